This design comes from an exercise in tuning for small area, a short achievable clock period and few clock cycles on the open sky130 flow, not from production work. Where RTL was checked, it was by simulation tests only, not by an equivalence proof against the original. Runs are listed by start time; runs that overlapped did not see each other's results, and the first one shown may already differ from the original design. The series may have gaps, and a smaller design here may also do less where the tests do not look. For runs 5 to 11, only the layout was checked, not whether the RTL still works. Power and IR drop assume default switching activity.

===== flow/run.sh =====
#!/bin/bash
# synth_recipe.tcl (not shown) runs the flow's synth.tcl, then flattens the netlist and writes it again
# the make line also repeats each setting of config.mk as NAME=value (left out here)
make -C /OpenROAD-flow-scripts/flow DESIGN_CONFIG=/design/flow/config.mk WORK_HOME=/design/flow/orfs CLKGATE_MAP_FILE= SYNTH_SCRIPT=/design/flow/synth_recipe.tcl finish

===== flow/config.mk =====
export PLATFORM = sky130hd
export DESIGN_NAME = rrr_codec
export DESIGN_NICKNAME = rrr_codec
export VERILOG_FILES = /design/flow/design.v
export SDC_FILE = /design/flow/constraint.sdc
export NUM_CORES = 4
export LEC_CHECK = 0
export CAP_MARGIN = 20
export CORE_MARGIN = 2
export CORE_UTILIZATION = 40
export PLACE_DENSITY = 0.6
export SLEW_MARGIN = 20

===== flow/constraint.sdc =====
create_clock -name core_clock -period 10.0 [get_ports {clk}]
set_input_delay 2.0000 -clock core_clock [delete_from_list [all_inputs] [get_ports {clk}]]
set_output_delay 2.0000 -clock core_clock [all_outputs]
set_load 0.01 [all_outputs]

===== flow/design.v =====
module rrr_codec (
    input  wire        clk,
    input  wire        rst,       
    input  wire        start,
    input  wire [1:0]  op,        
    input  wire [63:0] arg0,
    input  wire [63:0] arg1,
    output wire        ready,
    output reg         done,
    output reg         fault,     
    output reg  [63:0] finfo,     
    output reg  [63:0] res0,
    output reg  [63:0] res1
);
    localparam [1:0] OP_BINOM  = 2'd0;
    localparam [1:0] OP_CLSZ   = 2'd1;
    localparam [1:0] OP_ENCODE = 2'd2;
    localparam [1:0] OP_DECODE = 2'd3;
    localparam [3:0] S_IDLE  = 4'd0;
    localparam [3:0] S_INIT  = 4'd1;    
    localparam [3:0] S_BIN   = 4'd2;    
    localparam [3:0] S_BDONE = 4'd3;    
    localparam [3:0] S_MUL   = 4'd4;    
    localparam [3:0] S_DIV   = 4'd5;    
    localparam [3:0] S_ENC   = 4'd6;    
    localparam [3:0] S_DEC   = 4'd7;    
    localparam [3:0] S_DFIX  = 4'd8;    
    reg [3:0]  state;
    reg [3:0]  ret;       
    reg [1:0]  op_q;
    reg [63:0] a0_q;
    reg [63:0] a1_q;
    reg [5:0]  bn;
    reg [5:0]  bk;        
    reg [5:0]  bi;
    reg [59:0] v;
    reg [5:0]  mul;
    reg [5:0]  dvs;
    reg [65:0] p;         
    reg [59:0] q;         
    reg [5:0]  rem;
    reg [6:0]  cnt;
    reg [62:0] blk;       
    reg [5:0]  n;         
    reg [5:0]  kk;        
    reg [5:0]  pos;       
    reg [59:0] acc;       
    assign ready = (state == S_IDLE);
    wire [6:0] rtrial = {rem, p[65]};
    wire       qbit   = (rtrial >= {1'b0, dvs});
    wire [6:0] rnext  = qbit ? (rtrial - {1'b0, dvs}) : rtrial;
    reg [5:0] clsz;
    always @* begin
        case (a0_q[5:0])
            6'd0:  clsz = 6'd1;   6'd1:  clsz = 6'd6;   6'd2:  clsz = 6'd11;  6'd3:  clsz = 6'd16;
            6'd4:  clsz = 6'd20;  6'd5:  clsz = 6'd23;  6'd6:  clsz = 6'd27;  6'd7:  clsz = 6'd30;
            6'd8:  clsz = 6'd32;  6'd9:  clsz = 6'd35;  6'd10: clsz = 6'd37;  6'd11: clsz = 6'd40;
            6'd12: clsz = 6'd42;  6'd13: clsz = 6'd44;  6'd14: clsz = 6'd46;  6'd15: clsz = 6'd47;
            6'd16: clsz = 6'd49;  6'd17: clsz = 6'd50;  6'd18: clsz = 6'd52;  6'd19: clsz = 6'd53;
            6'd20: clsz = 6'd54;  6'd21: clsz = 6'd55;  6'd22: clsz = 6'd56;  6'd23: clsz = 6'd57;
            6'd24: clsz = 6'd58;  6'd25: clsz = 6'd58;  6'd26: clsz = 6'd59;  6'd27: clsz = 6'd59;
            6'd28: clsz = 6'd60;  6'd29: clsz = 6'd60;  6'd30: clsz = 6'd60;  6'd31: clsz = 6'd60;
            6'd32: clsz = 6'd60;  6'd33: clsz = 6'd60;  6'd34: clsz = 6'd60;  6'd35: clsz = 6'd60;
            6'd36: clsz = 6'd59;  6'd37: clsz = 6'd59;  6'd38: clsz = 6'd58;  6'd39: clsz = 6'd58;
            6'd40: clsz = 6'd57;  6'd41: clsz = 6'd56;  6'd42: clsz = 6'd55;  6'd43: clsz = 6'd54;
            6'd44: clsz = 6'd53;  6'd45: clsz = 6'd52;  6'd46: clsz = 6'd50;  6'd47: clsz = 6'd49;
            6'd48: clsz = 6'd47;  6'd49: clsz = 6'd46;  6'd50: clsz = 6'd44;  6'd51: clsz = 6'd42;
            6'd52: clsz = 6'd40;  6'd53: clsz = 6'd37;  6'd54: clsz = 6'd35;  6'd55: clsz = 6'd32;
            6'd56: clsz = 6'd30;  6'd57: clsz = 6'd27;  6'd58: clsz = 6'd23;  6'd59: clsz = 6'd20;
            6'd60: clsz = 6'd16;  6'd61: clsz = 6'd11;  6'd62: clsz = 6'd6;   default: clsz = 6'd1;
        endcase
    end
    reg [5:0] pop;
    integer j;
    always @* begin
        pop = 6'd0;
        for (j = 0; j < 63; j = j + 1)
            pop = pop + {5'd0, a0_q[j]};
    end
    reg [5:0] init_n;
    reg [5:0] init_k;
    always @* begin
        case (op_q)
            OP_ENCODE: begin init_n = 6'd62; init_k = pop;       end
            OP_DECODE: begin init_n = 6'd63; init_k = a0_q[5:0]; end
            default:   begin init_n = a0_q[5:0]; init_k = a1_q[5:0]; end
        endcase
    end
    wire [5:0] init_nk = init_n - init_k;
    always @(posedge clk) begin
        if (rst) begin
            state <= S_IDLE;
            done  <= 1'b0;
            fault <= 1'b0;
            finfo <= 64'd0;
            res0  <= 64'd0;
            res1  <= 64'd0;
        end else begin
            done <= 1'b0;
            case (state)
                S_IDLE: begin
                    if (start) begin
                        op_q  <= op;
                        a0_q  <= arg0;
                        a1_q  <= arg1;
                        state <= S_INIT;
                    end
                end
                S_INIT: begin
                    fault <= 1'b0;
                    bn <= init_n;
                    bk <= (init_k > init_nk) ? init_nk : init_k;
                    bi <= 6'd1;
                    v  <= (init_k > init_n) ? 60'd0 : 60'd1;
                    case (op_q)
                        OP_BINOM: begin
                            if (a0_q > 64'd63) begin
                                fault <= 1'b1; finfo <= a0_q;
                                done  <= 1'b1;
                                state <= S_IDLE;
                            end else if (a1_q > 64'd63) begin
                                fault <= 1'b1; finfo <= a1_q;
                                done  <= 1'b1;
                                state <= S_IDLE;
                            end else begin
                                state <= S_BIN;
                            end
                        end
                        OP_CLSZ: begin
                            if (a0_q > 64'd63) begin
                                fault <= 1'b1; finfo <= a0_q;
                            end else begin
                                res0 <= {58'd0, clsz};
                            end
                            done  <= 1'b1;
                            state <= S_IDLE;
                        end
                        OP_ENCODE: begin
                            if (a0_q[63]) begin
                                fault <= 1'b1; finfo <= a0_q;
                                done  <= 1'b1;
                                state <= S_IDLE;
                            end else begin
                                blk   <= a0_q[62:0];
                                n     <= 6'd63;
                                kk    <= pop;
                                acc   <= 60'd0;
                                res0  <= {58'd0, pop};
                                state <= S_BIN;
                            end
                        end
                        default: begin  
                            if (a0_q > 64'd63) begin
                                fault <= 1'b1; finfo <= a0_q;
                                done  <= 1'b1;
                                state <= S_IDLE;
                            end else begin
                                kk    <= a0_q[5:0];
                                state <= S_BIN;
                            end
                        end
                    endcase
                end
                S_BIN: begin
                    if (bi > bk || v == 60'd0) begin
                        state <= S_BDONE;
                    end else begin
                        mul   <= bn - bk + bi;
                        dvs   <= bi;
                        bi    <= bi + 6'd1;
                        ret   <= S_BIN;
                        state <= S_MUL;
                    end
                end
                S_BDONE: begin
                    case (op_q)
                        OP_BINOM: begin
                            res0  <= {4'd0, v};
                            done  <= 1'b1;
                            state <= S_IDLE;
                        end
                        OP_ENCODE: begin
                            state <= S_ENC;
                        end
                        default: begin
                            if (a1_q >= {4'd0, v}) begin
                                fault <= 1'b1; finfo <= a1_q;
                                done  <= 1'b1;
                                state <= S_IDLE;
                            end else if (kk == 6'd0) begin
                                res0  <= 64'd0;
                                done  <= 1'b1;
                                state <= S_IDLE;
                            end else begin
                                blk   <= 63'd0;
                                n     <= 6'd63;
                                pos   <= 6'd0;
                                acc   <= a1_q[59:0];
                                mul   <= 6'd63 - kk;
                                dvs   <= 6'd63;
                                ret   <= S_DEC;
                                state <= S_MUL;
                            end
                        end
                    endcase
                end
                S_MUL: begin
                    p     <= {6'd0, v} * {60'd0, mul};
                    rem   <= 6'd0;
                    cnt   <= 7'd66;
                    state <= S_DIV;
                end
                S_DIV: begin
                    rem <= rnext[5:0];
                    q   <= {q[58:0], qbit};
                    p   <= {p[64:0], 1'b0};
                    cnt <= cnt - 7'd1;
                    if (cnt == 7'd1) begin
                        v     <= {q[58:0], qbit};
                        state <= ret;
                    end
                end
                S_ENC: begin
                    if (blk[0]) begin
                        acc <= acc + v;
                        kk  <= kk - 6'd1;
                    end
                    blk <= blk >> 1;
                    n   <= n - 6'd1;
                    if (n == 6'd1) begin
                        res1  <= {4'd0, (blk[0] ? acc + v : acc)};
                        done  <= 1'b1;
                        state <= S_IDLE;
                    end else begin
                        mul   <= blk[0] ? kk : (n - 6'd1 - kk);
                        dvs   <= n - 6'd1;
                        ret   <= S_ENC;
                        state <= S_MUL;
                    end
                end
                S_DEC: begin
                    if (kk > 6'd1) begin
                        if (acc >= v) begin
                            blk[pos] <= 1'b1;
                            acc      <= acc - v;
                            kk       <= kk - 6'd1;
                            mul      <= kk;
                        end else begin
                            mul      <= n - 6'd1 - kk;
                        end
                        pos   <= pos + 6'd1;
                        n     <= n - 6'd1;
                        dvs   <= n - 6'd1;
                        ret   <= S_DEC;
                        state <= S_MUL;
                    end else begin
                        res0  <= {1'b0, blk | (63'd1 << (6'd62 - acc[5:0]))};
                        done  <= 1'b1;
                        state <= S_IDLE;
                    end
                end
                default: state <= S_IDLE;
            endcase
        end
    end
endmodule

==> impl_metrics.ini, run 1 <==
[timing]
drv_slew = 0
max_freq_mhz = 114
setup_viol_count_final = 0
min_period_over_period_pct = 87.5
rsz0062_at_grt = no
setup_tns_ps = 0
tightest_slew_ps = 1190
finClkSkew_ps = 54.5
slew_headroom_pct = 20.1
hold_viol = 0
hold_slack_ps = 419
period_minus_slack_ps = 8750

[critical_path]
cp_max_fo = 5
cpPeakStageDelay_ps = 600
critical_path.slowest_cell = fa_1
cp_common_cell = fa_1
setup.worst_path.class = reg2reg
cp.required_ps = 10550
start_kind = flop
critical_path_arrival_ps = 9300
cp-end-kind = flop

[clock_tree]
clock-root-buffer = clkbuf_16
cts_tree = done
clock_latency_ps = 730
cts_sinks = 699
cts_hold_buffers = 0
cts_resized = 0
cts-buffers-inserted = 85
clk_pin_slew_ps = 70
cts_max_path_buffers = 3
cts_setup_buffers = 0
h-tree-depth = 3

[route]
avgRoutedWirePerCell_um = 28.4
firstDrtPassIters = 6
antenna_left = 0
via_per_inst = 6.05
drc_errors = 0
drtIter0Drc = 5372
vias = 48300
drt_wl_total_um = 226000

[synth]
synth_area_per_cell_um2 = 8.93
synthTopCellsByArea = edfxtp_1, fa_1, ha_1
ys_types = 103
seq_area_frac_synth_pct = 35.3
synth_common_cells = nand2_1, a21oi_1, nor2_1, inv_1, edfxtp_1
synthArstFlopShare_pct = 0
yosysMostFrequentCell = nand2_1
synth_top_area_cell = edfxtp_1
syn_area_um2 = 53800
synth_edf_count = 501
yosysWarnings = 1
synth_top_area_share_pct = 27.9
syn_inst = 6027
synth-seq-cells = 699
ys.flop_type = edfxtp_1

[place]
io_buffers = 322
dpl_cell_area_um2 = 58600
dp_cells = 7821
dpl.hpwl_um = 172000
place_congestion = 0.996

[global_routing]
overflow = 0
antenna_found_initial = 10
grt_pass1_vias = 46300
grt_pass1_wl_um = 324000
grt_util_all_layers_pct = 32.3
grt_max_degree = 92

[finish]
nets = 6890
syn2layout_area_growth_pct = 14.2
layout.area.seq_um2 = 19000
instances_no_fill = 7987
multiInputGateArea_um2 = 31300
design_area_um2 = 61500
fillers = 12900
drive_gt1_share_pct = 5.28

[status]
status = finished clean

[floorplanning]
initial_utilization_pct = 40.3
die_w_um = 371
num_rows = 134
io_pins = 328
die_h_um = 371
core_um2 = 133000
die_area_um2 = 138000

[worst_hold_path]
hold_class = reg2reg

[run]
cap_violations = 0
## cell usage in the layout (no fill, tap or decap), types with 100 or more instances in the layout
cell type / count
a211oi_1: 195
a21oi_1: 636
buf_4: 108
clkdlybuf4s50_1: 321
dfxtp_1: 196
edfxtp_1: 501
fa_1: 296
ha_1: 320
inv_1: 531
mux2i_1: 100
nand2_1: 675
nor2_1: 602
o21ai_0: 253
xnor2_1: 166
## logic make-up (layout without fill, tap and decap cells)
| family | Yosys count | in the layout | synth area share, % |
|---|---|---|---|
| flops | 699 | 699 | 35.3 |
| mux | 105 | 105 | 1.96 |
| compound gates | 1597 | 1597 | 18.6 |
| simple gates | 1851 | 1851 | 15.4 |
| xor+xnor | 210 | 210 | 3.42 |
| other cells | 1 | 12 | 0.00697 |
| buf+inv | 947 | 1128 | 6.80 |
| fa+ha+maj | 617 | 617 | 18.5 |
## worst max-delay path, delay by kind of cell (launching register included)
family | cells | cell delay (ps)
AND/OR/NAND/NOR | 2 | 380
flip-flops | 1 | 380
adder cells (fa/ha/maj) | 11 | 5330
buffers and inverters | 7 | 560
multiplexers | 2 | 330
AO/OA/AOI/OAI | 8 | 1440
XOR/XNOR | 1 | 120
## flip-flops by register name, indices dropped and copies added, names as in the netlist, 59 cells and up
signal and cells:
res1 60, finfo 64, a1_q 64, q 59, blk 63, p 66
v 60, acc 60, a0_q 64, res0 63
## path summary, 6_finish.rpt
kind,from,end,slack [ps],depth (start not counted)
worst max-delay path,a0_q[35]$_DFFE_PP_,bk[2]$_DFFE_PP_,1250,31
worst min-delay path,q[35]$_DFFE_PP_,q[36]$_DFFE_PP_,420,0
worst max register to register,a0_q[35]$_DFFE_PP_,bk[2]$_DFFE_PP_,1250,31
worst min register to register,q[35]$_DFFE_PP_,q[36]$_DFFE_PP_,420,0
## stage by stage
stage / setup slack [ps] / utilization [%]
floorplan: 1620 / -
global placement: 1390 / 43.9
detailed placement: 1250 / 43.9
CTS: 1220 / 46.0
global route: 847 / 46.0
finish: 1250 / 46.1
## metal layers
layer | GRT usage, % | part of all wire [%] | routed length, um | vias up
met5 | 0 | 0.021 | 47 | -
met4 | 17.2 | 6.0 | 13600 | 8
met3 | 7.23 | 9.7 | 22000 | 519
met2 | 48.9 | 43 | 98000 | 2637
met1 | 43.1 | 41 | 92900 | 23800
li1 | - | - | - | 21300
## final cells by class
cell class              instances  area share, %
multi-input cells            4385           51.0
inverters                     540           3.31
diodes                          7         0.0285
flip-flops and latches        699           30.9
clock inverters                55          0.869
well taps                    1768           3.60
clock buffers                 103           3.72
repair buffers                430           6.57
Testbench counts, summed over its fixed seeds: cycles 11,442,552.
Power of run 1 is not shown: the default activity estimate is doubtful for this run.
==> inputs of run 2 (changes only) <==
==> flow/design.v (replaced) <==
module rrr_codec (
    input  wire        clk,
    input  wire        rst,       
    input  wire        start,
    input  wire [1:0]  op,        
    input  wire [63:0] arg0,
    input  wire [63:0] arg1,
    output wire        ready,
    output reg         done,
    output reg         fault,     
    output wire [63:0] finfo,     
    output wire [63:0] res0,
    output wire [63:0] res1
);
    localparam [1:0] OP_BINOM  = 2'd0;
    localparam [1:0] OP_CLSZ   = 2'd1;
    localparam [1:0] OP_ENCODE = 2'd2;
    localparam [1:0] OP_DECODE = 2'd3;
    localparam [2:0] S_IDLE  = 3'd0;
    localparam [2:0] S_INIT  = 3'd1;    
    localparam [2:0] S_BRD   = 3'd2;    
    localparam [2:0] S_ELOOP = 3'd3;    
    localparam [2:0] S_EFIN  = 3'd4;    
    localparam [2:0] S_DCHK  = 3'd5;    
    localparam [2:0] S_DSTEP = 3'd6;    
    reg [2:0]  state;
    reg [1:0]  op_q;
    reg [63:0] a;         
    reg [63:0] b;         
    reg [5:0]  rn;        
    reg [4:0]  rk;        
    reg [4:0]  kq;        
    reg [5:0]  kpop;      
    reg        dense;     
    assign ready = (state == S_IDLE);
    assign res0  = a;
    assign finfo = a;
    assign res1  = b;
    function [59:0] binom;
        input [5:0] n;
        input [4:0] k;
        begin
            case ({n, k})
                11'd0: binom = 60'd1;
                11'd32: binom = 60'd1;
                11'd33: binom = 60'd1;
                11'd64: binom = 60'd1;
                11'd65: binom = 60'd2;
                11'd66: binom = 60'd1;
                11'd96: binom = 60'd1;
                11'd97: binom = 60'd3;
                11'd98: binom = 60'd3;
                11'd99: binom = 60'd1;
                11'd128: binom = 60'd1;
                11'd129: binom = 60'd4;
                11'd130: binom = 60'd6;
                11'd131: binom = 60'd4;
                11'd132: binom = 60'd1;
                11'd160: binom = 60'd1;
                11'd161: binom = 60'd5;
                11'd162: binom = 60'd10;
                11'd163: binom = 60'd10;
                11'd164: binom = 60'd5;
                11'd165: binom = 60'd1;
                11'd192: binom = 60'd1;
                11'd193: binom = 60'd6;
                11'd194: binom = 60'd15;
                11'd195: binom = 60'd20;
                11'd196: binom = 60'd15;
                11'd197: binom = 60'd6;
                11'd198: binom = 60'd1;
                11'd224: binom = 60'd1;
                11'd225: binom = 60'd7;
                11'd226: binom = 60'd21;
                11'd227: binom = 60'd35;
                11'd228: binom = 60'd35;
                11'd229: binom = 60'd21;
                11'd230: binom = 60'd7;
                11'd231: binom = 60'd1;
                11'd256: binom = 60'd1;
                11'd257: binom = 60'd8;
                11'd258: binom = 60'd28;
                11'd259: binom = 60'd56;
                11'd260: binom = 60'd70;
                11'd261: binom = 60'd56;
                11'd262: binom = 60'd28;
                11'd263: binom = 60'd8;
                11'd264: binom = 60'd1;
                11'd288: binom = 60'd1;
                11'd289: binom = 60'd9;
                11'd290: binom = 60'd36;
                11'd291: binom = 60'd84;
                11'd292: binom = 60'd126;
                11'd293: binom = 60'd126;
                11'd294: binom = 60'd84;
                11'd295: binom = 60'd36;
                11'd296: binom = 60'd9;
                11'd297: binom = 60'd1;
                11'd320: binom = 60'd1;
                11'd321: binom = 60'd10;
                11'd322: binom = 60'd45;
                11'd323: binom = 60'd120;
                11'd324: binom = 60'd210;
                11'd325: binom = 60'd252;
                11'd326: binom = 60'd210;
                11'd327: binom = 60'd120;
                11'd328: binom = 60'd45;
                11'd329: binom = 60'd10;
                11'd330: binom = 60'd1;
                11'd352: binom = 60'd1;
                11'd353: binom = 60'd11;
                11'd354: binom = 60'd55;
                11'd355: binom = 60'd165;
                11'd356: binom = 60'd330;
                11'd357: binom = 60'd462;
                11'd358: binom = 60'd462;
                11'd359: binom = 60'd330;
                11'd360: binom = 60'd165;
                11'd361: binom = 60'd55;
                11'd362: binom = 60'd11;
                11'd363: binom = 60'd1;
                11'd384: binom = 60'd1;
                11'd385: binom = 60'd12;
                11'd386: binom = 60'd66;
                11'd387: binom = 60'd220;
                11'd388: binom = 60'd495;
                11'd389: binom = 60'd792;
                11'd390: binom = 60'd924;
                11'd391: binom = 60'd792;
                11'd392: binom = 60'd495;
                11'd393: binom = 60'd220;
                11'd394: binom = 60'd66;
                11'd395: binom = 60'd12;
                11'd396: binom = 60'd1;
                11'd416: binom = 60'd1;
                11'd417: binom = 60'd13;
                11'd418: binom = 60'd78;
                11'd419: binom = 60'd286;
                11'd420: binom = 60'd715;
                11'd421: binom = 60'd1287;
                11'd422: binom = 60'd1716;
                11'd423: binom = 60'd1716;
                11'd424: binom = 60'd1287;
                11'd425: binom = 60'd715;
                11'd426: binom = 60'd286;
                11'd427: binom = 60'd78;
                11'd428: binom = 60'd13;
                11'd429: binom = 60'd1;
                11'd448: binom = 60'd1;
                11'd449: binom = 60'd14;
                11'd450: binom = 60'd91;
                11'd451: binom = 60'd364;
                11'd452: binom = 60'd1001;
                11'd453: binom = 60'd2002;
                11'd454: binom = 60'd3003;
                11'd455: binom = 60'd3432;
                11'd456: binom = 60'd3003;
                11'd457: binom = 60'd2002;
                11'd458: binom = 60'd1001;
                11'd459: binom = 60'd364;
                11'd460: binom = 60'd91;
                11'd461: binom = 60'd14;
                11'd462: binom = 60'd1;
                11'd480: binom = 60'd1;
                11'd481: binom = 60'd15;
                11'd482: binom = 60'd105;
                11'd483: binom = 60'd455;
                11'd484: binom = 60'd1365;
                11'd485: binom = 60'd3003;
                11'd486: binom = 60'd5005;
                11'd487: binom = 60'd6435;
                11'd488: binom = 60'd6435;
                11'd489: binom = 60'd5005;
                11'd490: binom = 60'd3003;
                11'd491: binom = 60'd1365;
                11'd492: binom = 60'd455;
                11'd493: binom = 60'd105;
                11'd494: binom = 60'd15;
                11'd495: binom = 60'd1;
                11'd512: binom = 60'd1;
                11'd513: binom = 60'd16;
                11'd514: binom = 60'd120;
                11'd515: binom = 60'd560;
                11'd516: binom = 60'd1820;
                11'd517: binom = 60'd4368;
                11'd518: binom = 60'd8008;
                11'd519: binom = 60'd11440;
                11'd520: binom = 60'd12870;
                11'd521: binom = 60'd11440;
                11'd522: binom = 60'd8008;
                11'd523: binom = 60'd4368;
                11'd524: binom = 60'd1820;
                11'd525: binom = 60'd560;
                11'd526: binom = 60'd120;
                11'd527: binom = 60'd16;
                11'd528: binom = 60'd1;
                11'd544: binom = 60'd1;
                11'd545: binom = 60'd17;
                11'd546: binom = 60'd136;
                11'd547: binom = 60'd680;
                11'd548: binom = 60'd2380;
                11'd549: binom = 60'd6188;
                11'd550: binom = 60'd12376;
                11'd551: binom = 60'd19448;
                11'd552: binom = 60'd24310;
                11'd553: binom = 60'd24310;
                11'd554: binom = 60'd19448;
                11'd555: binom = 60'd12376;
                11'd556: binom = 60'd6188;
                11'd557: binom = 60'd2380;
                11'd558: binom = 60'd680;
                11'd559: binom = 60'd136;
                11'd560: binom = 60'd17;
                11'd561: binom = 60'd1;
                11'd576: binom = 60'd1;
                11'd577: binom = 60'd18;
                11'd578: binom = 60'd153;
                11'd579: binom = 60'd816;
                11'd580: binom = 60'd3060;
                11'd581: binom = 60'd8568;
                11'd582: binom = 60'd18564;
                11'd583: binom = 60'd31824;
                11'd584: binom = 60'd43758;
                11'd585: binom = 60'd48620;
                11'd586: binom = 60'd43758;
                11'd587: binom = 60'd31824;
                11'd588: binom = 60'd18564;
                11'd589: binom = 60'd8568;
                11'd590: binom = 60'd3060;
                11'd591: binom = 60'd816;
                11'd592: binom = 60'd153;
                11'd593: binom = 60'd18;
                11'd594: binom = 60'd1;
                11'd608: binom = 60'd1;
                11'd609: binom = 60'd19;
                11'd610: binom = 60'd171;
                11'd611: binom = 60'd969;
                11'd612: binom = 60'd3876;
                11'd613: binom = 60'd11628;
                11'd614: binom = 60'd27132;
                11'd615: binom = 60'd50388;
                11'd616: binom = 60'd75582;
                11'd617: binom = 60'd92378;
                11'd618: binom = 60'd92378;
                11'd619: binom = 60'd75582;
                11'd620: binom = 60'd50388;
                11'd621: binom = 60'd27132;
                11'd622: binom = 60'd11628;
                11'd623: binom = 60'd3876;
                11'd624: binom = 60'd969;
                11'd625: binom = 60'd171;
                11'd626: binom = 60'd19;
                11'd627: binom = 60'd1;
                11'd640: binom = 60'd1;
                11'd641: binom = 60'd20;
                11'd642: binom = 60'd190;
                11'd643: binom = 60'd1140;
                11'd644: binom = 60'd4845;
                11'd645: binom = 60'd15504;
                11'd646: binom = 60'd38760;
                11'd647: binom = 60'd77520;
                11'd648: binom = 60'd125970;
                11'd649: binom = 60'd167960;
                11'd650: binom = 60'd184756;
                11'd651: binom = 60'd167960;
                11'd652: binom = 60'd125970;
                11'd653: binom = 60'd77520;
                11'd654: binom = 60'd38760;
                11'd655: binom = 60'd15504;
                11'd656: binom = 60'd4845;
                11'd657: binom = 60'd1140;
                11'd658: binom = 60'd190;
                11'd659: binom = 60'd20;
                11'd660: binom = 60'd1;
                11'd672: binom = 60'd1;
                11'd673: binom = 60'd21;
                11'd674: binom = 60'd210;
                11'd675: binom = 60'd1330;
                11'd676: binom = 60'd5985;
                11'd677: binom = 60'd20349;
                11'd678: binom = 60'd54264;
                11'd679: binom = 60'd116280;
                11'd680: binom = 60'd203490;
                11'd681: binom = 60'd293930;
                11'd682: binom = 60'd352716;
                11'd683: binom = 60'd352716;
                11'd684: binom = 60'd293930;
                11'd685: binom = 60'd203490;
                11'd686: binom = 60'd116280;
                11'd687: binom = 60'd54264;
                11'd688: binom = 60'd20349;
                11'd689: binom = 60'd5985;
                11'd690: binom = 60'd1330;
                11'd691: binom = 60'd210;
                11'd692: binom = 60'd21;
                11'd693: binom = 60'd1;
                11'd704: binom = 60'd1;
                11'd705: binom = 60'd22;
                11'd706: binom = 60'd231;
                11'd707: binom = 60'd1540;
                11'd708: binom = 60'd7315;
                11'd709: binom = 60'd26334;
                11'd710: binom = 60'd74613;
                11'd711: binom = 60'd170544;
                11'd712: binom = 60'd319770;
                11'd713: binom = 60'd497420;
                11'd714: binom = 60'd646646;
                11'd715: binom = 60'd705432;
                11'd716: binom = 60'd646646;
                11'd717: binom = 60'd497420;
                11'd718: binom = 60'd319770;
                11'd719: binom = 60'd170544;
                11'd720: binom = 60'd74613;
                11'd721: binom = 60'd26334;
                11'd722: binom = 60'd7315;
                11'd723: binom = 60'd1540;
                11'd724: binom = 60'd231;
                11'd725: binom = 60'd22;
                11'd726: binom = 60'd1;
                11'd736: binom = 60'd1;
                11'd737: binom = 60'd23;
                11'd738: binom = 60'd253;
                11'd739: binom = 60'd1771;
                11'd740: binom = 60'd8855;
                11'd741: binom = 60'd33649;
                11'd742: binom = 60'd100947;
                11'd743: binom = 60'd245157;
                11'd744: binom = 60'd490314;
                11'd745: binom = 60'd817190;
                11'd746: binom = 60'd1144066;
                11'd747: binom = 60'd1352078;
                11'd748: binom = 60'd1352078;
                11'd749: binom = 60'd1144066;
                11'd750: binom = 60'd817190;
                11'd751: binom = 60'd490314;
                11'd752: binom = 60'd245157;
                11'd753: binom = 60'd100947;
                11'd754: binom = 60'd33649;
                11'd755: binom = 60'd8855;
                11'd756: binom = 60'd1771;
                11'd757: binom = 60'd253;
                11'd758: binom = 60'd23;
                11'd759: binom = 60'd1;
                11'd768: binom = 60'd1;
                11'd769: binom = 60'd24;
                11'd770: binom = 60'd276;
                11'd771: binom = 60'd2024;
                11'd772: binom = 60'd10626;
                11'd773: binom = 60'd42504;
                11'd774: binom = 60'd134596;
                11'd775: binom = 60'd346104;
                11'd776: binom = 60'd735471;
                11'd777: binom = 60'd1307504;
                11'd778: binom = 60'd1961256;
                11'd779: binom = 60'd2496144;
                11'd780: binom = 60'd2704156;
                11'd781: binom = 60'd2496144;
                11'd782: binom = 60'd1961256;
                11'd783: binom = 60'd1307504;
                11'd784: binom = 60'd735471;
                11'd785: binom = 60'd346104;
                11'd786: binom = 60'd134596;
                11'd787: binom = 60'd42504;
                11'd788: binom = 60'd10626;
                11'd789: binom = 60'd2024;
                11'd790: binom = 60'd276;
                11'd791: binom = 60'd24;
                11'd792: binom = 60'd1;
                11'd800: binom = 60'd1;
                11'd801: binom = 60'd25;
                11'd802: binom = 60'd300;
                11'd803: binom = 60'd2300;
                11'd804: binom = 60'd12650;
                11'd805: binom = 60'd53130;
                11'd806: binom = 60'd177100;
                11'd807: binom = 60'd480700;
                11'd808: binom = 60'd1081575;
                11'd809: binom = 60'd2042975;
                11'd810: binom = 60'd3268760;
                11'd811: binom = 60'd4457400;
                11'd812: binom = 60'd5200300;
                11'd813: binom = 60'd5200300;
                11'd814: binom = 60'd4457400;
                11'd815: binom = 60'd3268760;
                11'd816: binom = 60'd2042975;
                11'd817: binom = 60'd1081575;
                11'd818: binom = 60'd480700;
                11'd819: binom = 60'd177100;
                11'd820: binom = 60'd53130;
                11'd821: binom = 60'd12650;
                11'd822: binom = 60'd2300;
                11'd823: binom = 60'd300;
                11'd824: binom = 60'd25;
                11'd825: binom = 60'd1;
                11'd832: binom = 60'd1;
                11'd833: binom = 60'd26;
                11'd834: binom = 60'd325;
                11'd835: binom = 60'd2600;
                11'd836: binom = 60'd14950;
                11'd837: binom = 60'd65780;
                11'd838: binom = 60'd230230;
                11'd839: binom = 60'd657800;
                11'd840: binom = 60'd1562275;
                11'd841: binom = 60'd3124550;
                11'd842: binom = 60'd5311735;
                11'd843: binom = 60'd7726160;
                11'd844: binom = 60'd9657700;
                11'd845: binom = 60'd10400600;
                11'd846: binom = 60'd9657700;
                11'd847: binom = 60'd7726160;
                11'd848: binom = 60'd5311735;
                11'd849: binom = 60'd3124550;
                11'd850: binom = 60'd1562275;
                11'd851: binom = 60'd657800;
                11'd852: binom = 60'd230230;
                11'd853: binom = 60'd65780;
                11'd854: binom = 60'd14950;
                11'd855: binom = 60'd2600;
                11'd856: binom = 60'd325;
                11'd857: binom = 60'd26;
                11'd858: binom = 60'd1;
                11'd864: binom = 60'd1;
                11'd865: binom = 60'd27;
                11'd866: binom = 60'd351;
                11'd867: binom = 60'd2925;
                11'd868: binom = 60'd17550;
                11'd869: binom = 60'd80730;
                11'd870: binom = 60'd296010;
                11'd871: binom = 60'd888030;
                11'd872: binom = 60'd2220075;
                11'd873: binom = 60'd4686825;
                11'd874: binom = 60'd8436285;
                11'd875: binom = 60'd13037895;
                11'd876: binom = 60'd17383860;
                11'd877: binom = 60'd20058300;
                11'd878: binom = 60'd20058300;
                11'd879: binom = 60'd17383860;
                11'd880: binom = 60'd13037895;
                11'd881: binom = 60'd8436285;
                11'd882: binom = 60'd4686825;
                11'd883: binom = 60'd2220075;
                11'd884: binom = 60'd888030;
                11'd885: binom = 60'd296010;
                11'd886: binom = 60'd80730;
                11'd887: binom = 60'd17550;
                11'd888: binom = 60'd2925;
                11'd889: binom = 60'd351;
                11'd890: binom = 60'd27;
                11'd891: binom = 60'd1;
                11'd896: binom = 60'd1;
                11'd897: binom = 60'd28;
                11'd898: binom = 60'd378;
                11'd899: binom = 60'd3276;
                11'd900: binom = 60'd20475;
                11'd901: binom = 60'd98280;
                11'd902: binom = 60'd376740;
                11'd903: binom = 60'd1184040;
                11'd904: binom = 60'd3108105;
                11'd905: binom = 60'd6906900;
                11'd906: binom = 60'd13123110;
                11'd907: binom = 60'd21474180;
                11'd908: binom = 60'd30421755;
                11'd909: binom = 60'd37442160;
                11'd910: binom = 60'd40116600;
                11'd911: binom = 60'd37442160;
                11'd912: binom = 60'd30421755;
                11'd913: binom = 60'd21474180;
                11'd914: binom = 60'd13123110;
                11'd915: binom = 60'd6906900;
                11'd916: binom = 60'd3108105;
                11'd917: binom = 60'd1184040;
                11'd918: binom = 60'd376740;
                11'd919: binom = 60'd98280;
                11'd920: binom = 60'd20475;
                11'd921: binom = 60'd3276;
                11'd922: binom = 60'd378;
                11'd923: binom = 60'd28;
                11'd924: binom = 60'd1;
                11'd928: binom = 60'd1;
                11'd929: binom = 60'd29;
                11'd930: binom = 60'd406;
                11'd931: binom = 60'd3654;
                11'd932: binom = 60'd23751;
                11'd933: binom = 60'd118755;
                11'd934: binom = 60'd475020;
                11'd935: binom = 60'd1560780;
                11'd936: binom = 60'd4292145;
                11'd937: binom = 60'd10015005;
                11'd938: binom = 60'd20030010;
                11'd939: binom = 60'd34597290;
                11'd940: binom = 60'd51895935;
                11'd941: binom = 60'd67863915;
                11'd942: binom = 60'd77558760;
                11'd943: binom = 60'd77558760;
                11'd944: binom = 60'd67863915;
                11'd945: binom = 60'd51895935;
                11'd946: binom = 60'd34597290;
                11'd947: binom = 60'd20030010;
                11'd948: binom = 60'd10015005;
                11'd949: binom = 60'd4292145;
                11'd950: binom = 60'd1560780;
                11'd951: binom = 60'd475020;
                11'd952: binom = 60'd118755;
                11'd953: binom = 60'd23751;
                11'd954: binom = 60'd3654;
                11'd955: binom = 60'd406;
                11'd956: binom = 60'd29;
                11'd957: binom = 60'd1;
                11'd960: binom = 60'd1;
                11'd961: binom = 60'd30;
                11'd962: binom = 60'd435;
                11'd963: binom = 60'd4060;
                11'd964: binom = 60'd27405;
                11'd965: binom = 60'd142506;
                11'd966: binom = 60'd593775;
                11'd967: binom = 60'd2035800;
                11'd968: binom = 60'd5852925;
                11'd969: binom = 60'd14307150;
                11'd970: binom = 60'd30045015;
                11'd971: binom = 60'd54627300;
                11'd972: binom = 60'd86493225;
                11'd973: binom = 60'd119759850;
                11'd974: binom = 60'd145422675;
                11'd975: binom = 60'd155117520;
                11'd976: binom = 60'd145422675;
                11'd977: binom = 60'd119759850;
                11'd978: binom = 60'd86493225;
                11'd979: binom = 60'd54627300;
                11'd980: binom = 60'd30045015;
                11'd981: binom = 60'd14307150;
                11'd982: binom = 60'd5852925;
                11'd983: binom = 60'd2035800;
                11'd984: binom = 60'd593775;
                11'd985: binom = 60'd142506;
                11'd986: binom = 60'd27405;
                11'd987: binom = 60'd4060;
                11'd988: binom = 60'd435;
                11'd989: binom = 60'd30;
                11'd990: binom = 60'd1;
                11'd992: binom = 60'd1;
                11'd993: binom = 60'd31;
                11'd994: binom = 60'd465;
                11'd995: binom = 60'd4495;
                11'd996: binom = 60'd31465;
                11'd997: binom = 60'd169911;
                11'd998: binom = 60'd736281;
                11'd999: binom = 60'd2629575;
                11'd1000: binom = 60'd7888725;
                11'd1001: binom = 60'd20160075;
                11'd1002: binom = 60'd44352165;
                11'd1003: binom = 60'd84672315;
                11'd1004: binom = 60'd141120525;
                11'd1005: binom = 60'd206253075;
                11'd1006: binom = 60'd265182525;
                11'd1007: binom = 60'd300540195;
                11'd1008: binom = 60'd300540195;
                11'd1009: binom = 60'd265182525;
                11'd1010: binom = 60'd206253075;
                11'd1011: binom = 60'd141120525;
                11'd1012: binom = 60'd84672315;
                11'd1013: binom = 60'd44352165;
                11'd1014: binom = 60'd20160075;
                11'd1015: binom = 60'd7888725;
                11'd1016: binom = 60'd2629575;
                11'd1017: binom = 60'd736281;
                11'd1018: binom = 60'd169911;
                11'd1019: binom = 60'd31465;
                11'd1020: binom = 60'd4495;
                11'd1021: binom = 60'd465;
                11'd1022: binom = 60'd31;
                11'd1023: binom = 60'd1;
                11'd1024: binom = 60'd1;
                11'd1025: binom = 60'd32;
                11'd1026: binom = 60'd496;
                11'd1027: binom = 60'd4960;
                11'd1028: binom = 60'd35960;
                11'd1029: binom = 60'd201376;
                11'd1030: binom = 60'd906192;
                11'd1031: binom = 60'd3365856;
                11'd1032: binom = 60'd10518300;
                11'd1033: binom = 60'd28048800;
                11'd1034: binom = 60'd64512240;
                11'd1035: binom = 60'd129024480;
                11'd1036: binom = 60'd225792840;
                11'd1037: binom = 60'd347373600;
                11'd1038: binom = 60'd471435600;
                11'd1039: binom = 60'd565722720;
                11'd1040: binom = 60'd601080390;
                11'd1041: binom = 60'd565722720;
                11'd1042: binom = 60'd471435600;
                11'd1043: binom = 60'd347373600;
                11'd1044: binom = 60'd225792840;
                11'd1045: binom = 60'd129024480;
                11'd1046: binom = 60'd64512240;
                11'd1047: binom = 60'd28048800;
                11'd1048: binom = 60'd10518300;
                11'd1049: binom = 60'd3365856;
                11'd1050: binom = 60'd906192;
                11'd1051: binom = 60'd201376;
                11'd1052: binom = 60'd35960;
                11'd1053: binom = 60'd4960;
                11'd1054: binom = 60'd496;
                11'd1055: binom = 60'd32;
                11'd1056: binom = 60'd1;
                11'd1057: binom = 60'd33;
                11'd1058: binom = 60'd528;
                11'd1059: binom = 60'd5456;
                11'd1060: binom = 60'd40920;
                11'd1061: binom = 60'd237336;
                11'd1062: binom = 60'd1107568;
                11'd1063: binom = 60'd4272048;
                11'd1064: binom = 60'd13884156;
                11'd1065: binom = 60'd38567100;
                11'd1066: binom = 60'd92561040;
                11'd1067: binom = 60'd193536720;
                11'd1068: binom = 60'd354817320;
                11'd1069: binom = 60'd573166440;
                11'd1070: binom = 60'd818809200;
                11'd1071: binom = 60'd1037158320;
                11'd1072: binom = 60'd1166803110;
                11'd1073: binom = 60'd1166803110;
                11'd1074: binom = 60'd1037158320;
                11'd1075: binom = 60'd818809200;
                11'd1076: binom = 60'd573166440;
                11'd1077: binom = 60'd354817320;
                11'd1078: binom = 60'd193536720;
                11'd1079: binom = 60'd92561040;
                11'd1080: binom = 60'd38567100;
                11'd1081: binom = 60'd13884156;
                11'd1082: binom = 60'd4272048;
                11'd1083: binom = 60'd1107568;
                11'd1084: binom = 60'd237336;
                11'd1085: binom = 60'd40920;
                11'd1086: binom = 60'd5456;
                11'd1087: binom = 60'd528;
                11'd1088: binom = 60'd1;
                11'd1089: binom = 60'd34;
                11'd1090: binom = 60'd561;
                11'd1091: binom = 60'd5984;
                11'd1092: binom = 60'd46376;
                11'd1093: binom = 60'd278256;
                11'd1094: binom = 60'd1344904;
                11'd1095: binom = 60'd5379616;
                11'd1096: binom = 60'd18156204;
                11'd1097: binom = 60'd52451256;
                11'd1098: binom = 60'd131128140;
                11'd1099: binom = 60'd286097760;
                11'd1100: binom = 60'd548354040;
                11'd1101: binom = 60'd927983760;
                11'd1102: binom = 60'd1391975640;
                11'd1103: binom = 60'd1855967520;
                11'd1104: binom = 60'd2203961430;
                11'd1105: binom = 60'd2333606220;
                11'd1106: binom = 60'd2203961430;
                11'd1107: binom = 60'd1855967520;
                11'd1108: binom = 60'd1391975640;
                11'd1109: binom = 60'd927983760;
                11'd1110: binom = 60'd548354040;
                11'd1111: binom = 60'd286097760;
                11'd1112: binom = 60'd131128140;
                11'd1113: binom = 60'd52451256;
                11'd1114: binom = 60'd18156204;
                11'd1115: binom = 60'd5379616;
                11'd1116: binom = 60'd1344904;
                11'd1117: binom = 60'd278256;
                11'd1118: binom = 60'd46376;
                11'd1119: binom = 60'd5984;
                11'd1120: binom = 60'd1;
                11'd1121: binom = 60'd35;
                11'd1122: binom = 60'd595;
                11'd1123: binom = 60'd6545;
                11'd1124: binom = 60'd52360;
                11'd1125: binom = 60'd324632;
                11'd1126: binom = 60'd1623160;
                11'd1127: binom = 60'd6724520;
                11'd1128: binom = 60'd23535820;
                11'd1129: binom = 60'd70607460;
                11'd1130: binom = 60'd183579396;
                11'd1131: binom = 60'd417225900;
                11'd1132: binom = 60'd834451800;
                11'd1133: binom = 60'd1476337800;
                11'd1134: binom = 60'd2319959400;
                11'd1135: binom = 60'd3247943160;
                11'd1136: binom = 60'd4059928950;
                11'd1137: binom = 60'd4537567650;
                11'd1138: binom = 60'd4537567650;
                11'd1139: binom = 60'd4059928950;
                11'd1140: binom = 60'd3247943160;
                11'd1141: binom = 60'd2319959400;
                11'd1142: binom = 60'd1476337800;
                11'd1143: binom = 60'd834451800;
                11'd1144: binom = 60'd417225900;
                11'd1145: binom = 60'd183579396;
                11'd1146: binom = 60'd70607460;
                11'd1147: binom = 60'd23535820;
                11'd1148: binom = 60'd6724520;
                11'd1149: binom = 60'd1623160;
                11'd1150: binom = 60'd324632;
                11'd1151: binom = 60'd52360;
                11'd1152: binom = 60'd1;
                11'd1153: binom = 60'd36;
                11'd1154: binom = 60'd630;
                11'd1155: binom = 60'd7140;
                11'd1156: binom = 60'd58905;
                11'd1157: binom = 60'd376992;
                11'd1158: binom = 60'd1947792;
                11'd1159: binom = 60'd8347680;
                11'd1160: binom = 60'd30260340;
                11'd1161: binom = 60'd94143280;
                11'd1162: binom = 60'd254186856;
                11'd1163: binom = 60'd600805296;
                11'd1164: binom = 60'd1251677700;
                11'd1165: binom = 60'd2310789600;
                11'd1166: binom = 60'd3796297200;
                11'd1167: binom = 60'd5567902560;
                11'd1168: binom = 60'd7307872110;
                11'd1169: binom = 60'd8597496600;
                11'd1170: binom = 60'd9075135300;
                11'd1171: binom = 60'd8597496600;
                11'd1172: binom = 60'd7307872110;
                11'd1173: binom = 60'd5567902560;
                11'd1174: binom = 60'd3796297200;
                11'd1175: binom = 60'd2310789600;
                11'd1176: binom = 60'd1251677700;
                11'd1177: binom = 60'd600805296;
                11'd1178: binom = 60'd254186856;
                11'd1179: binom = 60'd94143280;
                11'd1180: binom = 60'd30260340;
                11'd1181: binom = 60'd8347680;
                11'd1182: binom = 60'd1947792;
                11'd1183: binom = 60'd376992;
                11'd1184: binom = 60'd1;
                11'd1185: binom = 60'd37;
                11'd1186: binom = 60'd666;
                11'd1187: binom = 60'd7770;
                11'd1188: binom = 60'd66045;
                11'd1189: binom = 60'd435897;
                11'd1190: binom = 60'd2324784;
                11'd1191: binom = 60'd10295472;
                11'd1192: binom = 60'd38608020;
                11'd1193: binom = 60'd124403620;
                11'd1194: binom = 60'd348330136;
                11'd1195: binom = 60'd854992152;
                11'd1196: binom = 60'd1852482996;
                11'd1197: binom = 60'd3562467300;
                11'd1198: binom = 60'd6107086800;
                11'd1199: binom = 60'd9364199760;
                11'd1200: binom = 60'd12875774670;
                11'd1201: binom = 60'd15905368710;
                11'd1202: binom = 60'd17672631900;
                11'd1203: binom = 60'd17672631900;
                11'd1204: binom = 60'd15905368710;
                11'd1205: binom = 60'd12875774670;
                11'd1206: binom = 60'd9364199760;
                11'd1207: binom = 60'd6107086800;
                11'd1208: binom = 60'd3562467300;
                11'd1209: binom = 60'd1852482996;
                11'd1210: binom = 60'd854992152;
                11'd1211: binom = 60'd348330136;
                11'd1212: binom = 60'd124403620;
                11'd1213: binom = 60'd38608020;
                11'd1214: binom = 60'd10295472;
                11'd1215: binom = 60'd2324784;
                11'd1216: binom = 60'd1;
                11'd1217: binom = 60'd38;
                11'd1218: binom = 60'd703;
                11'd1219: binom = 60'd8436;
                11'd1220: binom = 60'd73815;
                11'd1221: binom = 60'd501942;
                11'd1222: binom = 60'd2760681;
                11'd1223: binom = 60'd12620256;
                11'd1224: binom = 60'd48903492;
                11'd1225: binom = 60'd163011640;
                11'd1226: binom = 60'd472733756;
                11'd1227: binom = 60'd1203322288;
                11'd1228: binom = 60'd2707475148;
                11'd1229: binom = 60'd5414950296;
                11'd1230: binom = 60'd9669554100;
                11'd1231: binom = 60'd15471286560;
                11'd1232: binom = 60'd22239974430;
                11'd1233: binom = 60'd28781143380;
                11'd1234: binom = 60'd33578000610;
                11'd1235: binom = 60'd35345263800;
                11'd1236: binom = 60'd33578000610;
                11'd1237: binom = 60'd28781143380;
                11'd1238: binom = 60'd22239974430;
                11'd1239: binom = 60'd15471286560;
                11'd1240: binom = 60'd9669554100;
                11'd1241: binom = 60'd5414950296;
                11'd1242: binom = 60'd2707475148;
                11'd1243: binom = 60'd1203322288;
                11'd1244: binom = 60'd472733756;
                11'd1245: binom = 60'd163011640;
                11'd1246: binom = 60'd48903492;
                11'd1247: binom = 60'd12620256;
                11'd1248: binom = 60'd1;
                11'd1249: binom = 60'd39;
                11'd1250: binom = 60'd741;
                11'd1251: binom = 60'd9139;
                11'd1252: binom = 60'd82251;
                11'd1253: binom = 60'd575757;
                11'd1254: binom = 60'd3262623;
                11'd1255: binom = 60'd15380937;
                11'd1256: binom = 60'd61523748;
                11'd1257: binom = 60'd211915132;
                11'd1258: binom = 60'd635745396;
                11'd1259: binom = 60'd1676056044;
                11'd1260: binom = 60'd3910797436;
                11'd1261: binom = 60'd8122425444;
                11'd1262: binom = 60'd15084504396;
                11'd1263: binom = 60'd25140840660;
                11'd1264: binom = 60'd37711260990;
                11'd1265: binom = 60'd51021117810;
                11'd1266: binom = 60'd62359143990;
                11'd1267: binom = 60'd68923264410;
                11'd1268: binom = 60'd68923264410;
                11'd1269: binom = 60'd62359143990;
                11'd1270: binom = 60'd51021117810;
                11'd1271: binom = 60'd37711260990;
                11'd1272: binom = 60'd25140840660;
                11'd1273: binom = 60'd15084504396;
                11'd1274: binom = 60'd8122425444;
                11'd1275: binom = 60'd3910797436;
                11'd1276: binom = 60'd1676056044;
                11'd1277: binom = 60'd635745396;
                11'd1278: binom = 60'd211915132;
                11'd1279: binom = 60'd61523748;
                11'd1280: binom = 60'd1;
                11'd1281: binom = 60'd40;
                11'd1282: binom = 60'd780;
                11'd1283: binom = 60'd9880;
                11'd1284: binom = 60'd91390;
                11'd1285: binom = 60'd658008;
                11'd1286: binom = 60'd3838380;
                11'd1287: binom = 60'd18643560;
                11'd1288: binom = 60'd76904685;
                11'd1289: binom = 60'd273438880;
                11'd1290: binom = 60'd847660528;
                11'd1291: binom = 60'd2311801440;
                11'd1292: binom = 60'd5586853480;
                11'd1293: binom = 60'd12033222880;
                11'd1294: binom = 60'd23206929840;
                11'd1295: binom = 60'd40225345056;
                11'd1296: binom = 60'd62852101650;
                11'd1297: binom = 60'd88732378800;
                11'd1298: binom = 60'd113380261800;
                11'd1299: binom = 60'd131282408400;
                11'd1300: binom = 60'd137846528820;
                11'd1301: binom = 60'd131282408400;
                11'd1302: binom = 60'd113380261800;
                11'd1303: binom = 60'd88732378800;
                11'd1304: binom = 60'd62852101650;
                11'd1305: binom = 60'd40225345056;
                11'd1306: binom = 60'd23206929840;
                11'd1307: binom = 60'd12033222880;
                11'd1308: binom = 60'd5586853480;
                11'd1309: binom = 60'd2311801440;
                11'd1310: binom = 60'd847660528;
                11'd1311: binom = 60'd273438880;
                11'd1312: binom = 60'd1;
                11'd1313: binom = 60'd41;
                11'd1314: binom = 60'd820;
                11'd1315: binom = 60'd10660;
                11'd1316: binom = 60'd101270;
                11'd1317: binom = 60'd749398;
                11'd1318: binom = 60'd4496388;
                11'd1319: binom = 60'd22481940;
                11'd1320: binom = 60'd95548245;
                11'd1321: binom = 60'd350343565;
                11'd1322: binom = 60'd1121099408;
                11'd1323: binom = 60'd3159461968;
                11'd1324: binom = 60'd7898654920;
                11'd1325: binom = 60'd17620076360;
                11'd1326: binom = 60'd35240152720;
                11'd1327: binom = 60'd63432274896;
                11'd1328: binom = 60'd103077446706;
                11'd1329: binom = 60'd151584480450;
                11'd1330: binom = 60'd202112640600;
                11'd1331: binom = 60'd244662670200;
                11'd1332: binom = 60'd269128937220;
                11'd1333: binom = 60'd269128937220;
                11'd1334: binom = 60'd244662670200;
                11'd1335: binom = 60'd202112640600;
                11'd1336: binom = 60'd151584480450;
                11'd1337: binom = 60'd103077446706;
                11'd1338: binom = 60'd63432274896;
                11'd1339: binom = 60'd35240152720;
                11'd1340: binom = 60'd17620076360;
                11'd1341: binom = 60'd7898654920;
                11'd1342: binom = 60'd3159461968;
                11'd1343: binom = 60'd1121099408;
                11'd1344: binom = 60'd1;
                11'd1345: binom = 60'd42;
                11'd1346: binom = 60'd861;
                11'd1347: binom = 60'd11480;
                11'd1348: binom = 60'd111930;
                11'd1349: binom = 60'd850668;
                11'd1350: binom = 60'd5245786;
                11'd1351: binom = 60'd26978328;
                11'd1352: binom = 60'd118030185;
                11'd1353: binom = 60'd445891810;
                11'd1354: binom = 60'd1471442973;
                11'd1355: binom = 60'd4280561376;
                11'd1356: binom = 60'd11058116888;
                11'd1357: binom = 60'd25518731280;
                11'd1358: binom = 60'd52860229080;
                11'd1359: binom = 60'd98672427616;
                11'd1360: binom = 60'd166509721602;
                11'd1361: binom = 60'd254661927156;
                11'd1362: binom = 60'd353697121050;
                11'd1363: binom = 60'd446775310800;
                11'd1364: binom = 60'd513791607420;
                11'd1365: binom = 60'd538257874440;
                11'd1366: binom = 60'd513791607420;
                11'd1367: binom = 60'd446775310800;
                11'd1368: binom = 60'd353697121050;
                11'd1369: binom = 60'd254661927156;
                11'd1370: binom = 60'd166509721602;
                11'd1371: binom = 60'd98672427616;
                11'd1372: binom = 60'd52860229080;
                11'd1373: binom = 60'd25518731280;
                11'd1374: binom = 60'd11058116888;
                11'd1375: binom = 60'd4280561376;
                11'd1376: binom = 60'd1;
                11'd1377: binom = 60'd43;
                11'd1378: binom = 60'd903;
                11'd1379: binom = 60'd12341;
                11'd1380: binom = 60'd123410;
                11'd1381: binom = 60'd962598;
                11'd1382: binom = 60'd6096454;
                11'd1383: binom = 60'd32224114;
                11'd1384: binom = 60'd145008513;
                11'd1385: binom = 60'd563921995;
                11'd1386: binom = 60'd1917334783;
                11'd1387: binom = 60'd5752004349;
                11'd1388: binom = 60'd15338678264;
                11'd1389: binom = 60'd36576848168;
                11'd1390: binom = 60'd78378960360;
                11'd1391: binom = 60'd151532656696;
                11'd1392: binom = 60'd265182149218;
                11'd1393: binom = 60'd421171648758;
                11'd1394: binom = 60'd608359048206;
                11'd1395: binom = 60'd800472431850;
                11'd1396: binom = 60'd960566918220;
                11'd1397: binom = 60'd1052049481860;
                11'd1398: binom = 60'd1052049481860;
                11'd1399: binom = 60'd960566918220;
                11'd1400: binom = 60'd800472431850;
                11'd1401: binom = 60'd608359048206;
                11'd1402: binom = 60'd421171648758;
                11'd1403: binom = 60'd265182149218;
                11'd1404: binom = 60'd151532656696;
                11'd1405: binom = 60'd78378960360;
                11'd1406: binom = 60'd36576848168;
                11'd1407: binom = 60'd15338678264;
                11'd1408: binom = 60'd1;
                11'd1409: binom = 60'd44;
                11'd1410: binom = 60'd946;
                11'd1411: binom = 60'd13244;
                11'd1412: binom = 60'd135751;
                11'd1413: binom = 60'd1086008;
                11'd1414: binom = 60'd7059052;
                11'd1415: binom = 60'd38320568;
                11'd1416: binom = 60'd177232627;
                11'd1417: binom = 60'd708930508;
                11'd1418: binom = 60'd2481256778;
                11'd1419: binom = 60'd7669339132;
                11'd1420: binom = 60'd21090682613;
                11'd1421: binom = 60'd51915526432;
                11'd1422: binom = 60'd114955808528;
                11'd1423: binom = 60'd229911617056;
                11'd1424: binom = 60'd416714805914;
                11'd1425: binom = 60'd686353797976;
                11'd1426: binom = 60'd1029530696964;
                11'd1427: binom = 60'd1408831480056;
                11'd1428: binom = 60'd1761039350070;
                11'd1429: binom = 60'd2012616400080;
                11'd1430: binom = 60'd2104098963720;
                11'd1431: binom = 60'd2012616400080;
                11'd1432: binom = 60'd1761039350070;
                11'd1433: binom = 60'd1408831480056;
                11'd1434: binom = 60'd1029530696964;
                11'd1435: binom = 60'd686353797976;
                11'd1436: binom = 60'd416714805914;
                11'd1437: binom = 60'd229911617056;
                11'd1438: binom = 60'd114955808528;
                11'd1439: binom = 60'd51915526432;
                11'd1440: binom = 60'd1;
                11'd1441: binom = 60'd45;
                11'd1442: binom = 60'd990;
                11'd1443: binom = 60'd14190;
                11'd1444: binom = 60'd148995;
                11'd1445: binom = 60'd1221759;
                11'd1446: binom = 60'd8145060;
                11'd1447: binom = 60'd45379620;
                11'd1448: binom = 60'd215553195;
                11'd1449: binom = 60'd886163135;
                11'd1450: binom = 60'd3190187286;
                11'd1451: binom = 60'd10150595910;
                11'd1452: binom = 60'd28760021745;
                11'd1453: binom = 60'd73006209045;
                11'd1454: binom = 60'd166871334960;
                11'd1455: binom = 60'd344867425584;
                11'd1456: binom = 60'd646626422970;
                11'd1457: binom = 60'd1103068603890;
                11'd1458: binom = 60'd1715884494940;
                11'd1459: binom = 60'd2438362177020;
                11'd1460: binom = 60'd3169870830126;
                11'd1461: binom = 60'd3773655750150;
                11'd1462: binom = 60'd4116715363800;
                11'd1463: binom = 60'd4116715363800;
                11'd1464: binom = 60'd3773655750150;
                11'd1465: binom = 60'd3169870830126;
                11'd1466: binom = 60'd2438362177020;
                11'd1467: binom = 60'd1715884494940;
                11'd1468: binom = 60'd1103068603890;
                11'd1469: binom = 60'd646626422970;
                11'd1470: binom = 60'd344867425584;
                11'd1471: binom = 60'd166871334960;
                11'd1472: binom = 60'd1;
                11'd1473: binom = 60'd46;
                11'd1474: binom = 60'd1035;
                11'd1475: binom = 60'd15180;
                11'd1476: binom = 60'd163185;
                11'd1477: binom = 60'd1370754;
                11'd1478: binom = 60'd9366819;
                11'd1479: binom = 60'd53524680;
                11'd1480: binom = 60'd260932815;
                11'd1481: binom = 60'd1101716330;
                11'd1482: binom = 60'd4076350421;
                11'd1483: binom = 60'd13340783196;
                11'd1484: binom = 60'd38910617655;
                11'd1485: binom = 60'd101766230790;
                11'd1486: binom = 60'd239877544005;
                11'd1487: binom = 60'd511738760544;
                11'd1488: binom = 60'd991493848554;
                11'd1489: binom = 60'd1749695026860;
                11'd1490: binom = 60'd2818953098830;
                11'd1491: binom = 60'd4154246671960;
                11'd1492: binom = 60'd5608233007146;
                11'd1493: binom = 60'd6943526580276;
                11'd1494: binom = 60'd7890371113950;
                11'd1495: binom = 60'd8233430727600;
                11'd1496: binom = 60'd7890371113950;
                11'd1497: binom = 60'd6943526580276;
                11'd1498: binom = 60'd5608233007146;
                11'd1499: binom = 60'd4154246671960;
                11'd1500: binom = 60'd2818953098830;
                11'd1501: binom = 60'd1749695026860;
                11'd1502: binom = 60'd991493848554;
                11'd1503: binom = 60'd511738760544;
                11'd1504: binom = 60'd1;
                11'd1505: binom = 60'd47;
                11'd1506: binom = 60'd1081;
                11'd1507: binom = 60'd16215;
                11'd1508: binom = 60'd178365;
                11'd1509: binom = 60'd1533939;
                11'd1510: binom = 60'd10737573;
                11'd1511: binom = 60'd62891499;
                11'd1512: binom = 60'd314457495;
                11'd1513: binom = 60'd1362649145;
                11'd1514: binom = 60'd5178066751;
                11'd1515: binom = 60'd17417133617;
                11'd1516: binom = 60'd52251400851;
                11'd1517: binom = 60'd140676848445;
                11'd1518: binom = 60'd341643774795;
                11'd1519: binom = 60'd751616304549;
                11'd1520: binom = 60'd1503232609098;
                11'd1521: binom = 60'd2741188875414;
                11'd1522: binom = 60'd4568648125690;
                11'd1523: binom = 60'd6973199770790;
                11'd1524: binom = 60'd9762479679106;
                11'd1525: binom = 60'd12551759587422;
                11'd1526: binom = 60'd14833897694226;
                11'd1527: binom = 60'd16123801841550;
                11'd1528: binom = 60'd16123801841550;
                11'd1529: binom = 60'd14833897694226;
                11'd1530: binom = 60'd12551759587422;
                11'd1531: binom = 60'd9762479679106;
                11'd1532: binom = 60'd6973199770790;
                11'd1533: binom = 60'd4568648125690;
                11'd1534: binom = 60'd2741188875414;
                11'd1535: binom = 60'd1503232609098;
                11'd1536: binom = 60'd1;
                11'd1537: binom = 60'd48;
                11'd1538: binom = 60'd1128;
                11'd1539: binom = 60'd17296;
                11'd1540: binom = 60'd194580;
                11'd1541: binom = 60'd1712304;
                11'd1542: binom = 60'd12271512;
                11'd1543: binom = 60'd73629072;
                11'd1544: binom = 60'd377348994;
                11'd1545: binom = 60'd1677106640;
                11'd1546: binom = 60'd6540715896;
                11'd1547: binom = 60'd22595200368;
                11'd1548: binom = 60'd69668534468;
                11'd1549: binom = 60'd192928249296;
                11'd1550: binom = 60'd482320623240;
                11'd1551: binom = 60'd1093260079344;
                11'd1552: binom = 60'd2254848913647;
                11'd1553: binom = 60'd4244421484512;
                11'd1554: binom = 60'd7309837001104;
                11'd1555: binom = 60'd11541847896480;
                11'd1556: binom = 60'd16735679449896;
                11'd1557: binom = 60'd22314239266528;
                11'd1558: binom = 60'd27385657281648;
                11'd1559: binom = 60'd30957699535776;
                11'd1560: binom = 60'd32247603683100;
                11'd1561: binom = 60'd30957699535776;
                11'd1562: binom = 60'd27385657281648;
                11'd1563: binom = 60'd22314239266528;
                11'd1564: binom = 60'd16735679449896;
                11'd1565: binom = 60'd11541847896480;
                11'd1566: binom = 60'd7309837001104;
                11'd1567: binom = 60'd4244421484512;
                11'd1568: binom = 60'd1;
                11'd1569: binom = 60'd49;
                11'd1570: binom = 60'd1176;
                11'd1571: binom = 60'd18424;
                11'd1572: binom = 60'd211876;
                11'd1573: binom = 60'd1906884;
                11'd1574: binom = 60'd13983816;
                11'd1575: binom = 60'd85900584;
                11'd1576: binom = 60'd450978066;
                11'd1577: binom = 60'd2054455634;
                11'd1578: binom = 60'd8217822536;
                11'd1579: binom = 60'd29135916264;
                11'd1580: binom = 60'd92263734836;
                11'd1581: binom = 60'd262596783764;
                11'd1582: binom = 60'd675248872536;
                11'd1583: binom = 60'd1575580702584;
                11'd1584: binom = 60'd3348108992991;
                11'd1585: binom = 60'd6499270398159;
                11'd1586: binom = 60'd11554258485616;
                11'd1587: binom = 60'd18851684897584;
                11'd1588: binom = 60'd28277527346376;
                11'd1589: binom = 60'd39049918716424;
                11'd1590: binom = 60'd49699896548176;
                11'd1591: binom = 60'd58343356817424;
                11'd1592: binom = 60'd63205303218876;
                11'd1593: binom = 60'd63205303218876;
                11'd1594: binom = 60'd58343356817424;
                11'd1595: binom = 60'd49699896548176;
                11'd1596: binom = 60'd39049918716424;
                11'd1597: binom = 60'd28277527346376;
                11'd1598: binom = 60'd18851684897584;
                11'd1599: binom = 60'd11554258485616;
                11'd1600: binom = 60'd1;
                11'd1601: binom = 60'd50;
                11'd1602: binom = 60'd1225;
                11'd1603: binom = 60'd19600;
                11'd1604: binom = 60'd230300;
                11'd1605: binom = 60'd2118760;
                11'd1606: binom = 60'd15890700;
                11'd1607: binom = 60'd99884400;
                11'd1608: binom = 60'd536878650;
                11'd1609: binom = 60'd2505433700;
                11'd1610: binom = 60'd10272278170;
                11'd1611: binom = 60'd37353738800;
                11'd1612: binom = 60'd121399651100;
                11'd1613: binom = 60'd354860518600;
                11'd1614: binom = 60'd937845656300;
                11'd1615: binom = 60'd2250829575120;
                11'd1616: binom = 60'd4923689695575;
                11'd1617: binom = 60'd9847379391150;
                11'd1618: binom = 60'd18053528883775;
                11'd1619: binom = 60'd30405943383200;
                11'd1620: binom = 60'd47129212243960;
                11'd1621: binom = 60'd67327446062800;
                11'd1622: binom = 60'd88749815264600;
                11'd1623: binom = 60'd108043253365600;
                11'd1624: binom = 60'd121548660036300;
                11'd1625: binom = 60'd126410606437752;
                11'd1626: binom = 60'd121548660036300;
                11'd1627: binom = 60'd108043253365600;
                11'd1628: binom = 60'd88749815264600;
                11'd1629: binom = 60'd67327446062800;
                11'd1630: binom = 60'd47129212243960;
                11'd1631: binom = 60'd30405943383200;
                11'd1632: binom = 60'd1;
                11'd1633: binom = 60'd51;
                11'd1634: binom = 60'd1275;
                11'd1635: binom = 60'd20825;
                11'd1636: binom = 60'd249900;
                11'd1637: binom = 60'd2349060;
                11'd1638: binom = 60'd18009460;
                11'd1639: binom = 60'd115775100;
                11'd1640: binom = 60'd636763050;
                11'd1641: binom = 60'd3042312350;
                11'd1642: binom = 60'd12777711870;
                11'd1643: binom = 60'd47626016970;
                11'd1644: binom = 60'd158753389900;
                11'd1645: binom = 60'd476260169700;
                11'd1646: binom = 60'd1292706174900;
                11'd1647: binom = 60'd3188675231420;
                11'd1648: binom = 60'd7174519270695;
                11'd1649: binom = 60'd14771069086725;
                11'd1650: binom = 60'd27900908274925;
                11'd1651: binom = 60'd48459472266975;
                11'd1652: binom = 60'd77535155627160;
                11'd1653: binom = 60'd114456658306760;
                11'd1654: binom = 60'd156077261327400;
                11'd1655: binom = 60'd196793068630200;
                11'd1656: binom = 60'd229591913401900;
                11'd1657: binom = 60'd247959266474052;
                11'd1658: binom = 60'd247959266474052;
                11'd1659: binom = 60'd229591913401900;
                11'd1660: binom = 60'd196793068630200;
                11'd1661: binom = 60'd156077261327400;
                11'd1662: binom = 60'd114456658306760;
                11'd1663: binom = 60'd77535155627160;
                11'd1664: binom = 60'd1;
                11'd1665: binom = 60'd52;
                11'd1666: binom = 60'd1326;
                11'd1667: binom = 60'd22100;
                11'd1668: binom = 60'd270725;
                11'd1669: binom = 60'd2598960;
                11'd1670: binom = 60'd20358520;
                11'd1671: binom = 60'd133784560;
                11'd1672: binom = 60'd752538150;
                11'd1673: binom = 60'd3679075400;
                11'd1674: binom = 60'd15820024220;
                11'd1675: binom = 60'd60403728840;
                11'd1676: binom = 60'd206379406870;
                11'd1677: binom = 60'd635013559600;
                11'd1678: binom = 60'd1768966344600;
                11'd1679: binom = 60'd4481381406320;
                11'd1680: binom = 60'd10363194502115;
                11'd1681: binom = 60'd21945588357420;
                11'd1682: binom = 60'd42671977361650;
                11'd1683: binom = 60'd76360380541900;
                11'd1684: binom = 60'd125994627894135;
                11'd1685: binom = 60'd191991813933920;
                11'd1686: binom = 60'd270533919634160;
                11'd1687: binom = 60'd352870329957600;
                11'd1688: binom = 60'd426384982032100;
                11'd1689: binom = 60'd477551179875952;
                11'd1690: binom = 60'd495918532948104;
                11'd1691: binom = 60'd477551179875952;
                11'd1692: binom = 60'd426384982032100;
                11'd1693: binom = 60'd352870329957600;
                11'd1694: binom = 60'd270533919634160;
                11'd1695: binom = 60'd191991813933920;
                11'd1696: binom = 60'd1;
                11'd1697: binom = 60'd53;
                11'd1698: binom = 60'd1378;
                11'd1699: binom = 60'd23426;
                11'd1700: binom = 60'd292825;
                11'd1701: binom = 60'd2869685;
                11'd1702: binom = 60'd22957480;
                11'd1703: binom = 60'd154143080;
                11'd1704: binom = 60'd886322710;
                11'd1705: binom = 60'd4431613550;
                11'd1706: binom = 60'd19499099620;
                11'd1707: binom = 60'd76223753060;
                11'd1708: binom = 60'd266783135710;
                11'd1709: binom = 60'd841392966470;
                11'd1710: binom = 60'd2403979904200;
                11'd1711: binom = 60'd6250347750920;
                11'd1712: binom = 60'd14844575908435;
                11'd1713: binom = 60'd32308782859535;
                11'd1714: binom = 60'd64617565719070;
                11'd1715: binom = 60'd119032357903550;
                11'd1716: binom = 60'd202355008436035;
                11'd1717: binom = 60'd317986441828055;
                11'd1718: binom = 60'd462525733568080;
                11'd1719: binom = 60'd623404249591760;
                11'd1720: binom = 60'd779255311989700;
                11'd1721: binom = 60'd903936161908052;
                11'd1722: binom = 60'd973469712824056;
                11'd1723: binom = 60'd973469712824056;
                11'd1724: binom = 60'd903936161908052;
                11'd1725: binom = 60'd779255311989700;
                11'd1726: binom = 60'd623404249591760;
                11'd1727: binom = 60'd462525733568080;
                11'd1728: binom = 60'd1;
                11'd1729: binom = 60'd54;
                11'd1730: binom = 60'd1431;
                11'd1731: binom = 60'd24804;
                11'd1732: binom = 60'd316251;
                11'd1733: binom = 60'd3162510;
                11'd1734: binom = 60'd25827165;
                11'd1735: binom = 60'd177100560;
                11'd1736: binom = 60'd1040465790;
                11'd1737: binom = 60'd5317936260;
                11'd1738: binom = 60'd23930713170;
                11'd1739: binom = 60'd95722852680;
                11'd1740: binom = 60'd343006888770;
                11'd1741: binom = 60'd1108176102180;
                11'd1742: binom = 60'd3245372870670;
                11'd1743: binom = 60'd8654327655120;
                11'd1744: binom = 60'd21094923659355;
                11'd1745: binom = 60'd47153358767970;
                11'd1746: binom = 60'd96926348578605;
                11'd1747: binom = 60'd183649923622620;
                11'd1748: binom = 60'd321387366339585;
                11'd1749: binom = 60'd520341450264090;
                11'd1750: binom = 60'd780512175396135;
                11'd1751: binom = 60'd1085929983159840;
                11'd1752: binom = 60'd1402659561581460;
                11'd1753: binom = 60'd1683191473897752;
                11'd1754: binom = 60'd1877405874732108;
                11'd1755: binom = 60'd1946939425648112;
                11'd1756: binom = 60'd1877405874732108;
                11'd1757: binom = 60'd1683191473897752;
                11'd1758: binom = 60'd1402659561581460;
                11'd1759: binom = 60'd1085929983159840;
                11'd1760: binom = 60'd1;
                11'd1761: binom = 60'd55;
                11'd1762: binom = 60'd1485;
                11'd1763: binom = 60'd26235;
                11'd1764: binom = 60'd341055;
                11'd1765: binom = 60'd3478761;
                11'd1766: binom = 60'd28989675;
                11'd1767: binom = 60'd202927725;
                11'd1768: binom = 60'd1217566350;
                11'd1769: binom = 60'd6358402050;
                11'd1770: binom = 60'd29248649430;
                11'd1771: binom = 60'd119653565850;
                11'd1772: binom = 60'd438729741450;
                11'd1773: binom = 60'd1451182990950;
                11'd1774: binom = 60'd4353548972850;
                11'd1775: binom = 60'd11899700525790;
                11'd1776: binom = 60'd29749251314475;
                11'd1777: binom = 60'd68248282427325;
                11'd1778: binom = 60'd144079707346575;
                11'd1779: binom = 60'd280576272201225;
                11'd1780: binom = 60'd505037289962205;
                11'd1781: binom = 60'd841728816603675;
                11'd1782: binom = 60'd1300853625660225;
                11'd1783: binom = 60'd1866442158555975;
                11'd1784: binom = 60'd2488589544741300;
                11'd1785: binom = 60'd3085851035479212;
                11'd1786: binom = 60'd3560597348629860;
                11'd1787: binom = 60'd3824345300380220;
                11'd1788: binom = 60'd3824345300380220;
                11'd1789: binom = 60'd3560597348629860;
                11'd1790: binom = 60'd3085851035479212;
                11'd1791: binom = 60'd2488589544741300;
                11'd1792: binom = 60'd1;
                11'd1793: binom = 60'd56;
                11'd1794: binom = 60'd1540;
                11'd1795: binom = 60'd27720;
                11'd1796: binom = 60'd367290;
                11'd1797: binom = 60'd3819816;
                11'd1798: binom = 60'd32468436;
                11'd1799: binom = 60'd231917400;
                11'd1800: binom = 60'd1420494075;
                11'd1801: binom = 60'd7575968400;
                11'd1802: binom = 60'd35607051480;
                11'd1803: binom = 60'd148902215280;
                11'd1804: binom = 60'd558383307300;
                11'd1805: binom = 60'd1889912732400;
                11'd1806: binom = 60'd5804731963800;
                11'd1807: binom = 60'd16253249498640;
                11'd1808: binom = 60'd41648951840265;
                11'd1809: binom = 60'd97997533741800;
                11'd1810: binom = 60'd212327989773900;
                11'd1811: binom = 60'd424655979547800;
                11'd1812: binom = 60'd785613562163430;
                11'd1813: binom = 60'd1346766106565880;
                11'd1814: binom = 60'd2142582442263900;
                11'd1815: binom = 60'd3167295784216200;
                11'd1816: binom = 60'd4355031703297275;
                11'd1817: binom = 60'd5574440580220512;
                11'd1818: binom = 60'd6646448384109072;
                11'd1819: binom = 60'd7384942649010080;
                11'd1820: binom = 60'd7648690600760440;
                11'd1821: binom = 60'd7384942649010080;
                11'd1822: binom = 60'd6646448384109072;
                11'd1823: binom = 60'd5574440580220512;
                11'd1824: binom = 60'd1;
                11'd1825: binom = 60'd57;
                11'd1826: binom = 60'd1596;
                11'd1827: binom = 60'd29260;
                11'd1828: binom = 60'd395010;
                11'd1829: binom = 60'd4187106;
                11'd1830: binom = 60'd36288252;
                11'd1831: binom = 60'd264385836;
                11'd1832: binom = 60'd1652411475;
                11'd1833: binom = 60'd8996462475;
                11'd1834: binom = 60'd43183019880;
                11'd1835: binom = 60'd184509266760;
                11'd1836: binom = 60'd707285522580;
                11'd1837: binom = 60'd2448296039700;
                11'd1838: binom = 60'd7694644696200;
                11'd1839: binom = 60'd22057981462440;
                11'd1840: binom = 60'd57902201338905;
                11'd1841: binom = 60'd139646485582065;
                11'd1842: binom = 60'd310325523515700;
                11'd1843: binom = 60'd636983969321700;
                11'd1844: binom = 60'd1210269541711230;
                11'd1845: binom = 60'd2132379668729310;
                11'd1846: binom = 60'd3489348548829780;
                11'd1847: binom = 60'd5309878226480100;
                11'd1848: binom = 60'd7522327487513475;
                11'd1849: binom = 60'd9929472283517787;
                11'd1850: binom = 60'd12220888964329584;
                11'd1851: binom = 60'd14031391033119152;
                11'd1852: binom = 60'd15033633249770520;
                11'd1853: binom = 60'd15033633249770520;
                11'd1854: binom = 60'd14031391033119152;
                11'd1855: binom = 60'd12220888964329584;
                11'd1856: binom = 60'd1;
                11'd1857: binom = 60'd58;
                11'd1858: binom = 60'd1653;
                11'd1859: binom = 60'd30856;
                11'd1860: binom = 60'd424270;
                11'd1861: binom = 60'd4582116;
                11'd1862: binom = 60'd40475358;
                11'd1863: binom = 60'd300674088;
                11'd1864: binom = 60'd1916797311;
                11'd1865: binom = 60'd10648873950;
                11'd1866: binom = 60'd52179482355;
                11'd1867: binom = 60'd227692286640;
                11'd1868: binom = 60'd891794789340;
                11'd1869: binom = 60'd3155581562280;
                11'd1870: binom = 60'd10142940735900;
                11'd1871: binom = 60'd29752626158640;
                11'd1872: binom = 60'd79960182801345;
                11'd1873: binom = 60'd197548686920970;
                11'd1874: binom = 60'd449972009097765;
                11'd1875: binom = 60'd947309492837400;
                11'd1876: binom = 60'd1847253511032930;
                11'd1877: binom = 60'd3342649210440540;
                11'd1878: binom = 60'd5621728217559090;
                11'd1879: binom = 60'd8799226775309880;
                11'd1880: binom = 60'd12832205713993575;
                11'd1881: binom = 60'd17451799771031262;
                11'd1882: binom = 60'd22150361247847371;
                11'd1883: binom = 60'd26252279997448736;
                11'd1884: binom = 60'd29065024282889672;
                11'd1885: binom = 60'd30067266499541040;
                11'd1886: binom = 60'd29065024282889672;
                11'd1887: binom = 60'd26252279997448736;
                11'd1888: binom = 60'd1;
                11'd1889: binom = 60'd59;
                11'd1890: binom = 60'd1711;
                11'd1891: binom = 60'd32509;
                11'd1892: binom = 60'd455126;
                11'd1893: binom = 60'd5006386;
                11'd1894: binom = 60'd45057474;
                11'd1895: binom = 60'd341149446;
                11'd1896: binom = 60'd2217471399;
                11'd1897: binom = 60'd12565671261;
                11'd1898: binom = 60'd62828356305;
                11'd1899: binom = 60'd279871768995;
                11'd1900: binom = 60'd1119487075980;
                11'd1901: binom = 60'd4047376351620;
                11'd1902: binom = 60'd13298522298180;
                11'd1903: binom = 60'd39895566894540;
                11'd1904: binom = 60'd109712808959985;
                11'd1905: binom = 60'd277508869722315;
                11'd1906: binom = 60'd647520696018735;
                11'd1907: binom = 60'd1397281501935165;
                11'd1908: binom = 60'd2794563003870330;
                11'd1909: binom = 60'd5189902721473470;
                11'd1910: binom = 60'd8964377427999630;
                11'd1911: binom = 60'd14420954992868970;
                11'd1912: binom = 60'd21631432489303455;
                11'd1913: binom = 60'd30284005485024837;
                11'd1914: binom = 60'd39602161018878633;
                11'd1915: binom = 60'd48402641245296107;
                11'd1916: binom = 60'd55317304280338408;
                11'd1917: binom = 60'd59132290782430712;
                11'd1918: binom = 60'd59132290782430712;
                11'd1919: binom = 60'd55317304280338408;
                11'd1920: binom = 60'd1;
                11'd1921: binom = 60'd60;
                11'd1922: binom = 60'd1770;
                11'd1923: binom = 60'd34220;
                11'd1924: binom = 60'd487635;
                11'd1925: binom = 60'd5461512;
                11'd1926: binom = 60'd50063860;
                11'd1927: binom = 60'd386206920;
                11'd1928: binom = 60'd2558620845;
                11'd1929: binom = 60'd14783142660;
                11'd1930: binom = 60'd75394027566;
                11'd1931: binom = 60'd342700125300;
                11'd1932: binom = 60'd1399358844975;
                11'd1933: binom = 60'd5166863427600;
                11'd1934: binom = 60'd17345898649800;
                11'd1935: binom = 60'd53194089192720;
                11'd1936: binom = 60'd149608375854525;
                11'd1937: binom = 60'd387221678682300;
                11'd1938: binom = 60'd925029565741050;
                11'd1939: binom = 60'd2044802197953900;
                11'd1940: binom = 60'd4191844505805495;
                11'd1941: binom = 60'd7984465725343800;
                11'd1942: binom = 60'd14154280149473100;
                11'd1943: binom = 60'd23385332420868600;
                11'd1944: binom = 60'd36052387482172425;
                11'd1945: binom = 60'd51915437974328292;
                11'd1946: binom = 60'd69886166503903470;
                11'd1947: binom = 60'd88004802264174740;
                11'd1948: binom = 60'd103719945525634515;
                11'd1949: binom = 60'd114449595062769120;
                11'd1950: binom = 60'd118264581564861424;
                11'd1951: binom = 60'd114449595062769120;
                11'd1952: binom = 60'd1;
                11'd1953: binom = 60'd61;
                11'd1954: binom = 60'd1830;
                11'd1955: binom = 60'd35990;
                11'd1956: binom = 60'd521855;
                11'd1957: binom = 60'd5949147;
                11'd1958: binom = 60'd55525372;
                11'd1959: binom = 60'd436270780;
                11'd1960: binom = 60'd2944827765;
                11'd1961: binom = 60'd17341763505;
                11'd1962: binom = 60'd90177170226;
                11'd1963: binom = 60'd418094152866;
                11'd1964: binom = 60'd1742058970275;
                11'd1965: binom = 60'd6566222272575;
                11'd1966: binom = 60'd22512762077400;
                11'd1967: binom = 60'd70539987842520;
                11'd1968: binom = 60'd202802465047245;
                11'd1969: binom = 60'd536830054536825;
                11'd1970: binom = 60'd1312251244423350;
                11'd1971: binom = 60'd2969831763694950;
                11'd1972: binom = 60'd6236646703759395;
                11'd1973: binom = 60'd12176310231149295;
                11'd1974: binom = 60'd22138745874816900;
                11'd1975: binom = 60'd37539612570341700;
                11'd1976: binom = 60'd59437719903041025;
                11'd1977: binom = 60'd87967825456500717;
                11'd1978: binom = 60'd121801604478231762;
                11'd1979: binom = 60'd157890968768078210;
                11'd1980: binom = 60'd191724747789809255;
                11'd1981: binom = 60'd218169540588403635;
                11'd1982: binom = 60'd232714176627630544;
                11'd1983: binom = 60'd232714176627630544;
                11'd1984: binom = 60'd1;
                11'd1985: binom = 60'd62;
                11'd1986: binom = 60'd1891;
                11'd1987: binom = 60'd37820;
                11'd1988: binom = 60'd557845;
                11'd1989: binom = 60'd6471002;
                11'd1990: binom = 60'd61474519;
                11'd1991: binom = 60'd491796152;
                11'd1992: binom = 60'd3381098545;
                11'd1993: binom = 60'd20286591270;
                11'd1994: binom = 60'd107518933731;
                11'd1995: binom = 60'd508271323092;
                11'd1996: binom = 60'd2160153123141;
                11'd1997: binom = 60'd8308281242850;
                11'd1998: binom = 60'd29078984349975;
                11'd1999: binom = 60'd93052749919920;
                11'd2000: binom = 60'd273342452889765;
                11'd2001: binom = 60'd739632519584070;
                11'd2002: binom = 60'd1849081298960175;
                11'd2003: binom = 60'd4282083008118300;
                11'd2004: binom = 60'd9206478467454345;
                11'd2005: binom = 60'd18412956934908690;
                11'd2006: binom = 60'd34315056105966195;
                11'd2007: binom = 60'd59678358445158600;
                11'd2008: binom = 60'd96977332473382725;
                11'd2009: binom = 60'd147405545359541742;
                11'd2010: binom = 60'd209769429934732479;
                11'd2011: binom = 60'd279692573246309972;
                11'd2012: binom = 60'd349615716557887465;
                11'd2013: binom = 60'd409894288378212890;
                11'd2014: binom = 60'd450883717216034179;
                11'd2015: binom = 60'd465428353255261088;
                11'd2016: binom = 60'd1;
                11'd2017: binom = 60'd63;
                11'd2018: binom = 60'd1953;
                11'd2019: binom = 60'd39711;
                11'd2020: binom = 60'd595665;
                11'd2021: binom = 60'd7028847;
                11'd2022: binom = 60'd67945521;
                11'd2023: binom = 60'd553270671;
                11'd2024: binom = 60'd3872894697;
                11'd2025: binom = 60'd23667689815;
                11'd2026: binom = 60'd127805525001;
                11'd2027: binom = 60'd615790256823;
                11'd2028: binom = 60'd2668424446233;
                11'd2029: binom = 60'd10468434365991;
                11'd2030: binom = 60'd37387265592825;
                11'd2031: binom = 60'd122131734269895;
                11'd2032: binom = 60'd366395202809685;
                11'd2033: binom = 60'd1012974972473835;
                11'd2034: binom = 60'd2588713818544245;
                11'd2035: binom = 60'd6131164307078475;
                11'd2036: binom = 60'd13488561475572645;
                11'd2037: binom = 60'd27619435402363035;
                11'd2038: binom = 60'd52728013040874885;
                11'd2039: binom = 60'd93993414551124795;
                11'd2040: binom = 60'd156655690918541325;
                11'd2041: binom = 60'd244382877832924467;
                11'd2042: binom = 60'd357174975294274221;
                11'd2043: binom = 60'd489462003181042451;
                11'd2044: binom = 60'd629308289804197437;
                11'd2045: binom = 60'd759510004936100355;
                11'd2046: binom = 60'd860778005594247069;
                11'd2047: binom = 60'd916312070471295267;
                default: binom = 60'd0;
            endcase
        end
    endfunction
    wire [59:0] tab = binom(rn, rk);
    reg [5:0] clsz;
    always @* begin
        case (a[5:0])
            6'd0:  clsz = 6'd1;   6'd1:  clsz = 6'd6;   6'd2:  clsz = 6'd11;  6'd3:  clsz = 6'd16;
            6'd4:  clsz = 6'd20;  6'd5:  clsz = 6'd23;  6'd6:  clsz = 6'd27;  6'd7:  clsz = 6'd30;
            6'd8:  clsz = 6'd32;  6'd9:  clsz = 6'd35;  6'd10: clsz = 6'd37;  6'd11: clsz = 6'd40;
            6'd12: clsz = 6'd42;  6'd13: clsz = 6'd44;  6'd14: clsz = 6'd46;  6'd15: clsz = 6'd47;
            6'd16: clsz = 6'd49;  6'd17: clsz = 6'd50;  6'd18: clsz = 6'd52;  6'd19: clsz = 6'd53;
            6'd20: clsz = 6'd54;  6'd21: clsz = 6'd55;  6'd22: clsz = 6'd56;  6'd23: clsz = 6'd57;
            6'd24: clsz = 6'd58;  6'd25: clsz = 6'd58;  6'd26: clsz = 6'd59;  6'd27: clsz = 6'd59;
            6'd28: clsz = 6'd60;  6'd29: clsz = 6'd60;  6'd30: clsz = 6'd60;  6'd31: clsz = 6'd60;
            6'd32: clsz = 6'd60;  6'd33: clsz = 6'd60;  6'd34: clsz = 6'd60;  6'd35: clsz = 6'd60;
            6'd36: clsz = 6'd59;  6'd37: clsz = 6'd59;  6'd38: clsz = 6'd58;  6'd39: clsz = 6'd58;
            6'd40: clsz = 6'd57;  6'd41: clsz = 6'd56;  6'd42: clsz = 6'd55;  6'd43: clsz = 6'd54;
            6'd44: clsz = 6'd53;  6'd45: clsz = 6'd52;  6'd46: clsz = 6'd50;  6'd47: clsz = 6'd49;
            6'd48: clsz = 6'd47;  6'd49: clsz = 6'd46;  6'd50: clsz = 6'd44;  6'd51: clsz = 6'd42;
            6'd52: clsz = 6'd40;  6'd53: clsz = 6'd37;  6'd54: clsz = 6'd35;  6'd55: clsz = 6'd32;
            6'd56: clsz = 6'd30;  6'd57: clsz = 6'd27;  6'd58: clsz = 6'd23;  6'd59: clsz = 6'd20;
            6'd60: clsz = 6'd16;  6'd61: clsz = 6'd11;  6'd62: clsz = 6'd6;   default: clsz = 6'd1;
        endcase
    end
    reg [5:0] pop;
    integer j;
    always @* begin
        pop = 6'd0;
        for (j = 0; j < 63; j = j + 1)
            pop = pop + {5'd0, a[j]};
    end
    reg [5:0] low;
    always @* begin
        low = 6'd0;
        for (j = 62; j >= 0; j = j - 1)
            if (a[j]) low = j[5:0];
    end
    wire [62:0] a_clr = a[62:0] & (a[62:0] - 63'd1);
    reg         inv_b, inv_t, cin;
    wire [64:0] sum = {1'b0, b ^ {64{inv_b}}} + {1'b0, {4'd0, tab} ^ {64{inv_t}}} + {64'd0, cin};
    wire        cout = sum[64];
    always @* begin
        inv_b = 1'b0; inv_t = 1'b0; cin = 1'b0;
        case (state)
            S_EFIN:  inv_b = 1'b1;
            S_DCHK:  if (dense) inv_b = 1'b1; else begin inv_t = 1'b1; cin = 1'b1; end
            S_DSTEP: begin inv_t = 1'b1; cin = 1'b1; end
            default: ;
        endcase
    end
    reg [62:0] last1;
    reg [62:0] rest;
    always @* begin
        for (j = 0; j < 63; j = j + 1) begin
            last1[j] = (b[5:0] == 6'd62 - j[5:0]);
            rest[j]  = ({1'b0, rn} + j[6:0] >= 7'd62);
        end
    end
    reg [62:0] setp;
    always @* begin
        for (j = 0; j < 63; j = j + 1)
            setp[j] = (rn == 6'd62 - j[5:0]);
    end
    wire        hi0  = |a[63:6];
    wire        hi1  = |b[63:6];
    wire [4:0]  kc   = pop[4:0] ^ {5{pop[5]}};        
    wire [4:0]  dk   = a[4:0] ^ {5{a[5]}};
    wire [5:0]  bn   = a[5:0];
    wire [5:0]  bk   = b[5:0];
    wire [5:0]  bnk  = bn - bk;
    wire [5:0]  bkm  = (bk > bnk) ? bnk : bk;
    always @(posedge clk) begin
        if (rst) begin
            state <= S_IDLE;
            done  <= 1'b0;
            fault <= 1'b0;
        end else begin
            done <= 1'b0;
            case (state)
                S_IDLE: begin
                    a    <= arg0;
                    b    <= arg1;
                    op_q <= op;
                    if (start) state <= S_INIT;
                end
                S_INIT: begin
                    fault <= 1'b0;
                    case (op_q)
                        OP_BINOM: begin
                            if (hi0) begin
                                fault <= 1'b1; done <= 1'b1; state <= S_IDLE;
                            end else if (hi1) begin
                                a <= b;
                                fault <= 1'b1; done <= 1'b1; state <= S_IDLE;
                            end else begin
                                if (bk > bn) begin
                                    rn <= 6'd0; rk <= 5'd1;
                                end else begin
                                    rn <= bn; rk <= bkm[4:0];
                                end
                                state <= S_BRD;
                            end
                        end
                        OP_CLSZ: begin
                            if (hi0) fault <= 1'b1;
                            else a <= {58'd0, clsz};
                            done  <= 1'b1;
                            state <= S_IDLE;
                        end
                        OP_ENCODE: begin
                            if (a[63]) begin
                                fault <= 1'b1; done <= 1'b1; state <= S_IDLE;
                            end else begin
                                a[62:0] <= a[62:0] ^ {63{pop[5]}};
                                dense   <= pop[5];
                                kpop    <= pop;
                                kq      <= kc;
                                b       <= 64'd0;
                                rn      <= 6'd0;
                                rk      <= 5'd1;
                                state   <= S_ELOOP;
                            end
                        end
                        default: begin  
                            if (hi0) begin
                                fault <= 1'b1; done <= 1'b1; state <= S_IDLE;
                            end else begin
                                dense <= a[5];
                                rn    <= 6'd63;
                                rk    <= dk;
                                state <= S_DCHK;
                            end
                        end
                    endcase
                end
                S_BRD: begin
                    a     <= {4'd0, tab};
                    done  <= 1'b1;
                    state <= S_IDLE;
                end
                S_ELOOP: begin
                    b <= sum[63:0];
                    if (kq != 5'd0) begin
                        rn <= 6'd62 - low;
                        rk <= kq;
                        kq <= kq - 5'd1;
                        a[62:0] <= a_clr;
                    end else if (dense) begin
                        rn    <= 6'd63;
                        rk    <= kpop[4:0] ^ 5'h1f;
                        state <= S_EFIN;
                    end else begin
                        a     <= {58'd0, kpop};
                        done  <= 1'b1;
                        state <= S_IDLE;
                    end
                end
                S_EFIN: begin
                    b     <= sum[63:0];
                    a     <= {58'd0, kpop};
                    done  <= 1'b1;
                    state <= S_IDLE;
                end
                S_DCHK: begin
                    if (cout != dense) begin
                        a     <= b;
                        fault <= 1'b1;
                        done  <= 1'b1;
                        state <= S_IDLE;
                    end else begin
                        if (dense) b <= sum[63:0];
                        a     <= 64'd0;
                        rn    <= 6'd62;
                        state <= S_DSTEP;
                    end
                end
                S_DSTEP: begin
                    if (rk == 5'd0 || rk == 5'd1 || {1'b0, rk} == rn + 6'd1) begin
                        a[62:0] <= (a[62:0]
                                    | ((rk == 5'd1) ? last1 : 63'd0)
                                    | (({1'b0, rk} == rn + 6'd1 && rk != 5'd0) ? rest : 63'd0))
                                   ^ {63{dense}};
                        done  <= 1'b1;
                        state <= S_IDLE;
                    end else begin
                        if (cout) begin
                            b       <= sum[63:0];
                            a[62:0] <= a[62:0] | setp;
                            rk      <= rk - 5'd1;
                        end
                        rn <= rn - 6'd1;
                    end
                end
                default: state <= S_IDLE;
            endcase
        end
    end
endmodule
==> run 2 against run 1 <==
  * The flow now stops in synthesis (1_2_yosys)
==> impl_metrics.ini, run 2 <==
[status]
status = did not finish
haltStage = synthesis (1_2_yosys)
tool.error = ERROR: TCL interpreter returned an error: Source files actually used in the design:

[synth]
yosysWarnings = 1
Testbench counts for the RTL of run 2, summed over its fixed seeds: cycles 81,293.
==> inputs of run 3 (changes only) <==
--- a/flow/config.mk
+++ b/flow/config.mk
@@ -5,8 +5,10 @@
 export SDC_FILE = /design/flow/constraint.sdc
 export NUM_CORES = 4
 export LEC_CHECK = 0
+export ABC_AREA = 1
 export CAP_MARGIN = 20
 export CORE_MARGIN = 2
 export CORE_UTILIZATION = 40
 export PLACE_DENSITY = 0.6
 export SLEW_MARGIN = 20
+export SYNTH_MEMORY_MAX_BITS = 262144
==> run 3 against run 2 <==
  * The run fails in global routing (5_1_grt)
==> impl_metrics.ini, run 3 <==
[clock_tree]
clock-root-buffer = clkbuf_16
cts_sinks = 164
cts_hold_buffers = 0
h-tree-depth = 4
cts-buffers-inserted = 17
cts_resized = 0
cts_setup_buffers = 0
cts_max_path_buffers = 2

[place]
dp_cells = 12500
dpl.hpwl_um = 550000
place_congestion = 2.64
io_buffers = 327

[synth]
synth_top_area_share_pct = 11.9
synth_area_per_cell_um2 = 5.63
synthTopCellsByArea = o21ai_0, nand2_1, nor2_1
synthArstFlopShare_pct = 0
ys_types = 76
synth-seq-cells = 164
seq_area_frac_synth_pct = 8.42
yosysWarnings = 1
syn_inst = 10200
synth_top_area_cell = o21ai_0
syn_area_um2 = 57200
yosysMostFrequentCell = nand2_1
ys.flop_type = edfxtp_1
synth_edf_count = 153
synth_common_cells = nand2_1, nor2_1, o21ai_0, inv_1, a21oi_1

[global_routing]
grt_max_degree = 119
overflow = 31900
grt_util_all_layers_pct = 119
grt_pass1_wl_um = 1180000
grt_pass1_vias = 115000

[status]
tool.error = [ERROR GRT-0116] Global routing finished with congestion. Check the congestion regions in the DRC Viewer.
haltStage = global routing (5_1_grt)
status = did not finish

[floorplanning]
io_pins = 328
die_h_um = 382
initial_utilization_pct = 40.3
num_rows = 138
die_w_um = 382
## run 3: how the worst max path moves through the flow
stage                    startpoint              end  slack [ps]  cells past startpoint
floorplan           rk[3]$_DFFE_PP_  clsz[0]$_DFF_P_          10                     51
global placement    rk[1]$_DFFE_PP_  clsz[1]$_DFF_P_          20                     38
detailed placement  rk[2]$_DFFE_PP_  clsz[1]$_DFF_P_         390                     47
CTS                 rk[2]$_DFFE_PP_  clsz[1]$_DFF_P_         340                     47
## run 3: cells by family after synthesis
| family | count (synthesis) | share of synthesized area, % |
|---|---|---|
| adders and majority gates | 269 | 6.61 |
| and+or+nand+nor | 3871 | 27.7 |
| AOI/OAI and AO/OA | 3701 | 40.7 |
| xor gates and xnor gates | 218 | 3.34 |
| DFF | 164 | 8.42 |
| buffers and inverters | 1933 | 13.3 |
## run 3: per-stage QoR
stage,worst slack [ps],instance area [um2],util (%)
floorplan,14.0,57300,-
global placement,21.2,67100,47.4
detailed placement,390,67200,47.4
CTS,344,67800,47.9
## run 3: metal layers
| metal | GRT overflow | GRT usage, % |
|---|---|---|
| met4 | 3201 | 110 |
| met3 | 3752 | 103 |
| met2 | 14800 | 144 |
| met5 | 482 | 95.2 |
| met1 | 9715 | 114 |
==> inputs of run 4 (changes only) <==
--- a/flow/config.mk
+++ b/flow/config.mk
@@ -8,7 +8,7 @@
 export ABC_AREA = 1
 export CAP_MARGIN = 20
 export CORE_MARGIN = 2
-export CORE_UTILIZATION = 40
-export PLACE_DENSITY = 0.6
+export CORE_UTILIZATION = 20
+export PLACE_DENSITY = 0.35
 export SLEW_MARGIN = 20
 export SYNTH_MEMORY_MAX_BITS = 262144
==> run 4 against run 3 <==
  * The flow again stops in global routing (5_1_grt)
  * Synthesized cell count unchanged
  * Synthesized area unchanged
==> impl_metrics.ini, run 4 <==
[floorplanning]
num_rows = 196
initial_utilization_pct = 20.1
die_h_um = 539
io_pins = 328
die_w_um = 539

[synth]
syn_inst = 10200
synth-seq-cells = 164
yosysMostFrequentCell = nand2_1
synth_edf_count = 153
ys.flop_type = edfxtp_1
seq_area_frac_synth_pct = 8.42
synthArstFlopShare_pct = 0
ys_types = 76
synth_top_area_share_pct = 11.9
yosysWarnings = 1
synth_common_cells = nand2_1, nor2_1, o21ai_0, inv_1, a21oi_1
synth_area_per_cell_um2 = 5.63
synthTopCellsByArea = o21ai_0, nand2_1, nor2_1
syn_area_um2 = 57200
synth_top_area_cell = o21ai_0

[clock_tree]
cts_sinks = 164
cts_max_path_buffers = 2
cts-buffers-inserted = 17
h-tree-depth = 4
clock-root-buffer = clkbuf_16

[status]
status = did not finish
haltStage = global routing (5_1_grt)
tool.error = [ERROR GRT-0116] Global routing finished with congestion. Check the congestion regions in the DRC Viewer.

[global_routing]
grt_pass1_wl_um = 1880000
grt_max_degree = 92
grt_util_all_layers_pct = 94.5
overflow = 15700
grt_pass1_vias = 150000

[place]
post-place-ws_ps = -1090
io_buffers = 327
place_congestion = 1.79
dp_cells = 16200
dpl.hpwl_um = 951000
## run 4: timing repair
action                                  CTS
endpoints found under the setup margin  189
hold buffers                              0
setup buffers                             8
pin swaps                                14
resized for setup                       130
## run 4: how the worst min path moves through the flow
stage	end	cells past startpoint	start	slack [ps]
3_3_place_gp	fault$_SDFFE_PP0P_	2	fault$_SDFFE_PP0P_	510
2_1_floorplan	fault$_SDFFE_PP0P_	2	fault$_SDFFE_PP0P_	530
3_5_place_dp	fault$_SDFFE_PP0P_	2	fault$_SDFFE_PP0P_	540
4_1_cts	fault$_SDFFE_PP0P_	2	fault$_SDFFE_PP0P_	560
## run 4: kinds of logic after synthesis
| group | synth area share, % |
|---|---|
| AND/OR/NAND/NOR | 27.7 |
| adder cells (fa/ha/maj) | 6.61 |
| flip-flops | 8.42 |
| buffers and inverters | 13.3 |
| AO/OA/AOI/OAI | 40.7 |
| XOR/XNOR | 3.34 |
## run 4: routing by layer
metal	GRT usage [%]	overflow
met5	72.3	221
met3	87.3	1805
met1	91.6	2134
met2	107	8839
met4	92.3	2680
## run 4: metrics by stage
stage	util [%]	area, um2
after floorplan	-	57300
after global placement	30.0	85400
after detailed placement	30.0	85400
after CTS	30.4	86600
==> inputs of run 5 (changes only) <==
--- a/flow/design.v
+++ b/flow/design.v
@@ -17,21 +17,27 @@
     localparam [1:0] OP_ENCODE = 2'd2;
     localparam [1:0] OP_DECODE = 2'd3;
     localparam [2:0] S_IDLE  = 3'd0;
-    localparam [2:0] S_INIT  = 3'd1;    
-    localparam [2:0] S_BRD   = 3'd2;    
+    localparam [2:0] S_BRD   = 3'd1;    
+    localparam [2:0] S_EPOP  = 3'd2;    
     localparam [2:0] S_ELOOP = 3'd3;    
-    localparam [2:0] S_EFIN  = 3'd4;    
+    localparam [2:0] S_DLD   = 3'd4;    
     localparam [2:0] S_DCHK  = 3'd5;    
-    localparam [2:0] S_DSTEP = 3'd6;    
+    localparam [2:0] S_DLDY  = 3'd6;    
+    localparam [2:0] S_DSTEP = 3'd7;    
     reg [2:0]  state;
-    reg [1:0]  op_q;
     reg [63:0] a;         
     reg [63:0] b;         
     reg [5:0]  rn;        
     reg [4:0]  rk;        
+    reg [59:0] x;         
+    reg [59:0] yp;        
+    reg [59:0] ym;
     reg [4:0]  kq;        
+    reg [5:0]  ecnt;      
     reg [5:0]  kpop;      
     reg        dense;     
+    reg        xadd;      
+    reg        nadd;      
     assign ready = (state == S_IDLE);
     assign res0  = a;
     assign finfo = a;
@@ -1600,7 +1606,7 @@
     wire [59:0] tab = binom(rn, rk);
     reg [5:0] clsz;
     always @* begin
-        case (a[5:0])
+        case (arg0[5:0])
             6'd0:  clsz = 6'd1;   6'd1:  clsz = 6'd6;   6'd2:  clsz = 6'd11;  6'd3:  clsz = 6'd16;
             6'd4:  clsz = 6'd20;  6'd5:  clsz = 6'd23;  6'd6:  clsz = 6'd27;  6'd7:  clsz = 6'd30;
             6'd8:  clsz = 6'd32;  6'd9:  clsz = 6'd35;  6'd10: clsz = 6'd37;  6'd11: clsz = 6'd40;
@@ -1626,46 +1632,47 @@
         for (j = 0; j < 63; j = j + 1)
             pop = pop + {5'd0, a[j]};
     end
-    reg [5:0] low;
+    wire [62:0] sel = a[62:0] ^ {63{dense & (state == S_ELOOP)}};
+    wire [62:0] lowbit = sel & ~(sel - 63'd1);
+    reg  [5:0]  low;
     always @* begin
         low = 6'd0;
         for (j = 62; j >= 0; j = j - 1)
-            if (a[j]) low = j[5:0];
+            if (sel[j]) low = j[5:0];
     end
-    wire [62:0] a_clr = a[62:0] & (a[62:0] - 63'd1);
-    reg         inv_b, inv_t, cin;
-    wire [64:0] sum = {1'b0, b ^ {64{inv_b}}} + {1'b0, {4'd0, tab} ^ {64{inv_t}}} + {64'd0, cin};
+    reg         inv_b, inv_x;
+    wire [64:0] sum = {1'b0, b ^ {64{inv_b}}} + {1'b0, {4'd0, x} ^ {64{inv_x}}} + {64'd0, inv_x};
     wire        cout = sum[64];
     always @* begin
-        inv_b = 1'b0; inv_t = 1'b0; cin = 1'b0;
+        inv_b = 1'b0; inv_x = 1'b0;
         case (state)
-            S_EFIN:  inv_b = 1'b1;
-            S_DCHK:  if (dense) inv_b = 1'b1; else begin inv_t = 1'b1; cin = 1'b1; end
-            S_DSTEP: begin inv_t = 1'b1; cin = 1'b1; end
+            S_ELOOP: inv_x = ~xadd;
+            S_DCHK:  if (dense) inv_b = 1'b1; else inv_x = 1'b1;
+            S_DSTEP: inv_x = 1'b1;
             default: ;
         endcase
     end
+    wire [59:0] yv  = yp - ym;
+    wire [59:0] xmy = x - yp + ym;
+    wire [5:0]  lr = (state == S_DCHK && !dense) ? b[5:0] : sum[5:0];
     reg [62:0] last1;
+    reg [62:0] setp;
     reg [62:0] rest;
     always @* begin
         for (j = 0; j < 63; j = j + 1) begin
-            last1[j] = (b[5:0] == 6'd62 - j[5:0]);
-            rest[j]  = ({1'b0, rn} + j[6:0] >= 7'd62);
+            last1[j] = (lr == 6'd62 - j[5:0]);
+            setp[j]  = (rn == 6'd60 - j[5:0]);
+            rest[j]  = ({1'b0, rk} + j[6:0] >= 7'd63);
         end
     end
-    reg [62:0] setp;
-    always @* begin
-        for (j = 0; j < 63; j = j + 1)
-            setp[j] = (rn == 6'd62 - j[5:0]);
-    end
-    wire        hi0  = |a[63:6];
-    wire        hi1  = |b[63:6];
-    wire [4:0]  kc   = pop[4:0] ^ {5{pop[5]}};        
-    wire [4:0]  dk   = a[4:0] ^ {5{a[5]}};
-    wire [5:0]  bn   = a[5:0];
-    wire [5:0]  bk   = b[5:0];
+    wire        hi0  = |arg0[63:6];
+    wire        hi1  = |arg1[63:6];
+    wire [4:0]  kc   = pop[4:0] ^ {5{pop[5]}};         
+    wire [5:0]  bn   = arg0[5:0];
+    wire [5:0]  bk   = arg1[5:0];
     wire [5:0]  bnk  = bn - bk;
     wire [5:0]  bkm  = (bk > bnk) ? bnk : bk;
+    wire        bzero = (b[59:0] == 60'd0);
     always @(posedge clk) begin
         if (rst) begin
             state <= S_IDLE;
@@ -1675,90 +1682,106 @@
             done <= 1'b0;
             case (state)
                 S_IDLE: begin
-                    a    <= arg0;
-                    b    <= arg1;
-                    op_q <= op;
-                    if (start) state <= S_INIT;
-                end
-                S_INIT: begin
-                    fault <= 1'b0;
-                    case (op_q)
-                        OP_BINOM: begin
-                            if (hi0) begin
-                                fault <= 1'b1; done <= 1'b1; state <= S_IDLE;
-                            end else if (hi1) begin
-                                a <= b;
-                                fault <= 1'b1; done <= 1'b1; state <= S_IDLE;
-                            end else begin
-                                if (bk > bn) begin
-                                    rn <= 6'd0; rk <= 5'd1;
+                    if (start) begin
+                        fault <= 1'b0;
+                        a     <= arg0;
+                        case (op)
+                            OP_BINOM: begin
+                                if (hi0) begin
+                                    fault <= 1'b1; done <= 1'b1;
+                                end else if (hi1) begin
+                                    a <= arg1;
+                                    fault <= 1'b1; done <= 1'b1;
                                 end else begin
-                                    rn <= bn; rk <= bkm[4:0];
+                                    if (bk > bn) begin
+                                        rn <= 6'd0; rk <= 5'd1;
+                                    end else begin
+                                        rn <= bn; rk <= bkm[4:0];
+                                    end
+                                    state <= S_BRD;
                                 end
-                                state <= S_BRD;
                             end
-                        end
-                        OP_CLSZ: begin
-                            if (hi0) fault <= 1'b1;
-                            else a <= {58'd0, clsz};
-                            done  <= 1'b1;
-                            state <= S_IDLE;
-                        end
-                        OP_ENCODE: begin
-                            if (a[63]) begin
-                                fault <= 1'b1; done <= 1'b1; state <= S_IDLE;
-                            end else begin
-                                a[62:0] <= a[62:0] ^ {63{pop[5]}};
-                                dense   <= pop[5];
-                                kpop    <= pop;
-                                kq      <= kc;
-                                b       <= 64'd0;
-                                rn      <= 6'd0;
-                                rk      <= 5'd1;
-                                state   <= S_ELOOP;
+                            OP_CLSZ: begin
+                                if (hi0) fault <= 1'b1;
+                                else a <= {58'd0, clsz};
+                                done <= 1'b1;
                             end
-                        end
-                        default: begin  
-                            if (hi0) begin
-                                fault <= 1'b1; done <= 1'b1; state <= S_IDLE;
-                            end else begin
-                                dense <= a[5];
-                                rn    <= 6'd63;
-                                rk    <= dk;
-                                state <= S_DCHK;
+                            OP_ENCODE: begin
+                                if (arg0[63]) begin
+                                    fault <= 1'b1; done <= 1'b1;
+                                end else begin
+                                    state <= S_EPOP;
+                                end
                             end
-                        end
-                    endcase
+                            default: begin  
+                                if (hi0) begin
+                                    fault <= 1'b1; done <= 1'b1;
+                                end else begin
+                                    b     <= arg1;
+                                    dense <= arg0[5];
+                                    rn    <= 6'd63;
+                                    rk    <= arg0[4:0] ^ {5{arg0[5]}};
+                                    state <= S_DLD;
+                                end
+                            end
+                        endcase
+                    end
                 end
                 S_BRD: begin
                     a     <= {4'd0, tab};
                     done  <= 1'b1;
                     state <= S_IDLE;
                 end
+                S_EPOP: begin
+                    dense <= pop[5];
+                    kpop  <= pop;
+                    b     <= {64{pop[5]}};
+                    x     <= 60'd0;
+                    xadd  <= 1'b1;
+                    nadd  <= 1'b1;
+                    ecnt  <= {1'b0, kc} + {5'd0, pop[5]};
+                    if (pop[5]) begin
+                        rn <= 6'd63;
+                        rk <= kc;
+                        kq <= kc;
+                    end else if (kc != 5'd0) begin
+                        rn <= 6'd62 - low;
+                        rk <= kc;
+                        kq <= kc - 5'd1;
+                        a[62:0] <= a[62:0] ^ lowbit;
+                    end else begin
+                        rn <= 6'd0;
+                        rk <= 5'd1;
+                        kq <= 5'd0;
+                    end
+                    state <= S_ELOOP;
+                end
                 S_ELOOP: begin
-                    b <= sum[63:0];
+                    b    <= sum[63:0];
+                    x    <= tab;
+                    xadd <= nadd;
+                    nadd <= ~dense;
+                    ecnt <= ecnt - 6'd1;
                     if (kq != 5'd0) begin
                         rn <= 6'd62 - low;
                         rk <= kq;
                         kq <= kq - 5'd1;
-                        a[62:0] <= a_clr;
-                    end else if (dense) begin
-                        rn    <= 6'd63;
-                        rk    <= kpop[4:0] ^ 5'h1f;
-                        state <= S_EFIN;
-                    end else begin
+                        a[62:0] <= a[62:0] ^ lowbit;
+                    end
+                    if (ecnt == 6'd0) begin
                         a     <= {58'd0, kpop};
                         done  <= 1'b1;
                         state <= S_IDLE;
                     end
                 end
-                S_EFIN: begin
-                    b     <= sum[63:0];
-                    a     <= {58'd0, kpop};
-                    done  <= 1'b1;
-                    state <= S_IDLE;
+                S_DLD: begin
+                    x     <= tab;
+                    rn    <= 6'd62;
+                    state <= S_DCHK;
                 end
                 S_DCHK: begin
+                    x  <= tab;
+                    rn <= 6'd61;
                     if (cout != dense) begin
                         a     <= b;
                         fault <= 1'b1;
@@ -1766,24 +1789,49 @@
                         state <= S_IDLE;
                     end else begin
                         if (dense) b <= sum[63:0];
-                        a     <= 64'd0;
-                        rn    <= 6'd62;
-                        state <= S_DSTEP;
+                        if (rk == 5'd0) begin
+                            a     <= {1'b0, {63{dense}}};
+                            done  <= 1'b1;
+                            state <= S_IDLE;
+                        end else if (rk == 5'd1) begin
+                            a     <= {1'b0, last1 ^ {63{dense}}};
+                            done  <= 1'b1;
+                            state <= S_IDLE;
+                        end else begin
+                            state <= S_DLDY;
+                        end
                     end
                 end
+                S_DLDY: begin
+                    yp    <= tab;
+                    ym    <= 60'd0;
+                    a     <= 64'd0;
+                    rn    <= 6'd60;
+                    state <= S_DSTEP;
+                end
                 S_DSTEP: begin
-                    if (rk == 5'd0 || rk == 5'd1 || {1'b0, rk} == rn + 6'd1) begin
-                        a[62:0] <= (a[62:0]
-                                    | ((rk == 5'd1) ? last1 : 63'd0)
-                                    | (({1'b0, rk} == rn + 6'd1 && rk != 5'd0) ? rest : 63'd0))
-                                   ^ {63{dense}};
-                        done  <= 1'b1;
-                        state <= S_IDLE;
+                    if (bzero) begin
+                        a[62:0] <= (a[62:0] | rest) ^ {63{dense}};
+                        done    <= 1'b1;
+                        state   <= S_IDLE;
                     end else begin
                         if (cout) begin
-                            b       <= sum[63:0];
-                            a[62:0] <= a[62:0] | setp;
-                            rk      <= rk - 5'd1;
+                            b  <= sum[63:0];
+                            x  <= xmy;
+                            yp <= yv;
+                            ym <= tab;
+                            rk <= rk - 5'd1;
+                            if (rk == 5'd2) begin
+                                a[62:0] <= (a[62:0] | setp | last1) ^ {63{dense}};
+                                done    <= 1'b1;
+                                state   <= S_IDLE;
+                            end else begin
+                                a[62:0] <= a[62:0] | setp;
+                            end
+                        end else begin
+                            x  <= yv;
+                            yp <= tab;
+                            ym <= 60'd0;
                         end
                         rn <= rn - 6'd1;
                     end
--- a/flow/config.mk
+++ b/flow/config.mk
@@ -8,7 +8,7 @@
 export ABC_AREA = 1
 export CAP_MARGIN = 20
 export CORE_MARGIN = 2
-export CORE_UTILIZATION = 20
-export PLACE_DENSITY = 0.35
+export CORE_UTILIZATION = 30
+export PLACE_DENSITY = 0.45
 export SLEW_MARGIN = 20
 export SYNTH_MEMORY_MAX_BITS = 262144
==> run 5 against run 4 <==
  * The run again fails in global routing (5_1_grt)
  * Synthesized area is 31% higher
  * Synthesized cell count is 22% higher
==> impl_metrics.ini, run 5 <==
[clock_tree]
cts_hold_buffers = 0
cts_sinks = 344
clock-root-buffer = clkbuf_16
cts_setup_buffers = 0
cts_max_path_buffers = 3
h-tree-depth = 2
cts-buffers-inserted = 46

[synth]
synthTopCellsByArea = edfxtp_1, o21ai_0, nand2_1
yosysMostFrequentCell = nand2_1
yosysWarnings = 1
ys.flop_type = edfxtp_1
synth_common_cells = nand2_1, nor2_1, inv_1, o21ai_0, a21oi_1
synthArstFlopShare_pct = 0
ys_types = 94
seq_area_frac_synth_pct = 13.8
syn_inst = 12400
synth_edf_count = 339
synth-seq-cells = 344
syn_area_um2 = 74700
synth_area_per_cell_um2 = 6.05
synth_top_area_cell = edfxtp_1
synth_top_area_share_pct = 13.6

[place]
io_buffers = 327
dpl.hpwl_um = 888000
place_congestion = 1.84

[status]
tool.error = [ERROR GRT-0116] Global routing finished with congestion. Check the congestion regions in the DRC Viewer.
haltStage = global routing (5_1_grt)
status = did not finish

[floorplanning]
initial_utilization_pct = 30.1
die_w_um = 503
num_rows = 183
io_pins = 328
die_h_um = 503

[global_routing]
grt_util_all_layers_pct = 102
grt_max_degree = 103
grt_pass1_wl_um = 1780000
grt_pass1_vias = 156000
overflow = 21600
run 5: cell count changes after synthesis, sizes merged, moves of 63 or more:
cell / change
a21oi: +254
a31oi: +88
clkbuf: +85
edfxtp: +186
fa: +64
ha: +130
inv: +458
nand2: +342
nand3: +87
nor2: +129
o211ai: +63
o21ai: +77
xnor2: +75
xor2: +89
run 5: cell families after synthesis:
logic type / count (synthesis) / share of synthesized area, %
flops: 344 / 13.8
simple gates: 4539 / 25.1
buf+inv: 2468 / 12.9
xor+xnor: 382 / 4.56
mux: 2 / 0.0268
fa+ha+maj: 463 / 8.95
compound gates: 4163 / 34.7
run 5: worst min-delay path by stage:
stage / to / slack, ps / cells past startpoint
4_1_cts: fault$_SDFFE_PP0P_ / 460 / 2
2_1_floorplan: fault$_SDFFE_PP0P_ / 470 / 2
3_5_place_dp: fault$_SDFFE_PP0P_ / 450 / 2
3_3_place_gp: fault$_SDFFE_PP0P_ / 490 / 2
run 5: repair_timing:
item,4_1_cts
hold endpoints to repair,0
setup endpoints to repair,11
gates resized for setup,1
run 5: routing by layer:
layer | overflow | GRT usage, %
met1 | 3383 | 96.7
met2 | 11700 | 118
met3 | 2921 | 93.7
met4 | 3210 | 98.9
met5 | 353 | 83.1
run 5: per-stage QoR:
stage                     utilization (%)  setup WS (ps)  hold WS (ps)  instances  instance area (um2)
after floorplan                         -           1100           467      12400                74700
after global placement               35.7           -508           487      16300                88700
after detailed placement             35.8           83.6           448      16300                88800
after CTS                            36.4           24.2           460      16400                90400
==> inputs of run 6 (changes only) <==
--- a/flow/config.mk
+++ b/flow/config.mk
@@ -8,7 +8,7 @@
 export ABC_AREA = 1
 export CAP_MARGIN = 20
 export CORE_MARGIN = 2
-export CORE_UTILIZATION = 30
-export PLACE_DENSITY = 0.45
+export CORE_UTILIZATION = 22
+export PLACE_DENSITY = 0.35
 export SLEW_MARGIN = 20
 export SYNTH_MEMORY_MAX_BITS = 262144
==> run 6 against run 5 <==
  * The run again fails in global routing (5_1_grt)
  * Synthesized area stayed put
  * Synthesized cell count stayed put
==> impl_metrics.ini, run 6 <==
[status]
status = did not finish
haltStage = global routing (5_1_grt)
tool.error = [ERROR GRT-0116] Global routing finished with congestion. Check the congestion regions in the DRC Viewer.

[synth]
synth_edf_count = 339
seq_area_frac_synth_pct = 13.8
syn_area_um2 = 74700
yosysWarnings = 1
synth_top_area_share_pct = 13.6
synthTopCellsByArea = edfxtp_1, o21ai_0, nand2_1
ys_types = 94
yosysMostFrequentCell = nand2_1
ys.flop_type = edfxtp_1
synthArstFlopShare_pct = 0
synth_area_per_cell_um2 = 6.05
synth_top_area_cell = edfxtp_1
syn_inst = 12400
synth-seq-cells = 344
synth_common_cells = nand2_1, nor2_1, inv_1, o21ai_0, a21oi_1

[clock_tree]
cts-buffers-inserted = 45
clock-root-buffer = clkbuf_16
cts_sinks = 344
cts_setup_buffers = 0
cts_hold_buffers = 0
h-tree-depth = 2
cts_max_path_buffers = 3

[global_routing]
grt_util_all_layers_pct = 88.3
grt_pass1_wl_um = 2090000
grt_max_degree = 100
overflow = 15300
grt_pass1_vias = 165000

[place]
dpl.hpwl_um = 923000
io_buffers = 327
place_congestion = 1.94

[floorplanning]
io_pins = 328
num_rows = 213
initial_utilization_pct = 22.1
die_w_um = 587
die_h_um = 587
-- run 6: cell counts after synthesis --
Identical to the previous run, type by type.
-- run 6: through the flow --
step                      util [%]  cell area (um2)  worst slack (ps)  hold slack (ps)  cells
after CTS                     27.1            91400              25.7              520  17600
after floorplan                  -            74700              1100              467  12400
after global placement        26.6            89700             -1390              489  17500
after detailed placement      26.6            89800              -348              519  17500
-- run 6: layer usage --
metal | overflow | global-route usage [%]
met5 | 233 | 63.0
met4 | 2417 | 79.6
met3 | 1945 | 80.4
met2 | 8132 | 101
met1 | 2525 | 87.9
-- run 6: worst min path at each step --
stage | startpoint | to | depth (start not counted)
CTS | nadd$_SDFFCE_PN1P_ | xadd$_SDFFCE_PN1P_ | 1
detailed placement | nadd$_SDFFCE_PN1P_ | xadd$_SDFFCE_PN1P_ | 1
global placement | nadd$_SDFFCE_PN1P_ | xadd$_SDFFCE_PN1P_ | 1
floorplan | fault$_SDFFE_PP0P_ | fault$_SDFFE_PP0P_ | 2
-- run 6: cell families after synthesis --
| kind of cell | share of synthesized area [%] |
|---|---|
| muxes | 0.0268 |
| xor gates and xnor gates | 4.56 |
| and+or+nand+nor | 25.1 |
| adders and majority gates | 8.95 |
| buffers and inverters | 12.9 |
| AOI/OAI and AO/OA | 34.7 |
| DFF | 13.8 |
-- run 6: repair_timing --
item / in CTS
pin swaps: 1
endpoints found under the setup margin: 73
cloned: 1
resized for setup: 15
==> inputs of run 7 (changes only) <==
--- a/flow/config.mk
+++ b/flow/config.mk
@@ -8,7 +8,7 @@
 export ABC_AREA = 1
 export CAP_MARGIN = 20
 export CORE_MARGIN = 2
-export CORE_UTILIZATION = 22
-export PLACE_DENSITY = 0.35
+export CORE_UTILIZATION = 15
+export PLACE_DENSITY = 0.25
 export SLEW_MARGIN = 20
 export SYNTH_MEMORY_MAX_BITS = 262144
==> run 7 against run 6 <==
  * The flow again stops in global routing (5_1_grt)
  * Synthesized area unchanged
  * Synthesized cell count unchanged
==> impl_metrics.ini, run 7 <==
[place]
dpl.hpwl_um = 1490000
place_congestion = 1.36
io_buffers = 327
post-place-ws_ps = 797

[floorplanning]
die_h_um = 710
io_pins = 328
initial_utilization_pct = 15.0
die_w_um = 710
num_rows = 259

[synth]
synth_top_area_share_pct = 13.6
syn_area_um2 = 74700
synth_common_cells = nand2_1, nor2_1, inv_1, o21ai_0, a21oi_1
syn_inst = 12400
synth-seq-cells = 344
seq_area_frac_synth_pct = 13.8
yosysMostFrequentCell = nand2_1
synth_area_per_cell_um2 = 6.05
synthTopCellsByArea = edfxtp_1, o21ai_0, nand2_1
yosysWarnings = 1
ys_types = 94
synth_edf_count = 339
ys.flop_type = edfxtp_1
synthArstFlopShare_pct = 0
synth_top_area_cell = edfxtp_1

[clock_tree]
cts_max_path_buffers = 3
cts_resized = 0
cts-buffers-inserted = 45
cts_sinks = 344
cts_setup_buffers = 0
cts_hold_buffers = 0
clock-root-buffer = clkbuf_16
h-tree-depth = 2

[global_routing]
overflow = 89
grt_max_degree = 74
grt_pass1_wl_um = 2320000
grt_util_all_layers_pct = 73.9
grt_pass1_vias = 143000

[status]
status = did not finish
haltStage = global routing (5_1_grt)
tool.error = [ERROR GRT-0116] Global routing finished with congestion. Check the congestion regions in the DRC Viewer.
==> run 7: cell counts after synthesis <==
No cell type changed its count.
==> run 7: routing by layer <==
layer  global-route usage, %  overflow
met1                    76.5         4
met2                    84.4        51
met3                    63.6         4
met4                    66.2        29
met5                    52.9         1
==> run 7: how the worst max path moves through the flow <==
| stage | cells after the start | startpoint | slack (ps) | to |
|---|---|---|---|---|
| 3_5_place_dp | 37 | a[53]$_DFFE_PP_ | 800 | rn[0]$_DFFE_PP_ |
| 2_1_floorplan | 33 | a[53]$_DFFE_PP_ | 1100 | a[0]$_DFFE_PP_ |
| 4_1_cts | 35 | a[25]$_DFFE_PP_ | 730 | rn[0]$_DFFE_PP_ |
| 3_3_place_gp | 37 | a[53]$_DFFE_PP_ | -40 | rn[0]$_DFFE_PP_ |
==> run 7: through the flow <==
stage | setup TNS (ps) | hold WS (ps) | cells | instance area (um2)
after floorplan | 0 | 467 | 12400 | 74700
after global placement | -45.3 | 458 | 20300 | 100000
after detailed placement | 0 | 449 | 20300 | 100000
after CTS | 0 | 459 | 20400 | 102000
==> run 7: logic make-up after synthesis <==
| logic type | synth area share, % |
|---|---|
| and+or+nand+nor | 25.1 |
| AOI/OAI and AO/OA | 34.7 |
| buffers and inverters | 12.9 |
| adders and majority gates | 8.95 |
| xor gates and xnor gates | 4.56 |
| DFF | 13.8 |
| muxes | 0.0268 |
==> inputs of run 8 (changes only) <==
--- a/flow/design.v
+++ b/flow/design.v
@@ -49,82 +49,46 @@
             case ({n, k})
                 11'd0: binom = 60'd1;
                 11'd32: binom = 60'd1;
-                11'd33: binom = 60'd1;
                 11'd64: binom = 60'd1;
                 11'd65: binom = 60'd2;
-                11'd66: binom = 60'd1;
                 11'd96: binom = 60'd1;
                 11'd97: binom = 60'd3;
-                11'd98: binom = 60'd3;
-                11'd99: binom = 60'd1;
                 11'd128: binom = 60'd1;
                 11'd129: binom = 60'd4;
                 11'd130: binom = 60'd6;
-                11'd131: binom = 60'd4;
-                11'd132: binom = 60'd1;
                 11'd160: binom = 60'd1;
                 11'd161: binom = 60'd5;
                 11'd162: binom = 60'd10;
-                11'd163: binom = 60'd10;
-                11'd164: binom = 60'd5;
-                11'd165: binom = 60'd1;
                 11'd192: binom = 60'd1;
                 11'd193: binom = 60'd6;
                 11'd194: binom = 60'd15;
                 11'd195: binom = 60'd20;
-                11'd196: binom = 60'd15;
-                11'd197: binom = 60'd6;
-                11'd198: binom = 60'd1;
                 11'd224: binom = 60'd1;
                 11'd225: binom = 60'd7;
                 11'd226: binom = 60'd21;
                 11'd227: binom = 60'd35;
-                11'd228: binom = 60'd35;
-                11'd229: binom = 60'd21;
-                11'd230: binom = 60'd7;
-                11'd231: binom = 60'd1;
                 11'd256: binom = 60'd1;
                 11'd257: binom = 60'd8;
                 11'd258: binom = 60'd28;
                 11'd259: binom = 60'd56;
                 11'd260: binom = 60'd70;
-                11'd261: binom = 60'd56;
-                11'd262: binom = 60'd28;
-                11'd263: binom = 60'd8;
-                11'd264: binom = 60'd1;
                 11'd288: binom = 60'd1;
                 11'd289: binom = 60'd9;
                 11'd290: binom = 60'd36;
                 11'd291: binom = 60'd84;
                 11'd292: binom = 60'd126;
-                11'd293: binom = 60'd126;
-                11'd294: binom = 60'd84;
-                11'd295: binom = 60'd36;
-                11'd296: binom = 60'd9;
-                11'd297: binom = 60'd1;
                 11'd320: binom = 60'd1;
                 11'd321: binom = 60'd10;
                 11'd322: binom = 60'd45;
                 11'd323: binom = 60'd120;
                 11'd324: binom = 60'd210;
                 11'd325: binom = 60'd252;
-                11'd326: binom = 60'd210;
-                11'd327: binom = 60'd120;
-                11'd328: binom = 60'd45;
-                11'd329: binom = 60'd10;
-                11'd330: binom = 60'd1;
                 11'd352: binom = 60'd1;
                 11'd353: binom = 60'd11;
                 11'd354: binom = 60'd55;
                 11'd355: binom = 60'd165;
                 11'd356: binom = 60'd330;
                 11'd357: binom = 60'd462;
-                11'd358: binom = 60'd462;
-                11'd359: binom = 60'd330;
-                11'd360: binom = 60'd165;
-                11'd361: binom = 60'd55;
-                11'd362: binom = 60'd11;
-                11'd363: binom = 60'd1;
                 11'd384: binom = 60'd1;
                 11'd385: binom = 60'd12;
                 11'd386: binom = 60'd66;
@@ -132,12 +96,6 @@
                 11'd388: binom = 60'd495;
                 11'd389: binom = 60'd792;
                 11'd390: binom = 60'd924;
-                11'd391: binom = 60'd792;
-                11'd392: binom = 60'd495;
-                11'd393: binom = 60'd220;
-                11'd394: binom = 60'd66;
-                11'd395: binom = 60'd12;
-                11'd396: binom = 60'd1;
                 11'd416: binom = 60'd1;
                 11'd417: binom = 60'd13;
                 11'd418: binom = 60'd78;
@@ -145,13 +103,6 @@
                 11'd420: binom = 60'd715;
                 11'd421: binom = 60'd1287;
                 11'd422: binom = 60'd1716;
-                11'd423: binom = 60'd1716;
-                11'd424: binom = 60'd1287;
-                11'd425: binom = 60'd715;
-                11'd426: binom = 60'd286;
-                11'd427: binom = 60'd78;
-                11'd428: binom = 60'd13;
-                11'd429: binom = 60'd1;
                 11'd448: binom = 60'd1;
                 11'd449: binom = 60'd14;
                 11'd450: binom = 60'd91;
@@ -160,13 +111,6 @@
                 11'd453: binom = 60'd2002;
                 11'd454: binom = 60'd3003;
                 11'd455: binom = 60'd3432;
-                11'd456: binom = 60'd3003;
-                11'd457: binom = 60'd2002;
-                11'd458: binom = 60'd1001;
-                11'd459: binom = 60'd364;
-                11'd460: binom = 60'd91;
-                11'd461: binom = 60'd14;
-                11'd462: binom = 60'd1;
                 11'd480: binom = 60'd1;
                 11'd481: binom = 60'd15;
                 11'd482: binom = 60'd105;
@@ -175,14 +119,6 @@
                 11'd485: binom = 60'd3003;
                 11'd486: binom = 60'd5005;
                 11'd487: binom = 60'd6435;
-                11'd488: binom = 60'd6435;
-                11'd489: binom = 60'd5005;
-                11'd490: binom = 60'd3003;
-                11'd491: binom = 60'd1365;
-                11'd492: binom = 60'd455;
-                11'd493: binom = 60'd105;
-                11'd494: binom = 60'd15;
-                11'd495: binom = 60'd1;
                 11'd512: binom = 60'd1;
                 11'd513: binom = 60'd16;
                 11'd514: binom = 60'd120;
@@ -192,14 +128,6 @@
                 11'd518: binom = 60'd8008;
                 11'd519: binom = 60'd11440;
                 11'd520: binom = 60'd12870;
-                11'd521: binom = 60'd11440;
-                11'd522: binom = 60'd8008;
-                11'd523: binom = 60'd4368;
-                11'd524: binom = 60'd1820;
-                11'd525: binom = 60'd560;
-                11'd526: binom = 60'd120;
-                11'd527: binom = 60'd16;
-                11'd528: binom = 60'd1;
                 11'd544: binom = 60'd1;
                 11'd545: binom = 60'd17;
                 11'd546: binom = 60'd136;
@@ -209,15 +137,6 @@
                 11'd550: binom = 60'd12376;
                 11'd551: binom = 60'd19448;
                 11'd552: binom = 60'd24310;
-                11'd553: binom = 60'd24310;
-                11'd554: binom = 60'd19448;
-                11'd555: binom = 60'd12376;
-                11'd556: binom = 60'd6188;
-                11'd557: binom = 60'd2380;
-                11'd558: binom = 60'd680;
-                11'd559: binom = 60'd136;
-                11'd560: binom = 60'd17;
-                11'd561: binom = 60'd1;
                 11'd576: binom = 60'd1;
                 11'd577: binom = 60'd18;
                 11'd578: binom = 60'd153;
@@ -228,15 +147,6 @@
                 11'd583: binom = 60'd31824;
                 11'd584: binom = 60'd43758;
                 11'd585: binom = 60'd48620;
-                11'd586: binom = 60'd43758;
-                11'd587: binom = 60'd31824;
-                11'd588: binom = 60'd18564;
-                11'd589: binom = 60'd8568;
-                11'd590: binom = 60'd3060;
-                11'd591: binom = 60'd816;
-                11'd592: binom = 60'd153;
-                11'd593: binom = 60'd18;
-                11'd594: binom = 60'd1;
                 11'd608: binom = 60'd1;
                 11'd609: binom = 60'd19;
                 11'd610: binom = 60'd171;
@@ -247,16 +157,6 @@
                 11'd615: binom = 60'd50388;
                 11'd616: binom = 60'd75582;
                 11'd617: binom = 60'd92378;
-                11'd618: binom = 60'd92378;
-                11'd619: binom = 60'd75582;
-                11'd620: binom = 60'd50388;
-                11'd621: binom = 60'd27132;
-                11'd622: binom = 60'd11628;
-                11'd623: binom = 60'd3876;
-                11'd624: binom = 60'd969;
-                11'd625: binom = 60'd171;
-                11'd626: binom = 60'd19;
-                11'd627: binom = 60'd1;
                 11'd640: binom = 60'd1;
                 11'd641: binom = 60'd20;
                 11'd642: binom = 60'd190;
@@ -268,16 +168,6 @@
                 11'd648: binom = 60'd125970;
                 11'd649: binom = 60'd167960;
                 11'd650: binom = 60'd184756;
-                11'd651: binom = 60'd167960;
-                11'd652: binom = 60'd125970;
-                11'd653: binom = 60'd77520;
-                11'd654: binom = 60'd38760;
-                11'd655: binom = 60'd15504;
-                11'd656: binom = 60'd4845;
-                11'd657: binom = 60'd1140;
-                11'd658: binom = 60'd190;
-                11'd659: binom = 60'd20;
-                11'd660: binom = 60'd1;
                 11'd672: binom = 60'd1;
                 11'd673: binom = 60'd21;
                 11'd674: binom = 60'd210;
@@ -289,17 +179,6 @@
                 11'd680: binom = 60'd203490;
                 11'd681: binom = 60'd293930;
                 11'd682: binom = 60'd352716;
-                11'd683: binom = 60'd352716;
-                11'd684: binom = 60'd293930;
-                11'd685: binom = 60'd203490;
-                11'd686: binom = 60'd116280;
-                11'd687: binom = 60'd54264;
-                11'd688: binom = 60'd20349;
-                11'd689: binom = 60'd5985;
-                11'd690: binom = 60'd1330;
-                11'd691: binom = 60'd210;
-                11'd692: binom = 60'd21;
-                11'd693: binom = 60'd1;
                 11'd704: binom = 60'd1;
                 11'd705: binom = 60'd22;
                 11'd706: binom = 60'd231;
@@ -312,17 +191,6 @@
                 11'd713: binom = 60'd497420;
                 11'd714: binom = 60'd646646;
                 11'd715: binom = 60'd705432;
-                11'd716: binom = 60'd646646;
-                11'd717: binom = 60'd497420;
-                11'd718: binom = 60'd319770;
-                11'd719: binom = 60'd170544;
-                11'd720: binom = 60'd74613;
-                11'd721: binom = 60'd26334;
-                11'd722: binom = 60'd7315;
-                11'd723: binom = 60'd1540;
-                11'd724: binom = 60'd231;
-                11'd725: binom = 60'd22;
-                11'd726: binom = 60'd1;
                 11'd736: binom = 60'd1;
                 11'd737: binom = 60'd23;
                 11'd738: binom = 60'd253;
@@ -335,18 +203,6 @@
                 11'd745: binom = 60'd817190;
                 11'd746: binom = 60'd1144066;
                 11'd747: binom = 60'd1352078;
-                11'd748: binom = 60'd1352078;
-                11'd749: binom = 60'd1144066;
-                11'd750: binom = 60'd817190;
-                11'd751: binom = 60'd490314;
-                11'd752: binom = 60'd245157;
-                11'd753: binom = 60'd100947;
-                11'd754: binom = 60'd33649;
-                11'd755: binom = 60'd8855;
-                11'd756: binom = 60'd1771;
-                11'd757: binom = 60'd253;
-                11'd758: binom = 60'd23;
-                11'd759: binom = 60'd1;
                 11'd768: binom = 60'd1;
                 11'd769: binom = 60'd24;
                 11'd770: binom = 60'd276;
@@ -360,18 +216,6 @@
                 11'd778: binom = 60'd1961256;
                 11'd779: binom = 60'd2496144;
                 11'd780: binom = 60'd2704156;
-                11'd781: binom = 60'd2496144;
-                11'd782: binom = 60'd1961256;
-                11'd783: binom = 60'd1307504;
-                11'd784: binom = 60'd735471;
-                11'd785: binom = 60'd346104;
-                11'd786: binom = 60'd134596;
-                11'd787: binom = 60'd42504;
-                11'd788: binom = 60'd10626;
-                11'd789: binom = 60'd2024;
-                11'd790: binom = 60'd276;
-                11'd791: binom = 60'd24;
-                11'd792: binom = 60'd1;
                 11'd800: binom = 60'd1;
                 11'd801: binom = 60'd25;
                 11'd802: binom = 60'd300;
@@ -385,19 +229,6 @@
                 11'd810: binom = 60'd3268760;
                 11'd811: binom = 60'd4457400;
                 11'd812: binom = 60'd5200300;
-                11'd813: binom = 60'd5200300;
-                11'd814: binom = 60'd4457400;
-                11'd815: binom = 60'd3268760;
-                11'd816: binom = 60'd2042975;
-                11'd817: binom = 60'd1081575;
-                11'd818: binom = 60'd480700;
-                11'd819: binom = 60'd177100;
-                11'd820: binom = 60'd53130;
-                11'd821: binom = 60'd12650;
-                11'd822: binom = 60'd2300;
-                11'd823: binom = 60'd300;
-                11'd824: binom = 60'd25;
-                11'd825: binom = 60'd1;
                 11'd832: binom = 60'd1;
                 11'd833: binom = 60'd26;
                 11'd834: binom = 60'd325;
@@ -412,19 +243,6 @@
                 11'd843: binom = 60'd7726160;
                 11'd844: binom = 60'd9657700;
                 11'd845: binom = 60'd10400600;
-                11'd846: binom = 60'd9657700;
-                11'd847: binom = 60'd7726160;
-                11'd848: binom = 60'd5311735;
-                11'd849: binom = 60'd3124550;
-                11'd850: binom = 60'd1562275;
-                11'd851: binom = 60'd657800;
-                11'd852: binom = 60'd230230;
-                11'd853: binom = 60'd65780;
-                11'd854: binom = 60'd14950;
-                11'd855: binom = 60'd2600;
-                11'd856: binom = 60'd325;
-                11'd857: binom = 60'd26;
-                11'd858: binom = 60'd1;
                 11'd864: binom = 60'd1;
                 11'd865: binom = 60'd27;
                 11'd866: binom = 60'd351;
@@ -439,20 +257,6 @@
                 11'd875: binom = 60'd13037895;
                 11'd876: binom = 60'd17383860;
                 11'd877: binom = 60'd20058300;
-                11'd878: binom = 60'd20058300;
-                11'd879: binom = 60'd17383860;
-                11'd880: binom = 60'd13037895;
-                11'd881: binom = 60'd8436285;
-                11'd882: binom = 60'd4686825;
-                11'd883: binom = 60'd2220075;
-                11'd884: binom = 60'd888030;
-                11'd885: binom = 60'd296010;
-                11'd886: binom = 60'd80730;
-                11'd887: binom = 60'd17550;
-                11'd888: binom = 60'd2925;
-                11'd889: binom = 60'd351;
-                11'd890: binom = 60'd27;
-                11'd891: binom = 60'd1;
                 11'd896: binom = 60'd1;
                 11'd897: binom = 60'd28;
                 11'd898: binom = 60'd378;
@@ -468,20 +272,6 @@
                 11'd908: binom = 60'd30421755;
                 11'd909: binom = 60'd37442160;
                 11'd910: binom = 60'd40116600;
-                11'd911: binom = 60'd37442160;
-                11'd912: binom = 60'd30421755;
-                11'd913: binom = 60'd21474180;
-                11'd914: binom = 60'd13123110;
-                11'd915: binom = 60'd6906900;
-                11'd916: binom = 60'd3108105;
-                11'd917: binom = 60'd1184040;
-                11'd918: binom = 60'd376740;
-                11'd919: binom = 60'd98280;
-                11'd920: binom = 60'd20475;
-                11'd921: binom = 60'd3276;
-                11'd922: binom = 60'd378;
-                11'd923: binom = 60'd28;
-                11'd924: binom = 60'd1;
                 11'd928: binom = 60'd1;
                 11'd929: binom = 60'd29;
                 11'd930: binom = 60'd406;
@@ -497,21 +287,6 @@
                 11'd940: binom = 60'd51895935;
                 11'd941: binom = 60'd67863915;
                 11'd942: binom = 60'd77558760;
-                11'd943: binom = 60'd77558760;
-                11'd944: binom = 60'd67863915;
-                11'd945: binom = 60'd51895935;
-                11'd946: binom = 60'd34597290;
-                11'd947: binom = 60'd20030010;
-                11'd948: binom = 60'd10015005;
-                11'd949: binom = 60'd4292145;
-                11'd950: binom = 60'd1560780;
-                11'd951: binom = 60'd475020;
-                11'd952: binom = 60'd118755;
-                11'd953: binom = 60'd23751;
-                11'd954: binom = 60'd3654;
-                11'd955: binom = 60'd406;
-                11'd956: binom = 60'd29;
-                11'd957: binom = 60'd1;
                 11'd960: binom = 60'd1;
                 11'd961: binom = 60'd30;
                 11'd962: binom = 60'd435;
@@ -528,21 +303,6 @@
                 11'd973: binom = 60'd119759850;
                 11'd974: binom = 60'd145422675;
                 11'd975: binom = 60'd155117520;
-                11'd976: binom = 60'd145422675;
-                11'd977: binom = 60'd119759850;
-                11'd978: binom = 60'd86493225;
-                11'd979: binom = 60'd54627300;
-                11'd980: binom = 60'd30045015;
-                11'd981: binom = 60'd14307150;
-                11'd982: binom = 60'd5852925;
-                11'd983: binom = 60'd2035800;
-                11'd984: binom = 60'd593775;
-                11'd985: binom = 60'd142506;
-                11'd986: binom = 60'd27405;
-                11'd987: binom = 60'd4060;
-                11'd988: binom = 60'd435;
-                11'd989: binom = 60'd30;
-                11'd990: binom = 60'd1;
                 11'd992: binom = 60'd1;
                 11'd993: binom = 60'd31;
                 11'd994: binom = 60'd465;
@@ -559,22 +319,6 @@
                 11'd1005: binom = 60'd206253075;
                 11'd1006: binom = 60'd265182525;
                 11'd1007: binom = 60'd300540195;
-                11'd1008: binom = 60'd300540195;
-                11'd1009: binom = 60'd265182525;
-                11'd1010: binom = 60'd206253075;
-                11'd1011: binom = 60'd141120525;
-                11'd1012: binom = 60'd84672315;
-                11'd1013: binom = 60'd44352165;
-                11'd1014: binom = 60'd20160075;
-                11'd1015: binom = 60'd7888725;
-                11'd1016: binom = 60'd2629575;
-                11'd1017: binom = 60'd736281;
-                11'd1018: binom = 60'd169911;
-                11'd1019: binom = 60'd31465;
-                11'd1020: binom = 60'd4495;
-                11'd1021: binom = 60'd465;
-                11'd1022: binom = 60'd31;
-                11'd1023: binom = 60'd1;
                 11'd1024: binom = 60'd1;
                 11'd1025: binom = 60'd32;
                 11'd1026: binom = 60'd496;
@@ -592,21 +336,6 @@
                 11'd1038: binom = 60'd471435600;
                 11'd1039: binom = 60'd565722720;
                 11'd1040: binom = 60'd601080390;
-                11'd1041: binom = 60'd565722720;
-                11'd1042: binom = 60'd471435600;
-                11'd1043: binom = 60'd347373600;
-                11'd1044: binom = 60'd225792840;
-                11'd1045: binom = 60'd129024480;
-                11'd1046: binom = 60'd64512240;
-                11'd1047: binom = 60'd28048800;
-                11'd1048: binom = 60'd10518300;
-                11'd1049: binom = 60'd3365856;
-                11'd1050: binom = 60'd906192;
-                11'd1051: binom = 60'd201376;
-                11'd1052: binom = 60'd35960;
-                11'd1053: binom = 60'd4960;
-                11'd1054: binom = 60'd496;
-                11'd1055: binom = 60'd32;
                 11'd1056: binom = 60'd1;
                 11'd1057: binom = 60'd33;
                 11'd1058: binom = 60'd528;
@@ -624,21 +353,6 @@
                 11'd1070: binom = 60'd818809200;
                 11'd1071: binom = 60'd1037158320;
                 11'd1072: binom = 60'd1166803110;
-                11'd1073: binom = 60'd1166803110;
-                11'd1074: binom = 60'd1037158320;
-                11'd1075: binom = 60'd818809200;
-                11'd1076: binom = 60'd573166440;
-                11'd1077: binom = 60'd354817320;
-                11'd1078: binom = 60'd193536720;
-                11'd1079: binom = 60'd92561040;
-                11'd1080: binom = 60'd38567100;
-                11'd1081: binom = 60'd13884156;
-                11'd1082: binom = 60'd4272048;
-                11'd1083: binom = 60'd1107568;
-                11'd1084: binom = 60'd237336;
-                11'd1085: binom = 60'd40920;
-                11'd1086: binom = 60'd5456;
-                11'd1087: binom = 60'd528;
                 11'd1088: binom = 60'd1;
                 11'd1089: binom = 60'd34;
                 11'd1090: binom = 60'd561;
@@ -657,20 +371,6 @@
                 11'd1103: binom = 60'd1855967520;
                 11'd1104: binom = 60'd2203961430;
                 11'd1105: binom = 60'd2333606220;
-                11'd1106: binom = 60'd2203961430;
-                11'd1107: binom = 60'd1855967520;
-                11'd1108: binom = 60'd1391975640;
-                11'd1109: binom = 60'd927983760;
-                11'd1110: binom = 60'd548354040;
-                11'd1111: binom = 60'd286097760;
-                11'd1112: binom = 60'd131128140;
-                11'd1113: binom = 60'd52451256;
-                11'd1114: binom = 60'd18156204;
-                11'd1115: binom = 60'd5379616;
-                11'd1116: binom = 60'd1344904;
-                11'd1117: binom = 60'd278256;
-                11'd1118: binom = 60'd46376;
-                11'd1119: binom = 60'd5984;
                 11'd1120: binom = 60'd1;
                 11'd1121: binom = 60'd35;
                 11'd1122: binom = 60'd595;
@@ -689,20 +389,6 @@
                 11'd1135: binom = 60'd3247943160;
                 11'd1136: binom = 60'd4059928950;
                 11'd1137: binom = 60'd4537567650;
-                11'd1138: binom = 60'd4537567650;
-                11'd1139: binom = 60'd4059928950;
-                11'd1140: binom = 60'd3247943160;
-                11'd1141: binom = 60'd2319959400;
-                11'd1142: binom = 60'd1476337800;
-                11'd1143: binom = 60'd834451800;
-                11'd1144: binom = 60'd417225900;
-                11'd1145: binom = 60'd183579396;
-                11'd1146: binom = 60'd70607460;
-                11'd1147: binom = 60'd23535820;
-                11'd1148: binom = 60'd6724520;
-                11'd1149: binom = 60'd1623160;
-                11'd1150: binom = 60'd324632;
-                11'd1151: binom = 60'd52360;
                 11'd1152: binom = 60'd1;
                 11'd1153: binom = 60'd36;
                 11'd1154: binom = 60'd630;
@@ -722,19 +408,6 @@
                 11'd1168: binom = 60'd7307872110;
                 11'd1169: binom = 60'd8597496600;
                 11'd1170: binom = 60'd9075135300;
-                11'd1171: binom = 60'd8597496600;
-                11'd1172: binom = 60'd7307872110;
-                11'd1173: binom = 60'd5567902560;
-                11'd1174: binom = 60'd3796297200;
-                11'd1175: binom = 60'd2310789600;
-                11'd1176: binom = 60'd1251677700;
-                11'd1177: binom = 60'd600805296;
-                11'd1178: binom = 60'd254186856;
-                11'd1179: binom = 60'd94143280;
-                11'd1180: binom = 60'd30260340;
-                11'd1181: binom = 60'd8347680;
-                11'd1182: binom = 60'd1947792;
-                11'd1183: binom = 60'd376992;
                 11'd1184: binom = 60'd1;
                 11'd1185: binom = 60'd37;
                 11'd1186: binom = 60'd666;
@@ -754,19 +427,6 @@
                 11'd1200: binom = 60'd12875774670;
                 11'd1201: binom = 60'd15905368710;
                 11'd1202: binom = 60'd17672631900;
-                11'd1203: binom = 60'd17672631900;
-                11'd1204: binom = 60'd15905368710;
-                11'd1205: binom = 60'd12875774670;
-                11'd1206: binom = 60'd9364199760;
-                11'd1207: binom = 60'd6107086800;
-                11'd1208: binom = 60'd3562467300;
-                11'd1209: binom = 60'd1852482996;
-                11'd1210: binom = 60'd854992152;
-                11'd1211: binom = 60'd348330136;
-                11'd1212: binom = 60'd124403620;
-                11'd1213: binom = 60'd38608020;
-                11'd1214: binom = 60'd10295472;
-                11'd1215: binom = 60'd2324784;
                 11'd1216: binom = 60'd1;
                 11'd1217: binom = 60'd38;
                 11'd1218: binom = 60'd703;
@@ -787,18 +447,6 @@
                 11'd1233: binom = 60'd28781143380;
                 11'd1234: binom = 60'd33578000610;
                 11'd1235: binom = 60'd35345263800;
-                11'd1236: binom = 60'd33578000610;
-                11'd1237: binom = 60'd28781143380;
-                11'd1238: binom = 60'd22239974430;
-                11'd1239: binom = 60'd15471286560;
-                11'd1240: binom = 60'd9669554100;
-                11'd1241: binom = 60'd5414950296;
-                11'd1242: binom = 60'd2707475148;
-                11'd1243: binom = 60'd1203322288;
-                11'd1244: binom = 60'd472733756;
-                11'd1245: binom = 60'd163011640;
-                11'd1246: binom = 60'd48903492;
-                11'd1247: binom = 60'd12620256;
                 11'd1248: binom = 60'd1;
                 11'd1249: binom = 60'd39;
                 11'd1250: binom = 60'd741;
@@ -819,18 +467,6 @@
                 11'd1265: binom = 60'd51021117810;
                 11'd1266: binom = 60'd62359143990;
                 11'd1267: binom = 60'd68923264410;
-                11'd1268: binom = 60'd68923264410;
-                11'd1269: binom = 60'd62359143990;
-                11'd1270: binom = 60'd51021117810;
-                11'd1271: binom = 60'd37711260990;
-                11'd1272: binom = 60'd25140840660;
-                11'd1273: binom = 60'd15084504396;
-                11'd1274: binom = 60'd8122425444;
-                11'd1275: binom = 60'd3910797436;
-                11'd1276: binom = 60'd1676056044;
-                11'd1277: binom = 60'd635745396;
-                11'd1278: binom = 60'd211915132;
-                11'd1279: binom = 60'd61523748;
                 11'd1280: binom = 60'd1;
                 11'd1281: binom = 60'd40;
                 11'd1282: binom = 60'd780;
@@ -852,17 +488,6 @@
                 11'd1298: binom = 60'd113380261800;
                 11'd1299: binom = 60'd131282408400;
                 11'd1300: binom = 60'd137846528820;
-                11'd1301: binom = 60'd131282408400;
-                11'd1302: binom = 60'd113380261800;
-                11'd1303: binom = 60'd88732378800;
-                11'd1304: binom = 60'd62852101650;
-                11'd1305: binom = 60'd40225345056;
-                11'd1306: binom = 60'd23206929840;
-                11'd1307: binom = 60'd12033222880;
-                11'd1308: binom = 60'd5586853480;
-                11'd1309: binom = 60'd2311801440;
-                11'd1310: binom = 60'd847660528;
-                11'd1311: binom = 60'd273438880;
                 11'd1312: binom = 60'd1;
                 11'd1313: binom = 60'd41;
                 11'd1314: binom = 60'd820;
@@ -884,17 +509,6 @@
                 11'd1330: binom = 60'd202112640600;
                 11'd1331: binom = 60'd244662670200;
                 11'd1332: binom = 60'd269128937220;
-                11'd1333: binom = 60'd269128937220;
-                11'd1334: binom = 60'd244662670200;
-                11'd1335: binom = 60'd202112640600;
-                11'd1336: binom = 60'd151584480450;
-                11'd1337: binom = 60'd103077446706;
-                11'd1338: binom = 60'd63432274896;
-                11'd1339: binom = 60'd35240152720;
-                11'd1340: binom = 60'd17620076360;
-                11'd1341: binom = 60'd7898654920;
-                11'd1342: binom = 60'd3159461968;
-                11'd1343: binom = 60'd1121099408;
                 11'd1344: binom = 60'd1;
                 11'd1345: binom = 60'd42;
                 11'd1346: binom = 60'd861;
@@ -917,16 +531,6 @@
                 11'd1363: binom = 60'd446775310800;
                 11'd1364: binom = 60'd513791607420;
                 11'd1365: binom = 60'd538257874440;
-                11'd1366: binom = 60'd513791607420;
-                11'd1367: binom = 60'd446775310800;
-                11'd1368: binom = 60'd353697121050;
-                11'd1369: binom = 60'd254661927156;
-                11'd1370: binom = 60'd166509721602;
-                11'd1371: binom = 60'd98672427616;
-                11'd1372: binom = 60'd52860229080;
-                11'd1373: binom = 60'd25518731280;
-                11'd1374: binom = 60'd11058116888;
-                11'd1375: binom = 60'd4280561376;
                 11'd1376: binom = 60'd1;
                 11'd1377: binom = 60'd43;
                 11'd1378: binom = 60'd903;
@@ -949,16 +553,6 @@
                 11'd1395: binom = 60'd800472431850;
                 11'd1396: binom = 60'd960566918220;
                 11'd1397: binom = 60'd1052049481860;
-                11'd1398: binom = 60'd1052049481860;
-                11'd1399: binom = 60'd960566918220;
-                11'd1400: binom = 60'd800472431850;
-                11'd1401: binom = 60'd608359048206;
-                11'd1402: binom = 60'd421171648758;
-                11'd1403: binom = 60'd265182149218;
-                11'd1404: binom = 60'd151532656696;
-                11'd1405: binom = 60'd78378960360;
-                11'd1406: binom = 60'd36576848168;
-                11'd1407: binom = 60'd15338678264;
                 11'd1408: binom = 60'd1;
                 11'd1409: binom = 60'd44;
                 11'd1410: binom = 60'd946;
@@ -982,15 +576,6 @@
                 11'd1428: binom = 60'd1761039350070;
                 11'd1429: binom = 60'd2012616400080;
                 11'd1430: binom = 60'd2104098963720;
-                11'd1431: binom = 60'd2012616400080;
-                11'd1432: binom = 60'd1761039350070;
-                11'd1433: binom = 60'd1408831480056;
-                11'd1434: binom = 60'd1029530696964;
-                11'd1435: binom = 60'd686353797976;
-                11'd1436: binom = 60'd416714805914;
-                11'd1437: binom = 60'd229911617056;
-                11'd1438: binom = 60'd114955808528;
-                11'd1439: binom = 60'd51915526432;
                 11'd1440: binom = 60'd1;
                 11'd1441: binom = 60'd45;
                 11'd1442: binom = 60'd990;
@@ -1014,15 +599,6 @@
                 11'd1460: binom = 60'd3169870830126;
                 11'd1461: binom = 60'd3773655750150;
                 11'd1462: binom = 60'd4116715363800;
-                11'd1463: binom = 60'd4116715363800;
-                11'd1464: binom = 60'd3773655750150;
-                11'd1465: binom = 60'd3169870830126;
-                11'd1466: binom = 60'd2438362177020;
-                11'd1467: binom = 60'd1715884494940;
-                11'd1468: binom = 60'd1103068603890;
-                11'd1469: binom = 60'd646626422970;
-                11'd1470: binom = 60'd344867425584;
-                11'd1471: binom = 60'd166871334960;
                 11'd1472: binom = 60'd1;
                 11'd1473: binom = 60'd46;
                 11'd1474: binom = 60'd1035;
@@ -1047,14 +623,6 @@
                 11'd1493: binom = 60'd6943526580276;
                 11'd1494: binom = 60'd7890371113950;
                 11'd1495: binom = 60'd8233430727600;
-                11'd1496: binom = 60'd7890371113950;
-                11'd1497: binom = 60'd6943526580276;
-                11'd1498: binom = 60'd5608233007146;
-                11'd1499: binom = 60'd4154246671960;
-                11'd1500: binom = 60'd2818953098830;
-                11'd1501: binom = 60'd1749695026860;
-                11'd1502: binom = 60'd991493848554;
-                11'd1503: binom = 60'd511738760544;
                 11'd1504: binom = 60'd1;
                 11'd1505: binom = 60'd47;
                 11'd1506: binom = 60'd1081;
@@ -1079,14 +647,6 @@
                 11'd1525: binom = 60'd12551759587422;
                 11'd1526: binom = 60'd14833897694226;
                 11'd1527: binom = 60'd16123801841550;
-                11'd1528: binom = 60'd16123801841550;
-                11'd1529: binom = 60'd14833897694226;
-                11'd1530: binom = 60'd12551759587422;
-                11'd1531: binom = 60'd9762479679106;
-                11'd1532: binom = 60'd6973199770790;
-                11'd1533: binom = 60'd4568648125690;
-                11'd1534: binom = 60'd2741188875414;
-                11'd1535: binom = 60'd1503232609098;
                 11'd1536: binom = 60'd1;
                 11'd1537: binom = 60'd48;
                 11'd1538: binom = 60'd1128;
@@ -1112,13 +672,6 @@
                 11'd1558: binom = 60'd27385657281648;
                 11'd1559: binom = 60'd30957699535776;
                 11'd1560: binom = 60'd32247603683100;
-                11'd1561: binom = 60'd30957699535776;
-                11'd1562: binom = 60'd27385657281648;
-                11'd1563: binom = 60'd22314239266528;
-                11'd1564: binom = 60'd16735679449896;
-                11'd1565: binom = 60'd11541847896480;
-                11'd1566: binom = 60'd7309837001104;
-                11'd1567: binom = 60'd4244421484512;
                 11'd1568: binom = 60'd1;
                 11'd1569: binom = 60'd49;
                 11'd1570: binom = 60'd1176;
@@ -1144,13 +697,6 @@
                 11'd1590: binom = 60'd49699896548176;
                 11'd1591: binom = 60'd58343356817424;
                 11'd1592: binom = 60'd63205303218876;
-                11'd1593: binom = 60'd63205303218876;
-                11'd1594: binom = 60'd58343356817424;
-                11'd1595: binom = 60'd49699896548176;
-                11'd1596: binom = 60'd39049918716424;
-                11'd1597: binom = 60'd28277527346376;
-                11'd1598: binom = 60'd18851684897584;
-                11'd1599: binom = 60'd11554258485616;
                 11'd1600: binom = 60'd1;
                 11'd1601: binom = 60'd50;
                 11'd1602: binom = 60'd1225;
@@ -1177,12 +723,6 @@
                 11'd1623: binom = 60'd108043253365600;
                 11'd1624: binom = 60'd121548660036300;
                 11'd1625: binom = 60'd126410606437752;
-                11'd1626: binom = 60'd121548660036300;
-                11'd1627: binom = 60'd108043253365600;
-                11'd1628: binom = 60'd88749815264600;
-                11'd1629: binom = 60'd67327446062800;
-                11'd1630: binom = 60'd47129212243960;
-                11'd1631: binom = 60'd30405943383200;
                 11'd1632: binom = 60'd1;
                 11'd1633: binom = 60'd51;
                 11'd1634: binom = 60'd1275;
@@ -1209,12 +749,6 @@
                 11'd1655: binom = 60'd196793068630200;
                 11'd1656: binom = 60'd229591913401900;
                 11'd1657: binom = 60'd247959266474052;
-                11'd1658: binom = 60'd247959266474052;
-                11'd1659: binom = 60'd229591913401900;
-                11'd1660: binom = 60'd196793068630200;
-                11'd1661: binom = 60'd156077261327400;
-                11'd1662: binom = 60'd114456658306760;
-                11'd1663: binom = 60'd77535155627160;
                 11'd1664: binom = 60'd1;
                 11'd1665: binom = 60'd52;
                 11'd1666: binom = 60'd1326;
@@ -1242,11 +776,6 @@
                 11'd1688: binom = 60'd426384982032100;
                 11'd1689: binom = 60'd477551179875952;
                 11'd1690: binom = 60'd495918532948104;
-                11'd1691: binom = 60'd477551179875952;
-                11'd1692: binom = 60'd426384982032100;
-                11'd1693: binom = 60'd352870329957600;
-                11'd1694: binom = 60'd270533919634160;
-                11'd1695: binom = 60'd191991813933920;
                 11'd1696: binom = 60'd1;
                 11'd1697: binom = 60'd53;
                 11'd1698: binom = 60'd1378;
@@ -1274,11 +803,6 @@
                 11'd1720: binom = 60'd779255311989700;
                 11'd1721: binom = 60'd903936161908052;
                 11'd1722: binom = 60'd973469712824056;
-                11'd1723: binom = 60'd973469712824056;
-                11'd1724: binom = 60'd903936161908052;
-                11'd1725: binom = 60'd779255311989700;
-                11'd1726: binom = 60'd623404249591760;
-                11'd1727: binom = 60'd462525733568080;
                 11'd1728: binom = 60'd1;
                 11'd1729: binom = 60'd54;
                 11'd1730: binom = 60'd1431;
@@ -1307,10 +831,6 @@
                 11'd1753: binom = 60'd1683191473897752;
                 11'd1754: binom = 60'd1877405874732108;
                 11'd1755: binom = 60'd1946939425648112;
-                11'd1756: binom = 60'd1877405874732108;
-                11'd1757: binom = 60'd1683191473897752;
-                11'd1758: binom = 60'd1402659561581460;
-                11'd1759: binom = 60'd1085929983159840;
                 11'd1760: binom = 60'd1;
                 11'd1761: binom = 60'd55;
                 11'd1762: binom = 60'd1485;
@@ -1339,10 +859,6 @@
                 11'd1785: binom = 60'd3085851035479212;
                 11'd1786: binom = 60'd3560597348629860;
                 11'd1787: binom = 60'd3824345300380220;
-                11'd1788: binom = 60'd3824345300380220;
-                11'd1789: binom = 60'd3560597348629860;
-                11'd1790: binom = 60'd3085851035479212;
-                11'd1791: binom = 60'd2488589544741300;
                 11'd1792: binom = 60'd1;
                 11'd1793: binom = 60'd56;
                 11'd1794: binom = 60'd1540;
@@ -1372,9 +888,6 @@
                 11'd1818: binom = 60'd6646448384109072;
                 11'd1819: binom = 60'd7384942649010080;
                 11'd1820: binom = 60'd7648690600760440;
-                11'd1821: binom = 60'd7384942649010080;
-                11'd1822: binom = 60'd6646448384109072;
-                11'd1823: binom = 60'd5574440580220512;
                 11'd1824: binom = 60'd1;
                 11'd1825: binom = 60'd57;
                 11'd1826: binom = 60'd1596;
@@ -1404,9 +917,6 @@
                 11'd1850: binom = 60'd12220888964329584;
                 11'd1851: binom = 60'd14031391033119152;
                 11'd1852: binom = 60'd15033633249770520;
-                11'd1853: binom = 60'd15033633249770520;
-                11'd1854: binom = 60'd14031391033119152;
-                11'd1855: binom = 60'd12220888964329584;
                 11'd1856: binom = 60'd1;
                 11'd1857: binom = 60'd58;
                 11'd1858: binom = 60'd1653;
@@ -1437,8 +947,6 @@
                 11'd1883: binom = 60'd26252279997448736;
                 11'd1884: binom = 60'd29065024282889672;
                 11'd1885: binom = 60'd30067266499541040;
-                11'd1886: binom = 60'd29065024282889672;
-                11'd1887: binom = 60'd26252279997448736;
                 11'd1888: binom = 60'd1;
                 11'd1889: binom = 60'd59;
                 11'd1890: binom = 60'd1711;
@@ -1469,8 +977,6 @@
                 11'd1915: binom = 60'd48402641245296107;
                 11'd1916: binom = 60'd55317304280338408;
                 11'd1917: binom = 60'd59132290782430712;
-                11'd1918: binom = 60'd59132290782430712;
-                11'd1919: binom = 60'd55317304280338408;
                 11'd1920: binom = 60'd1;
                 11'd1921: binom = 60'd60;
                 11'd1922: binom = 60'd1770;
@@ -1502,7 +1008,6 @@
                 11'd1948: binom = 60'd103719945525634515;
                 11'd1949: binom = 60'd114449595062769120;
                 11'd1950: binom = 60'd118264581564861424;
-                11'd1951: binom = 60'd114449595062769120;
                 11'd1952: binom = 60'd1;
                 11'd1953: binom = 60'd61;
                 11'd1954: binom = 60'd1830;
@@ -1534,7 +1039,6 @@
                 11'd1980: binom = 60'd191724747789809255;
                 11'd1981: binom = 60'd218169540588403635;
                 11'd1982: binom = 60'd232714176627630544;
-                11'd1983: binom = 60'd232714176627630544;
                 11'd1984: binom = 60'd1;
                 11'd1985: binom = 60'd62;
                 11'd1986: binom = 60'd1891;
@@ -1604,6 +1108,20 @@
         end
     endfunction
     wire [59:0] tab = binom(rn, rk);
+    function [10:0] fold;
+        input [5:0] n;
+        input [5:0] k;
+        reg   [5:0] nk;
+        begin
+            nk = n - k;
+            if (k > n)
+                fold = {n, 5'd31};
+            else if (k > nk)
+                fold = {n, nk[4:0]};
+            else
+                fold = {n, k[4:0]};
+        end
+    endfunction
     reg [5:0] clsz;
     always @* begin
         case (arg0[5:0])
@@ -1625,12 +1143,24 @@
             6'd60: clsz = 6'd16;  6'd61: clsz = 6'd11;  6'd62: clsz = 6'd6;   default: clsz = 6'd1;
         endcase
     end
+    reg [1:0] pc1 [0:20];
+    reg [2:0] pc2 [0:10];
+    reg [3:0] pc3 [0:5];
+    reg [4:0] pc4 [0:2];
     reg [5:0] pop;
     integer j;
     always @* begin
-        pop = 6'd0;
-        for (j = 0; j < 63; j = j + 1)
-            pop = pop + {5'd0, a[j]};
+        for (j = 0; j < 21; j = j + 1)
+            pc1[j] = {1'b0, a[3*j]} + {1'b0, a[3*j+1]} + {1'b0, a[3*j+2]};
+        for (j = 0; j < 10; j = j + 1)
+            pc2[j] = {1'b0, pc1[2*j]} + {1'b0, pc1[2*j+1]};
+        pc2[10] = {1'b0, pc1[20]};
+        for (j = 0; j < 5; j = j + 1)
+            pc3[j] = {1'b0, pc2[2*j]} + {1'b0, pc2[2*j+1]};
+        pc3[5] = {1'b0, pc2[10]};
+        for (j = 0; j < 3; j = j + 1)
+            pc4[j] = {1'b0, pc3[2*j]} + {1'b0, pc3[2*j+1]};
+        pop = {1'b0, pc4[0]} + {1'b0, pc4[1]} + {1'b0, pc4[2]};
     end
     wire [62:0] sel = a[62:0] ^ {63{dense & (state == S_ELOOP)}};
     wire [62:0] lowbit = sel & ~(sel - 63'd1);
@@ -1662,7 +1192,7 @@
         for (j = 0; j < 63; j = j + 1) begin
             last1[j] = (lr == 6'd62 - j[5:0]);
             setp[j]  = (rn == 6'd60 - j[5:0]);
-            rest[j]  = ({1'b0, rk} + j[6:0] >= 7'd63);
+            rest[j]  = ({1'b0, kq} + j[6:0] >= 7'd63);
         end
     end
     wire        hi0  = |arg0[63:6];
@@ -1670,14 +1200,20 @@
     wire [4:0]  kc   = pop[4:0] ^ {5{pop[5]}};         
     wire [5:0]  bn   = arg0[5:0];
     wire [5:0]  bk   = arg1[5:0];
-    wire [5:0]  bnk  = bn - bk;
-    wire [5:0]  bkm  = (bk > bnk) ? bnk : bk;
+    wire [4:0]  dk   = arg0[4:0] ^ {5{arg0[5]}};
+    wire [5:0]  elow = 6'd62 - low;
+    wire [10:0] a_bin  = fold(bn, bk);
+    wire [10:0] a_enc  = fold(elow, {1'b0, (state == S_EPOP) ? kc : kq});
+    wire [5:0]  lnext  = rn - 6'd1;
+    wire [10:0] a_d0   = fold(lnext, {1'b0, kq});
+    wire [10:0] a_d1   = fold(lnext, {1'b0, kq - 5'd1});
     wire        bzero = (b[59:0] == 60'd0);
     always @(posedge clk) begin
         if (rst) begin
             state <= S_IDLE;
             done  <= 1'b0;
             fault <= 1'b0;
+            rn    <= 6'd0;
         end else begin
             done <= 1'b0;
             case (state)
@@ -1693,11 +1229,7 @@
                                     a <= arg1;
                                     fault <= 1'b1; done <= 1'b1;
                                 end else begin
-                                    if (bk > bn) begin
-                                        rn <= 6'd0; rk <= 5'd1;
-                                    end else begin
-                                        rn <= bn; rk <= bkm[4:0];
-                                    end
+                                    {rn, rk} <= (bk > bn) ? {6'd0, 5'd1} : a_bin;
                                     state <= S_BRD;
                                 end
                             end
@@ -1719,8 +1251,8 @@
                                 end else begin
                                     b     <= arg1;
                                     dense <= arg0[5];
-                                    rn    <= 6'd63;
-                                    rk    <= arg0[4:0] ^ {5{arg0[5]}};
+                                    {rn, rk} <= {6'd63, dk};
+                                    kq    <= dk;
                                     state <= S_DLD;
                                 end
                             end
@@ -1741,12 +1273,10 @@
                     nadd  <= 1'b1;
                     ecnt  <= {1'b0, kc} + {5'd0, pop[5]};
                     if (pop[5]) begin
-                        rn <= 6'd63;
-                        rk <= kc;
+                        {rn, rk} <= {6'd63, kc};
                         kq <= kc;
                     end else if (kc != 5'd0) begin
-                        rn <= 6'd62 - low;
-                        rk <= kc;
+                        {rn, rk} <= a_enc;
                         kq <= kc - 5'd1;
                         a[62:0] <= a[62:0] ^ lowbit;
                     end else begin
@@ -1763,8 +1293,7 @@
                     nadd <= ~dense;
                     ecnt <= ecnt - 6'd1;
                     if (kq != 5'd0) begin
-                        rn <= 6'd62 - low;
-                        rk <= kq;
+                        {rn, rk} <= a_enc;
                         kq <= kq - 5'd1;
                         a[62:0] <= a[62:0] ^ lowbit;
                     end
@@ -1776,12 +1305,12 @@
                 end
                 S_DLD: begin
                     x     <= tab;
-                    rn    <= 6'd62;
+                    {rn, rk} <= a_d0;
                     state <= S_DCHK;
                 end
                 S_DCHK: begin
                     x  <= tab;
-                    rn <= 6'd61;
+                    {rn, rk} <= a_d0;
                     if (cout != dense) begin
                         a     <= b;
                         fault <= 1'b1;
@@ -1789,11 +1318,11 @@
                         state <= S_IDLE;
                     end else begin
                         if (dense) b <= sum[63:0];
-                        if (rk == 5'd0) begin
+                        if (kq == 5'd0) begin
                             a     <= {1'b0, {63{dense}}};
                             done  <= 1'b1;
                             state <= S_IDLE;
-                        end else if (rk == 5'd1) begin
+                        end else if (kq == 5'd1) begin
                             a     <= {1'b0, last1 ^ {63{dense}}};
                             done  <= 1'b1;
                             state <= S_IDLE;
@@ -1806,7 +1335,7 @@
                     yp    <= tab;
                     ym    <= 60'd0;
                     a     <= 64'd0;
-                    rn    <= 6'd60;
+                    {rn, rk} <= a_d0;
                     state <= S_DSTEP;
                 end
                 S_DSTEP: begin
@@ -1820,8 +1349,9 @@
                             x  <= xmy;
                             yp <= yv;
                             ym <= tab;
-                            rk <= rk - 5'd1;
-                            if (rk == 5'd2) begin
+                            kq <= kq - 5'd1;
+                            {rn, rk} <= a_d1;
+                            if (kq == 5'd2) begin
                                 a[62:0] <= (a[62:0] | setp | last1) ^ {63{dense}};
                                 done    <= 1'b1;
                                 state   <= S_IDLE;
@@ -1832,8 +1362,8 @@
                             x  <= yv;
                             yp <= tab;
                             ym <= 60'd0;
+                            {rn, rk} <= a_d0;
                         end
-                        rn <= rn - 6'd1;
                     end
                 end
                 default: state <= S_IDLE;
--- a/flow/config.mk
+++ b/flow/config.mk
@@ -7,8 +7,10 @@
 export LEC_CHECK = 0
 export ABC_AREA = 1
 export CAP_MARGIN = 20
+export CELL_PAD_IN_SITES_DETAIL_PLACEMENT = 1
+export CELL_PAD_IN_SITES_GLOBAL_PLACEMENT = 2
 export CORE_MARGIN = 2
-export CORE_UTILIZATION = 15
-export PLACE_DENSITY = 0.25
+export CORE_UTILIZATION = 25
+export PLACE_DENSITY = 0.6
 export SLEW_MARGIN = 20
 export SYNTH_MEMORY_MAX_BITS = 262144
==> run 8 against run 7 <==
  * The flow again stops in global routing (5_1_grt)
  * Synthesized area is 5.9% lower
  * Synthesized cell count decreased by 6.9%
==> impl_metrics.ini, run 8 <==
[synth]
synth-seq-cells = 344
synthTopCellsByArea = edfxtp_1, nand2_1, nor2_1
synth_edf_count = 333
syn_inst = 11500
ys.flop_type = edfxtp_1
synth_top_area_cell = edfxtp_1
synth_common_cells = nand2_1, nor2_1, inv_1, o21ai_0, a21oi_1
synth_top_area_share_pct = 14.2
ys_types = 86
synth_area_per_cell_um2 = 6.11
seq_area_frac_synth_pct = 14.5
syn_area_um2 = 70300
yosysMostFrequentCell = nand2_1
yosysWarnings = 5
synthArstFlopShare_pct = 0

[floorplanning]
initial_utilization_pct = 25.1
num_rows = 194
io_pins = 328
die_w_um = 534
die_h_um = 534

[clock_tree]
cts_max_path_buffers = 3
clock-root-buffer = clkbuf_16
cts-buffers-inserted = 50
h-tree-depth = 2
cts_sinks = 344

[global_routing]
grt_pass1_wl_um = 1710000
grt_pass1_vias = 142000
grt_max_degree = 95
overflow = 6426
grt_util_all_layers_pct = 87.4

[place]
dpl.hpwl_um = 856000
dpl_cell_area_um2 = 84600
post-place-ws_ps = -330
place_congestion = 1.57
io_buffers = 327
dp_cells = 15900

[status]
tool.error = [ERROR GRT-0116] Global routing finished with congestion. Check the congestion regions in the DRC Viewer.
haltStage = global routing (5_1_grt)
status = did not finish
==> run 8: cell count changes after synthesis, moves of 20 or more <==
cell and delta:
inv_1 -99, nand2_1 -97, o21ai_0 -344, a221oi_1 -26, nor2_1 -44, o2111ai_1 -52, xor2_1 +20, o221ai_1 -54
o211ai_1 +50, nand3_1 -41, clkbuf_1 -87
==> run 8: cell families after synthesis <==
logic type / count (synthesis) / share of synthesized area [%]
compound gates: 3670 / 32.6
simple gates: 4351 / 25.5
flops: 344 / 14.5
mux: 2 / 0.0285
buf+inv: 2273 / 12.8
xor+xnor: 412 / 5.14
fa+ha+maj: 457 / 9.39
==> run 8: through the flow <==
stage	setup TNS, ps	hold slack [ps]
global placement	-4130	496
CTS	0	521
detailed placement	-1570	512
floorplan	0	482
==> run 8: worst min path at each step <==
stage	end	depth (start not counted)	slack, ps
floorplan	xadd$_SDFFCE_PN1P_	1	480
global placement	fault$_SDFFE_PP0P_	2	500
detailed placement	fault$_SDFFE_PP0P_	2	510
CTS	fault$_SDFFE_PP0P_	2	520
==> run 8: layer usage <==
layer / GRT usage (%) / overflow
met1: 89.0 / 890
met2: 97.6 / 3128
met3: 80.1 / 829
met4: 78.5 / 1437
met5: 64.0 / 142
==> run 8: what timing repair did <==
action	4_1_cts
hold buffers	0
pin swaps	4
setup buffers	1
endpoints found under the setup margin	5
gates resized for setup	16
==> inputs of run 9 (changes only) <==
--- a/flow/config.mk
+++ b/flow/config.mk
@@ -8,9 +8,9 @@
 export ABC_AREA = 1
 export CAP_MARGIN = 20
 export CELL_PAD_IN_SITES_DETAIL_PLACEMENT = 1
-export CELL_PAD_IN_SITES_GLOBAL_PLACEMENT = 2
+export CELL_PAD_IN_SITES_GLOBAL_PLACEMENT = 3
 export CORE_MARGIN = 2
-export CORE_UTILIZATION = 25
-export PLACE_DENSITY = 0.6
+export CORE_UTILIZATION = 20
+export PLACE_DENSITY = 0.5
 export SLEW_MARGIN = 20
 export SYNTH_MEMORY_MAX_BITS = 262144
==> run 9 against run 8 <==
  * The run again fails in global routing (5_1_grt)
  * Synthesized cell count stayed put
  * Synthesized area unchanged
==> impl_metrics.ini, run 9 <==
[synth]
yosysWarnings = 5
synth-seq-cells = 344
synth_common_cells = nand2_1, nor2_1, inv_1, o21ai_0, a21oi_1
synth_edf_count = 333
synth_top_area_share_pct = 14.2
syn_area_um2 = 70300
synthArstFlopShare_pct = 0
synth_area_per_cell_um2 = 6.11
ys_types = 86
syn_inst = 11500
synth_top_area_cell = edfxtp_1
yosysMostFrequentCell = nand2_1
seq_area_frac_synth_pct = 14.5
synthTopCellsByArea = edfxtp_1, nand2_1, nor2_1
ys.flop_type = edfxtp_1

[floorplanning]
die_w_um = 597
io_pins = 328
num_rows = 217
die_h_um = 597
initial_utilization_pct = 20.1

[place]
post-place-ws_ps = -540
dpl_cell_area_um2 = 87500
place_congestion = 1.41
dpl.hpwl_um = 990000
io_buffers = 327

[clock_tree]
clock-root-buffer = clkbuf_16
cts_sinks = 344
h-tree-depth = 2
cts-buffers-inserted = 52
cts_max_path_buffers = 3
cts_hold_buffers = 0

[global_routing]
grt_pass1_vias = 135000
grt_max_degree = 99
grt_pass1_wl_um = 1770000
overflow = 1691
grt_util_all_layers_pct = 75.9

[status]
status = did not finish
tool.error = [ERROR GRT-0116] Global routing finished with congestion. Check the congestion regions in the DRC Viewer.
haltStage = global routing (5_1_grt)
run 9: cell counts after synthesis:
No cell type changed its count.
run 9: kinds of logic after synthesis:
family | synth area share (%)
adder cells (fa/ha/maj) | 9.39
buffers and inverters | 12.8
XOR/XNOR | 5.14
flip-flops | 14.5
AND/OR/NAND/NOR | 25.5
multiplexers | 0.0285
AO/OA/AOI/OAI | 32.6
run 9: how the worst max path moves through the flow:
stage,startpoint,end,slack (ps),cells past startpoint
2_1_floorplan,state[2]$_SDFFE_PP0P_,b[0]$_DFFE_PP_,20,55
3_3_place_gp,a[53]$_DFFE_PP_,rk[3]$_DFFE_PP_,-1070,51
4_1_cts,a[1]$_DFFE_PP_,rk[0]$_DFFE_PP_,4,49
3_5_place_dp,a[53]$_DFFE_PP_,rk[4]$_DFFE_PP_,-540,51
run 9: metal layers:
| metal | GRT overflow | track usage, % |
|---|---|---|
| met3 | 161 | 66.7 |
| met2 | 845 | 85.3 |
| met4 | 532 | 62.9 |
| met5 | 23 | 53.8 |
| met1 | 130 | 80.6 |
run 9: what timing repair did:
| item | CTS |
|---|---|
| setup buffers | 27 |
| endpoints found under the hold margin | 0 |
| endpoints found under the setup margin | 5 |
| resized for setup | 49 |
| pin swaps | 31 |
run 9: per-stage QoR:
stage	instances	utilization [%]
after floorplan	11500	-
after global placement	16900	24.9
after detailed placement	16900	25.0
after CTS	17100	25.6
==> inputs of run 10 (changes only) <==
--- a/flow/design.v
+++ b/flow/design.v
@@ -16,15 +16,15 @@
     localparam [1:0] OP_CLSZ   = 2'd1;
     localparam [1:0] OP_ENCODE = 2'd2;
     localparam [1:0] OP_DECODE = 2'd3;
-    localparam [2:0] S_IDLE  = 3'd0;
-    localparam [2:0] S_BRD   = 3'd1;    
-    localparam [2:0] S_EPOP  = 3'd2;    
-    localparam [2:0] S_ELOOP = 3'd3;    
-    localparam [2:0] S_DLD   = 3'd4;    
-    localparam [2:0] S_DCHK  = 3'd5;    
-    localparam [2:0] S_DLDY  = 3'd6;    
-    localparam [2:0] S_DSTEP = 3'd7;    
-    reg [2:0]  state;
+    localparam S_IDLE = 0;
+    localparam S_BRD = 1;    
+    localparam S_EPOP = 2;    
+    localparam S_ELOOP = 3;    
+    localparam S_DLD = 4;    
+    localparam S_DCHK = 5;    
+    localparam S_DLDY = 6;    
+    localparam S_DSTEP = 7;    
+    reg [7:0]  state;     
     reg [63:0] a;         
     reg [63:0] b;         
     reg [5:0]  rn;        
@@ -38,7 +38,7 @@
     reg        dense;     
     reg        xadd;      
     reg        nadd;      
-    assign ready = (state == S_IDLE);
+    assign ready = (state[S_IDLE]);
     assign res0  = a;
     assign finfo = a;
     assign res1  = b;
@@ -1143,26 +1143,26 @@
             6'd60: clsz = 6'd16;  6'd61: clsz = 6'd11;  6'd62: clsz = 6'd6;   default: clsz = 6'd1;
         endcase
     end
-    reg [1:0] pc1 [0:20];
-    reg [2:0] pc2 [0:10];
-    reg [3:0] pc3 [0:5];
-    reg [4:0] pc4 [0:2];
-    reg [5:0] pop;
+    function [4:0] pop16;
+        input [15:0] v;
+        reg   [1:0] p1 [0:7];
+        reg   [2:0] p2 [0:3];
+        reg   [3:0] p3 [0:1];
+        integer i;
+        begin
+            for (i = 0; i < 8; i = i + 1)
+                p1[i] = {1'b0, v[2*i]} + {1'b0, v[2*i+1]};
+            for (i = 0; i < 4; i = i + 1)
+                p2[i] = {1'b0, p1[2*i]} + {1'b0, p1[2*i+1]};
+            for (i = 0; i < 2; i = i + 1)
+                p3[i] = {1'b0, p2[2*i]} + {1'b0, p2[2*i+1]};
+            pop16 = {1'b0, p3[0]} + {1'b0, p3[1]};
+        end
+    endfunction
+    reg  [4:0] pq0, pq1, pq2, pq3;
+    wire [5:0] pop = {1'b0, pq0} + {1'b0, pq1} + {1'b0, pq2} + {1'b0, pq3};
     integer j;
-    always @* begin
-        for (j = 0; j < 21; j = j + 1)
-            pc1[j] = {1'b0, a[3*j]} + {1'b0, a[3*j+1]} + {1'b0, a[3*j+2]};
-        for (j = 0; j < 10; j = j + 1)
-            pc2[j] = {1'b0, pc1[2*j]} + {1'b0, pc1[2*j+1]};
-        pc2[10] = {1'b0, pc1[20]};
-        for (j = 0; j < 5; j = j + 1)
-            pc3[j] = {1'b0, pc2[2*j]} + {1'b0, pc2[2*j+1]};
-        pc3[5] = {1'b0, pc2[10]};
-        for (j = 0; j < 3; j = j + 1)
-            pc4[j] = {1'b0, pc3[2*j]} + {1'b0, pc3[2*j+1]};
-        pop = {1'b0, pc4[0]} + {1'b0, pc4[1]} + {1'b0, pc4[2]};
-    end
-    wire [62:0] sel = a[62:0] ^ {63{dense & (state == S_ELOOP)}};
+    wire [62:0] sel = a[62:0] ^ {63{dense & (state[S_ELOOP])}};
     wire [62:0] lowbit = sel & ~(sel - 63'd1);
     reg  [5:0]  low;
     always @* begin
@@ -1170,21 +1170,38 @@
         for (j = 62; j >= 0; j = j - 1)
             if (sel[j]) low = j[5:0];
     end
+    function [64:0] add64;
+        input [63:0] u;
+        input [63:0] v;
+        input        ci;
+        reg   [64:0] g, p;
+        integer l, i;
+        begin
+            g = {u & v, ci};
+            p = {u ^ v, 1'b0};
+            for (l = 0; l < 7; l = l + 1)
+                for (i = 0; i < 65; i = i + 1)
+                    if (((i >> l) & 1) == 1) begin
+                        g[i] = g[i] | (p[i] & g[((i >> l) << l) - 1]);
+                        p[i] = p[i] & p[((i >> l) << l) - 1];
+                    end
+            add64 = {g[64], (u ^ v) ^ g[63:0]};
+        end
+    endfunction
     reg         inv_b, inv_x;
-    wire [64:0] sum = {1'b0, b ^ {64{inv_b}}} + {1'b0, {4'd0, x} ^ {64{inv_x}}} + {64'd0, inv_x};
+    wire [63:0] opa = b ^ {64{inv_b}};
+    wire [63:0] opb = {4'd0, x} ^ {64{inv_x}};
+    wire [64:0] sum = add64(opa, opb, inv_x);
     wire        cout = sum[64];
     always @* begin
         inv_b = 1'b0; inv_x = 1'b0;
-        case (state)
-            S_ELOOP: inv_x = ~xadd;
-            S_DCHK:  if (dense) inv_b = 1'b1; else inv_x = 1'b1;
-            S_DSTEP: inv_x = 1'b1;
-            default: ;
-        endcase
+        if (state[S_ELOOP]) inv_x = ~xadd;
+        if (state[S_DCHK]) begin inv_b = dense; inv_x = ~dense; end
+        if (state[S_DSTEP]) inv_x = 1'b1;
     end
     wire [59:0] yv  = yp - ym;
     wire [59:0] xmy = x - yp + ym;
-    wire [5:0]  lr = (state == S_DCHK && !dense) ? b[5:0] : sum[5:0];
+    wire [5:0]  lr = (state[S_DCHK] && !dense) ? b[5:0] : sum[5:0];
     reg [62:0] last1;
     reg [62:0] setp;
     reg [62:0] rest;
@@ -1203,21 +1220,21 @@
     wire [4:0]  dk   = arg0[4:0] ^ {5{arg0[5]}};
     wire [5:0]  elow = 6'd62 - low;
     wire [10:0] a_bin  = fold(bn, bk);
-    wire [10:0] a_enc  = fold(elow, {1'b0, (state == S_EPOP) ? kc : kq});
+    wire [10:0] a_enc  = fold(elow, {1'b0, (state[S_EPOP]) ? kc : kq});
     wire [5:0]  lnext  = rn - 6'd1;
     wire [10:0] a_d0   = fold(lnext, {1'b0, kq});
     wire [10:0] a_d1   = fold(lnext, {1'b0, kq - 5'd1});
     wire        bzero = (b[59:0] == 60'd0);
     always @(posedge clk) begin
         if (rst) begin
-            state <= S_IDLE;
+            state <= 8'd1 << S_IDLE;
             done  <= 1'b0;
             fault <= 1'b0;
             rn    <= 6'd0;
         end else begin
             done <= 1'b0;
-            case (state)
-                S_IDLE: begin
+            case (1'b1)
+                state[S_IDLE]: begin
                     if (start) begin
                         fault <= 1'b0;
                         a     <= arg0;
@@ -1230,7 +1247,7 @@
                                     fault <= 1'b1; done <= 1'b1;
                                 end else begin
                                     {rn, rk} <= (bk > bn) ? {6'd0, 5'd1} : a_bin;
-                                    state <= S_BRD;
+                                    state <= 8'd1 << S_BRD;
                                 end
                             end
                             OP_CLSZ: begin
@@ -1242,7 +1259,11 @@
                                 if (arg0[63]) begin
                                     fault <= 1'b1; done <= 1'b1;
                                 end else begin
-                                    state <= S_EPOP;
+                                    pq0   <= pop16(arg0[15:0]);
+                                    pq1   <= pop16(arg0[31:16]);
+                                    pq2   <= pop16(arg0[47:32]);
+                                    pq3   <= pop16({1'b0, arg0[62:48]});
+                                    state <= 8'd1 << S_EPOP;
                                 end
                             end
                             default: begin  
@@ -1253,18 +1274,18 @@
                                     dense <= arg0[5];
                                     {rn, rk} <= {6'd63, dk};
                                     kq    <= dk;
-                                    state <= S_DLD;
+                                    state <= 8'd1 << S_DLD;
                                 end
                             end
                         endcase
                     end
                 end
-                S_BRD: begin
+                state[S_BRD]: begin
                     a     <= {4'd0, tab};
                     done  <= 1'b1;
-                    state <= S_IDLE;
+                    state <= 8'd1 << S_IDLE;
                 end
-                S_EPOP: begin
+                state[S_EPOP]: begin
                     dense <= pop[5];
                     kpop  <= pop;
                     b     <= {64{pop[5]}};
@@ -1284,9 +1305,9 @@
                         rk <= 5'd1;
                         kq <= 5'd0;
                     end
-                    state <= S_ELOOP;
+                    state <= 8'd1 << S_ELOOP;
                 end
-                S_ELOOP: begin
+                state[S_ELOOP]: begin
                     b    <= sum[63:0];
                     x    <= tab;
                     xadd <= nadd;
@@ -1300,49 +1321,49 @@
                     if (ecnt == 6'd0) begin
                         a     <= {58'd0, kpop};
                         done  <= 1'b1;
-                        state <= S_IDLE;
+                        state <= 8'd1 << S_IDLE;
                     end
                 end
-                S_DLD: begin
+                state[S_DLD]: begin
                     x     <= tab;
                     {rn, rk} <= a_d0;
-                    state <= S_DCHK;
+                    state <= 8'd1 << S_DCHK;
                 end
-                S_DCHK: begin
+                state[S_DCHK]: begin
                     x  <= tab;
                     {rn, rk} <= a_d0;
                     if (cout != dense) begin
                         a     <= b;
                         fault <= 1'b1;
                         done  <= 1'b1;
-                        state <= S_IDLE;
+                        state <= 8'd1 << S_IDLE;
                     end else begin
                         if (dense) b <= sum[63:0];
                         if (kq == 5'd0) begin
                             a     <= {1'b0, {63{dense}}};
                             done  <= 1'b1;
-                            state <= S_IDLE;
+                            state <= 8'd1 << S_IDLE;
                         end else if (kq == 5'd1) begin
                             a     <= {1'b0, last1 ^ {63{dense}}};
                             done  <= 1'b1;
-                            state <= S_IDLE;
+                            state <= 8'd1 << S_IDLE;
                         end else begin
-                            state <= S_DLDY;
+                            state <= 8'd1 << S_DLDY;
                         end
                     end
                 end
-                S_DLDY: begin
+                state[S_DLDY]: begin
                     yp    <= tab;
                     ym    <= 60'd0;
                     a     <= 64'd0;
                     {rn, rk} <= a_d0;
-                    state <= S_DSTEP;
+                    state <= 8'd1 << S_DSTEP;
                 end
-                S_DSTEP: begin
+                state[S_DSTEP]: begin
                     if (bzero) begin
                         a[62:0] <= (a[62:0] | rest) ^ {63{dense}};
                         done    <= 1'b1;
-                        state   <= S_IDLE;
+                        state   <= 8'd1 << S_IDLE;
                     end else begin
                         if (cout) begin
                             b  <= sum[63:0];
@@ -1354,7 +1375,7 @@
                             if (kq == 5'd2) begin
                                 a[62:0] <= (a[62:0] | setp | last1) ^ {63{dense}};
                                 done    <= 1'b1;
-                                state   <= S_IDLE;
+                                state   <= 8'd1 << S_IDLE;
                             end else begin
                                 a[62:0] <= a[62:0] | setp;
                             end
@@ -1366,7 +1387,7 @@
                         end
                     end
                 end
-                default: state <= S_IDLE;
+                default: state <= 8'd1 << S_IDLE;
             endcase
         end
     end
==> flow/config.mk (replaced) <==
export PLATFORM = sky130hd
export DESIGN_NAME = rrr_codec
export DESIGN_NICKNAME = rrr_codec
export VERILOG_FILES = /design/flow/design.v
export SDC_FILE = /design/flow/constraint.sdc
export NUM_CORES = 4
export LEC_CHECK = 0
export ABC_AREA = 0
export CAP_MARGIN = 20
export CELL_PAD_IN_SITES_DETAIL_PLACEMENT = 0
export CORE_MARGIN = 2
export CORE_UTILIZATION = 12
export MIN_ROUTING_LAYER = met2
export PLACE_DENSITY = 0.22
export SLEW_MARGIN = 20
export SYNTH_MEMORY_MAX_BITS = 262144
==> run 10 against run 9 <==
  * The flow again stops in global routing (5_1_grt)
  * Synthesized cell count fell by 1.3%
  * Synthesized area is 7.3% higher
==> impl_metrics.ini, run 10 <==
[global_routing]
grt_pass1_wl_um = 2490000
grt_util_all_layers_pct = 89.9
grt_max_degree = 122
overflow = 11400
grt_pass1_vias = 216000

[clock_tree]
cts-buffers-inserted = 41
cts_sinks = 368
cts_resized = 0
cts_max_path_buffers = 3
clock-root-buffer = clkbuf_16
cts_hold_buffers = 0
h-tree-depth = 2
cts_setup_buffers = 0

[place]
dpl.hpwl_um = 1360000
place_congestion = 1.42
io_buffers = 327
dpl_cell_area_um2 = 104000

[floorplanning]
num_rows = 291
die_h_um = 797
die_w_um = 797
initial_utilization_pct = 12.0
io_pins = 328

[synth]
synthArstFlopShare_pct = 0
syn_area_um2 = 75500
synth_top_area_share_pct = 14.0
synth_common_cells = a21oi_1, o21ai_0, nor2_1, nand2_1, clkbuf_1
ys.flop_type = edfxtp_1
yosysMostFrequentCell = a21oi_1
synth_area_per_cell_um2 = 6.64
synthTopCellsByArea = edfxtp_1, a21oi_1, o21ai_0
ys_types = 115
synth_edf_count = 352
synth-seq-cells = 368
synth_top_area_cell = edfxtp_1
seq_area_frac_synth_pct = 14.4
yosysWarnings = 13
syn_inst = 11400

[status]
tool.error = [ERROR GRT-0116] Global routing finished with congestion. Check the congestion regions in the DRC Viewer.
status = did not finish
haltStage = global routing (5_1_grt)
==> run 10: cell count changes after synthesis, moves of 94 or more <==
cell and change:
nand2_1 -669, a21oi_1 +285, clkbuf_1 +360, nor3_1 +117
inv_1 -1015, nand2b_1 +94, o211ai_1 -101, a21o_1 +126
xnor2_1 +166, a211oi_1 +161, nor2_1 -405, nand3_1 -169
xor2_1 -218, o21ai_0 +122
==> run 10: kinds of logic after synthesis <==
group,share of synthesized area [%]
adders and majority gates,9.02
AOI/OAI and AO/OA,40.3
and+or+nand+nor,21.7
buffers and inverters,8.59
muxes,1.78
xor gates and xnor gates,4.19
DFF,14.4
==> run 10: metrics by stage <==
step	utilization (%)	std cells	worst slack (ps)
after floorplan	-	11400	488
after global placement	16.6	20800	517
after detailed placement	16.6	20800	915
after CTS	16.9	20900	865
==> run 10: routing by layer <==
metal	track usage, %	GRT overflow
met1	-	-
met2	91.6	2069
met3	96.8	7592
met4	77.4	909
met5	79.3	844
==> run 10: worst max path at each step <==
stage                                startpoint         endpoint  slack, ps  cells after the start
after floorplan                 dense$_DFFE_PP_   b[0]$_DFFE_PP_        490                     28
after CTS                       dense$_DFFE_PP_  rk[0]$_DFFE_PP_        860                     28
after detailed placement        dense$_DFFE_PP_  rk[0]$_DFFE_PP_        920                     28
after global placement    state[5]$_SDFFE_PP0P_  rk[0]$_DFFE_PP_        520                     31
==> inputs of run 11 (changes only) <==
--- a/flow/config.mk
+++ b/flow/config.mk
@@ -7,10 +7,10 @@
 export LEC_CHECK = 0
 export ABC_AREA = 0
 export CAP_MARGIN = 20
-export CELL_PAD_IN_SITES_DETAIL_PLACEMENT = 0
+export CELL_PAD_IN_SITES_DETAIL_PLACEMENT = 1
 export CORE_MARGIN = 2
-export CORE_UTILIZATION = 12
+export CORE_UTILIZATION = 15
 export MIN_ROUTING_LAYER = met2
-export PLACE_DENSITY = 0.22
+export PLACE_DENSITY = 0.28
 export SLEW_MARGIN = 20
 export SYNTH_MEMORY_MAX_BITS = 262144
==> run 11 against run 10 <==
  * The run again fails in global routing (5_1_grt)
  * Synthesized cell count stayed put
  * Synthesized area did not move
==> impl_metrics.ini, run 11 <==
[global_routing]
grt_pass1_vias = 214000
grt_util_all_layers_pct = 99.7
grt_max_degree = 121
grt_pass1_wl_um = 2240000
overflow = 20700

[clock_tree]
cts_setup_buffers = 0
clock-root-buffer = clkbuf_16
cts_resized = 0
cts-buffers-inserted = 40
h-tree-depth = 2
cts_hold_buffers = 0
cts_max_path_buffers = 3
cts_sinks = 368

[synth]
ys_types = 115
synth_top_area_cell = edfxtp_1
syn_inst = 11400
syn_area_um2 = 75500
synthTopCellsByArea = edfxtp_1, a21oi_1, o21ai_0
synthArstFlopShare_pct = 0
seq_area_frac_synth_pct = 14.4
synth_area_per_cell_um2 = 6.64
synth-seq-cells = 368
synth_common_cells = a21oi_1, o21ai_0, nor2_1, nand2_1, clkbuf_1
synth_edf_count = 352
ys.flop_type = edfxtp_1
synth_top_area_share_pct = 14.0
yosysMostFrequentCell = a21oi_1
yosysWarnings = 13

[place]
place_congestion = 1.55
io_buffers = 327
dpl.hpwl_um = 1220000

[floorplanning]
die_h_um = 713
num_rows = 260
die_w_um = 713
io_pins = 328
initial_utilization_pct = 15.1

[status]
tool.error = [ERROR GRT-0116] Global routing finished with congestion. Check the congestion regions in the DRC Viewer.
haltStage = global routing (5_1_grt)
status = did not finish
[run 11: cell counts after synthesis]
No cell type changed its count.
[run 11: logic make-up after synthesis]
logic type / Yosys count / share of synthesized area [%]
AOI/OAI and AO/OA: 4762 / 40.3
and+or+nand+nor: 3647 / 21.7
buffers and inverters: 1631 / 8.59
adders and majority gates: 473 / 9.02
DFF: 368 / 14.4
xor gates and xnor gates: 360 / 4.19
muxes: 118 / 1.78
[run 11: worst max path at each step]
stage,cells after the start,endpoint
floorplan,28,b[0]$_DFFE_PP_
global placement,25,a[36]$_DFFE_PP_
detailed placement,25,a[36]$_DFFE_PP_
CTS,25,a[49]$_DFFE_PP_
[run 11: metal layers]
| layer | overflow | global-route usage [%] |
|---|---|---|
| met1 | - | - |
| met2 | 4626 | 98.2 |
| met3 | 12700 | 109 |
| met4 | 2099 | 89.8 |
| met5 | 1209 | 92.7 |
[run 11: through the flow]
| stage | area (um2) | std cells | worst slack, ps | hold slack, ps |
|---|---|---|---|---|
| 2_1_floorplan | 75500 | 11400 | 488 | 479 |
| 3_3_place_gp | 98200 | 18800 | 255 | 505 |
| 3_5_place_dp | 98500 | 18800 | 964 | 510 |
| 4_1_cts | 99800 | 18900 | 920 | 534 |
==> inputs of run 12 (changes only) <==
==> flow/design.v (replaced) <==
module rrr_codec (
    input  wire        clk,
    input  wire        rst,       
    input  wire        start,
    input  wire [1:0]  op,        
    input  wire [63:0] arg0,
    input  wire [63:0] arg1,
    output wire        ready,
    output reg         done,
    output reg         fault,     
    output reg  [63:0] finfo,     
    output reg  [63:0] res0,
    output reg  [63:0] res1
);
    localparam [1:0] OP_BINOM  = 2'd0;
    localparam [1:0] OP_CLSZ   = 2'd1;
    localparam [1:0] OP_ENCODE = 2'd2;
    localparam [1:0] OP_DECODE = 2'd3;
    localparam [3:0] S_IDLE  = 4'd0;
    localparam [3:0] S_INIT  = 4'd1;    
    localparam [3:0] S_BIN   = 4'd2;    
    localparam [3:0] S_BDONE = 4'd3;    
    localparam [3:0] S_MUL   = 4'd4;    
    localparam [3:0] S_DIV   = 4'd5;    
    localparam [3:0] S_ENC   = 4'd6;    
    localparam [3:0] S_DEC   = 4'd7;    
    localparam [3:0] S_DFIX  = 4'd8;    
    reg [3:0]  state;
    reg [3:0]  ret;       
    reg [1:0]  op_q;
    reg [63:0] a0_q;
    reg [63:0] a1_q;
    reg [5:0]  bn;
    reg [5:0]  bk;        
    reg [5:0]  bi;
    reg [59:0] v;
    reg [5:0]  mul;
    reg [5:0]  dvs;
    reg [71:0] p;         
    reg [59:0] q;         
    reg [5:0]  rem;
    reg [6:0]  cnt;
    reg [62:0] blk;       
    reg [5:0]  n;         
    reg [5:0]  kk;        
    reg [5:0]  pos;       
    reg [59:0] acc;       
    assign ready = (state == S_IDLE);
    reg [6:0]  rtrial;
    reg [5:0]  rnext;
    reg [7:0]  qbits;
    integer    st;
    always @* begin
        rnext = rem;
        for (st = 0; st < 8; st = st + 1) begin
            rtrial = {rnext, p[71 - st]};
            qbits[7 - st] = (rtrial >= {1'b0, dvs});
            rtrial = qbits[7 - st] ? (rtrial - {1'b0, dvs}) : rtrial;
            rnext = rtrial[5:0];
        end
    end
    reg [5:0] clsz;
    always @* begin
        case (a0_q[5:0])
            6'd0:  clsz = 6'd1;   6'd1:  clsz = 6'd6;   6'd2:  clsz = 6'd11;  6'd3:  clsz = 6'd16;
            6'd4:  clsz = 6'd20;  6'd5:  clsz = 6'd23;  6'd6:  clsz = 6'd27;  6'd7:  clsz = 6'd30;
            6'd8:  clsz = 6'd32;  6'd9:  clsz = 6'd35;  6'd10: clsz = 6'd37;  6'd11: clsz = 6'd40;
            6'd12: clsz = 6'd42;  6'd13: clsz = 6'd44;  6'd14: clsz = 6'd46;  6'd15: clsz = 6'd47;
            6'd16: clsz = 6'd49;  6'd17: clsz = 6'd50;  6'd18: clsz = 6'd52;  6'd19: clsz = 6'd53;
            6'd20: clsz = 6'd54;  6'd21: clsz = 6'd55;  6'd22: clsz = 6'd56;  6'd23: clsz = 6'd57;
            6'd24: clsz = 6'd58;  6'd25: clsz = 6'd58;  6'd26: clsz = 6'd59;  6'd27: clsz = 6'd59;
            6'd28: clsz = 6'd60;  6'd29: clsz = 6'd60;  6'd30: clsz = 6'd60;  6'd31: clsz = 6'd60;
            6'd32: clsz = 6'd60;  6'd33: clsz = 6'd60;  6'd34: clsz = 6'd60;  6'd35: clsz = 6'd60;
            6'd36: clsz = 6'd59;  6'd37: clsz = 6'd59;  6'd38: clsz = 6'd58;  6'd39: clsz = 6'd58;
            6'd40: clsz = 6'd57;  6'd41: clsz = 6'd56;  6'd42: clsz = 6'd55;  6'd43: clsz = 6'd54;
            6'd44: clsz = 6'd53;  6'd45: clsz = 6'd52;  6'd46: clsz = 6'd50;  6'd47: clsz = 6'd49;
            6'd48: clsz = 6'd47;  6'd49: clsz = 6'd46;  6'd50: clsz = 6'd44;  6'd51: clsz = 6'd42;
            6'd52: clsz = 6'd40;  6'd53: clsz = 6'd37;  6'd54: clsz = 6'd35;  6'd55: clsz = 6'd32;
            6'd56: clsz = 6'd30;  6'd57: clsz = 6'd27;  6'd58: clsz = 6'd23;  6'd59: clsz = 6'd20;
            6'd60: clsz = 6'd16;  6'd61: clsz = 6'd11;  6'd62: clsz = 6'd6;   default: clsz = 6'd1;
        endcase
    end
    reg [5:0] pop;
    integer j;
    always @* begin
        pop = 6'd0;
        for (j = 0; j < 63; j = j + 1)
            pop = pop + {5'd0, a0_q[j]};
    end
    reg [5:0] init_n;
    reg [5:0] init_k;
    always @* begin
        case (op_q)
            OP_ENCODE: begin init_n = 6'd62; init_k = pop;       end
            OP_DECODE: begin init_n = 6'd63; init_k = a0_q[5:0]; end
            default:   begin init_n = a0_q[5:0]; init_k = a1_q[5:0]; end
        endcase
    end
    wire [5:0] init_nk = init_n - init_k;
    always @(posedge clk) begin
        if (rst) begin
            state <= S_IDLE;
            done  <= 1'b0;
            fault <= 1'b0;
            finfo <= 64'd0;
            res0  <= 64'd0;
            res1  <= 64'd0;
        end else begin
            done <= 1'b0;
            case (state)
                S_IDLE: begin
                    if (start) begin
                        op_q  <= op;
                        a0_q  <= arg0;
                        a1_q  <= arg1;
                        state <= S_INIT;
                    end
                end
                S_INIT: begin
                    fault <= 1'b0;
                    bn <= init_n;
                    bk <= (init_k > init_nk) ? init_nk : init_k;
                    bi <= 6'd1;
                    v  <= (init_k > init_n) ? 60'd0 : 60'd1;
                    case (op_q)
                        OP_BINOM: begin
                            if (a0_q > 64'd63) begin
                                fault <= 1'b1; finfo <= a0_q;
                                done  <= 1'b1;
                                state <= S_IDLE;
                            end else if (a1_q > 64'd63) begin
                                fault <= 1'b1; finfo <= a1_q;
                                done  <= 1'b1;
                                state <= S_IDLE;
                            end else begin
                                state <= S_BIN;
                            end
                        end
                        OP_CLSZ: begin
                            if (a0_q > 64'd63) begin
                                fault <= 1'b1; finfo <= a0_q;
                            end else begin
                                res0 <= {58'd0, clsz};
                            end
                            done  <= 1'b1;
                            state <= S_IDLE;
                        end
                        OP_ENCODE: begin
                            if (a0_q[63]) begin
                                fault <= 1'b1; finfo <= a0_q;
                                done  <= 1'b1;
                                state <= S_IDLE;
                            end else begin
                                blk   <= a0_q[62:0];
                                n     <= 6'd63;
                                kk    <= pop;
                                acc   <= 60'd0;
                                res0  <= {58'd0, pop};
                                state <= S_BIN;
                            end
                        end
                        default: begin  
                            if (a0_q > 64'd63) begin
                                fault <= 1'b1; finfo <= a0_q;
                                done  <= 1'b1;
                                state <= S_IDLE;
                            end else begin
                                kk    <= a0_q[5:0];
                                state <= S_BIN;
                            end
                        end
                    endcase
                end
                S_BIN: begin
                    if (bi > bk || v == 60'd0) begin
                        state <= S_BDONE;
                    end else begin
                        mul   <= bn - bk + bi;
                        dvs   <= bi;
                        bi    <= bi + 6'd1;
                        ret   <= S_BIN;
                        state <= S_MUL;
                    end
                end
                S_BDONE: begin
                    case (op_q)
                        OP_BINOM: begin
                            res0  <= {4'd0, v};
                            done  <= 1'b1;
                            state <= S_IDLE;
                        end
                        OP_ENCODE: begin
                            state <= S_ENC;
                        end
                        default: begin
                            if (a1_q >= {4'd0, v}) begin
                                fault <= 1'b1; finfo <= a1_q;
                                done  <= 1'b1;
                                state <= S_IDLE;
                            end else if (kk == 6'd0) begin
                                res0  <= 64'd0;
                                done  <= 1'b1;
                                state <= S_IDLE;
                            end else begin
                                blk   <= 63'd0;
                                n     <= 6'd63;
                                pos   <= 6'd0;
                                acc   <= a1_q[59:0];
                                mul   <= 6'd63 - kk;
                                dvs   <= 6'd63;
                                ret   <= S_DEC;
                                state <= S_MUL;
                            end
                        end
                    endcase
                end
                S_MUL: begin
                    p     <= {12'd0, v} * {66'd0, mul};
                    rem   <= 6'd0;
                    cnt   <= 7'd9;
                    state <= S_DIV;
                end
                S_DIV: begin
                    rem <= rnext;
                    q   <= {q[51:0], qbits};
                    p   <= {p[63:0], 8'd0};
                    cnt <= cnt - 7'd1;
                    if (cnt == 7'd1) begin
                        v     <= {q[51:0], qbits};
                        state <= ret;
                    end
                end
                S_ENC: begin
                    if (blk[0]) begin
                        acc <= acc + v;
                        kk  <= kk - 6'd1;
                    end
                    blk <= blk >> 1;
                    n   <= n - 6'd1;
                    if (n == 6'd1) begin
                        res1  <= {4'd0, (blk[0] ? acc + v : acc)};
                        done  <= 1'b1;
                        state <= S_IDLE;
                    end else begin
                        mul   <= blk[0] ? kk : (n - 6'd1 - kk);
                        dvs   <= n - 6'd1;
                        ret   <= S_ENC;
                        state <= S_MUL;
                    end
                end
                S_DEC: begin
                    if (kk > 6'd1) begin
                        if (acc >= v) begin
                            blk[pos] <= 1'b1;
                            acc      <= acc - v;
                            kk       <= kk - 6'd1;
                            mul      <= kk;
                        end else begin
                            mul      <= n - 6'd1 - kk;
                        end
                        pos   <= pos + 6'd1;
                        n     <= n - 6'd1;
                        dvs   <= n - 6'd1;
                        ret   <= S_DEC;
                        state <= S_MUL;
                    end else begin
                        res0  <= {1'b0, blk | (63'd1 << (6'd62 - acc[5:0]))};
                        done  <= 1'b1;
                        state <= S_IDLE;
                    end
                end
                default: state <= S_IDLE;
            endcase
        end
    end
endmodule
==> flow/config.mk (replaced) <==
export PLATFORM = sky130hd
export DESIGN_NAME = rrr_codec
export DESIGN_NICKNAME = rrr_codec
export VERILOG_FILES = /design/flow/design.v
export SDC_FILE = /design/flow/constraint.sdc
export NUM_CORES = 4
export LEC_CHECK = 0
export CAP_MARGIN = 20
export CORE_MARGIN = 2
export CORE_UTILIZATION = 40
export PLACE_DENSITY = 0.6
export SLEW_MARGIN = 20
==> run 12 against run 11 <==
  * Synthesized cell count shrank 46%
  * Now fails the layout checks on setup timing
  * Synthesized area is 27% lower
==> impl_metrics.ini, run 12 <==
[route]
drc_errors = 0
drtIter0Drc = 5790
antenna_left = 0
drt_wl_total_um = 219000
firstDrtPassIters = 6
avgRoutedWirePerCell_um = 26.4
via_per_inst = 5.91
vias = 49000

[timing]
drv_slew = 0
max_freq_mhz = 72.3
setup_viol_count_final = 12
finalWorstSetupSlack_ps = -3830
finClkSkew_ps = 43.8
period_minus_slack_ps = 13830
slew_headroom_pct = 16.2
min_period_over_period_pct = 138
tightest_slew_ps = 1250
rsz0062_at_grt = yes
hold_viol = 0
setup_tns_ps = -36170

[place]
dpl.hpwl_um = 165000
place_congestion = 1.01
post-place-ws_ps = -4420
io_buffers = 322
dpl_cell_area_um2 = 61200

[clock_tree]
clock_latency_ps = 730
h-tree-depth = 3
clk_pin_slew_ps = 70
cts_tree = done
cts-buffers-inserted = 82
cts_max_path_buffers = 3
cts_sinks = 698
clock-root-buffer = clkbuf_16

[floorplanning]
die_h_um = 374
num_rows = 135
io_pins = 328
die_w_um = 374
initial_utilization_pct = 40.4
die_area_um2 = 140000
core_um2 = 136000

[finish]
top_register = p
drive_gt1_share_pct = 9.45
mostFrequentLayoutCells = nand2_1, nor2_1, a21oi_1, inv_1, edfxtp_1
syn2layout_area_growth_pct = 18.0
nets = 7253
design_area_um2 = 64800
largest_reg_flops = 72
layout_commonest_cell = nand2_1
fin_util_pct = 47.7

[synth]
synth-seq-cells = 698
synthTopCellsByArea = edfxtp_1, fa_1, ha_1
yosysMostFrequentCell = nand2_1
seq_area_frac_synth_pct = 34.6
synth_common_cells = nand2_1, nor2_1, a21oi_1, inv_1, edfxtp_1
ys.flop_type = edfxtp_1
synth_edf_count = 500
synth_area_per_cell_um2 = 8.97
synth_top_area_share_pct = 27.3
syn_inst = 6119
yosysWarnings = 1
syn_area_um2 = 54900
ys_types = 94
synth_top_area_cell = edfxtp_1
synthArstFlopShare_pct = 0

[critical_path]
ff2ff_path_depth = 76
critical_path.slowest_cell = edfxtp_1
cp_max_fo = 8
cp_common_cell = ha_4
cpPeakStageDelay_ps = 430
critical_path_arrival_ps = 14270
setup.worst_path.class = reg2reg
cp.required_ps = 10440
cp-end-kind = flop
start_kind = flop

[status]
violatedChecks = setup timing
status = complete, but fails checks

[global_routing]
overflow = 0
grt_util_all_layers_pct = 30.7
grt_pass1_vias = 47600
antenna_found_initial = 8
grt_pass1_wl_um = 320000
grt_max_degree = 107

[worst_hold_path]
hold_class = reg2reg
hold_depth = 0

[run]
cap_violations = 0
[run 12: worst max-delay path, delay by kind of cell (launching register included)]
kind                     cells  cell delay, ps
adder cells (fa/ha/maj)      8            1870
AND/OR/NAND/NOR             18            2260
multiplexers                10            2760
AO/OA/AOI/OAI               33            5450
flip-flops                   1             430
buffers and inverters        7             720
[run 12: cells by family after synthesis]
logic type / synth area share (%)
other cells: 0.00683
mux: 2.75
fa+ha+maj: 19.4
xor+xnor: 3.77
buf+inv: 6.44
simple gates: 15.0
compound gates: 18.1
flops: 34.6
[run 12: metrics by stage]
step | cells | hold WS (ps)
floorplan | 6123 | 417
global placement | 8092 | 422
detailed placement | 8092 | 425
CTS | 8288 | 415
global route | 8301 | 433
finish | 8302 | 432
[run 12: path summary, 6_finish.rpt]
kind,startpoint,end,slack (ps)
hold / removal,q[11]$_DFFE_PP_,q[19]$_DFFE_PP_,430
hold reg to reg,q[11]$_DFFE_PP_,q[19]$_DFFE_PP_,430
setup reg to reg,dvs[1]$_DFFE_PP_,rem[1]$_SDFFCE_PN0P_,-3830
setup / recovery,dvs[1]$_DFFE_PP_,rem[1]$_SDFFCE_PN0P_,-3830
[run 12: routing by layer]
| layer | wire (um) | global-route usage (%) | vias up | part of all wire (%) |
|---|---|---|---|---|
| met5 | 74 | 0 | - | 0.034 |
| met4 | 9860 | 12.0 | 10 | 4.5 |
| met3 | 22800 | 7.40 | 445 | 10 |
| met2 | 94700 | 46.3 | 2611 | 43 |
| met1 | 92000 | 42.5 | 24000 | 42 |
| li1 | - | - | 22000 | - |
[run 12: layout make-up]
class	count	area, um2
timing repair buffer	634	5680
multi-input combinational	4492	33100
sequential	698	19000
antenna	2	5.00
tap	1781	2230
clock buffer	105	2270
clock inverter	47	502
fill	13100	71000
inverter	543	2050
[run 12: timing repair]
item,4_1_cts,5_1_grt
resized for setup,56,39
hold buffers,0,0
setup buffers,45,11
pin swaps,45,21
setup endpoints to repair,12,12
Testbench counts for the RTL of run 12, summed over its fixed seeds: cycles 1,860,225.
Power of run 12 is left out: the tool's default activity adds up to more than one toggle a clock period on the data nets, which glitch-free logic cannot reach.
==> inputs of run 13 (changes only) <==
--- a/flow/design.v
+++ b/flow/design.v
@@ -48,14 +48,14 @@
     assign ready = (state == S_IDLE);
     reg [6:0]  rtrial;
     reg [5:0]  rnext;
-    reg [7:0]  qbits;
+    reg [3:0]  qbits;
     integer    st;
     always @* begin
         rnext = rem;
-        for (st = 0; st < 8; st = st + 1) begin
+        for (st = 0; st < 4; st = st + 1) begin
             rtrial = {rnext, p[71 - st]};
-            qbits[7 - st] = (rtrial >= {1'b0, dvs});
-            rtrial = qbits[7 - st] ? (rtrial - {1'b0, dvs}) : rtrial;
+            qbits[3 - st] = (rtrial >= {1'b0, dvs});
+            rtrial = qbits[3 - st] ? (rtrial - {1'b0, dvs}) : rtrial;
             rnext = rtrial[5:0];
         end
     end
@@ -217,16 +217,16 @@
                 S_MUL: begin
                     p     <= {12'd0, v} * {66'd0, mul};
                     rem   <= 6'd0;
-                    cnt   <= 7'd9;
+                    cnt   <= 7'd18;
                     state <= S_DIV;
                 end
                 S_DIV: begin
                     rem <= rnext;
-                    q   <= {q[51:0], qbits};
-                    p   <= {p[63:0], 8'd0};
+                    q   <= {q[55:0], qbits};
+                    p   <= {p[67:0], 4'd0};
                     cnt <= cnt - 7'd1;
                     if (cnt == 7'd1) begin
-                        v     <= {q[51:0], qbits};
+                        v     <= {q[55:0], qbits};
                         state <= ret;
                     end
                 end
==> run 13 against run 12 <==
  * Now clean on timing, DRC and antenna
  * Cell count is 4.4% lower
  * Synthesized area shrank 1.4%
  * Non-clock buffer count shrank 223
  * Routed wire length decreased by 6.8%
  * Count of clock-buffer cells in the layout stayed put
  * Worst hold slack gained 0.59 ps
  * Design area down 4.9%
  * Critical endpoint unchanged
  * Highest routed layer unchanged
==> impl_metrics.ini, run 13 <==
[synth]
synth-seq-cells = 702
syn_inst = 6002
synthTopCellsByArea = edfxtp_1, fa_1, ha_1
seq_area_frac_synth_pct = 35.3
synth_top_area_cell = edfxtp_1
ys_types = 99
synth_edf_count = 504
synth_common_cells = nand2_1, inv_1, nor2_1, edfxtp_1, a21oi_1
synth_area_per_cell_um2 = 9.02
synth_top_area_share_pct = 28.0
yosysWarnings = 1
synthArstFlopShare_pct = 0
syn_area_um2 = 54100
yosysMostFrequentCell = nand2_1
ys.flop_type = edfxtp_1

[timing]
setup_viol_count_final = 0
slew_headroom_pct = 22.1
max_freq_mhz = 109
drv_slew = 0
period_minus_slack_ps = 9170
hold_viol = 0
min_period_over_period_pct = 91.7
rsz0062_at_grt = no
tightest_slew_ps = 1160
finClkSkew_ps = 46.2
setup_tns_ps = 0

[finish]
syn2layout_area_growth_pct = 13.8
largest_reg_flops = 72
layout_commonest_cell = nand2_1
nets = 6867
drive_gt1_share_pct = 4.93
top_register = p
mostFrequentLayoutCells = nand2_1, inv_1, nor2_1, edfxtp_1, a21oi_1

[route]
firstDrtPassIters = 7
drt_wl_total_um = 205000
drc_errors = 0
vias = 46600
drtIter0Drc = 4680
avgRoutedWirePerCell_um = 25.8
antenna_left = 0
via_per_inst = 5.87

[critical_path]
start_kind = flop
cpPeakStageDelay_ps = 510
critical_path_arrival_ps = 9690
setup.worst_path.class = reg2reg
cp-end-kind = flop
critical_path.slowest_cell = a2111o_1
cp_max_fo = 13
cp.required_ps = 10520

[global_routing]
grt_pass1_wl_um = 302000
gr-usage-met3_pct = 5.26
grt_pass1_vias = 45400
grt_util_all_layers_pct = 29.2
antenna_found_initial = 4
gr-usage-met2_pct = 44.1
grt_use_met1_pct = 41.1
overflow = 0
grt_max_degree = 85
grt_busiest_layer = met2

[place]
dpl.hpwl_um = 157000
io_buffers = 322
place_congestion = 0.991

[clock_tree]
h-tree-depth = 3
cts_tree = done
cts-buffers-inserted = 82
cts_sinks = 702
cts_max_path_buffers = 3
clock-root-buffer = clkbuf_16
clk_pin_slew_ps = 60
clock_latency_ps = 700

[floorplanning]
io_pins = 328
num_rows = 134
die_area_um2 = 138000
die_w_um = 372
core_um2 = 134000
die_h_um = 372
initial_utilization_pct = 40.4

[run]
cap_violations = 0

[worst_hold_path]
hold_class = reg2reg

[status]
status = finished clean
-- run 13: path summary, 6_finish.rpt --
path / from / endpoint / slack (ps) / depth (start not counted)
min: q[40]$_DFFE_PP_ / q[44]$_DFFE_PP_ / 430 / 0
min reg2reg: q[40]$_DFFE_PP_ / q[44]$_DFFE_PP_ / 430 / 0
max: dvs[1]$_DFFE_PP_ / rem[1]$_SDFFCE_PN0P_ / 830 / 39
max reg2reg: dvs[1]$_DFFE_PP_ / rem[1]$_SDFFCE_PN0P_ / 830 / 39
-- run 13: kinds of logic (layout without fill, tap and decap cells) --
| logic type | Yosys count | after routing | synth area share (%) |
|---|---|---|---|
| mux | 175 | 175 | 3.27 |
| simple gates | 1833 | 1833 | 15.2 |
| compound gates | 1481 | 1481 | 17.1 |
| fa+ha+maj | 638 | 638 | 18.9 |
| flops | 702 | 702 | 35.3 |
| xor+xnor | 218 | 218 | 3.53 |
| buf+inv | 954 | 1112 | 6.73 |
| other cells | 1 | 9 | 0.00693 |
-- run 13: layout make-up --
class | instances | area [um2]
inverters | 550 | 2070
fillers | 12800 | 72300
multi-input cells | 4350 | 31600
diodes | 4 | 10.0
clock buffers | 105 | 2300
repair buffers | 411 | 3910
well taps | 1768 | 2210
clock inverters | 46 | 454
flip-flops and latches | 702 | 19100
-- run 13: timing repair --
item | CTS | global route
gates resized for setup | 0 | 1
hold buffers | 0 | 0
setup buffers | 0 | 4
setup endpoints to repair | 0 | 7
-- run 13: critical path, delay by kind of cell, from the launching register on --
family / cells / cell delay (ps)
mux: 3 / 1110
simple gates: 8 / 1140
compound gates: 20 / 4330
flops: 1 / 410
fa+ha+maj: 4 / 1290
buf+inv: 4 / 730
-- run 13: layer usage --
layer  vias to the layer above  wire (um)
li1                      21000          -
met1                     22900      88200
met2                      2340      87700
met3                       345      18800
met4                         6       9890
met5                         -         38
-- run 13: metrics by stage --
step / instances / hold WS (ps) / util (%) / setup WS [ps] / cell area, um2
floorplan: 6006 / 417 / - / 394 / 54200
global placement: 7776 / 426 / 43.9 / 758 / 58800
detailed placement: 7776 / 424 / 43.9 / 578 / 58800
CTS: 7927 / 433 / 46.0 / 540 / 61600
global route: 7932 / 454 / 46.0 / 46.9 / 61600
finish: 7936 / 432 / 46.0 / 829 / 61600
Testbench counts for the RTL of run 13, summed over its fixed seeds: cycles 3,373,224.
Power of run 13 is not shown: the default activity estimate is doubtful for this run.
==> inputs of run 14 (changes only) <==
--- a/flow/design.v
+++ b/flow/design.v
@@ -36,7 +36,7 @@
     reg [59:0] v;
     reg [5:0]  mul;
     reg [5:0]  dvs;
-    reg [71:0] p;         
+    reg [59:0] p;         
     reg [59:0] q;         
     reg [5:0]  rem;
     reg [6:0]  cnt;
@@ -53,7 +53,7 @@
     always @* begin
         rnext = rem;
         for (st = 0; st < 4; st = st + 1) begin
-            rtrial = {rnext, p[71 - st]};
+            rtrial = {rnext, p[59 - st]};
             qbits[3 - st] = (rtrial >= {1'b0, dvs});
             rtrial = qbits[3 - st] ? (rtrial - {1'b0, dvs}) : rtrial;
             rnext = rtrial[5:0];
@@ -215,15 +215,14 @@
                     endcase
                 end
                 S_MUL: begin
-                    p     <= {12'd0, v} * {66'd0, mul};
-                    rem   <= 6'd0;
-                    cnt   <= 7'd18;
+                    {rem, p} <= {6'd0, v} * {60'd0, mul};
+                    cnt   <= 7'd15;
                     state <= S_DIV;
                 end
                 S_DIV: begin
                     rem <= rnext;
                     q   <= {q[55:0], qbits};
-                    p   <= {p[67:0], 4'd0};
+                    p   <= {p[55:0], 4'd0};
                     cnt <= cnt - 7'd1;
                     if (cnt == 7'd1) begin
                         v     <= {q[55:0], qbits};
==> run 14 against run 13 <==
  * Still clean on timing, DRC and antenna
  * Global-route usage up 2.8 points
  * Count of clock-buffer cells in the layout up 6
  * Sequential cell count down 12
  * Sequential share of layout area down 1.1 points
  * Core utilization down 0.22 points
  * Maximum frequency down 1.1%
  * Non-clock buffer count up 35
  * Cell count up 2.9%
  * Synthesized area up 1.6%
  * Critical path depth down 4
  * Worst setup slack worse by 99 ps
  * Highest routed layer unchanged
==> impl_metrics.ini, run 14 <==
[synth]
synth_edf_count = 492
synthArstFlopShare_pct = 0
synth_comb_area_leader = compound AO/OA/AOI/OAI gates
syn_area_um2 = 55000
synth_common_cells = nand2_1, nor2_1, inv_1, a21oi_1, edfxtp_1
syn_inst = 6179
yosysWarnings = 1
synth_xor_xnor_area_share_pct = 3.28
synth_top_area_share_pct = 26.9
ys_types = 115
yosysMostFrequentCell = nand2_1
seq_area_frac_synth_pct = 34.1
synthTopCellsByArea = edfxtp_1, fa_1, ha_1
synth_area_per_cell_um2 = 8.90
ys.flop_type = edfxtp_1
synth_top_area_cell = edfxtp_1
synth_fa_ha_area_share_pct = 18.6
synth_mux_area_share_pct = 2.47
synthSimpleGateAreaFrac_pct = 16.1
synth-seq-cells = 690
synth_compound_area_share_pct = 18.6

[route]
drc_errors = 0
drt_wl_total_um = 231000
top_layer = met5
vias = 49400
via_per_inst = 6.04
drtIter0Drc = 5552
avgRoutedWirePerCell_um = 28.2
wl_met1_um = 95200
antenna_left = 0
dr_wl_met2_um = 100000
firstDrtPassIters = 6
dr_wl_met3_um = 20600

[critical_path]
r2r-end = rem[2]$_DFFE_PP_
cp_common_cell = o21ai_0
setup.worst_path.class = reg2reg
rr_startpoint = dvs[1]$_DFFE_PP_
critical_path.slowest_cell = a311oi_1
r2r_slack_ps = 730
cp_max_fo = 9
cp.required_ps = 10410
cp-end-kind = flop
ff2ff_path_depth = 35
start_kind = flop
critical_path_arrival_ps = 9680
cpPeakStageDelay_ps = 480

[worst_hold_path]
hold_class = reg2reg
hold_path_end = q[5]$_DFFE_PP_
min_from = q[1]$_DFFE_PP_
hold_depth = 0

[floorplanning]
die_area_um2 = 140000
die_w_um = 375
die_h_um = 375
initial_utilization_pct = 40.2
num_rows = 136
core_um2 = 137000
io_pins = 328

[clock_tree]
clock_latency_ps = 740
h-tree-depth = 3
cts_sinks = 690
clk_pin_slew_ps = 60
clock-root-buffer = clkbuf_16
cts_setup_buffers = 0
cts_tree = done
cts_max_path_buffers = 3
cts-buffers-inserted = 83

[run]
cap_violations = 0

[place]
place_congestion = 1.02
dpl.hpwl_um = 177000
post-place-ws_ps = 576
io_buffers = 322

[finish]
nets = 7072
mostFrequentLayoutCells = nand2_1, nor2_1, inv_1, a21oi_1, edfxtp_1
syn2layout_area_growth_pct = 14.0
drive_gt1_share_pct = 5.76
layout_commonest_cell = nand2_1
multiInputGateArea_um2 = 32600
layout.area.seq_um2 = 18700
fillers = 13200
reg.largest.list = a0_q (64), a1_q (64), finfo (64)

[timing]
min_period_over_period_pct = 92.7
tightest_slew_ps = 1160
rsz0062_at_grt = no
slew_headroom_pct = 21.7
hold_slack_ps = 443
finalWorstSetupSlack_ps = 731
setup_tns_ps = 0
period_minus_slack_ps = 9270
finClkSkew_ps = 58.6
setup_viol_count_final = 0
drv_slew = 0
max_freq_mhz = 108
hold_viol = 0

[global_routing]
grt_max_degree = 87
antenna_found_initial = 11
grt_util_all_layers_pct = 32.1
grt_pass1_wl_um = 332000
overflow = 0
grt_pass1_vias = 47800

[power]
ir_drop_mv = 0.471
power_leakage_nw = 25.5
power_mw = 11.4
power_density_nw_per_um2 = 182

[status]
status = finished clean
-- run 14: critical path, delay by kind of cell (launching register included) --
family                   cells  cell delay, ps
AO/OA/AOI/OAI               17            4260
AND/OR/NAND/NOR              7            1560
adder cells (fa/ha/maj)      4            1210
multiplexers                 3             910
buffers and inverters        4             590
flip-flops                   1             440
-- run 14: cells by family after synthesis --
| kind of cell | Yosys count |
|---|---|
| and+or+nand+nor | 1955 |
| muxes | 133 |
| xor gates and xnor gates | 206 |
| adders and majority gates | 638 |
| DFF | 690 |
| other | 1 |
| AOI/OAI and AO/OA | 1578 |
| buffers and inverters | 978 |
-- run 14: how the worst max path moves through the flow --
stage          slack, ps              from                to  cells past startpoint
6_report             730  dvs[1]$_DFFE_PP_  rem[2]$_DFFE_PP_                     35
3_5_place_dp         580  dvs[1]$_DFFE_PP_  rem[0]$_DFFE_PP_                     36
2_1_floorplan       1260               rst    v[0]$_DFFE_PP_                      3
4_1_cts              570  dvs[1]$_DFFE_PP_  rem[0]$_DFFE_PP_                     36
3_3_place_gp         730  dvs[1]$_DFFE_PP_  rem[0]$_DFFE_PP_                     36
5_1_grt               50  dvs[1]$_DFFE_PP_  rem[2]$_DFFE_PP_                     35
-- run 14: layout make-up --
class                   count  area share, %
clock buffers             111           3.63
diodes                      4         0.0160
flip-flops and latches    690           29.9
well taps                1794           3.58
repair buffers            446           6.65
clock inverters            43          0.774
inverters                 566           3.40
multi-input cells        4515           52.1
-- run 14: routing by layer --
| metal | vias to the layer above | track usage (%) |
|---|---|---|
| met1 | 24300 | 42.9 |
| met4 | 8 | 17.5 |
| met3 | 515 | 6.09 |
| li1 | 22000 | - |
| met5 | - | 0 |
| met2 | 2492 | 48.9 |
-- run 14: timing repair --
action | in CTS | in global routing
hold buffers | 0 | 0
gates resized for setup | 0 | 1
setup endpoints to repair | 0 | 5
-- run 14: power breakdown --
group,total [mW],internal (mW),switching [mW]
registers,3.44,3.29,0.153
clock network,3.15,1.78,1.37
logic,4.80,2.01,2.79
total,11.4,7.08,4.31
-- run 14: through the flow --
stage / area [um2] / instances / util (%)
2_1_floorplan: 55000 / 6183 / -
5_1_grt: 62700 / 8165 / 45.8
4_1_cts: 62700 / 8165 / 45.8
3_5_place_dp: 59900 / 8011 / 43.8
3_3_place_gp: 59900 / 8011 / 43.8
6_report: 62700 / 8169 / 45.8
Testbench counts for the RTL of run 14, summed over its fixed seeds: cycles 2,868,891.
==> inputs of run 15 (changes only) <==
--- a/flow/design.v
+++ b/flow/design.v
@@ -46,6 +46,9 @@
     reg [5:0]  pos;       
     reg [59:0] acc;       
     assign ready = (state == S_IDLE);
+    wire [5:0]  mop  = (state == S_BIN) ? (bn - bk + bi) :
+                       (state == S_ENC) ? (blk[0] ? kk : (n - 6'd1 - kk)) : mul;
+    wire [65:0] prod = {6'd0, v} * {60'd0, mop};
     reg [6:0]  rtrial;
     reg [5:0]  rnext;
     reg [3:0]  qbits;
@@ -175,11 +178,12 @@
                     if (bi > bk || v == 60'd0) begin
                         state <= S_BDONE;
                     end else begin
-                        mul   <= bn - bk + bi;
+                        {rem, p} <= prod;
+                        cnt   <= 7'd15;
                         dvs   <= bi;
                         bi    <= bi + 6'd1;
                         ret   <= S_BIN;
-                        state <= S_MUL;
+                        state <= S_DIV;
                     end
                 end
                 S_BDONE: begin
@@ -215,7 +219,7 @@
                     endcase
                 end
                 S_MUL: begin
-                    {rem, p} <= {6'd0, v} * {60'd0, mul};
+                    {rem, p} <= prod;
                     cnt   <= 7'd15;
                     state <= S_DIV;
                 end
@@ -241,10 +245,11 @@
                         done  <= 1'b1;
                         state <= S_IDLE;
                     end else begin
-                        mul   <= blk[0] ? kk : (n - 6'd1 - kk);
+                        {rem, p} <= prod;
+                        cnt   <= 7'd15;
                         dvs   <= n - 6'd1;
                         ret   <= S_ENC;
-                        state <= S_MUL;
+                        state <= S_DIV;
                     end
                 end
                 S_DEC: begin
==> run 15 against run 14 <==
  * Cell count decreased by 0.54%
  * First-iteration DRC count increased by 3.4%
  * Largest cell class unchanged
  * Worst hold slack about the same
  * Still clean
  * Global-route usage decreased by 0.40 points
  * Die area decreased by 0.86%
==> impl_metrics.ini, run 15 <==
[worst_hold_path]
hold_depth = 0
hold_class = reg2reg
min_from = q[28]$_DFFE_PP_
hold_path_end = q[32]$_DFFE_PP_

[clock_tree]
cts_max_path_buffers = 3
cts_sinks = 690
cts-buffers-inserted = 83
h-tree-depth = 3
clock-root-buffer = clkbuf_16
clk_pin_slew_ps = 60
cts_setup_buffers = 0
clock_latency_ps = 730
cts_resized = 0
cts_hold_buffers = 0
cts_tree = done

[synth]
synth_mux_area_share_pct = 2.43
synth_xor_xnor_area_share_pct = 3.47
yosysWarnings = 1
synthArstFlopShare_pct = 0
yosysMostFrequentCell = nand2_1
synth_comb_area_leader = adder cells
synth_area_per_cell_um2 = 8.91
synth_compound_area_share_pct = 18.4
syn_inst = 6121
synthSimpleGateAreaFrac_pct = 15.9
synth_edf_count = 492
synth_top_area_share_pct = 27.1
seq_area_frac_synth_pct = 34.4
syn_area_um2 = 54500
ys.flop_type = edfxtp_1
synth_top_area_cell = edfxtp_1
ys_types = 98
synthTopCellsByArea = edfxtp_1, fa_1, ha_1
synth_fa_ha_area_share_pct = 18.8
synth_common_cells = nand2_1, nor2_1, a21oi_1, inv_1, edfxtp_1
synth-seq-cells = 690

[timing]
drv_slew = 0
slew_headroom_pct = 21.2
setup_viol_count_final = 0
tightest_slew_ps = 1180
finClkSkew_ps = 53.4
period_minus_slack_ps = 9190
min_period_over_period_pct = 91.9
hold_viol = 0
setup_tns_ps = 0
max_freq_mhz = 109

[floorplanning]
die_w_um = 373
io_pins = 328
die_h_um = 373
num_rows = 135
core_um2 = 135000
die_area_um2 = 139000
initial_utilization_pct = 40.3

[finish]
syn2layout_area_growth_pct = 14.6
layout_commonest_cell = nand2_1
mostFrequentLayoutCells = nand2_1, nor2_1, a21oi_1, inv_1, edfxtp_1
drive_gt1_share_pct = 5.68
reg.largest.list = a0_q (64), a1_q (64), finfo (64)
nets = 7038

[route]
drc_errors = 0
drt_wl_total_um = 226000
vias = 48900
antenna_left = 0
firstDrtPassIters = 6
avgRoutedWirePerCell_um = 27.8
drtIter0Drc = 5742
via_per_inst = 6.01

[critical_path]
setup.worst_path.class = reg2reg
cpPeakStageDelay_ps = 450
cp.required_ps = 10430
r2r-end = rem[5]$_DFFE_PP_
r2r_slack_ps = 810
rr_startpoint = dvs[1]$_DFFE_PP_
critical_path.slowest_cell = mux2i_2
cp-end-kind = flop
cp_max_fo = 8
critPathLaunch = dvs[1]$_DFFE_PP_
ff2ff_path_depth = 37
start_kind = flop
critical_path_arrival_ps = 9620

[place]
io_buffers = 322
dpl.hpwl_um = 172000
place_congestion = 1.00

[run]
cap_violations = 0

[global_routing]
grt_pass1_vias = 47100
overflow = 0
grt_max_degree = 93
grt_util_all_layers_pct = 31.7
grt_pass1_wl_um = 327000
antenna_found_initial = 21

[status]
status = finished clean
run 15: stage by stage:
step	hold slack [ps]	cell area (um2)	util (%)	instances	setup WS [ps]
4_1_cts	441	62400	46.1	8117	700
5_1_grt	456	62500	46.2	8121	-5.70
2_1_floorplan	418	54500	-	6125	1250
3_5_place_dp	427	59600	44.0	7961	705
3_3_place_gp	420	59600	44.0	7960	955
6_report	443	62500	46.2	8125	808
run 15: how the worst max path moves through the flow:
stage,end
finish,rem[5]$_DFFE_PP_
global route,rem[5]$_DFFE_PP_
CTS,rem[5]$_DFFE_PP_
detailed placement,rem[5]$_DFFE_PP_
global placement,rem[5]$_DFFE_PP_
floorplan,v[0]$_DFFE_PP_
run 15: final cells by class:
| cell class | count | area (um2) |
|---|---|---|
| inverters | 588 | 2210 |
| flip-flops and latches | 690 | 18700 |
| diodes | 5 | 12.5 |
| repair buffers | 430 | 4080 |
| multi-input cells | 4475 | 32400 |
| fillers | 13000 | 72800 |
| clock inverters | 51 | 588 |
| clock buffers | 105 | 2230 |
| well taps | 1781 | 2230 |
run 15: critical path, delay by kind of cell, from the launching register on:
| family | cells | cell delay [ps] |
|---|---|---|
| AND/OR/NAND/NOR | 8 | 1430 |
| buffers and inverters | 4 | 720 |
| flip-flops | 1 | 410 |
| multiplexers | 3 | 1230 |
| AO/OA/AOI/OAI | 18 | 4000 |
| adder cells (fa/ha/maj) | 4 | 1160 |
run 15: cells by family after synthesis:
family          Yosys count
flops                   690
simple gates           1904
mux                     130
fa+ha+maj               638
xor+xnor                216
compound gates         1582
buf+inv                 960
other cells               1
run 15: routing by layer:
| metal | up-vias | global-route usage [%] | routed length [um] |
|---|---|---|---|
| li1 | 21700 | - | - |
| met1 | 24000 | 43.7 | 94100 |
| met2 | 2639 | 47.6 | 97700 |
| met3 | 511 | 6.27 | 22400 |
| met4 | 14 | 15.0 | 11700 |
| met5 | - | 0 | 97 |
Testbench counts for the RTL of run 15, summed over its fixed seeds: cycles 2,763,047.
Power of run 15 is left out: the tool's default activity adds up to more than one toggle a clock period on the data nets, which glitch-free logic cannot reach.

==> what the ideal ports hide <==
The flow's constraints put no driver on any port. The routed layouts listed below were extracted and timed again, unchanged, in two steps. Step 1: set_driving_cell puts a clkbuf_16 on clk and a buf_2 on each other input, an assumption about the parent block. Step 2 times the ports against the registers' clock, not the clock port: input delays grow and output delays shrink by t, the midpoint of the rising clock arrivals with the driver on. Three values: ideal ports, drivers, drivers and shift; two values: the first two.
| run | shift t [ns] | setup slack, ns | worst setup path at the end |
|---|---|---|---|
| run 1 | 0.787 | 1.245 / 1.245 / 1.245 | register to register |
| run 12 | 0.779 | -3.832 / -3.832 / -3.832 | register to register |
| run 13 | 0.748 | 0.829 / 0.829 / 0.829 | register to register |
| run 14 | 0.796 | 0.731 / 0.731 / 0.731 | register to register |
| run 15 | 0.791 | 0.808 / 0.808 / 0.808 | register to register |
